Context: an optimization exercise on an open-source flow, tuned for small area, a short achievable clock period and few clock cycles per item. The choices shown serve that exercise and are no tape-out recipe. Only simulation tests tie the RTL to the original design; equivalence was not proved. The runs stand in the order in which they began. Some may have run side by side, so a run need not build on the results above it, and the first need not be the original design. Some runs may be left out. An edit can pass the tests and still lose a function that they never use.

==> design/flow/design.v <==
module rspc_scanner (
    input  wire        clk,
    input  wire        rst,
    input  wire        in_valid,
    output wire        in_ready,
    input  wire        in_cfg,
    input  wire        in_dir,
    input  wire [7:0]  in_w,
    input  wire [1:0]  in_size,
    input  wire [63:0] in_data,
    output reg         out_valid,
    output reg         out_err,
    output reg         out_match,
    output reg         out_filled,
    output reg  [31:0] out_raw,
    output reg  [31:0] out_crc
);
    assign in_ready = 1'b1;
    localparam [1:0] K_ERR = 2'd0, K_CFG = 2'd1, K_ROLL = 2'd2;
    reg        v0;
    reg        cfg0;
    reg        dir0;
    reg [7:0]  w0;
    reg [1:0]  sz0;
    reg [63:0] d0;
    always @(posedge clk) begin
        v0   <= in_valid & ~rst;
        cfg0 <= in_cfg;
        dir0 <= in_dir;
        w0   <= in_w;
        sz0  <= in_size;
        d0   <= in_data;
    end
    reg          bound;
    reg  [6:0]   W;
    reg          dirr;
    reg  [5:0]   wp;         
    reg  [5:0]   rp;         
    reg  [6:0]   proc;       
    reg          filled;
    reg  [511:0] win;
    wire [3:0] s = 4'd1 << sz0;
    wire       s8 = (sz0 == 2'd3);
    reg size_ok;
    always @(*) begin
        case (sz0)
            2'd0: size_ok = 1'b1;
            2'd1: size_ok = ~W[0];
            2'd2: size_ok = (W[1:0] == 2'b00);
            default: size_ok = (W[2:0] == 3'b000);
        endcase
    end
    wire cfg_ok  = (w0 != 8'd0) && (w0 <= 8'd64);
    wire roll_ok = bound & size_ok;
    wire do_cfg  = v0 & cfg0 & cfg_ok;
    wire do_roll = v0 & ~cfg0 & roll_ok;
    reg [63:0] nb;
    integer k;
    always @(*) begin
        for (k = 0; k < 8; k = k + 1) begin
            if (k >= s)
                nb[8*k +: 8] = 8'd0;
            else if (!dirr)
                nb[8*k +: 8] = d0[8*k +: 8];
            else
                case (sz0)
                    2'd0: nb[8*k +: 8] = d0[7:0];
                    2'd1: nb[8*k +: 8] = d0[8*(1-k) +: 8];
                    2'd2: nb[8*k +: 8] = d0[8*(3-k) +: 8];
                    default: nb[8*k +: 8] = d0[8*(7-k) +: 8];
                endcase
        end
    end
    wire [2:0] wa0 = wp[2:0];
    wire [2:0] wr0 = wp[5:3];
    wire [2:0] wr1 = wp[5:3] + 3'd1;
    reg  [63:0] wrot;           
    reg  [7:0]  bank_we;
    reg  [2:0]  bank_row [0:7];
    integer j;
    always @(*) begin
        for (j = 0; j < 8; j = j + 1) begin
            wrot[8*j +: 8] = nb[8*((j - wa0) & 7) +: 8];
            bank_we[j]     = do_roll && (((j - wa0) & 7) < s);
            bank_row[j]    = (j < wa0) ? wr1 : wr0;
        end
    end
    integer p;
    always @(posedge clk) begin
        for (p = 0; p < 64; p = p + 1)
            if (bank_we[p % 8] && bank_row[p % 8] == (p / 8))
                win[8*p +: 8] <= wrot[8*(p % 8) +: 8];
    end
    wire [2:0] ra0 = rp[2:0];
    wire [2:0] rr0 = rp[5:3];
    wire [2:0] rr1 = rp[5:3] + 3'd1;
    reg  [63:0] bankv;
    reg  [63:0] ob;
    wire [6:0]  need = W - proc;     
    always @(*) begin
        for (j = 0; j < 8; j = j + 1)
            bankv[8*j +: 8] = win[8*(8*((j < ra0) ? rr1 : rr0) + j) +: 8];
        for (k = 0; k < 8; k = k + 1)
            ob[8*k +: 8] = ((k < s) && (filled || need <= k))
                         ? bankv[8*((ra0 + k) & 7) +: 8] : 8'd0;
    end
    wire [31:0] ou = ob[31:0];
    wire [31:0] ov = ob[63:32];
    wire [31:0] zi = cfg0 ? d0[63:32] : ou;
    wire [31:0] zo;
    assign zo[0] = (((((zi[1] ^ zi[2]) ^ (zi[4] ^ zi[5])) ^ ((zi[6] ^ zi[7]) ^ (zi[9] ^ zi[11]))) ^ (((zi[14] ^ zi[15]) ^ (zi[16] ^ zi[20])) ^ ((zi[23] ^ zi[24]) ^ (zi[25] ^ zi[26])))) ^ (zi[27] ^ zi[28]));
    assign zo[1] = (((((zi[2] ^ zi[3]) ^ (zi[5] ^ zi[6])) ^ ((zi[7] ^ zi[8]) ^ (zi[10] ^ zi[12]))) ^ (((zi[15] ^ zi[16]) ^ (zi[17] ^ zi[21])) ^ ((zi[24] ^ zi[25]) ^ (zi[26] ^ zi[27])))) ^ (zi[28] ^ zi[29]));
    assign zo[2] = (((((zi[3] ^ zi[4]) ^ (zi[6] ^ zi[7])) ^ ((zi[8] ^ zi[9]) ^ (zi[11] ^ zi[13]))) ^ (((zi[16] ^ zi[17]) ^ (zi[18] ^ zi[22])) ^ ((zi[25] ^ zi[26]) ^ (zi[27] ^ zi[28])))) ^ (zi[29] ^ zi[30]));
    assign zo[3] = (((((zi[0] ^ zi[4]) ^ (zi[5] ^ zi[7])) ^ ((zi[8] ^ zi[9]) ^ (zi[10] ^ zi[12]))) ^ (((zi[14] ^ zi[17]) ^ (zi[18] ^ zi[19])) ^ ((zi[23] ^ zi[26]) ^ (zi[27] ^ zi[28])))) ^ ((zi[29] ^ zi[30]) ^ zi[31]));
    assign zo[4] = (((((zi[0] ^ zi[2]) ^ (zi[4] ^ zi[7])) ^ ((zi[8] ^ zi[10]) ^ (zi[13] ^ zi[14]))) ^ (((zi[16] ^ zi[18]) ^ (zi[19] ^ zi[23])) ^ ((zi[25] ^ zi[26]) ^ (zi[29] ^ zi[30])))) ^ zi[31]);
    assign zo[5] = ((((zi[0] ^ zi[2]) ^ (zi[3] ^ zi[4])) ^ ((zi[6] ^ zi[7]) ^ (zi[8] ^ zi[16]))) ^ (((zi[17] ^ zi[19]) ^ (zi[23] ^ zi[25])) ^ ((zi[28] ^ zi[30]) ^ zi[31])));
    assign zo[6] = ((((zi[2] ^ zi[3]) ^ (zi[6] ^ zi[8])) ^ ((zi[11] ^ zi[14]) ^ (zi[15] ^ zi[16]))) ^ (((zi[17] ^ zi[18]) ^ (zi[23] ^ zi[25])) ^ ((zi[27] ^ zi[28]) ^ (zi[29] ^ zi[31]))));
    assign zo[7] = (((((zi[0] ^ zi[1]) ^ (zi[2] ^ zi[3])) ^ ((zi[5] ^ zi[6]) ^ (zi[11] ^ zi[12]))) ^ (((zi[14] ^ zi[17]) ^ (zi[18] ^ zi[19])) ^ ((zi[20] ^ zi[23]) ^ (zi[25] ^ zi[27])))) ^ (zi[29] ^ zi[30]));
    assign zo[8] = (((((zi[1] ^ zi[2]) ^ (zi[3] ^ zi[4])) ^ ((zi[6] ^ zi[7]) ^ (zi[12] ^ zi[13]))) ^ (((zi[15] ^ zi[18]) ^ (zi[19] ^ zi[20])) ^ ((zi[21] ^ zi[24]) ^ (zi[26] ^ zi[28])))) ^ (zi[30] ^ zi[31]));
    assign zo[9] = (((((zi[0] ^ zi[1]) ^ (zi[3] ^ zi[6])) ^ ((zi[8] ^ zi[9]) ^ (zi[11] ^ zi[13]))) ^ (((zi[15] ^ zi[19]) ^ (zi[21] ^ zi[22])) ^ ((zi[23] ^ zi[24]) ^ (zi[26] ^ zi[28])))) ^ (zi[29] ^ zi[31]));
    assign zo[10] = ((((zi[5] ^ zi[6]) ^ (zi[10] ^ zi[11])) ^ ((zi[12] ^ zi[15]) ^ (zi[22] ^ zi[26]))) ^ ((zi[28] ^ zi[29]) ^ zi[30]));
    assign zo[11] = ((((zi[0] ^ zi[6]) ^ (zi[7] ^ zi[11])) ^ ((zi[12] ^ zi[13]) ^ (zi[16] ^ zi[23]))) ^ ((zi[27] ^ zi[29]) ^ (zi[30] ^ zi[31])));
    assign zo[12] = (((((zi[2] ^ zi[4]) ^ (zi[5] ^ zi[6])) ^ ((zi[8] ^ zi[9]) ^ (zi[11] ^ zi[12]))) ^ (((zi[13] ^ zi[15]) ^ (zi[16] ^ zi[17])) ^ ((zi[20] ^ zi[23]) ^ (zi[25] ^ zi[26])))) ^ ((zi[27] ^ zi[30]) ^ zi[31]));
    assign zo[13] = (((((zi[0] ^ zi[1]) ^ (zi[2] ^ zi[3])) ^ ((zi[4] ^ zi[10]) ^ (zi[11] ^ zi[12]))) ^ (((zi[13] ^ zi[15]) ^ (zi[17] ^ zi[18])) ^ ((zi[20] ^ zi[21]) ^ (zi[23] ^ zi[25])))) ^ zi[31]);
    assign zo[14] = ((((zi[3] ^ zi[6]) ^ (zi[7] ^ zi[9])) ^ ((zi[12] ^ zi[13]) ^ (zi[15] ^ zi[18]))) ^ (((zi[19] ^ zi[20]) ^ (zi[21] ^ zi[22])) ^ ((zi[23] ^ zi[25]) ^ (zi[27] ^ zi[28]))));
    assign zo[15] = (((((zi[0] ^ zi[4]) ^ (zi[7] ^ zi[8])) ^ ((zi[10] ^ zi[13]) ^ (zi[14] ^ zi[16]))) ^ (((zi[19] ^ zi[20]) ^ (zi[21] ^ zi[22])) ^ ((zi[23] ^ zi[24]) ^ (zi[26] ^ zi[28])))) ^ zi[29]);
    assign zo[16] = (((((zi[0] ^ zi[1]) ^ (zi[5] ^ zi[8])) ^ ((zi[9] ^ zi[11]) ^ (zi[14] ^ zi[15]))) ^ (((zi[17] ^ zi[20]) ^ (zi[21] ^ zi[22])) ^ ((zi[23] ^ zi[24]) ^ (zi[25] ^ zi[27])))) ^ (zi[29] ^ zi[30]));
    assign zo[17] = (((((zi[1] ^ zi[2]) ^ (zi[6] ^ zi[9])) ^ ((zi[10] ^ zi[12]) ^ (zi[15] ^ zi[16]))) ^ (((zi[18] ^ zi[21]) ^ (zi[22] ^ zi[23])) ^ ((zi[24] ^ zi[25]) ^ (zi[26] ^ zi[28])))) ^ (zi[30] ^ zi[31]));
    assign zo[18] = (((((zi[0] ^ zi[1]) ^ (zi[3] ^ zi[4])) ^ ((zi[5] ^ zi[6]) ^ (zi[9] ^ zi[10]))) ^ (((zi[13] ^ zi[14]) ^ (zi[15] ^ zi[17])) ^ ((zi[19] ^ zi[20]) ^ (zi[22] ^ zi[28])))) ^ (zi[29] ^ zi[31]));
    assign zo[19] = ((((zi[9] ^ zi[10]) ^ (zi[18] ^ zi[21])) ^ ((zi[24] ^ zi[25]) ^ (zi[26] ^ zi[27]))) ^ ((zi[28] ^ zi[29]) ^ zi[30]));
    assign zo[20] = ((((zi[10] ^ zi[11]) ^ (zi[19] ^ zi[22])) ^ ((zi[25] ^ zi[26]) ^ (zi[27] ^ zi[28]))) ^ ((zi[29] ^ zi[30]) ^ zi[31]));
    assign zo[21] = ((((zi[1] ^ zi[2]) ^ (zi[4] ^ zi[5])) ^ ((zi[6] ^ zi[7]) ^ (zi[9] ^ zi[12]))) ^ (((zi[14] ^ zi[15]) ^ (zi[16] ^ zi[24])) ^ ((zi[25] ^ zi[29]) ^ (zi[30] ^ zi[31]))));
    assign zo[22] = (((((zi[0] ^ zi[1]) ^ (zi[3] ^ zi[4])) ^ ((zi[8] ^ zi[9]) ^ (zi[10] ^ zi[11]))) ^ (((zi[13] ^ zi[14]) ^ (zi[17] ^ zi[20])) ^ ((zi[23] ^ zi[24]) ^ (zi[27] ^ zi[28])))) ^ (zi[30] ^ zi[31]));
    assign zo[23] = ((((zi[6] ^ zi[7]) ^ (zi[10] ^ zi[12])) ^ ((zi[16] ^ zi[18]) ^ (zi[20] ^ zi[21]))) ^ (((zi[23] ^ zi[26]) ^ (zi[27] ^ zi[29])) ^ zi[31]));
    assign zo[24] = (((((zi[0] ^ zi[1]) ^ (zi[2] ^ zi[4])) ^ ((zi[5] ^ zi[6]) ^ (zi[8] ^ zi[9]))) ^ (((zi[13] ^ zi[14]) ^ (zi[15] ^ zi[16])) ^ ((zi[17] ^ zi[19]) ^ (zi[20] ^ zi[21])))) ^ (((zi[22] ^ zi[23]) ^ (zi[25] ^ zi[26])) ^ zi[30]));
    assign zo[25] = (((((zi[1] ^ zi[2]) ^ (zi[3] ^ zi[5])) ^ ((zi[6] ^ zi[7]) ^ (zi[9] ^ zi[10]))) ^ (((zi[14] ^ zi[15]) ^ (zi[16] ^ zi[17])) ^ ((zi[18] ^ zi[20]) ^ (zi[21] ^ zi[22])))) ^ (((zi[23] ^ zi[24]) ^ (zi[26] ^ zi[27])) ^ zi[31]));
    assign zo[26] = ((((zi[0] ^ zi[1]) ^ (zi[3] ^ zi[5])) ^ ((zi[8] ^ zi[9]) ^ (zi[10] ^ zi[14]))) ^ (((zi[17] ^ zi[18]) ^ (zi[19] ^ zi[20])) ^ ((zi[21] ^ zi[22]) ^ zi[26])));
    assign zo[27] = ((((zi[0] ^ zi[1]) ^ (zi[2] ^ zi[4])) ^ ((zi[6] ^ zi[9]) ^ (zi[10] ^ zi[11]))) ^ (((zi[15] ^ zi[18]) ^ (zi[19] ^ zi[20])) ^ ((zi[21] ^ zi[22]) ^ (zi[23] ^ zi[27]))));
    assign zo[28] = (((((zi[0] ^ zi[1]) ^ (zi[2] ^ zi[3])) ^ ((zi[5] ^ zi[7]) ^ (zi[10] ^ zi[11]))) ^ (((zi[12] ^ zi[16]) ^ (zi[19] ^ zi[20])) ^ ((zi[21] ^ zi[22]) ^ (zi[23] ^ zi[24])))) ^ zi[28]);
    assign zo[29] = (((((zi[1] ^ zi[2]) ^ (zi[3] ^ zi[4])) ^ ((zi[6] ^ zi[8]) ^ (zi[11] ^ zi[12]))) ^ (((zi[13] ^ zi[17]) ^ (zi[20] ^ zi[21])) ^ ((zi[22] ^ zi[23]) ^ (zi[24] ^ zi[25])))) ^ zi[29]);
    assign zo[30] = (((((zi[0] ^ zi[2]) ^ (zi[3] ^ zi[4])) ^ ((zi[5] ^ zi[7]) ^ (zi[9] ^ zi[12]))) ^ (((zi[13] ^ zi[14]) ^ (zi[18] ^ zi[21])) ^ ((zi[22] ^ zi[23]) ^ (zi[24] ^ zi[25])))) ^ (zi[26] ^ zi[30]));
    assign zo[31] = (((((zi[0] ^ zi[1]) ^ (zi[3] ^ zi[4])) ^ ((zi[5] ^ zi[6]) ^ (zi[8] ^ zi[10]))) ^ (((zi[13] ^ zi[14]) ^ (zi[15] ^ zi[19])) ^ ((zi[22] ^ zi[23]) ^ (zi[24] ^ zi[25])))) ^ ((zi[26] ^ zi[27]) ^ zi[31]));
    wire [7:0] sum = {1'b0, proc} + {4'd0, s};
    reg        v1;
    reg [1:0]  k1;
    reg [1:0]  sz1;
    reg        s8_1;
    reg        f1;
    reg [31:0] o1;
    reg [31:0] na1;
    reg [31:0] nb1;
    always @(posedge clk) begin
        v1   <= v0 & ~rst;
        k1   <= (cfg0 ? cfg_ok : roll_ok) ? (cfg0 ? K_CFG : K_ROLL) : K_ERR;
        sz1  <= sz0;
        s8_1 <= ~cfg0 & s8;
        f1   <= filled || (sum >= {1'b0, W});
        o1   <= cfg0 ? d0[31:0]  : ((s8 ? zo : ou) ^ ov);
        na1  <= cfg0 ? d0[63:32] : nb[31:0];
        nb1  <= cfg0 ? zo        : nb[63:32];
        if (rst) begin
            bound <= 1'b0;
        end else if (do_cfg) begin
            bound  <= 1'b1;
            W      <= w0[6:0];
            dirr   <= dir0;
            wp     <= 6'd0;
            rp     <= 6'd0 - w0[5:0];
            proc   <= 7'd0;
            filled <= 1'b0;
        end else if (do_roll) begin
            wp     <= wp + {2'd0, s};
            rp     <= rp + {2'd0, s};
            if (!filled)
                proc <= sum[6:0];
            filled <= filled || (sum >= {1'b0, W});
        end
    end
    reg [31:0] kw;
    always @(*) begin
        case (W)
            7'd1: kw = 32'h00800000;
            7'd2: kw = 32'h00008000;
            7'd3: kw = 32'h00000080;
            7'd4: kw = 32'h82F63B78;
            7'd5: kw = 32'hFBC3FAF9;
            7'd6: kw = 32'h8B277743;
            7'd7: kw = 32'h52A0C93F;
            7'd8: kw = 32'h6EA2D55C;
            7'd9: kw = 32'h1C08B7D6;
            7'd10: kw = 32'hF56E0EF4;
            7'd11: kw = 32'h34019664;
            7'd12: kw = 32'hA66805EB;
            7'd13: kw = 32'h7A1F6B24;
            7'd14: kw = 32'hE75D06AA;
            7'd15: kw = 32'hC94EC098;
            7'd16: kw = 32'h18B8EA18;
            7'd17: kw = 32'h9A9F274A;
            7'd18: kw = 32'h2A03AAA3;
            7'd19: kw = 32'hB13145F8;
            7'd20: kw = 32'h790606FF;
            7'd21: kw = 32'hAD045557;
            7'd22: kw = 32'h8542BA6D;
            7'd23: kw = 32'hDE6B9D0B;
            7'd24: kw = 32'h9957C0A6;
            7'd25: kw = 32'h8473058E;
            7'd26: kw = 32'h2E0AF75A;
            7'd27: kw = 32'h3AE9F81C;
            7'd28: kw = 32'h5D27E147;
            7'd29: kw = 32'h95EC5EB6;
            7'd30: kw = 32'h9421797F;
            7'd31: kw = 32'h2F1F4950;
            7'd32: kw = 32'h510AC59A;
            7'd33: kw = 32'hF91BDEEA;
            7'd34: kw = 32'h882B9BFC;
            7'd35: kw = 32'hBEA58B3E;
            7'd36: kw = 32'h9C25531D;
            7'd37: kw = 32'hAFEAAEEF;
            7'd38: kw = 32'hBD8C7E90;
            7'd39: kw = 32'h92157069;
            7'd40: kw = 32'h19E65DDE;
            7'd41: kw = 32'h7FB2B8D1;
            7'd42: kw = 32'h21C7D010;
            7'd43: kw = 32'h107F00BF;
            7'd44: kw = 32'hEC1631ED;
            7'd45: kw = 32'h5CF4F2F8;
            7'd46: kw = 32'h79EBC348;
            7'd47: kw = 32'hCBDBAEB0;
            7'd48: kw = 32'hB2DEA967;
            7'd49: kw = 32'hB5BE2920;
            7'd50: kw = 32'h200830F7;
            7'd51: kw = 32'h278403AE;
            7'd52: kw = 32'h0E148E82;
            7'd53: kw = 32'h63C35F01;
            7'd54: kw = 32'hF208405C;
            7'd55: kw = 32'h1C941D43;
            7'd56: kw = 32'h52377A55;
            7'd57: kw = 32'h6486F9B5;
            7'd58: kw = 32'h8780E02C;
            7'd59: kw = 32'h6D79C1EE;
            7'd60: kw = 32'h4F256EFC;
            7'd61: kw = 32'hBE6285CB;
            7'd62: kw = 32'h5ABAEF7A;
            7'd63: kw = 32'h1A20C6DA;
            7'd64: kw = 32'hB82BE955;
            default: kw = 32'h00000000;
        endcase
    end
    wire [31:0] mres;
    wire [62:0] mul_c;
    assign mul_c[0] = (kw[31] & o1[31]);
    assign mul_c[1] = ((kw[31] & o1[30]) ^ (kw[30] & o1[31]));
    assign mul_c[2] = (((kw[31] & o1[29]) ^ (kw[30] & o1[30])) ^ (kw[29] & o1[31]));
    assign mul_c[3] = (((kw[31] & o1[28]) ^ (kw[30] & o1[29])) ^ ((kw[29] & o1[30]) ^ (kw[28] & o1[31])));
    assign mul_c[4] = ((((kw[31] & o1[27]) ^ (kw[30] & o1[28])) ^ ((kw[29] & o1[29]) ^ (kw[28] & o1[30]))) ^ (kw[27] & o1[31]));
    assign mul_c[5] = ((((kw[31] & o1[26]) ^ (kw[30] & o1[27])) ^ ((kw[29] & o1[28]) ^ (kw[28] & o1[29]))) ^ ((kw[27] & o1[30]) ^ (kw[26] & o1[31])));
    assign mul_c[6] = ((((kw[31] & o1[25]) ^ (kw[30] & o1[26])) ^ ((kw[29] & o1[27]) ^ (kw[28] & o1[28]))) ^ (((kw[27] & o1[29]) ^ (kw[26] & o1[30])) ^ (kw[25] & o1[31])));
    assign mul_c[7] = ((((kw[31] & o1[24]) ^ (kw[30] & o1[25])) ^ ((kw[29] & o1[26]) ^ (kw[28] & o1[27]))) ^ (((kw[27] & o1[28]) ^ (kw[26] & o1[29])) ^ ((kw[25] & o1[30]) ^ (kw[24] & o1[31]))));
    assign mul_c[8] = (((((kw[31] & o1[23]) ^ (kw[30] & o1[24])) ^ ((kw[29] & o1[25]) ^ (kw[28] & o1[26]))) ^ (((kw[27] & o1[27]) ^ (kw[26] & o1[28])) ^ ((kw[25] & o1[29]) ^ (kw[24] & o1[30])))) ^ (kw[23] & o1[31]));
    assign mul_c[9] = (((((kw[31] & o1[22]) ^ (kw[30] & o1[23])) ^ ((kw[29] & o1[24]) ^ (kw[28] & o1[25]))) ^ (((kw[27] & o1[26]) ^ (kw[26] & o1[27])) ^ ((kw[25] & o1[28]) ^ (kw[24] & o1[29])))) ^ ((kw[23] & o1[30]) ^ (kw[22] & o1[31])));
    assign mul_c[10] = (((((kw[31] & o1[21]) ^ (kw[30] & o1[22])) ^ ((kw[29] & o1[23]) ^ (kw[28] & o1[24]))) ^ (((kw[27] & o1[25]) ^ (kw[26] & o1[26])) ^ ((kw[25] & o1[27]) ^ (kw[24] & o1[28])))) ^ (((kw[23] & o1[29]) ^ (kw[22] & o1[30])) ^ (kw[21] & o1[31])));
    assign mul_c[11] = (((((kw[31] & o1[20]) ^ (kw[30] & o1[21])) ^ ((kw[29] & o1[22]) ^ (kw[28] & o1[23]))) ^ (((kw[27] & o1[24]) ^ (kw[26] & o1[25])) ^ ((kw[25] & o1[26]) ^ (kw[24] & o1[27])))) ^ (((kw[23] & o1[28]) ^ (kw[22] & o1[29])) ^ ((kw[21] & o1[30]) ^ (kw[20] & o1[31]))));
    assign mul_c[12] = (((((kw[31] & o1[19]) ^ (kw[30] & o1[20])) ^ ((kw[29] & o1[21]) ^ (kw[28] & o1[22]))) ^ (((kw[27] & o1[23]) ^ (kw[26] & o1[24])) ^ ((kw[25] & o1[25]) ^ (kw[24] & o1[26])))) ^ ((((kw[23] & o1[27]) ^ (kw[22] & o1[28])) ^ ((kw[21] & o1[29]) ^ (kw[20] & o1[30]))) ^ (kw[19] & o1[31])));
    assign mul_c[13] = (((((kw[31] & o1[18]) ^ (kw[30] & o1[19])) ^ ((kw[29] & o1[20]) ^ (kw[28] & o1[21]))) ^ (((kw[27] & o1[22]) ^ (kw[26] & o1[23])) ^ ((kw[25] & o1[24]) ^ (kw[24] & o1[25])))) ^ ((((kw[23] & o1[26]) ^ (kw[22] & o1[27])) ^ ((kw[21] & o1[28]) ^ (kw[20] & o1[29]))) ^ ((kw[19] & o1[30]) ^ (kw[18] & o1[31]))));
    assign mul_c[14] = (((((kw[31] & o1[17]) ^ (kw[30] & o1[18])) ^ ((kw[29] & o1[19]) ^ (kw[28] & o1[20]))) ^ (((kw[27] & o1[21]) ^ (kw[26] & o1[22])) ^ ((kw[25] & o1[23]) ^ (kw[24] & o1[24])))) ^ ((((kw[23] & o1[25]) ^ (kw[22] & o1[26])) ^ ((kw[21] & o1[27]) ^ (kw[20] & o1[28]))) ^ (((kw[19] & o1[29]) ^ (kw[18] & o1[30])) ^ (kw[17] & o1[31]))));
    assign mul_c[15] = (((((kw[31] & o1[16]) ^ (kw[30] & o1[17])) ^ ((kw[29] & o1[18]) ^ (kw[28] & o1[19]))) ^ (((kw[27] & o1[20]) ^ (kw[26] & o1[21])) ^ ((kw[25] & o1[22]) ^ (kw[24] & o1[23])))) ^ ((((kw[23] & o1[24]) ^ (kw[22] & o1[25])) ^ ((kw[21] & o1[26]) ^ (kw[20] & o1[27]))) ^ (((kw[19] & o1[28]) ^ (kw[18] & o1[29])) ^ ((kw[17] & o1[30]) ^ (kw[16] & o1[31])))));
    assign mul_c[16] = ((((((kw[31] & o1[15]) ^ (kw[30] & o1[16])) ^ ((kw[29] & o1[17]) ^ (kw[28] & o1[18]))) ^ (((kw[27] & o1[19]) ^ (kw[26] & o1[20])) ^ ((kw[25] & o1[21]) ^ (kw[24] & o1[22])))) ^ ((((kw[23] & o1[23]) ^ (kw[22] & o1[24])) ^ ((kw[21] & o1[25]) ^ (kw[20] & o1[26]))) ^ (((kw[19] & o1[27]) ^ (kw[18] & o1[28])) ^ ((kw[17] & o1[29]) ^ (kw[16] & o1[30]))))) ^ (kw[15] & o1[31]));
    assign mul_c[17] = ((((((kw[31] & o1[14]) ^ (kw[30] & o1[15])) ^ ((kw[29] & o1[16]) ^ (kw[28] & o1[17]))) ^ (((kw[27] & o1[18]) ^ (kw[26] & o1[19])) ^ ((kw[25] & o1[20]) ^ (kw[24] & o1[21])))) ^ ((((kw[23] & o1[22]) ^ (kw[22] & o1[23])) ^ ((kw[21] & o1[24]) ^ (kw[20] & o1[25]))) ^ (((kw[19] & o1[26]) ^ (kw[18] & o1[27])) ^ ((kw[17] & o1[28]) ^ (kw[16] & o1[29]))))) ^ ((kw[15] & o1[30]) ^ (kw[14] & o1[31])));
    assign mul_c[18] = ((((((kw[31] & o1[13]) ^ (kw[30] & o1[14])) ^ ((kw[29] & o1[15]) ^ (kw[28] & o1[16]))) ^ (((kw[27] & o1[17]) ^ (kw[26] & o1[18])) ^ ((kw[25] & o1[19]) ^ (kw[24] & o1[20])))) ^ ((((kw[23] & o1[21]) ^ (kw[22] & o1[22])) ^ ((kw[21] & o1[23]) ^ (kw[20] & o1[24]))) ^ (((kw[19] & o1[25]) ^ (kw[18] & o1[26])) ^ ((kw[17] & o1[27]) ^ (kw[16] & o1[28]))))) ^ (((kw[15] & o1[29]) ^ (kw[14] & o1[30])) ^ (kw[13] & o1[31])));
    assign mul_c[19] = ((((((kw[31] & o1[12]) ^ (kw[30] & o1[13])) ^ ((kw[29] & o1[14]) ^ (kw[28] & o1[15]))) ^ (((kw[27] & o1[16]) ^ (kw[26] & o1[17])) ^ ((kw[25] & o1[18]) ^ (kw[24] & o1[19])))) ^ ((((kw[23] & o1[20]) ^ (kw[22] & o1[21])) ^ ((kw[21] & o1[22]) ^ (kw[20] & o1[23]))) ^ (((kw[19] & o1[24]) ^ (kw[18] & o1[25])) ^ ((kw[17] & o1[26]) ^ (kw[16] & o1[27]))))) ^ (((kw[15] & o1[28]) ^ (kw[14] & o1[29])) ^ ((kw[13] & o1[30]) ^ (kw[12] & o1[31]))));
    assign mul_c[20] = ((((((kw[31] & o1[11]) ^ (kw[30] & o1[12])) ^ ((kw[29] & o1[13]) ^ (kw[28] & o1[14]))) ^ (((kw[27] & o1[15]) ^ (kw[26] & o1[16])) ^ ((kw[25] & o1[17]) ^ (kw[24] & o1[18])))) ^ ((((kw[23] & o1[19]) ^ (kw[22] & o1[20])) ^ ((kw[21] & o1[21]) ^ (kw[20] & o1[22]))) ^ (((kw[19] & o1[23]) ^ (kw[18] & o1[24])) ^ ((kw[17] & o1[25]) ^ (kw[16] & o1[26]))))) ^ ((((kw[15] & o1[27]) ^ (kw[14] & o1[28])) ^ ((kw[13] & o1[29]) ^ (kw[12] & o1[30]))) ^ (kw[11] & o1[31])));
    assign mul_c[21] = ((((((kw[31] & o1[10]) ^ (kw[30] & o1[11])) ^ ((kw[29] & o1[12]) ^ (kw[28] & o1[13]))) ^ (((kw[27] & o1[14]) ^ (kw[26] & o1[15])) ^ ((kw[25] & o1[16]) ^ (kw[24] & o1[17])))) ^ ((((kw[23] & o1[18]) ^ (kw[22] & o1[19])) ^ ((kw[21] & o1[20]) ^ (kw[20] & o1[21]))) ^ (((kw[19] & o1[22]) ^ (kw[18] & o1[23])) ^ ((kw[17] & o1[24]) ^ (kw[16] & o1[25]))))) ^ ((((kw[15] & o1[26]) ^ (kw[14] & o1[27])) ^ ((kw[13] & o1[28]) ^ (kw[12] & o1[29]))) ^ ((kw[11] & o1[30]) ^ (kw[10] & o1[31]))));
    assign mul_c[22] = ((((((kw[31] & o1[9]) ^ (kw[30] & o1[10])) ^ ((kw[29] & o1[11]) ^ (kw[28] & o1[12]))) ^ (((kw[27] & o1[13]) ^ (kw[26] & o1[14])) ^ ((kw[25] & o1[15]) ^ (kw[24] & o1[16])))) ^ ((((kw[23] & o1[17]) ^ (kw[22] & o1[18])) ^ ((kw[21] & o1[19]) ^ (kw[20] & o1[20]))) ^ (((kw[19] & o1[21]) ^ (kw[18] & o1[22])) ^ ((kw[17] & o1[23]) ^ (kw[16] & o1[24]))))) ^ ((((kw[15] & o1[25]) ^ (kw[14] & o1[26])) ^ ((kw[13] & o1[27]) ^ (kw[12] & o1[28]))) ^ (((kw[11] & o1[29]) ^ (kw[10] & o1[30])) ^ (kw[9] & o1[31]))));
    assign mul_c[23] = ((((((kw[31] & o1[8]) ^ (kw[30] & o1[9])) ^ ((kw[29] & o1[10]) ^ (kw[28] & o1[11]))) ^ (((kw[27] & o1[12]) ^ (kw[26] & o1[13])) ^ ((kw[25] & o1[14]) ^ (kw[24] & o1[15])))) ^ ((((kw[23] & o1[16]) ^ (kw[22] & o1[17])) ^ ((kw[21] & o1[18]) ^ (kw[20] & o1[19]))) ^ (((kw[19] & o1[20]) ^ (kw[18] & o1[21])) ^ ((kw[17] & o1[22]) ^ (kw[16] & o1[23]))))) ^ ((((kw[15] & o1[24]) ^ (kw[14] & o1[25])) ^ ((kw[13] & o1[26]) ^ (kw[12] & o1[27]))) ^ (((kw[11] & o1[28]) ^ (kw[10] & o1[29])) ^ ((kw[9] & o1[30]) ^ (kw[8] & o1[31])))));
    assign mul_c[24] = ((((((kw[31] & o1[7]) ^ (kw[30] & o1[8])) ^ ((kw[29] & o1[9]) ^ (kw[28] & o1[10]))) ^ (((kw[27] & o1[11]) ^ (kw[26] & o1[12])) ^ ((kw[25] & o1[13]) ^ (kw[24] & o1[14])))) ^ ((((kw[23] & o1[15]) ^ (kw[22] & o1[16])) ^ ((kw[21] & o1[17]) ^ (kw[20] & o1[18]))) ^ (((kw[19] & o1[19]) ^ (kw[18] & o1[20])) ^ ((kw[17] & o1[21]) ^ (kw[16] & o1[22]))))) ^ (((((kw[15] & o1[23]) ^ (kw[14] & o1[24])) ^ ((kw[13] & o1[25]) ^ (kw[12] & o1[26]))) ^ (((kw[11] & o1[27]) ^ (kw[10] & o1[28])) ^ ((kw[9] & o1[29]) ^ (kw[8] & o1[30])))) ^ (kw[7] & o1[31])));
    assign mul_c[25] = ((((((kw[31] & o1[6]) ^ (kw[30] & o1[7])) ^ ((kw[29] & o1[8]) ^ (kw[28] & o1[9]))) ^ (((kw[27] & o1[10]) ^ (kw[26] & o1[11])) ^ ((kw[25] & o1[12]) ^ (kw[24] & o1[13])))) ^ ((((kw[23] & o1[14]) ^ (kw[22] & o1[15])) ^ ((kw[21] & o1[16]) ^ (kw[20] & o1[17]))) ^ (((kw[19] & o1[18]) ^ (kw[18] & o1[19])) ^ ((kw[17] & o1[20]) ^ (kw[16] & o1[21]))))) ^ (((((kw[15] & o1[22]) ^ (kw[14] & o1[23])) ^ ((kw[13] & o1[24]) ^ (kw[12] & o1[25]))) ^ (((kw[11] & o1[26]) ^ (kw[10] & o1[27])) ^ ((kw[9] & o1[28]) ^ (kw[8] & o1[29])))) ^ ((kw[7] & o1[30]) ^ (kw[6] & o1[31]))));
    assign mul_c[26] = ((((((kw[31] & o1[5]) ^ (kw[30] & o1[6])) ^ ((kw[29] & o1[7]) ^ (kw[28] & o1[8]))) ^ (((kw[27] & o1[9]) ^ (kw[26] & o1[10])) ^ ((kw[25] & o1[11]) ^ (kw[24] & o1[12])))) ^ ((((kw[23] & o1[13]) ^ (kw[22] & o1[14])) ^ ((kw[21] & o1[15]) ^ (kw[20] & o1[16]))) ^ (((kw[19] & o1[17]) ^ (kw[18] & o1[18])) ^ ((kw[17] & o1[19]) ^ (kw[16] & o1[20]))))) ^ (((((kw[15] & o1[21]) ^ (kw[14] & o1[22])) ^ ((kw[13] & o1[23]) ^ (kw[12] & o1[24]))) ^ (((kw[11] & o1[25]) ^ (kw[10] & o1[26])) ^ ((kw[9] & o1[27]) ^ (kw[8] & o1[28])))) ^ (((kw[7] & o1[29]) ^ (kw[6] & o1[30])) ^ (kw[5] & o1[31]))));
    assign mul_c[27] = ((((((kw[31] & o1[4]) ^ (kw[30] & o1[5])) ^ ((kw[29] & o1[6]) ^ (kw[28] & o1[7]))) ^ (((kw[27] & o1[8]) ^ (kw[26] & o1[9])) ^ ((kw[25] & o1[10]) ^ (kw[24] & o1[11])))) ^ ((((kw[23] & o1[12]) ^ (kw[22] & o1[13])) ^ ((kw[21] & o1[14]) ^ (kw[20] & o1[15]))) ^ (((kw[19] & o1[16]) ^ (kw[18] & o1[17])) ^ ((kw[17] & o1[18]) ^ (kw[16] & o1[19]))))) ^ (((((kw[15] & o1[20]) ^ (kw[14] & o1[21])) ^ ((kw[13] & o1[22]) ^ (kw[12] & o1[23]))) ^ (((kw[11] & o1[24]) ^ (kw[10] & o1[25])) ^ ((kw[9] & o1[26]) ^ (kw[8] & o1[27])))) ^ (((kw[7] & o1[28]) ^ (kw[6] & o1[29])) ^ ((kw[5] & o1[30]) ^ (kw[4] & o1[31])))));
    assign mul_c[28] = ((((((kw[31] & o1[3]) ^ (kw[30] & o1[4])) ^ ((kw[29] & o1[5]) ^ (kw[28] & o1[6]))) ^ (((kw[27] & o1[7]) ^ (kw[26] & o1[8])) ^ ((kw[25] & o1[9]) ^ (kw[24] & o1[10])))) ^ ((((kw[23] & o1[11]) ^ (kw[22] & o1[12])) ^ ((kw[21] & o1[13]) ^ (kw[20] & o1[14]))) ^ (((kw[19] & o1[15]) ^ (kw[18] & o1[16])) ^ ((kw[17] & o1[17]) ^ (kw[16] & o1[18]))))) ^ (((((kw[15] & o1[19]) ^ (kw[14] & o1[20])) ^ ((kw[13] & o1[21]) ^ (kw[12] & o1[22]))) ^ (((kw[11] & o1[23]) ^ (kw[10] & o1[24])) ^ ((kw[9] & o1[25]) ^ (kw[8] & o1[26])))) ^ ((((kw[7] & o1[27]) ^ (kw[6] & o1[28])) ^ ((kw[5] & o1[29]) ^ (kw[4] & o1[30]))) ^ (kw[3] & o1[31]))));
    assign mul_c[29] = ((((((kw[31] & o1[2]) ^ (kw[30] & o1[3])) ^ ((kw[29] & o1[4]) ^ (kw[28] & o1[5]))) ^ (((kw[27] & o1[6]) ^ (kw[26] & o1[7])) ^ ((kw[25] & o1[8]) ^ (kw[24] & o1[9])))) ^ ((((kw[23] & o1[10]) ^ (kw[22] & o1[11])) ^ ((kw[21] & o1[12]) ^ (kw[20] & o1[13]))) ^ (((kw[19] & o1[14]) ^ (kw[18] & o1[15])) ^ ((kw[17] & o1[16]) ^ (kw[16] & o1[17]))))) ^ (((((kw[15] & o1[18]) ^ (kw[14] & o1[19])) ^ ((kw[13] & o1[20]) ^ (kw[12] & o1[21]))) ^ (((kw[11] & o1[22]) ^ (kw[10] & o1[23])) ^ ((kw[9] & o1[24]) ^ (kw[8] & o1[25])))) ^ ((((kw[7] & o1[26]) ^ (kw[6] & o1[27])) ^ ((kw[5] & o1[28]) ^ (kw[4] & o1[29]))) ^ ((kw[3] & o1[30]) ^ (kw[2] & o1[31])))));
    assign mul_c[30] = ((((((kw[31] & o1[1]) ^ (kw[30] & o1[2])) ^ ((kw[29] & o1[3]) ^ (kw[28] & o1[4]))) ^ (((kw[27] & o1[5]) ^ (kw[26] & o1[6])) ^ ((kw[25] & o1[7]) ^ (kw[24] & o1[8])))) ^ ((((kw[23] & o1[9]) ^ (kw[22] & o1[10])) ^ ((kw[21] & o1[11]) ^ (kw[20] & o1[12]))) ^ (((kw[19] & o1[13]) ^ (kw[18] & o1[14])) ^ ((kw[17] & o1[15]) ^ (kw[16] & o1[16]))))) ^ (((((kw[15] & o1[17]) ^ (kw[14] & o1[18])) ^ ((kw[13] & o1[19]) ^ (kw[12] & o1[20]))) ^ (((kw[11] & o1[21]) ^ (kw[10] & o1[22])) ^ ((kw[9] & o1[23]) ^ (kw[8] & o1[24])))) ^ ((((kw[7] & o1[25]) ^ (kw[6] & o1[26])) ^ ((kw[5] & o1[27]) ^ (kw[4] & o1[28]))) ^ (((kw[3] & o1[29]) ^ (kw[2] & o1[30])) ^ (kw[1] & o1[31])))));
    assign mul_c[31] = ((((((kw[31] & o1[0]) ^ (kw[30] & o1[1])) ^ ((kw[29] & o1[2]) ^ (kw[28] & o1[3]))) ^ (((kw[27] & o1[4]) ^ (kw[26] & o1[5])) ^ ((kw[25] & o1[6]) ^ (kw[24] & o1[7])))) ^ ((((kw[23] & o1[8]) ^ (kw[22] & o1[9])) ^ ((kw[21] & o1[10]) ^ (kw[20] & o1[11]))) ^ (((kw[19] & o1[12]) ^ (kw[18] & o1[13])) ^ ((kw[17] & o1[14]) ^ (kw[16] & o1[15]))))) ^ (((((kw[15] & o1[16]) ^ (kw[14] & o1[17])) ^ ((kw[13] & o1[18]) ^ (kw[12] & o1[19]))) ^ (((kw[11] & o1[20]) ^ (kw[10] & o1[21])) ^ ((kw[9] & o1[22]) ^ (kw[8] & o1[23])))) ^ ((((kw[7] & o1[24]) ^ (kw[6] & o1[25])) ^ ((kw[5] & o1[26]) ^ (kw[4] & o1[27]))) ^ (((kw[3] & o1[28]) ^ (kw[2] & o1[29])) ^ ((kw[1] & o1[30]) ^ (kw[0] & o1[31]))))));
    assign mul_c[32] = ((((((kw[30] & o1[0]) ^ (kw[29] & o1[1])) ^ ((kw[28] & o1[2]) ^ (kw[27] & o1[3]))) ^ (((kw[26] & o1[4]) ^ (kw[25] & o1[5])) ^ ((kw[24] & o1[6]) ^ (kw[23] & o1[7])))) ^ ((((kw[22] & o1[8]) ^ (kw[21] & o1[9])) ^ ((kw[20] & o1[10]) ^ (kw[19] & o1[11]))) ^ (((kw[18] & o1[12]) ^ (kw[17] & o1[13])) ^ ((kw[16] & o1[14]) ^ (kw[15] & o1[15]))))) ^ (((((kw[14] & o1[16]) ^ (kw[13] & o1[17])) ^ ((kw[12] & o1[18]) ^ (kw[11] & o1[19]))) ^ (((kw[10] & o1[20]) ^ (kw[9] & o1[21])) ^ ((kw[8] & o1[22]) ^ (kw[7] & o1[23])))) ^ ((((kw[6] & o1[24]) ^ (kw[5] & o1[25])) ^ ((kw[4] & o1[26]) ^ (kw[3] & o1[27]))) ^ (((kw[2] & o1[28]) ^ (kw[1] & o1[29])) ^ (kw[0] & o1[30])))));
    assign mul_c[33] = ((((((kw[29] & o1[0]) ^ (kw[28] & o1[1])) ^ ((kw[27] & o1[2]) ^ (kw[26] & o1[3]))) ^ (((kw[25] & o1[4]) ^ (kw[24] & o1[5])) ^ ((kw[23] & o1[6]) ^ (kw[22] & o1[7])))) ^ ((((kw[21] & o1[8]) ^ (kw[20] & o1[9])) ^ ((kw[19] & o1[10]) ^ (kw[18] & o1[11]))) ^ (((kw[17] & o1[12]) ^ (kw[16] & o1[13])) ^ ((kw[15] & o1[14]) ^ (kw[14] & o1[15]))))) ^ (((((kw[13] & o1[16]) ^ (kw[12] & o1[17])) ^ ((kw[11] & o1[18]) ^ (kw[10] & o1[19]))) ^ (((kw[9] & o1[20]) ^ (kw[8] & o1[21])) ^ ((kw[7] & o1[22]) ^ (kw[6] & o1[23])))) ^ ((((kw[5] & o1[24]) ^ (kw[4] & o1[25])) ^ ((kw[3] & o1[26]) ^ (kw[2] & o1[27]))) ^ ((kw[1] & o1[28]) ^ (kw[0] & o1[29])))));
    assign mul_c[34] = ((((((kw[28] & o1[0]) ^ (kw[27] & o1[1])) ^ ((kw[26] & o1[2]) ^ (kw[25] & o1[3]))) ^ (((kw[24] & o1[4]) ^ (kw[23] & o1[5])) ^ ((kw[22] & o1[6]) ^ (kw[21] & o1[7])))) ^ ((((kw[20] & o1[8]) ^ (kw[19] & o1[9])) ^ ((kw[18] & o1[10]) ^ (kw[17] & o1[11]))) ^ (((kw[16] & o1[12]) ^ (kw[15] & o1[13])) ^ ((kw[14] & o1[14]) ^ (kw[13] & o1[15]))))) ^ (((((kw[12] & o1[16]) ^ (kw[11] & o1[17])) ^ ((kw[10] & o1[18]) ^ (kw[9] & o1[19]))) ^ (((kw[8] & o1[20]) ^ (kw[7] & o1[21])) ^ ((kw[6] & o1[22]) ^ (kw[5] & o1[23])))) ^ ((((kw[4] & o1[24]) ^ (kw[3] & o1[25])) ^ ((kw[2] & o1[26]) ^ (kw[1] & o1[27]))) ^ (kw[0] & o1[28]))));
    assign mul_c[35] = ((((((kw[27] & o1[0]) ^ (kw[26] & o1[1])) ^ ((kw[25] & o1[2]) ^ (kw[24] & o1[3]))) ^ (((kw[23] & o1[4]) ^ (kw[22] & o1[5])) ^ ((kw[21] & o1[6]) ^ (kw[20] & o1[7])))) ^ ((((kw[19] & o1[8]) ^ (kw[18] & o1[9])) ^ ((kw[17] & o1[10]) ^ (kw[16] & o1[11]))) ^ (((kw[15] & o1[12]) ^ (kw[14] & o1[13])) ^ ((kw[13] & o1[14]) ^ (kw[12] & o1[15]))))) ^ (((((kw[11] & o1[16]) ^ (kw[10] & o1[17])) ^ ((kw[9] & o1[18]) ^ (kw[8] & o1[19]))) ^ (((kw[7] & o1[20]) ^ (kw[6] & o1[21])) ^ ((kw[5] & o1[22]) ^ (kw[4] & o1[23])))) ^ (((kw[3] & o1[24]) ^ (kw[2] & o1[25])) ^ ((kw[1] & o1[26]) ^ (kw[0] & o1[27])))));
    assign mul_c[36] = ((((((kw[26] & o1[0]) ^ (kw[25] & o1[1])) ^ ((kw[24] & o1[2]) ^ (kw[23] & o1[3]))) ^ (((kw[22] & o1[4]) ^ (kw[21] & o1[5])) ^ ((kw[20] & o1[6]) ^ (kw[19] & o1[7])))) ^ ((((kw[18] & o1[8]) ^ (kw[17] & o1[9])) ^ ((kw[16] & o1[10]) ^ (kw[15] & o1[11]))) ^ (((kw[14] & o1[12]) ^ (kw[13] & o1[13])) ^ ((kw[12] & o1[14]) ^ (kw[11] & o1[15]))))) ^ (((((kw[10] & o1[16]) ^ (kw[9] & o1[17])) ^ ((kw[8] & o1[18]) ^ (kw[7] & o1[19]))) ^ (((kw[6] & o1[20]) ^ (kw[5] & o1[21])) ^ ((kw[4] & o1[22]) ^ (kw[3] & o1[23])))) ^ (((kw[2] & o1[24]) ^ (kw[1] & o1[25])) ^ (kw[0] & o1[26]))));
    assign mul_c[37] = ((((((kw[25] & o1[0]) ^ (kw[24] & o1[1])) ^ ((kw[23] & o1[2]) ^ (kw[22] & o1[3]))) ^ (((kw[21] & o1[4]) ^ (kw[20] & o1[5])) ^ ((kw[19] & o1[6]) ^ (kw[18] & o1[7])))) ^ ((((kw[17] & o1[8]) ^ (kw[16] & o1[9])) ^ ((kw[15] & o1[10]) ^ (kw[14] & o1[11]))) ^ (((kw[13] & o1[12]) ^ (kw[12] & o1[13])) ^ ((kw[11] & o1[14]) ^ (kw[10] & o1[15]))))) ^ (((((kw[9] & o1[16]) ^ (kw[8] & o1[17])) ^ ((kw[7] & o1[18]) ^ (kw[6] & o1[19]))) ^ (((kw[5] & o1[20]) ^ (kw[4] & o1[21])) ^ ((kw[3] & o1[22]) ^ (kw[2] & o1[23])))) ^ ((kw[1] & o1[24]) ^ (kw[0] & o1[25]))));
    assign mul_c[38] = ((((((kw[24] & o1[0]) ^ (kw[23] & o1[1])) ^ ((kw[22] & o1[2]) ^ (kw[21] & o1[3]))) ^ (((kw[20] & o1[4]) ^ (kw[19] & o1[5])) ^ ((kw[18] & o1[6]) ^ (kw[17] & o1[7])))) ^ ((((kw[16] & o1[8]) ^ (kw[15] & o1[9])) ^ ((kw[14] & o1[10]) ^ (kw[13] & o1[11]))) ^ (((kw[12] & o1[12]) ^ (kw[11] & o1[13])) ^ ((kw[10] & o1[14]) ^ (kw[9] & o1[15]))))) ^ (((((kw[8] & o1[16]) ^ (kw[7] & o1[17])) ^ ((kw[6] & o1[18]) ^ (kw[5] & o1[19]))) ^ (((kw[4] & o1[20]) ^ (kw[3] & o1[21])) ^ ((kw[2] & o1[22]) ^ (kw[1] & o1[23])))) ^ (kw[0] & o1[24])));
    assign mul_c[39] = ((((((kw[23] & o1[0]) ^ (kw[22] & o1[1])) ^ ((kw[21] & o1[2]) ^ (kw[20] & o1[3]))) ^ (((kw[19] & o1[4]) ^ (kw[18] & o1[5])) ^ ((kw[17] & o1[6]) ^ (kw[16] & o1[7])))) ^ ((((kw[15] & o1[8]) ^ (kw[14] & o1[9])) ^ ((kw[13] & o1[10]) ^ (kw[12] & o1[11]))) ^ (((kw[11] & o1[12]) ^ (kw[10] & o1[13])) ^ ((kw[9] & o1[14]) ^ (kw[8] & o1[15]))))) ^ ((((kw[7] & o1[16]) ^ (kw[6] & o1[17])) ^ ((kw[5] & o1[18]) ^ (kw[4] & o1[19]))) ^ (((kw[3] & o1[20]) ^ (kw[2] & o1[21])) ^ ((kw[1] & o1[22]) ^ (kw[0] & o1[23])))));
    assign mul_c[40] = ((((((kw[22] & o1[0]) ^ (kw[21] & o1[1])) ^ ((kw[20] & o1[2]) ^ (kw[19] & o1[3]))) ^ (((kw[18] & o1[4]) ^ (kw[17] & o1[5])) ^ ((kw[16] & o1[6]) ^ (kw[15] & o1[7])))) ^ ((((kw[14] & o1[8]) ^ (kw[13] & o1[9])) ^ ((kw[12] & o1[10]) ^ (kw[11] & o1[11]))) ^ (((kw[10] & o1[12]) ^ (kw[9] & o1[13])) ^ ((kw[8] & o1[14]) ^ (kw[7] & o1[15]))))) ^ ((((kw[6] & o1[16]) ^ (kw[5] & o1[17])) ^ ((kw[4] & o1[18]) ^ (kw[3] & o1[19]))) ^ (((kw[2] & o1[20]) ^ (kw[1] & o1[21])) ^ (kw[0] & o1[22]))));
    assign mul_c[41] = ((((((kw[21] & o1[0]) ^ (kw[20] & o1[1])) ^ ((kw[19] & o1[2]) ^ (kw[18] & o1[3]))) ^ (((kw[17] & o1[4]) ^ (kw[16] & o1[5])) ^ ((kw[15] & o1[6]) ^ (kw[14] & o1[7])))) ^ ((((kw[13] & o1[8]) ^ (kw[12] & o1[9])) ^ ((kw[11] & o1[10]) ^ (kw[10] & o1[11]))) ^ (((kw[9] & o1[12]) ^ (kw[8] & o1[13])) ^ ((kw[7] & o1[14]) ^ (kw[6] & o1[15]))))) ^ ((((kw[5] & o1[16]) ^ (kw[4] & o1[17])) ^ ((kw[3] & o1[18]) ^ (kw[2] & o1[19]))) ^ ((kw[1] & o1[20]) ^ (kw[0] & o1[21]))));
    assign mul_c[42] = ((((((kw[20] & o1[0]) ^ (kw[19] & o1[1])) ^ ((kw[18] & o1[2]) ^ (kw[17] & o1[3]))) ^ (((kw[16] & o1[4]) ^ (kw[15] & o1[5])) ^ ((kw[14] & o1[6]) ^ (kw[13] & o1[7])))) ^ ((((kw[12] & o1[8]) ^ (kw[11] & o1[9])) ^ ((kw[10] & o1[10]) ^ (kw[9] & o1[11]))) ^ (((kw[8] & o1[12]) ^ (kw[7] & o1[13])) ^ ((kw[6] & o1[14]) ^ (kw[5] & o1[15]))))) ^ ((((kw[4] & o1[16]) ^ (kw[3] & o1[17])) ^ ((kw[2] & o1[18]) ^ (kw[1] & o1[19]))) ^ (kw[0] & o1[20])));
    assign mul_c[43] = ((((((kw[19] & o1[0]) ^ (kw[18] & o1[1])) ^ ((kw[17] & o1[2]) ^ (kw[16] & o1[3]))) ^ (((kw[15] & o1[4]) ^ (kw[14] & o1[5])) ^ ((kw[13] & o1[6]) ^ (kw[12] & o1[7])))) ^ ((((kw[11] & o1[8]) ^ (kw[10] & o1[9])) ^ ((kw[9] & o1[10]) ^ (kw[8] & o1[11]))) ^ (((kw[7] & o1[12]) ^ (kw[6] & o1[13])) ^ ((kw[5] & o1[14]) ^ (kw[4] & o1[15]))))) ^ (((kw[3] & o1[16]) ^ (kw[2] & o1[17])) ^ ((kw[1] & o1[18]) ^ (kw[0] & o1[19]))));
    assign mul_c[44] = ((((((kw[18] & o1[0]) ^ (kw[17] & o1[1])) ^ ((kw[16] & o1[2]) ^ (kw[15] & o1[3]))) ^ (((kw[14] & o1[4]) ^ (kw[13] & o1[5])) ^ ((kw[12] & o1[6]) ^ (kw[11] & o1[7])))) ^ ((((kw[10] & o1[8]) ^ (kw[9] & o1[9])) ^ ((kw[8] & o1[10]) ^ (kw[7] & o1[11]))) ^ (((kw[6] & o1[12]) ^ (kw[5] & o1[13])) ^ ((kw[4] & o1[14]) ^ (kw[3] & o1[15]))))) ^ (((kw[2] & o1[16]) ^ (kw[1] & o1[17])) ^ (kw[0] & o1[18])));
    assign mul_c[45] = ((((((kw[17] & o1[0]) ^ (kw[16] & o1[1])) ^ ((kw[15] & o1[2]) ^ (kw[14] & o1[3]))) ^ (((kw[13] & o1[4]) ^ (kw[12] & o1[5])) ^ ((kw[11] & o1[6]) ^ (kw[10] & o1[7])))) ^ ((((kw[9] & o1[8]) ^ (kw[8] & o1[9])) ^ ((kw[7] & o1[10]) ^ (kw[6] & o1[11]))) ^ (((kw[5] & o1[12]) ^ (kw[4] & o1[13])) ^ ((kw[3] & o1[14]) ^ (kw[2] & o1[15]))))) ^ ((kw[1] & o1[16]) ^ (kw[0] & o1[17])));
    assign mul_c[46] = ((((((kw[16] & o1[0]) ^ (kw[15] & o1[1])) ^ ((kw[14] & o1[2]) ^ (kw[13] & o1[3]))) ^ (((kw[12] & o1[4]) ^ (kw[11] & o1[5])) ^ ((kw[10] & o1[6]) ^ (kw[9] & o1[7])))) ^ ((((kw[8] & o1[8]) ^ (kw[7] & o1[9])) ^ ((kw[6] & o1[10]) ^ (kw[5] & o1[11]))) ^ (((kw[4] & o1[12]) ^ (kw[3] & o1[13])) ^ ((kw[2] & o1[14]) ^ (kw[1] & o1[15]))))) ^ (kw[0] & o1[16]));
    assign mul_c[47] = (((((kw[15] & o1[0]) ^ (kw[14] & o1[1])) ^ ((kw[13] & o1[2]) ^ (kw[12] & o1[3]))) ^ (((kw[11] & o1[4]) ^ (kw[10] & o1[5])) ^ ((kw[9] & o1[6]) ^ (kw[8] & o1[7])))) ^ ((((kw[7] & o1[8]) ^ (kw[6] & o1[9])) ^ ((kw[5] & o1[10]) ^ (kw[4] & o1[11]))) ^ (((kw[3] & o1[12]) ^ (kw[2] & o1[13])) ^ ((kw[1] & o1[14]) ^ (kw[0] & o1[15])))));
    assign mul_c[48] = (((((kw[14] & o1[0]) ^ (kw[13] & o1[1])) ^ ((kw[12] & o1[2]) ^ (kw[11] & o1[3]))) ^ (((kw[10] & o1[4]) ^ (kw[9] & o1[5])) ^ ((kw[8] & o1[6]) ^ (kw[7] & o1[7])))) ^ ((((kw[6] & o1[8]) ^ (kw[5] & o1[9])) ^ ((kw[4] & o1[10]) ^ (kw[3] & o1[11]))) ^ (((kw[2] & o1[12]) ^ (kw[1] & o1[13])) ^ (kw[0] & o1[14]))));
    assign mul_c[49] = (((((kw[13] & o1[0]) ^ (kw[12] & o1[1])) ^ ((kw[11] & o1[2]) ^ (kw[10] & o1[3]))) ^ (((kw[9] & o1[4]) ^ (kw[8] & o1[5])) ^ ((kw[7] & o1[6]) ^ (kw[6] & o1[7])))) ^ ((((kw[5] & o1[8]) ^ (kw[4] & o1[9])) ^ ((kw[3] & o1[10]) ^ (kw[2] & o1[11]))) ^ ((kw[1] & o1[12]) ^ (kw[0] & o1[13]))));
    assign mul_c[50] = (((((kw[12] & o1[0]) ^ (kw[11] & o1[1])) ^ ((kw[10] & o1[2]) ^ (kw[9] & o1[3]))) ^ (((kw[8] & o1[4]) ^ (kw[7] & o1[5])) ^ ((kw[6] & o1[6]) ^ (kw[5] & o1[7])))) ^ ((((kw[4] & o1[8]) ^ (kw[3] & o1[9])) ^ ((kw[2] & o1[10]) ^ (kw[1] & o1[11]))) ^ (kw[0] & o1[12])));
    assign mul_c[51] = (((((kw[11] & o1[0]) ^ (kw[10] & o1[1])) ^ ((kw[9] & o1[2]) ^ (kw[8] & o1[3]))) ^ (((kw[7] & o1[4]) ^ (kw[6] & o1[5])) ^ ((kw[5] & o1[6]) ^ (kw[4] & o1[7])))) ^ (((kw[3] & o1[8]) ^ (kw[2] & o1[9])) ^ ((kw[1] & o1[10]) ^ (kw[0] & o1[11]))));
    assign mul_c[52] = (((((kw[10] & o1[0]) ^ (kw[9] & o1[1])) ^ ((kw[8] & o1[2]) ^ (kw[7] & o1[3]))) ^ (((kw[6] & o1[4]) ^ (kw[5] & o1[5])) ^ ((kw[4] & o1[6]) ^ (kw[3] & o1[7])))) ^ (((kw[2] & o1[8]) ^ (kw[1] & o1[9])) ^ (kw[0] & o1[10])));
    assign mul_c[53] = (((((kw[9] & o1[0]) ^ (kw[8] & o1[1])) ^ ((kw[7] & o1[2]) ^ (kw[6] & o1[3]))) ^ (((kw[5] & o1[4]) ^ (kw[4] & o1[5])) ^ ((kw[3] & o1[6]) ^ (kw[2] & o1[7])))) ^ ((kw[1] & o1[8]) ^ (kw[0] & o1[9])));
    assign mul_c[54] = (((((kw[8] & o1[0]) ^ (kw[7] & o1[1])) ^ ((kw[6] & o1[2]) ^ (kw[5] & o1[3]))) ^ (((kw[4] & o1[4]) ^ (kw[3] & o1[5])) ^ ((kw[2] & o1[6]) ^ (kw[1] & o1[7])))) ^ (kw[0] & o1[8]));
    assign mul_c[55] = ((((kw[7] & o1[0]) ^ (kw[6] & o1[1])) ^ ((kw[5] & o1[2]) ^ (kw[4] & o1[3]))) ^ (((kw[3] & o1[4]) ^ (kw[2] & o1[5])) ^ ((kw[1] & o1[6]) ^ (kw[0] & o1[7]))));
    assign mul_c[56] = ((((kw[6] & o1[0]) ^ (kw[5] & o1[1])) ^ ((kw[4] & o1[2]) ^ (kw[3] & o1[3]))) ^ (((kw[2] & o1[4]) ^ (kw[1] & o1[5])) ^ (kw[0] & o1[6])));
    assign mul_c[57] = ((((kw[5] & o1[0]) ^ (kw[4] & o1[1])) ^ ((kw[3] & o1[2]) ^ (kw[2] & o1[3]))) ^ ((kw[1] & o1[4]) ^ (kw[0] & o1[5])));
    assign mul_c[58] = ((((kw[4] & o1[0]) ^ (kw[3] & o1[1])) ^ ((kw[2] & o1[2]) ^ (kw[1] & o1[3]))) ^ (kw[0] & o1[4]));
    assign mul_c[59] = (((kw[3] & o1[0]) ^ (kw[2] & o1[1])) ^ ((kw[1] & o1[2]) ^ (kw[0] & o1[3])));
    assign mul_c[60] = (((kw[2] & o1[0]) ^ (kw[1] & o1[1])) ^ (kw[0] & o1[2]));
    assign mul_c[61] = ((kw[1] & o1[0]) ^ (kw[0] & o1[1]));
    assign mul_c[62] = (kw[0] & o1[0]);
    assign mres[0] = (((((mul_c[31] ^ mul_c[35]) ^ (mul_c[36] ^ mul_c[37])) ^ ((mul_c[38] ^ mul_c[39]) ^ (mul_c[40] ^ mul_c[43]))) ^ (((mul_c[47] ^ mul_c[48]) ^ (mul_c[49] ^ mul_c[52])) ^ ((mul_c[54] ^ mul_c[56]) ^ (mul_c[57] ^ mul_c[58])))) ^ ((mul_c[59] ^ mul_c[61]) ^ mul_c[62]));
    assign mres[1] = (((((mul_c[30] ^ mul_c[34]) ^ (mul_c[35] ^ mul_c[36])) ^ ((mul_c[37] ^ mul_c[38]) ^ (mul_c[39] ^ mul_c[42]))) ^ (((mul_c[46] ^ mul_c[47]) ^ (mul_c[48] ^ mul_c[51])) ^ ((mul_c[53] ^ mul_c[55]) ^ (mul_c[56] ^ mul_c[57])))) ^ ((mul_c[58] ^ mul_c[60]) ^ mul_c[61]));
    assign mres[2] = (((((mul_c[29] ^ mul_c[33]) ^ (mul_c[34] ^ mul_c[35])) ^ ((mul_c[36] ^ mul_c[37]) ^ (mul_c[38] ^ mul_c[41]))) ^ (((mul_c[45] ^ mul_c[46]) ^ (mul_c[47] ^ mul_c[50])) ^ ((mul_c[52] ^ mul_c[54]) ^ (mul_c[55] ^ mul_c[56])))) ^ ((mul_c[57] ^ mul_c[59]) ^ mul_c[60]));
    assign mres[3] = (((((mul_c[28] ^ mul_c[32]) ^ (mul_c[33] ^ mul_c[34])) ^ ((mul_c[35] ^ mul_c[36]) ^ (mul_c[37] ^ mul_c[40]))) ^ (((mul_c[44] ^ mul_c[45]) ^ (mul_c[46] ^ mul_c[49])) ^ ((mul_c[51] ^ mul_c[53]) ^ (mul_c[54] ^ mul_c[55])))) ^ ((mul_c[56] ^ mul_c[58]) ^ mul_c[59]));
    assign mres[4] = (((((mul_c[27] ^ mul_c[32]) ^ (mul_c[33] ^ mul_c[34])) ^ ((mul_c[37] ^ mul_c[38]) ^ (mul_c[40] ^ mul_c[44]))) ^ (((mul_c[45] ^ mul_c[47]) ^ (mul_c[49] ^ mul_c[50])) ^ ((mul_c[53] ^ mul_c[55]) ^ (mul_c[56] ^ mul_c[59])))) ^ mul_c[61]);
    assign mres[5] = ((((mul_c[26] ^ mul_c[32]) ^ (mul_c[33] ^ mul_c[35])) ^ ((mul_c[38] ^ mul_c[40]) ^ (mul_c[44] ^ mul_c[46]))) ^ (((mul_c[47] ^ mul_c[55]) ^ (mul_c[56] ^ mul_c[57])) ^ ((mul_c[59] ^ mul_c[60]) ^ mul_c[61])));
    assign mres[6] = (((((mul_c[25] ^ mul_c[32]) ^ (mul_c[34] ^ mul_c[35])) ^ ((mul_c[36] ^ mul_c[38]) ^ (mul_c[40] ^ mul_c[45]))) ^ (((mul_c[46] ^ mul_c[47]) ^ (mul_c[48] ^ mul_c[49])) ^ ((mul_c[52] ^ mul_c[55]) ^ (mul_c[57] ^ mul_c[60])))) ^ mul_c[61]);
    assign mres[7] = (((((mul_c[24] ^ mul_c[33]) ^ (mul_c[34] ^ mul_c[36])) ^ ((mul_c[38] ^ mul_c[40]) ^ (mul_c[43] ^ mul_c[44]))) ^ (((mul_c[45] ^ mul_c[46]) ^ (mul_c[49] ^ mul_c[51])) ^ ((mul_c[52] ^ mul_c[57]) ^ (mul_c[58] ^ mul_c[60])))) ^ (mul_c[61] ^ mul_c[62]));
    assign mres[8] = (((((mul_c[23] ^ mul_c[32]) ^ (mul_c[33] ^ mul_c[35])) ^ ((mul_c[37] ^ mul_c[39]) ^ (mul_c[42] ^ mul_c[43]))) ^ (((mul_c[44] ^ mul_c[45]) ^ (mul_c[48] ^ mul_c[50])) ^ ((mul_c[51] ^ mul_c[56]) ^ (mul_c[57] ^ mul_c[59])))) ^ ((mul_c[60] ^ mul_c[61]) ^ mul_c[62]));
    assign mres[9] = (((((mul_c[22] ^ mul_c[32]) ^ (mul_c[34] ^ mul_c[35])) ^ ((mul_c[37] ^ mul_c[39]) ^ (mul_c[40] ^ mul_c[41]))) ^ (((mul_c[42] ^ mul_c[44]) ^ (mul_c[48] ^ mul_c[50])) ^ ((mul_c[52] ^ mul_c[54]) ^ (mul_c[55] ^ mul_c[57])))) ^ (mul_c[60] ^ mul_c[62]));
    assign mres[10] = ((((mul_c[21] ^ mul_c[33]) ^ (mul_c[34] ^ mul_c[35])) ^ ((mul_c[37] ^ mul_c[41]) ^ (mul_c[48] ^ mul_c[51]))) ^ ((mul_c[52] ^ mul_c[53]) ^ (mul_c[57] ^ mul_c[58])));
    assign mres[11] = ((((mul_c[20] ^ mul_c[32]) ^ (mul_c[33] ^ mul_c[34])) ^ ((mul_c[36] ^ mul_c[40]) ^ (mul_c[47] ^ mul_c[50]))) ^ ((mul_c[51] ^ mul_c[52]) ^ (mul_c[56] ^ mul_c[57])));
    assign mres[12] = (((((mul_c[19] ^ mul_c[32]) ^ (mul_c[33] ^ mul_c[36])) ^ ((mul_c[37] ^ mul_c[38]) ^ (mul_c[40] ^ mul_c[43]))) ^ (((mul_c[46] ^ mul_c[47]) ^ (mul_c[48] ^ mul_c[50])) ^ ((mul_c[51] ^ mul_c[52]) ^ (mul_c[54] ^ mul_c[55])))) ^ ((mul_c[57] ^ mul_c[58]) ^ (mul_c[59] ^ mul_c[61])));
    assign mres[13] = (((((mul_c[18] ^ mul_c[32]) ^ (mul_c[38] ^ mul_c[40])) ^ ((mul_c[42] ^ mul_c[43]) ^ (mul_c[45] ^ mul_c[46]))) ^ (((mul_c[48] ^ mul_c[50]) ^ (mul_c[51] ^ mul_c[52])) ^ ((mul_c[53] ^ mul_c[59]) ^ (mul_c[60] ^ mul_c[61])))) ^ mul_c[62]);
    assign mres[14] = (((((mul_c[17] ^ mul_c[35]) ^ (mul_c[36] ^ mul_c[38])) ^ ((mul_c[40] ^ mul_c[41]) ^ (mul_c[42] ^ mul_c[43]))) ^ (((mul_c[44] ^ mul_c[45]) ^ (mul_c[48] ^ mul_c[50])) ^ ((mul_c[51] ^ mul_c[54]) ^ (mul_c[56] ^ mul_c[57])))) ^ mul_c[60]);
    assign mres[15] = (((((mul_c[16] ^ mul_c[34]) ^ (mul_c[35] ^ mul_c[37])) ^ ((mul_c[39] ^ mul_c[40]) ^ (mul_c[41] ^ mul_c[42]))) ^ (((mul_c[43] ^ mul_c[44]) ^ (mul_c[47] ^ mul_c[49])) ^ ((mul_c[50] ^ mul_c[53]) ^ (mul_c[55] ^ mul_c[56])))) ^ mul_c[59]);
    assign mres[16] = (((((mul_c[15] ^ mul_c[33]) ^ (mul_c[34] ^ mul_c[36])) ^ ((mul_c[38] ^ mul_c[39]) ^ (mul_c[40] ^ mul_c[41]))) ^ (((mul_c[42] ^ mul_c[43]) ^ (mul_c[46] ^ mul_c[48])) ^ ((mul_c[49] ^ mul_c[52]) ^ (mul_c[54] ^ mul_c[55])))) ^ (mul_c[58] ^ mul_c[62]));
    assign mres[17] = (((((mul_c[14] ^ mul_c[32]) ^ (mul_c[33] ^ mul_c[35])) ^ ((mul_c[37] ^ mul_c[38]) ^ (mul_c[39] ^ mul_c[40]))) ^ (((mul_c[41] ^ mul_c[42]) ^ (mul_c[45] ^ mul_c[47])) ^ ((mul_c[48] ^ mul_c[51]) ^ (mul_c[53] ^ mul_c[54])))) ^ ((mul_c[57] ^ mul_c[61]) ^ mul_c[62]));
    assign mres[18] = (((((mul_c[13] ^ mul_c[32]) ^ (mul_c[34] ^ mul_c[35])) ^ ((mul_c[41] ^ mul_c[43]) ^ (mul_c[44] ^ mul_c[46]))) ^ (((mul_c[48] ^ mul_c[49]) ^ (mul_c[50] ^ mul_c[53])) ^ ((mul_c[54] ^ mul_c[57]) ^ (mul_c[58] ^ mul_c[59])))) ^ (mul_c[60] ^ mul_c[62]));
    assign mres[19] = ((((mul_c[12] ^ mul_c[33]) ^ (mul_c[34] ^ mul_c[35])) ^ ((mul_c[36] ^ mul_c[37]) ^ (mul_c[38] ^ mul_c[39]))) ^ ((mul_c[42] ^ mul_c[45]) ^ (mul_c[53] ^ mul_c[54])));
    assign mres[20] = ((((mul_c[11] ^ mul_c[32]) ^ (mul_c[33] ^ mul_c[34])) ^ ((mul_c[35] ^ mul_c[36]) ^ (mul_c[37] ^ mul_c[38]))) ^ ((mul_c[41] ^ mul_c[44]) ^ (mul_c[52] ^ mul_c[53])));
    assign mres[21] = (((((mul_c[10] ^ mul_c[32]) ^ (mul_c[33] ^ mul_c[34])) ^ ((mul_c[38] ^ mul_c[39]) ^ (mul_c[47] ^ mul_c[48]))) ^ (((mul_c[49] ^ mul_c[51]) ^ (mul_c[54] ^ mul_c[56])) ^ ((mul_c[57] ^ mul_c[58]) ^ (mul_c[59] ^ mul_c[61])))) ^ mul_c[62]);
    assign mres[22] = (((((mul_c[9] ^ mul_c[32]) ^ (mul_c[33] ^ mul_c[35])) ^ ((mul_c[36] ^ mul_c[39]) ^ (mul_c[40] ^ mul_c[43]))) ^ (((mul_c[46] ^ mul_c[49]) ^ (mul_c[50] ^ mul_c[52])) ^ ((mul_c[53] ^ mul_c[54]) ^ (mul_c[55] ^ mul_c[59])))) ^ (mul_c[60] ^ mul_c[62]));
    assign mres[23] = ((((mul_c[8] ^ mul_c[32]) ^ (mul_c[34] ^ mul_c[36])) ^ ((mul_c[37] ^ mul_c[40]) ^ (mul_c[42] ^ mul_c[43]))) ^ (((mul_c[45] ^ mul_c[47]) ^ (mul_c[51] ^ mul_c[53])) ^ (mul_c[56] ^ mul_c[57])));
    assign mres[24] = (((((mul_c[7] ^ mul_c[33]) ^ (mul_c[37] ^ mul_c[38])) ^ ((mul_c[40] ^ mul_c[41]) ^ (mul_c[42] ^ mul_c[43]))) ^ (((mul_c[44] ^ mul_c[46]) ^ (mul_c[47] ^ mul_c[48])) ^ ((mul_c[49] ^ mul_c[50]) ^ (mul_c[54] ^ mul_c[55])))) ^ (((mul_c[57] ^ mul_c[58]) ^ (mul_c[59] ^ mul_c[61])) ^ mul_c[62]));
    assign mres[25] = (((((mul_c[6] ^ mul_c[32]) ^ (mul_c[36] ^ mul_c[37])) ^ ((mul_c[39] ^ mul_c[40]) ^ (mul_c[41] ^ mul_c[42]))) ^ (((mul_c[43] ^ mul_c[45]) ^ (mul_c[46] ^ mul_c[47])) ^ ((mul_c[48] ^ mul_c[49]) ^ (mul_c[53] ^ mul_c[54])))) ^ (((mul_c[56] ^ mul_c[57]) ^ (mul_c[58] ^ mul_c[60])) ^ (mul_c[61] ^ mul_c[62])));
    assign mres[26] = ((((mul_c[5] ^ mul_c[37]) ^ (mul_c[41] ^ mul_c[42])) ^ ((mul_c[43] ^ mul_c[44]) ^ (mul_c[45] ^ mul_c[46]))) ^ (((mul_c[49] ^ mul_c[53]) ^ (mul_c[54] ^ mul_c[55])) ^ ((mul_c[58] ^ mul_c[60]) ^ mul_c[62])));
    assign mres[27] = ((((mul_c[4] ^ mul_c[36]) ^ (mul_c[40] ^ mul_c[41])) ^ ((mul_c[42] ^ mul_c[43]) ^ (mul_c[44] ^ mul_c[45]))) ^ (((mul_c[48] ^ mul_c[52]) ^ (mul_c[53] ^ mul_c[54])) ^ ((mul_c[57] ^ mul_c[59]) ^ (mul_c[61] ^ mul_c[62]))));
    assign mres[28] = (((((mul_c[3] ^ mul_c[35]) ^ (mul_c[39] ^ mul_c[40])) ^ ((mul_c[41] ^ mul_c[42]) ^ (mul_c[43] ^ mul_c[44]))) ^ (((mul_c[47] ^ mul_c[51]) ^ (mul_c[52] ^ mul_c[53])) ^ ((mul_c[56] ^ mul_c[58]) ^ (mul_c[60] ^ mul_c[61])))) ^ mul_c[62]);
    assign mres[29] = (((((mul_c[2] ^ mul_c[34]) ^ (mul_c[38] ^ mul_c[39])) ^ ((mul_c[40] ^ mul_c[41]) ^ (mul_c[42] ^ mul_c[43]))) ^ (((mul_c[46] ^ mul_c[50]) ^ (mul_c[51] ^ mul_c[52])) ^ ((mul_c[55] ^ mul_c[57]) ^ (mul_c[59] ^ mul_c[60])))) ^ (mul_c[61] ^ mul_c[62]));
    assign mres[30] = (((((mul_c[1] ^ mul_c[33]) ^ (mul_c[37] ^ mul_c[38])) ^ ((mul_c[39] ^ mul_c[40]) ^ (mul_c[41] ^ mul_c[42]))) ^ (((mul_c[45] ^ mul_c[49]) ^ (mul_c[50] ^ mul_c[51])) ^ ((mul_c[54] ^ mul_c[56]) ^ (mul_c[58] ^ mul_c[59])))) ^ (mul_c[60] ^ mul_c[61]));
    assign mres[31] = (((((mul_c[0] ^ mul_c[32]) ^ (mul_c[36] ^ mul_c[37])) ^ ((mul_c[38] ^ mul_c[39]) ^ (mul_c[40] ^ mul_c[41]))) ^ (((mul_c[44] ^ mul_c[48]) ^ (mul_c[49] ^ mul_c[50])) ^ ((mul_c[53] ^ mul_c[55]) ^ (mul_c[57] ^ mul_c[58])))) ^ ((mul_c[59] ^ mul_c[60]) ^ mul_c[62]));
    reg        v2;
    reg [1:0]  k2;
    reg [1:0]  sz2;
    reg        s8_2;
    reg        f2;
    reg [31:0] x2;
    reg [31:0] y2;
    always @(posedge clk) begin
        v2   <= v1 & ~rst;
        k2   <= k1;
        sz2  <= sz1;
        s8_2 <= s8_1;
        f2   <= f1;
        x2   <= na1 ^ (s8_1 ? 32'd0 : mres);
        y2   <= nb1 ^ mres;
    end
    reg  [31:0] raw;
    reg  [31:0] corr;
    reg  [31:0] res;
    wire [31:0] p3 = raw ^ x2;
    wire [31:0] p3z1, p3z2, p3z4;
    assign p3z1[0] = (((p3[0] ^ p3[1]) ^ (p3[2] ^ p3[3])) ^ (p3[4] ^ p3[8]));
    assign p3z1[1] = (((p3[0] ^ p3[1]) ^ (p3[2] ^ p3[3])) ^ ((p3[4] ^ p3[5]) ^ p3[9]));
    assign p3z1[2] = (((p3[1] ^ p3[2]) ^ (p3[3] ^ p3[4])) ^ ((p3[5] ^ p3[6]) ^ p3[10]));
    assign p3z1[3] = (((p3[2] ^ p3[3]) ^ (p3[4] ^ p3[5])) ^ ((p3[6] ^ p3[7]) ^ p3[11]));
    assign p3z1[4] = (((p3[1] ^ p3[2]) ^ (p3[5] ^ p3[6])) ^ (p3[7] ^ p3[12]));
    assign p3z1[5] = (((p3[1] ^ p3[4]) ^ (p3[6] ^ p3[7])) ^ p3[13]);
    assign p3z1[6] = (((p3[1] ^ p3[3]) ^ (p3[4] ^ p3[5])) ^ (p3[7] ^ p3[14]));
    assign p3z1[7] = (((p3[1] ^ p3[3]) ^ (p3[5] ^ p3[6])) ^ p3[15]);
    assign p3z1[8] = (((p3[0] ^ p3[2]) ^ (p3[4] ^ p3[6])) ^ (p3[7] ^ p3[16]));
    assign p3z1[9] = (((p3[0] ^ p3[2]) ^ (p3[4] ^ p3[5])) ^ (p3[7] ^ p3[17]));
    assign p3z1[10] = (((p3[2] ^ p3[4]) ^ (p3[5] ^ p3[6])) ^ p3[18]);
    assign p3z1[11] = (((p3[3] ^ p3[5]) ^ (p3[6] ^ p3[7])) ^ p3[19]);
    assign p3z1[12] = (((p3[1] ^ p3[2]) ^ (p3[3] ^ p3[6])) ^ (p3[7] ^ p3[20]));
    assign p3z1[13] = ((p3[1] ^ p3[7]) ^ p3[21]);
    assign p3z1[14] = ((p3[1] ^ p3[3]) ^ (p3[4] ^ p3[22]));
    assign p3z1[15] = (((p3[0] ^ p3[2]) ^ (p3[4] ^ p3[5])) ^ p3[23]);
    assign p3z1[16] = (((p3[0] ^ p3[1]) ^ (p3[3] ^ p3[5])) ^ (p3[6] ^ p3[24]));
    assign p3z1[17] = (((p3[0] ^ p3[1]) ^ (p3[2] ^ p3[4])) ^ ((p3[6] ^ p3[7]) ^ p3[25]));
    assign p3z1[18] = ((p3[4] ^ p3[5]) ^ (p3[7] ^ p3[26]));
    assign p3z1[19] = (((p3[0] ^ p3[1]) ^ (p3[2] ^ p3[3])) ^ ((p3[4] ^ p3[5]) ^ (p3[6] ^ p3[27])));
    assign p3z1[20] = (((p3[1] ^ p3[2]) ^ (p3[3] ^ p3[4])) ^ ((p3[5] ^ p3[6]) ^ (p3[7] ^ p3[28])));
    assign p3z1[21] = (((p3[0] ^ p3[1]) ^ (p3[5] ^ p3[6])) ^ (p3[7] ^ p3[29]));
    assign p3z1[22] = (((p3[0] ^ p3[3]) ^ (p3[4] ^ p3[6])) ^ (p3[7] ^ p3[30]));
    assign p3z1[23] = (((p3[2] ^ p3[3]) ^ (p3[5] ^ p3[7])) ^ p3[31]);
    assign p3z1[24] = ((p3[1] ^ p3[2]) ^ p3[6]);
    assign p3z1[25] = ((p3[0] ^ p3[2]) ^ (p3[3] ^ p3[7]));
    assign p3z1[26] = p3[2];
    assign p3z1[27] = p3[3];
    assign p3z1[28] = (p3[0] ^ p3[4]);
    assign p3z1[29] = ((p3[0] ^ p3[1]) ^ p3[5]);
    assign p3z1[30] = ((p3[0] ^ p3[1]) ^ (p3[2] ^ p3[6]));
    assign p3z1[31] = (((p3[0] ^ p3[1]) ^ (p3[2] ^ p3[3])) ^ p3[7]);
    assign p3z2[0] = ((((p3[0] ^ p3[4]) ^ (p3[7] ^ p3[8])) ^ ((p3[9] ^ p3[10]) ^ (p3[11] ^ p3[12]))) ^ p3[16]);
    assign p3z2[1] = ((((p3[0] ^ p3[1]) ^ (p3[5] ^ p3[8])) ^ ((p3[9] ^ p3[10]) ^ (p3[11] ^ p3[12]))) ^ (p3[13] ^ p3[17]));
    assign p3z2[2] = ((((p3[0] ^ p3[1]) ^ (p3[2] ^ p3[6])) ^ ((p3[9] ^ p3[10]) ^ (p3[11] ^ p3[12]))) ^ ((p3[13] ^ p3[14]) ^ p3[18]));
    assign p3z2[3] = ((((p3[1] ^ p3[2]) ^ (p3[3] ^ p3[7])) ^ ((p3[10] ^ p3[11]) ^ (p3[12] ^ p3[13]))) ^ ((p3[14] ^ p3[15]) ^ p3[19]));
    assign p3z2[4] = ((((p3[0] ^ p3[2]) ^ (p3[3] ^ p3[7])) ^ ((p3[9] ^ p3[10]) ^ (p3[13] ^ p3[14]))) ^ (p3[15] ^ p3[20]));
    assign p3z2[5] = ((((p3[0] ^ p3[1]) ^ (p3[3] ^ p3[7])) ^ ((p3[9] ^ p3[12]) ^ (p3[14] ^ p3[15]))) ^ p3[21]);
    assign p3z2[6] = ((((p3[0] ^ p3[1]) ^ (p3[2] ^ p3[7])) ^ ((p3[9] ^ p3[11]) ^ (p3[12] ^ p3[13]))) ^ (p3[15] ^ p3[22]));
    assign p3z2[7] = ((((p3[1] ^ p3[2]) ^ (p3[3] ^ p3[4])) ^ ((p3[7] ^ p3[9]) ^ (p3[11] ^ p3[13]))) ^ (p3[14] ^ p3[23]));
    assign p3z2[8] = ((((p3[2] ^ p3[3]) ^ (p3[4] ^ p3[5])) ^ ((p3[8] ^ p3[10]) ^ (p3[12] ^ p3[14]))) ^ (p3[15] ^ p3[24]));
    assign p3z2[9] = ((((p3[3] ^ p3[5]) ^ (p3[6] ^ p3[7])) ^ ((p3[8] ^ p3[10]) ^ (p3[12] ^ p3[13]))) ^ (p3[15] ^ p3[25]));
    assign p3z2[10] = (((p3[6] ^ p3[10]) ^ (p3[12] ^ p3[13])) ^ (p3[14] ^ p3[26]));
    assign p3z2[11] = (((p3[0] ^ p3[7]) ^ (p3[11] ^ p3[13])) ^ ((p3[14] ^ p3[15]) ^ p3[27]));
    assign p3z2[12] = ((((p3[0] ^ p3[1]) ^ (p3[4] ^ p3[7])) ^ ((p3[9] ^ p3[10]) ^ (p3[11] ^ p3[14]))) ^ (p3[15] ^ p3[28]));
    assign p3z2[13] = (((p3[1] ^ p3[2]) ^ (p3[4] ^ p3[5])) ^ ((p3[7] ^ p3[9]) ^ (p3[15] ^ p3[29])));
    assign p3z2[14] = ((((p3[2] ^ p3[3]) ^ (p3[4] ^ p3[5])) ^ ((p3[6] ^ p3[7]) ^ (p3[9] ^ p3[11]))) ^ (p3[12] ^ p3[30]));
    assign p3z2[15] = ((((p3[0] ^ p3[3]) ^ (p3[4] ^ p3[5])) ^ ((p3[6] ^ p3[7]) ^ (p3[8] ^ p3[10]))) ^ ((p3[12] ^ p3[13]) ^ p3[31]));
    assign p3z2[16] = ((((p3[1] ^ p3[4]) ^ (p3[5] ^ p3[6])) ^ ((p3[7] ^ p3[8]) ^ (p3[9] ^ p3[11]))) ^ (p3[13] ^ p3[14]));
    assign p3z2[17] = ((((p3[0] ^ p3[2]) ^ (p3[5] ^ p3[6])) ^ ((p3[7] ^ p3[8]) ^ (p3[9] ^ p3[10]))) ^ ((p3[12] ^ p3[14]) ^ p3[15]));
    assign p3z2[18] = (((p3[1] ^ p3[3]) ^ (p3[4] ^ p3[6])) ^ ((p3[12] ^ p3[13]) ^ p3[15]));
    assign p3z2[19] = ((((p3[2] ^ p3[5]) ^ (p3[8] ^ p3[9])) ^ ((p3[10] ^ p3[11]) ^ (p3[12] ^ p3[13]))) ^ p3[14]);
    assign p3z2[20] = ((((p3[3] ^ p3[6]) ^ (p3[9] ^ p3[10])) ^ ((p3[11] ^ p3[12]) ^ (p3[13] ^ p3[14]))) ^ p3[15]);
    assign p3z2[21] = (((p3[0] ^ p3[8]) ^ (p3[9] ^ p3[13])) ^ (p3[14] ^ p3[15]));
    assign p3z2[22] = (((p3[1] ^ p3[4]) ^ (p3[7] ^ p3[8])) ^ ((p3[11] ^ p3[12]) ^ (p3[14] ^ p3[15])));
    assign p3z2[23] = ((((p3[0] ^ p3[2]) ^ (p3[4] ^ p3[5])) ^ ((p3[7] ^ p3[10]) ^ (p3[11] ^ p3[13]))) ^ p3[15]);
    assign p3z2[24] = ((((p3[0] ^ p3[1]) ^ (p3[3] ^ p3[4])) ^ ((p3[5] ^ p3[6]) ^ (p3[7] ^ p3[9]))) ^ (p3[10] ^ p3[14]));
    assign p3z2[25] = ((((p3[0] ^ p3[1]) ^ (p3[2] ^ p3[4])) ^ ((p3[5] ^ p3[6]) ^ (p3[7] ^ p3[8]))) ^ ((p3[10] ^ p3[11]) ^ p3[15]));
    assign p3z2[26] = (((p3[1] ^ p3[2]) ^ (p3[3] ^ p3[4])) ^ ((p3[5] ^ p3[6]) ^ p3[10]));
    assign p3z2[27] = (((p3[2] ^ p3[3]) ^ (p3[4] ^ p3[5])) ^ ((p3[6] ^ p3[7]) ^ p3[11]));
    assign p3z2[28] = (((p3[0] ^ p3[3]) ^ (p3[4] ^ p3[5])) ^ ((p3[6] ^ p3[7]) ^ (p3[8] ^ p3[12])));
    assign p3z2[29] = (((p3[1] ^ p3[4]) ^ (p3[5] ^ p3[6])) ^ ((p3[7] ^ p3[8]) ^ (p3[9] ^ p3[13])));
    assign p3z2[30] = (((p3[2] ^ p3[5]) ^ (p3[6] ^ p3[7])) ^ ((p3[8] ^ p3[9]) ^ (p3[10] ^ p3[14])));
    assign p3z2[31] = (((p3[3] ^ p3[6]) ^ (p3[7] ^ p3[8])) ^ ((p3[9] ^ p3[10]) ^ (p3[11] ^ p3[15])));
    assign p3z4[0] = (((((p3[1] ^ p3[2]) ^ (p3[4] ^ p3[5])) ^ ((p3[6] ^ p3[7]) ^ (p3[9] ^ p3[11]))) ^ (((p3[14] ^ p3[15]) ^ (p3[16] ^ p3[20])) ^ ((p3[23] ^ p3[24]) ^ (p3[25] ^ p3[26])))) ^ (p3[27] ^ p3[28]));
    assign p3z4[1] = (((((p3[2] ^ p3[3]) ^ (p3[5] ^ p3[6])) ^ ((p3[7] ^ p3[8]) ^ (p3[10] ^ p3[12]))) ^ (((p3[15] ^ p3[16]) ^ (p3[17] ^ p3[21])) ^ ((p3[24] ^ p3[25]) ^ (p3[26] ^ p3[27])))) ^ (p3[28] ^ p3[29]));
    assign p3z4[2] = (((((p3[3] ^ p3[4]) ^ (p3[6] ^ p3[7])) ^ ((p3[8] ^ p3[9]) ^ (p3[11] ^ p3[13]))) ^ (((p3[16] ^ p3[17]) ^ (p3[18] ^ p3[22])) ^ ((p3[25] ^ p3[26]) ^ (p3[27] ^ p3[28])))) ^ (p3[29] ^ p3[30]));
    assign p3z4[3] = (((((p3[0] ^ p3[4]) ^ (p3[5] ^ p3[7])) ^ ((p3[8] ^ p3[9]) ^ (p3[10] ^ p3[12]))) ^ (((p3[14] ^ p3[17]) ^ (p3[18] ^ p3[19])) ^ ((p3[23] ^ p3[26]) ^ (p3[27] ^ p3[28])))) ^ ((p3[29] ^ p3[30]) ^ p3[31]));
    assign p3z4[4] = (((((p3[0] ^ p3[2]) ^ (p3[4] ^ p3[7])) ^ ((p3[8] ^ p3[10]) ^ (p3[13] ^ p3[14]))) ^ (((p3[16] ^ p3[18]) ^ (p3[19] ^ p3[23])) ^ ((p3[25] ^ p3[26]) ^ (p3[29] ^ p3[30])))) ^ p3[31]);
    assign p3z4[5] = ((((p3[0] ^ p3[2]) ^ (p3[3] ^ p3[4])) ^ ((p3[6] ^ p3[7]) ^ (p3[8] ^ p3[16]))) ^ (((p3[17] ^ p3[19]) ^ (p3[23] ^ p3[25])) ^ ((p3[28] ^ p3[30]) ^ p3[31])));
    assign p3z4[6] = ((((p3[2] ^ p3[3]) ^ (p3[6] ^ p3[8])) ^ ((p3[11] ^ p3[14]) ^ (p3[15] ^ p3[16]))) ^ (((p3[17] ^ p3[18]) ^ (p3[23] ^ p3[25])) ^ ((p3[27] ^ p3[28]) ^ (p3[29] ^ p3[31]))));
    assign p3z4[7] = (((((p3[0] ^ p3[1]) ^ (p3[2] ^ p3[3])) ^ ((p3[5] ^ p3[6]) ^ (p3[11] ^ p3[12]))) ^ (((p3[14] ^ p3[17]) ^ (p3[18] ^ p3[19])) ^ ((p3[20] ^ p3[23]) ^ (p3[25] ^ p3[27])))) ^ (p3[29] ^ p3[30]));
    assign p3z4[8] = (((((p3[1] ^ p3[2]) ^ (p3[3] ^ p3[4])) ^ ((p3[6] ^ p3[7]) ^ (p3[12] ^ p3[13]))) ^ (((p3[15] ^ p3[18]) ^ (p3[19] ^ p3[20])) ^ ((p3[21] ^ p3[24]) ^ (p3[26] ^ p3[28])))) ^ (p3[30] ^ p3[31]));
    assign p3z4[9] = (((((p3[0] ^ p3[1]) ^ (p3[3] ^ p3[6])) ^ ((p3[8] ^ p3[9]) ^ (p3[11] ^ p3[13]))) ^ (((p3[15] ^ p3[19]) ^ (p3[21] ^ p3[22])) ^ ((p3[23] ^ p3[24]) ^ (p3[26] ^ p3[28])))) ^ (p3[29] ^ p3[31]));
    assign p3z4[10] = ((((p3[5] ^ p3[6]) ^ (p3[10] ^ p3[11])) ^ ((p3[12] ^ p3[15]) ^ (p3[22] ^ p3[26]))) ^ ((p3[28] ^ p3[29]) ^ p3[30]));
    assign p3z4[11] = ((((p3[0] ^ p3[6]) ^ (p3[7] ^ p3[11])) ^ ((p3[12] ^ p3[13]) ^ (p3[16] ^ p3[23]))) ^ ((p3[27] ^ p3[29]) ^ (p3[30] ^ p3[31])));
    assign p3z4[12] = (((((p3[2] ^ p3[4]) ^ (p3[5] ^ p3[6])) ^ ((p3[8] ^ p3[9]) ^ (p3[11] ^ p3[12]))) ^ (((p3[13] ^ p3[15]) ^ (p3[16] ^ p3[17])) ^ ((p3[20] ^ p3[23]) ^ (p3[25] ^ p3[26])))) ^ ((p3[27] ^ p3[30]) ^ p3[31]));
    assign p3z4[13] = (((((p3[0] ^ p3[1]) ^ (p3[2] ^ p3[3])) ^ ((p3[4] ^ p3[10]) ^ (p3[11] ^ p3[12]))) ^ (((p3[13] ^ p3[15]) ^ (p3[17] ^ p3[18])) ^ ((p3[20] ^ p3[21]) ^ (p3[23] ^ p3[25])))) ^ p3[31]);
    assign p3z4[14] = ((((p3[3] ^ p3[6]) ^ (p3[7] ^ p3[9])) ^ ((p3[12] ^ p3[13]) ^ (p3[15] ^ p3[18]))) ^ (((p3[19] ^ p3[20]) ^ (p3[21] ^ p3[22])) ^ ((p3[23] ^ p3[25]) ^ (p3[27] ^ p3[28]))));
    assign p3z4[15] = (((((p3[0] ^ p3[4]) ^ (p3[7] ^ p3[8])) ^ ((p3[10] ^ p3[13]) ^ (p3[14] ^ p3[16]))) ^ (((p3[19] ^ p3[20]) ^ (p3[21] ^ p3[22])) ^ ((p3[23] ^ p3[24]) ^ (p3[26] ^ p3[28])))) ^ p3[29]);
    assign p3z4[16] = (((((p3[0] ^ p3[1]) ^ (p3[5] ^ p3[8])) ^ ((p3[9] ^ p3[11]) ^ (p3[14] ^ p3[15]))) ^ (((p3[17] ^ p3[20]) ^ (p3[21] ^ p3[22])) ^ ((p3[23] ^ p3[24]) ^ (p3[25] ^ p3[27])))) ^ (p3[29] ^ p3[30]));
    assign p3z4[17] = (((((p3[1] ^ p3[2]) ^ (p3[6] ^ p3[9])) ^ ((p3[10] ^ p3[12]) ^ (p3[15] ^ p3[16]))) ^ (((p3[18] ^ p3[21]) ^ (p3[22] ^ p3[23])) ^ ((p3[24] ^ p3[25]) ^ (p3[26] ^ p3[28])))) ^ (p3[30] ^ p3[31]));
    assign p3z4[18] = (((((p3[0] ^ p3[1]) ^ (p3[3] ^ p3[4])) ^ ((p3[5] ^ p3[6]) ^ (p3[9] ^ p3[10]))) ^ (((p3[13] ^ p3[14]) ^ (p3[15] ^ p3[17])) ^ ((p3[19] ^ p3[20]) ^ (p3[22] ^ p3[28])))) ^ (p3[29] ^ p3[31]));
    assign p3z4[19] = ((((p3[9] ^ p3[10]) ^ (p3[18] ^ p3[21])) ^ ((p3[24] ^ p3[25]) ^ (p3[26] ^ p3[27]))) ^ ((p3[28] ^ p3[29]) ^ p3[30]));
    assign p3z4[20] = ((((p3[10] ^ p3[11]) ^ (p3[19] ^ p3[22])) ^ ((p3[25] ^ p3[26]) ^ (p3[27] ^ p3[28]))) ^ ((p3[29] ^ p3[30]) ^ p3[31]));
    assign p3z4[21] = ((((p3[1] ^ p3[2]) ^ (p3[4] ^ p3[5])) ^ ((p3[6] ^ p3[7]) ^ (p3[9] ^ p3[12]))) ^ (((p3[14] ^ p3[15]) ^ (p3[16] ^ p3[24])) ^ ((p3[25] ^ p3[29]) ^ (p3[30] ^ p3[31]))));
    assign p3z4[22] = (((((p3[0] ^ p3[1]) ^ (p3[3] ^ p3[4])) ^ ((p3[8] ^ p3[9]) ^ (p3[10] ^ p3[11]))) ^ (((p3[13] ^ p3[14]) ^ (p3[17] ^ p3[20])) ^ ((p3[23] ^ p3[24]) ^ (p3[27] ^ p3[28])))) ^ (p3[30] ^ p3[31]));
    assign p3z4[23] = ((((p3[6] ^ p3[7]) ^ (p3[10] ^ p3[12])) ^ ((p3[16] ^ p3[18]) ^ (p3[20] ^ p3[21]))) ^ (((p3[23] ^ p3[26]) ^ (p3[27] ^ p3[29])) ^ p3[31]));
    assign p3z4[24] = (((((p3[0] ^ p3[1]) ^ (p3[2] ^ p3[4])) ^ ((p3[5] ^ p3[6]) ^ (p3[8] ^ p3[9]))) ^ (((p3[13] ^ p3[14]) ^ (p3[15] ^ p3[16])) ^ ((p3[17] ^ p3[19]) ^ (p3[20] ^ p3[21])))) ^ (((p3[22] ^ p3[23]) ^ (p3[25] ^ p3[26])) ^ p3[30]));
    assign p3z4[25] = (((((p3[1] ^ p3[2]) ^ (p3[3] ^ p3[5])) ^ ((p3[6] ^ p3[7]) ^ (p3[9] ^ p3[10]))) ^ (((p3[14] ^ p3[15]) ^ (p3[16] ^ p3[17])) ^ ((p3[18] ^ p3[20]) ^ (p3[21] ^ p3[22])))) ^ (((p3[23] ^ p3[24]) ^ (p3[26] ^ p3[27])) ^ p3[31]));
    assign p3z4[26] = ((((p3[0] ^ p3[1]) ^ (p3[3] ^ p3[5])) ^ ((p3[8] ^ p3[9]) ^ (p3[10] ^ p3[14]))) ^ (((p3[17] ^ p3[18]) ^ (p3[19] ^ p3[20])) ^ ((p3[21] ^ p3[22]) ^ p3[26])));
    assign p3z4[27] = ((((p3[0] ^ p3[1]) ^ (p3[2] ^ p3[4])) ^ ((p3[6] ^ p3[9]) ^ (p3[10] ^ p3[11]))) ^ (((p3[15] ^ p3[18]) ^ (p3[19] ^ p3[20])) ^ ((p3[21] ^ p3[22]) ^ (p3[23] ^ p3[27]))));
    assign p3z4[28] = (((((p3[0] ^ p3[1]) ^ (p3[2] ^ p3[3])) ^ ((p3[5] ^ p3[7]) ^ (p3[10] ^ p3[11]))) ^ (((p3[12] ^ p3[16]) ^ (p3[19] ^ p3[20])) ^ ((p3[21] ^ p3[22]) ^ (p3[23] ^ p3[24])))) ^ p3[28]);
    assign p3z4[29] = (((((p3[1] ^ p3[2]) ^ (p3[3] ^ p3[4])) ^ ((p3[6] ^ p3[8]) ^ (p3[11] ^ p3[12]))) ^ (((p3[13] ^ p3[17]) ^ (p3[20] ^ p3[21])) ^ ((p3[22] ^ p3[23]) ^ (p3[24] ^ p3[25])))) ^ p3[29]);
    assign p3z4[30] = (((((p3[0] ^ p3[2]) ^ (p3[3] ^ p3[4])) ^ ((p3[5] ^ p3[7]) ^ (p3[9] ^ p3[12]))) ^ (((p3[13] ^ p3[14]) ^ (p3[18] ^ p3[21])) ^ ((p3[22] ^ p3[23]) ^ (p3[24] ^ p3[25])))) ^ (p3[26] ^ p3[30]));
    assign p3z4[31] = (((((p3[0] ^ p3[1]) ^ (p3[3] ^ p3[4])) ^ ((p3[5] ^ p3[6]) ^ (p3[8] ^ p3[10]))) ^ (((p3[13] ^ p3[14]) ^ (p3[15] ^ p3[19])) ^ ((p3[22] ^ p3[23]) ^ (p3[24] ^ p3[25])))) ^ ((p3[26] ^ p3[27]) ^ p3[31]));
    wire [31:0] q3 = p3z4 ^ y2;
    wire [31:0] q3z4;
    assign q3z4[0] = (((((q3[1] ^ q3[2]) ^ (q3[4] ^ q3[5])) ^ ((q3[6] ^ q3[7]) ^ (q3[9] ^ q3[11]))) ^ (((q3[14] ^ q3[15]) ^ (q3[16] ^ q3[20])) ^ ((q3[23] ^ q3[24]) ^ (q3[25] ^ q3[26])))) ^ (q3[27] ^ q3[28]));
    assign q3z4[1] = (((((q3[2] ^ q3[3]) ^ (q3[5] ^ q3[6])) ^ ((q3[7] ^ q3[8]) ^ (q3[10] ^ q3[12]))) ^ (((q3[15] ^ q3[16]) ^ (q3[17] ^ q3[21])) ^ ((q3[24] ^ q3[25]) ^ (q3[26] ^ q3[27])))) ^ (q3[28] ^ q3[29]));
    assign q3z4[2] = (((((q3[3] ^ q3[4]) ^ (q3[6] ^ q3[7])) ^ ((q3[8] ^ q3[9]) ^ (q3[11] ^ q3[13]))) ^ (((q3[16] ^ q3[17]) ^ (q3[18] ^ q3[22])) ^ ((q3[25] ^ q3[26]) ^ (q3[27] ^ q3[28])))) ^ (q3[29] ^ q3[30]));
    assign q3z4[3] = (((((q3[0] ^ q3[4]) ^ (q3[5] ^ q3[7])) ^ ((q3[8] ^ q3[9]) ^ (q3[10] ^ q3[12]))) ^ (((q3[14] ^ q3[17]) ^ (q3[18] ^ q3[19])) ^ ((q3[23] ^ q3[26]) ^ (q3[27] ^ q3[28])))) ^ ((q3[29] ^ q3[30]) ^ q3[31]));
    assign q3z4[4] = (((((q3[0] ^ q3[2]) ^ (q3[4] ^ q3[7])) ^ ((q3[8] ^ q3[10]) ^ (q3[13] ^ q3[14]))) ^ (((q3[16] ^ q3[18]) ^ (q3[19] ^ q3[23])) ^ ((q3[25] ^ q3[26]) ^ (q3[29] ^ q3[30])))) ^ q3[31]);
    assign q3z4[5] = ((((q3[0] ^ q3[2]) ^ (q3[3] ^ q3[4])) ^ ((q3[6] ^ q3[7]) ^ (q3[8] ^ q3[16]))) ^ (((q3[17] ^ q3[19]) ^ (q3[23] ^ q3[25])) ^ ((q3[28] ^ q3[30]) ^ q3[31])));
    assign q3z4[6] = ((((q3[2] ^ q3[3]) ^ (q3[6] ^ q3[8])) ^ ((q3[11] ^ q3[14]) ^ (q3[15] ^ q3[16]))) ^ (((q3[17] ^ q3[18]) ^ (q3[23] ^ q3[25])) ^ ((q3[27] ^ q3[28]) ^ (q3[29] ^ q3[31]))));
    assign q3z4[7] = (((((q3[0] ^ q3[1]) ^ (q3[2] ^ q3[3])) ^ ((q3[5] ^ q3[6]) ^ (q3[11] ^ q3[12]))) ^ (((q3[14] ^ q3[17]) ^ (q3[18] ^ q3[19])) ^ ((q3[20] ^ q3[23]) ^ (q3[25] ^ q3[27])))) ^ (q3[29] ^ q3[30]));
    assign q3z4[8] = (((((q3[1] ^ q3[2]) ^ (q3[3] ^ q3[4])) ^ ((q3[6] ^ q3[7]) ^ (q3[12] ^ q3[13]))) ^ (((q3[15] ^ q3[18]) ^ (q3[19] ^ q3[20])) ^ ((q3[21] ^ q3[24]) ^ (q3[26] ^ q3[28])))) ^ (q3[30] ^ q3[31]));
    assign q3z4[9] = (((((q3[0] ^ q3[1]) ^ (q3[3] ^ q3[6])) ^ ((q3[8] ^ q3[9]) ^ (q3[11] ^ q3[13]))) ^ (((q3[15] ^ q3[19]) ^ (q3[21] ^ q3[22])) ^ ((q3[23] ^ q3[24]) ^ (q3[26] ^ q3[28])))) ^ (q3[29] ^ q3[31]));
    assign q3z4[10] = ((((q3[5] ^ q3[6]) ^ (q3[10] ^ q3[11])) ^ ((q3[12] ^ q3[15]) ^ (q3[22] ^ q3[26]))) ^ ((q3[28] ^ q3[29]) ^ q3[30]));
    assign q3z4[11] = ((((q3[0] ^ q3[6]) ^ (q3[7] ^ q3[11])) ^ ((q3[12] ^ q3[13]) ^ (q3[16] ^ q3[23]))) ^ ((q3[27] ^ q3[29]) ^ (q3[30] ^ q3[31])));
    assign q3z4[12] = (((((q3[2] ^ q3[4]) ^ (q3[5] ^ q3[6])) ^ ((q3[8] ^ q3[9]) ^ (q3[11] ^ q3[12]))) ^ (((q3[13] ^ q3[15]) ^ (q3[16] ^ q3[17])) ^ ((q3[20] ^ q3[23]) ^ (q3[25] ^ q3[26])))) ^ ((q3[27] ^ q3[30]) ^ q3[31]));
    assign q3z4[13] = (((((q3[0] ^ q3[1]) ^ (q3[2] ^ q3[3])) ^ ((q3[4] ^ q3[10]) ^ (q3[11] ^ q3[12]))) ^ (((q3[13] ^ q3[15]) ^ (q3[17] ^ q3[18])) ^ ((q3[20] ^ q3[21]) ^ (q3[23] ^ q3[25])))) ^ q3[31]);
    assign q3z4[14] = ((((q3[3] ^ q3[6]) ^ (q3[7] ^ q3[9])) ^ ((q3[12] ^ q3[13]) ^ (q3[15] ^ q3[18]))) ^ (((q3[19] ^ q3[20]) ^ (q3[21] ^ q3[22])) ^ ((q3[23] ^ q3[25]) ^ (q3[27] ^ q3[28]))));
    assign q3z4[15] = (((((q3[0] ^ q3[4]) ^ (q3[7] ^ q3[8])) ^ ((q3[10] ^ q3[13]) ^ (q3[14] ^ q3[16]))) ^ (((q3[19] ^ q3[20]) ^ (q3[21] ^ q3[22])) ^ ((q3[23] ^ q3[24]) ^ (q3[26] ^ q3[28])))) ^ q3[29]);
    assign q3z4[16] = (((((q3[0] ^ q3[1]) ^ (q3[5] ^ q3[8])) ^ ((q3[9] ^ q3[11]) ^ (q3[14] ^ q3[15]))) ^ (((q3[17] ^ q3[20]) ^ (q3[21] ^ q3[22])) ^ ((q3[23] ^ q3[24]) ^ (q3[25] ^ q3[27])))) ^ (q3[29] ^ q3[30]));
    assign q3z4[17] = (((((q3[1] ^ q3[2]) ^ (q3[6] ^ q3[9])) ^ ((q3[10] ^ q3[12]) ^ (q3[15] ^ q3[16]))) ^ (((q3[18] ^ q3[21]) ^ (q3[22] ^ q3[23])) ^ ((q3[24] ^ q3[25]) ^ (q3[26] ^ q3[28])))) ^ (q3[30] ^ q3[31]));
    assign q3z4[18] = (((((q3[0] ^ q3[1]) ^ (q3[3] ^ q3[4])) ^ ((q3[5] ^ q3[6]) ^ (q3[9] ^ q3[10]))) ^ (((q3[13] ^ q3[14]) ^ (q3[15] ^ q3[17])) ^ ((q3[19] ^ q3[20]) ^ (q3[22] ^ q3[28])))) ^ (q3[29] ^ q3[31]));
    assign q3z4[19] = ((((q3[9] ^ q3[10]) ^ (q3[18] ^ q3[21])) ^ ((q3[24] ^ q3[25]) ^ (q3[26] ^ q3[27]))) ^ ((q3[28] ^ q3[29]) ^ q3[30]));
    assign q3z4[20] = ((((q3[10] ^ q3[11]) ^ (q3[19] ^ q3[22])) ^ ((q3[25] ^ q3[26]) ^ (q3[27] ^ q3[28]))) ^ ((q3[29] ^ q3[30]) ^ q3[31]));
    assign q3z4[21] = ((((q3[1] ^ q3[2]) ^ (q3[4] ^ q3[5])) ^ ((q3[6] ^ q3[7]) ^ (q3[9] ^ q3[12]))) ^ (((q3[14] ^ q3[15]) ^ (q3[16] ^ q3[24])) ^ ((q3[25] ^ q3[29]) ^ (q3[30] ^ q3[31]))));
    assign q3z4[22] = (((((q3[0] ^ q3[1]) ^ (q3[3] ^ q3[4])) ^ ((q3[8] ^ q3[9]) ^ (q3[10] ^ q3[11]))) ^ (((q3[13] ^ q3[14]) ^ (q3[17] ^ q3[20])) ^ ((q3[23] ^ q3[24]) ^ (q3[27] ^ q3[28])))) ^ (q3[30] ^ q3[31]));
    assign q3z4[23] = ((((q3[6] ^ q3[7]) ^ (q3[10] ^ q3[12])) ^ ((q3[16] ^ q3[18]) ^ (q3[20] ^ q3[21]))) ^ (((q3[23] ^ q3[26]) ^ (q3[27] ^ q3[29])) ^ q3[31]));
    assign q3z4[24] = (((((q3[0] ^ q3[1]) ^ (q3[2] ^ q3[4])) ^ ((q3[5] ^ q3[6]) ^ (q3[8] ^ q3[9]))) ^ (((q3[13] ^ q3[14]) ^ (q3[15] ^ q3[16])) ^ ((q3[17] ^ q3[19]) ^ (q3[20] ^ q3[21])))) ^ (((q3[22] ^ q3[23]) ^ (q3[25] ^ q3[26])) ^ q3[30]));
    assign q3z4[25] = (((((q3[1] ^ q3[2]) ^ (q3[3] ^ q3[5])) ^ ((q3[6] ^ q3[7]) ^ (q3[9] ^ q3[10]))) ^ (((q3[14] ^ q3[15]) ^ (q3[16] ^ q3[17])) ^ ((q3[18] ^ q3[20]) ^ (q3[21] ^ q3[22])))) ^ (((q3[23] ^ q3[24]) ^ (q3[26] ^ q3[27])) ^ q3[31]));
    assign q3z4[26] = ((((q3[0] ^ q3[1]) ^ (q3[3] ^ q3[5])) ^ ((q3[8] ^ q3[9]) ^ (q3[10] ^ q3[14]))) ^ (((q3[17] ^ q3[18]) ^ (q3[19] ^ q3[20])) ^ ((q3[21] ^ q3[22]) ^ q3[26])));
    assign q3z4[27] = ((((q3[0] ^ q3[1]) ^ (q3[2] ^ q3[4])) ^ ((q3[6] ^ q3[9]) ^ (q3[10] ^ q3[11]))) ^ (((q3[15] ^ q3[18]) ^ (q3[19] ^ q3[20])) ^ ((q3[21] ^ q3[22]) ^ (q3[23] ^ q3[27]))));
    assign q3z4[28] = (((((q3[0] ^ q3[1]) ^ (q3[2] ^ q3[3])) ^ ((q3[5] ^ q3[7]) ^ (q3[10] ^ q3[11]))) ^ (((q3[12] ^ q3[16]) ^ (q3[19] ^ q3[20])) ^ ((q3[21] ^ q3[22]) ^ (q3[23] ^ q3[24])))) ^ q3[28]);
    assign q3z4[29] = (((((q3[1] ^ q3[2]) ^ (q3[3] ^ q3[4])) ^ ((q3[6] ^ q3[8]) ^ (q3[11] ^ q3[12]))) ^ (((q3[13] ^ q3[17]) ^ (q3[20] ^ q3[21])) ^ ((q3[22] ^ q3[23]) ^ (q3[24] ^ q3[25])))) ^ q3[29]);
    assign q3z4[30] = (((((q3[0] ^ q3[2]) ^ (q3[3] ^ q3[4])) ^ ((q3[5] ^ q3[7]) ^ (q3[9] ^ q3[12]))) ^ (((q3[13] ^ q3[14]) ^ (q3[18] ^ q3[21])) ^ ((q3[22] ^ q3[23]) ^ (q3[24] ^ q3[25])))) ^ (q3[26] ^ q3[30]));
    assign q3z4[31] = (((((q3[0] ^ q3[1]) ^ (q3[3] ^ q3[4])) ^ ((q3[5] ^ q3[6]) ^ (q3[8] ^ q3[10]))) ^ (((q3[13] ^ q3[14]) ^ (q3[15] ^ q3[19])) ^ ((q3[22] ^ q3[23]) ^ (q3[24] ^ q3[25])))) ^ ((q3[26] ^ q3[27]) ^ q3[31]));
    reg [31:0] raw_next;
    always @(*) begin
        case (sz2)
            2'd0: raw_next = p3z1;
            2'd1: raw_next = p3z2;
            2'd2: raw_next = p3z4;
            default: raw_next = q3z4;
        endcase
    end
    reg        v3;
    reg [1:0]  k3;
    reg        f3;
    always @(posedge clk) begin
        v3 <= v2 & ~rst;
        k3 <= k2;
        f3 <= f2;
        if (v2 && k2 == K_ROLL)
            raw <= raw_next;
        else if (v2 && k2 == K_CFG) begin
            raw  <= 32'd0;
            corr <= x2;
            res  <= y2;
        end
    end
    wire ok3 = (k3 == K_ROLL);
    always @(posedge clk) begin
        out_valid  <= v3 & ~rst;
        out_err    <= (k3 == K_ERR);
        out_filled <= ok3 & f3;
        out_match  <= ok3 & f3 & (raw == res);
        out_raw    <= ok3 ? raw : 32'd0;
        out_crc    <= ok3 ? (raw ^ corr) : 32'd0;
    end
endmodule
==> design/flow/run.sh <==
#!/bin/bash
# synth_recipe.tcl (not shown) runs the flow's synth.tcl, then flattens the netlist and writes it again
# the make line also repeats each setting of config.mk as NAME=value (left out here)
make -C /OpenROAD-flow-scripts/flow DESIGN_CONFIG=/design/flow/config.mk WORK_HOME=/design/flow/orfs CLKGATE_MAP_FILE= SYNTH_SCRIPT=/design/flow/synth_recipe.tcl finish
==> design/flow/config.mk <==
export PLATFORM = sky130hd
export DESIGN_NAME = rspc_scanner
export DESIGN_NICKNAME = rspc_scanner
export VERILOG_FILES = /design/flow/design.v
export SDC_FILE = /design/flow/constraint.sdc
export NUM_CORES = 4
export LEC_CHECK = 0
export CAP_MARGIN = 20
export CORE_MARGIN = 2
export CORE_UTILIZATION = 40
export SLEW_MARGIN = 20
==> design/flow/constraint.sdc <==
create_clock -name core_clock -period 20.0 [get_ports {clk}]
set_input_delay 4.0000 -clock core_clock [delete_from_list [all_inputs] [get_ports {clk}]]
set_output_delay 4.0000 -clock core_clock [all_outputs]
set_load 0.01 [all_outputs]
==> results.yml, run 1 <==
status:
  status: "timing/DRC/antenna clean"
die:
  fp.dieH_um: 449
  die_w_um: 449
  initial_core_util: 0.402
  dieArea_um2: 201000
  num_io_pins: 148
  rows: 163
  core_area_um2: 197000
global_route:
  antenna_found_initial: 19
  grt-ovfl-total: 0
  grt_pass1_vias: 63100
  grt_first_pass_wirelength_um: 491000
  track_usage: 0.338
  grt_max_degree: 134
place:
  portBuffers: 146
  dp_hpwl_um: 260000
  gp_congestion: 1.05
synthesis:
  ys_types: 106
  synth-simple-area-share: 0.125
  yosys.area.top_type: "edfxtp_1"
  synth_comb_area_leader: "XOR/XNOR gates"
  synth_edf_count: 636
  synthArstFlopShare: 0
  synth_compound_area_frac: 0.107
  synth_common_cells: "xnor2_1 (1742), nand2_1 (1472), edfxtp_1 (636), xor2_1 (477), nor2_1 (474)"
  synth_fp_nets: 8563
  yosysMostFrequentCell: "xnor2_1"
  ys_seq_area_frac: 0.331
  synthMuxAreaShare: 0.103
  yosys_warnings: 12
  synth_seq_cells: 991
  synthAdderAreaFrac: 0.0138
  synth_ff_type: "edfxtp_1"
  synth_top_area_frac: 0.241
  synthTopCellsByArea: "edfxtp_1 (24%), xnor2_1 (19%), dfxtp_1 (9.0%), nand2_1 (7.0%), xor2_1 (5.3%)"
  syn-instance-count: 8400
  syn_area_per_cell_um2: 9.41
  synthesis.area_um2: 79100
  synth_xor_area_frac: 0.283
sta:
  drv_slew: 0
  tns_ps: 0
  finalHoldViolCount: 0
  fmax_mhz: 111
  finalSetupViolCount: 0
  period_share: 0.449
  worst_slew_pin_slew_ps: 1230
  clock_skew_ps: 93.9
  fin_crit_ps: 8980
  slew_headroom: 0.173
  rsz0062_at_grt: "false"
detailed_routing:
  routed_wl_um: 352000
  vias_per_cell: 5.98
  firstDrtPassIters: 8
  antenna_left: 0
  drt-initial-drc-count: 7988
  vias: 66200
  post-route-drc-count: 0
  post_drt_wl_per_cell_um: 31.8
cts:
  cts.sinks: 991
  tritoncts: "built"
  post_cts_buffers: 0
  clockBufferDepth: 3
  cts_resized: 0
  cts_htree_levels: 3
  cts.hold.buffers_added: 0
  cts-root-buf: "clkbuf_16"
  clk_pin_slew_worst_paths_ps: 70
  cts_buffers: 111
  clkLatencyLatePin_ps: 820
critical_path:
  r2r_setup_slack_ps: 11020
  critPathSlowestCell: "buf_4"
  cp-end-kind: "register"
  crit_chain: "buf_12, buf_4, buf_4, buf_4, mux2i_1, o22ai_1, nor3_1, o21ai_0, o21ai_0, o22ai_1, o21ai_0, nand2_1, xnor2_1, xnor3_1, xnor3_1, mux2_1, a21oi_1, a21oi_1"
  worstPathArrival_ps: 9620
  cp_max_fo: 133
  reg2reg_depth: 18
  path_class: "register to register"
  rr_startpoint: "rp[3]"
  max_stage_delay_ps: 840
  start_kind: "register"
  cp.required_ps: 20650
  rr_endpoint: "o1[7]"
layout:
  drive_gt1_frac: 0.103
  nets: 8499
  area_growth_pct: 10.4
hold_path:
  worstHoldStart: "sz1[1]"
  min_path_cells: 0
  hold_path_end: "sz2[1]"
  holdCritPathClass: "register to register"
job:
  maxCapViolCount: 0
layout by cell type (no fill, tap or decap), types with 46 or more instances in the layout:
cell type,count
buf_4,255
a211oi_1,102
mux4_2,139
a21oi_1,224
xnor2_1,1734
nand3_1,88
o211ai_1,71
o21ai_0,299
mux2_2,118
xor2_1,475
edfxtp_1,636
clkbuf_16,116
dfxtp_1,350
inv_1,75
nand2_1,1472
o21ai_1,46
nor2_1,471
ha_1,78
a31oi_1,54
xnor2_2,66
and2_1,66
nor3_1,94
clkdlybuf4s50_1,146
o22ai_1,103
xnor3_1,60
mux2i_1,361
flip-flops by register name, summed over array words and instances (netlist names), 7 cells and up:
signal,count
d0,64
corr,32
W,7
kw,32
raw,32
proc,7
o1,32
w0,8
y2,32
nb1,32
na1,32
x2,32
out_crc,32
res,32
win,512
out_raw,32
metal layers:
metal / track usage / wire length (um)
met2: 0.541 / 160000
met3: 0.0574 / 28900
met1: 0.417 / 134000
met5: 0 / 74
met4: 0.229 / 29000
how the worst max path moves through the flow:
stage / start / endpoint
after floorplan: rst / kw[22]
after global placement: rst / kw[13]
after detailed placement: rst / kw[0]
after CTS: rp[3] / o1[10]
after global routing: rp[3] / o1[7]
final: rp[3] / o1[7]
logic make-up (layout without fill, tap and decap cells):
| logic type | after synthesis | in the layout |
|---|---|---|
| fa+ha+maj | 84 | 84 |
| flops | 991 | 991 |
| simple gates | 2389 | 2389 |
| xor+xnor | 2367 | 2367 |
| other cells | 1 | 9 |
| mux | 624 | 624 |
| buf+inv | 666 | 694 |
| compound gates | 1278 | 1278 |
through the flow:
step,hold slack (ps),cells,utilization,worst slack [ps],area [um2]
after floorplan,310,8400,-,12830,79100
after global placement,313,10900,0.424,11160,83400
after detailed placement,312,10900,0.424,11240,83500
after CTS,325,11100,0.443,11370,87300
after global routing,346,11100,0.443,10860,87300
final,326,11100,0.444,11020,87300
cell type report:
cell class | count | area (um2)
Clock inverter | 69 | 739
Clock buffer | 136 | 3040
Tap cell | 2640 | 3300
Timing Repair Buffer | 404 | 3440
Fill cell | 18900 | 110000
Antenna cell | 8 | 20.0
Multi-Input combinational cell | 6743 | 50200
Sequential cell | 991 | 26200
Inverter | 85 | 319
worst max-delay path: cells and delay by family, from the launching register on:
kind,cells,cell delay [ps]
AO/OA/AOI/OAI,7,2110
XOR/XNOR,3,1410
buffers and inverters,4,2890
flip-flops,1,370
multiplexers,2,610
AND/OR/NAND/NOR,2,1080
Testbench counts, summed over its fixed seeds: cycles 32,032, items 32,000.
Power of run 1 is not shown: default switching activity piles up to over one toggle a cycle in this logic, so the estimate is an artifact.
==> inputs of run 2 (changes only) <==
==> design/flow/design.v (replaced) <==
module rspc_scanner (
    input  wire        clk,
    input  wire        rst,
    input  wire        in_valid,
    output wire        in_ready,
    input  wire        in_cfg,
    input  wire        in_dir,
    input  wire [7:0]  in_w,
    input  wire [1:0]  in_size,
    input  wire [63:0] in_data,
    output reg         out_valid,
    output reg         out_err,
    output reg         out_match,
    output reg         out_filled,
    output reg  [31:0] out_raw,
    output reg  [31:0] out_crc
);
    assign in_ready = 1'b1;
    localparam [1:0] K_ERR = 2'd0, K_CFG = 2'd1, K_ROLL = 2'd2;
    reg        v0;
    reg        cfg0;
    reg        dir0;
    reg [7:0]  w0;
    reg [1:0]  sz0;
    reg [63:0] d0;
    always @(posedge clk) begin
        v0   <= in_valid & ~rst;
        cfg0 <= in_cfg;
        dir0 <= in_dir;
        w0   <= in_w;
        sz0  <= in_size;
        d0   <= in_data;
    end
    reg          bound;
    reg  [6:0]   W;
    reg          dirr;
    reg  [5:0]   wp;         
    reg  [5:0]   rp;         
    reg  [6:0]   need;       
    reg  [31:0]  kw;         
    reg          filled;
    reg  [511:0] win;
    wire [3:0] s = 4'd1 << sz0;
    wire       s8 = (sz0 == 2'd3);
    reg size_ok;
    always @(*) begin
        case (sz0)
            2'd0: size_ok = 1'b1;
            2'd1: size_ok = ~W[0];
            2'd2: size_ok = (W[1:0] == 2'b00);
            default: size_ok = (W[2:0] == 3'b000);
        endcase
    end
    wire cfg_ok  = (w0 != 8'd0) && (w0 <= 8'd64);
    wire roll_ok = bound & size_ok;
    wire do_cfg  = v0 & cfg0 & cfg_ok;
    wire do_roll = v0 & ~cfg0 & roll_ok;
    reg [63:0] nb;
    integer k;
    always @(*) begin
        for (k = 0; k < 8; k = k + 1) begin
            if (k >= s)
                nb[8*k +: 8] = 8'd0;
            else if (!dirr)
                nb[8*k +: 8] = d0[8*k +: 8];
            else
                case (sz0)
                    2'd0: nb[8*k +: 8] = d0[7:0];
                    2'd1: nb[8*k +: 8] = d0[8*(1-k) +: 8];
                    2'd2: nb[8*k +: 8] = d0[8*(3-k) +: 8];
                    default: nb[8*k +: 8] = d0[8*(7-k) +: 8];
                endcase
        end
    end
    wire [2:0] wa0 = wp[2:0];
    wire [2:0] wr0 = wp[5:3];
    wire [2:0] wr1 = wp[5:3] + 3'd1;
    reg  [63:0] wrot;           
    reg  [7:0]  bank_we;
    reg  [2:0]  bank_row [0:7];
    integer j;
    always @(*) begin
        for (j = 0; j < 8; j = j + 1) begin
            wrot[8*j +: 8] = nb[8*((j - wa0) & 7) +: 8];
            bank_we[j]     = do_roll && (((j - wa0) & 7) < s);
            bank_row[j]    = (j < wa0) ? wr1 : wr0;
        end
    end
    integer p;
    always @(posedge clk) begin
        for (p = 0; p < 64; p = p + 1)
            if (bank_we[p % 8] && bank_row[p % 8] == (p / 8))
                win[8*p +: 8] <= wrot[8*(p % 8) +: 8];
    end
    reg  [63:0] rrow;      
    reg  [7:0]  rrot;      
    reg  [7:0]  lreal;     
    reg  [63:0] bankv;
    reg  [63:0] obr;
    reg  [63:0] ob;
    integer r, b;
    always @(*) begin
        for (j = 0; j < 8; j = j + 1) begin
            bankv[8*j +: 8] = 8'd0;
            for (r = 0; r < 8; r = r + 1)
                bankv[8*j +: 8] = bankv[8*j +: 8] | ({8{rrow[8*j + r]}} & win[8*(8*r + j) +: 8]);
        end
        for (k = 0; k < 8; k = k + 1) begin
            obr[8*k +: 8] = 8'd0;
            for (b = 0; b < 8; b = b + 1)
                obr[8*k +: 8] = obr[8*k +: 8] | ({8{rrot[b]}} & bankv[8*((b + k) & 7) +: 8]);
            ob[8*k +: 8] = (lreal[k] && k < s) ? obr[8*k +: 8] : 8'd0;
        end
    end
    wire [31:0] ou = ob[31:0];
    wire [31:0] ov = ob[63:32];
    wire [31:0] zi = cfg0 ? d0[63:32] : ou;
    wire [31:0] zo;
    wire za1_x0 = zi[6] ^ zi[15];
    wire za1_x1 = zi[0] ^ zi[23];
    wire za1_x2 = zi[1] ^ zi[20];
    wire za1_x3 = zi[2] ^ zi[25];
    wire za1_x4 = zi[10] ^ zi[26];
    wire za1_x5 = zi[4] ^ zi[13];
    wire za1_x6 = zi[21] ^ zi[22];
    wire za1_x7 = zi[5] ^ zi[14];
    wire za1_x8 = zi[7] ^ zi[16];
    wire za1_x9 = zi[3] ^ zi[17];
    wire za1_x10 = zi[9] ^ zi[27];
    wire za1_x11 = zi[28] ^ zi[29];
    wire za1_x12 = zi[30] ^ zi[31];
    wire za1_x13 = zi[19] ^ za1_x1;
    wire za1_x14 = zi[12] ^ zi[18];
    wire za1_x15 = zi[11] ^ za1_x2;
    wire za1_x16 = zi[24] ^ za1_x0;
    wire za1_x17 = zi[8] ^ za1_x5;
    wire za1_x18 = za1_x3 ^ za1_x9;
    wire za1_x19 = za1_x4 ^ za1_x11;
    wire za1_x20 = zi[9] ^ za1_x6;
    wire za1_x21 = zi[5] ^ zi[12];
    wire za1_x22 = zi[6] ^ zi[29];
    wire za1_x23 = zi[23] ^ za1_x10;
    wire za1_x24 = zi[26] ^ za1_x3;
    wire za1_x25 = zi[7] ^ za1_x14;
    wire za1_x26 = za1_x8 ^ za1_x12;
    wire za1_x27 = zi[30] ^ za1_x7;
    wire za1_x28 = zi[24] ^ za1_x6;
    wire za1_x29 = za1_x7 ^ za1_x16;
    wire za1_x30 = za1_x13 ^ za1_x17;
    wire za1_x31 = zi[10] ^ za1_x15;
    wire za1_x32 = zi[11] ^ zi[22];
    wire za1_x33 = zi[27] ^ zi[31];
    wire za1_x34 = zi[3] ^ zi[28];
    wire za1_x35 = zi[18] ^ za1_x9;
    wire za1_x36 = zi[25] ^ za1_x10;
    wire za1_x37 = zi[16] ^ za1_x0;
    wire za1_x38 = zi[19] ^ za1_x2;
    wire za1_x39 = zi[8] ^ za1_x18;
    wire za1_x40 = zi[4] ^ za1_x13;
    wire za1_x41 = zi[8] ^ zi[17];
    wire za1_x42 = zi[14] ^ zi[18];
    wire za1_x43 = zi[1] ^ zi[3];
    wire za1_x44 = zi[11] ^ zi[13];
    wire za1_x45 = zi[19] ^ zi[25];
    wire za1_x46 = zi[21] ^ za1_x8;
    wire za1_x47 = zi[26] ^ za1_x11;
    wire za1_x48 = zi[30] ^ za1_x32;
    wire za1_x49 = za1_x10 ^ za1_x12;
    wire za1_x50 = zi[29] ^ za1_x3;
    wire za1_x51 = zi[23] ^ za1_x33;
    wire za1_x52 = zi[27] ^ za1_x22;
    wire za1_x53 = zi[2] ^ za1_x34;
    wire za1_x54 = zi[21] ^ za1_x5;
    wire za1_x55 = zi[15] ^ za1_x1;
    wire za1_x56 = za1_x0 ^ za1_x6;
    wire za1_x57 = za1_x4 ^ za1_x14;
    wire za1_x58 = zi[0] ^ za1_x7;
    wire za1_x59 = zi[24] ^ za1_x1;
    wire za1_x60 = za1_x8 ^ za1_x23;
    wire za1_x61 = zi[27] ^ za1_x19;
    wire za1_x62 = za1_x26 ^ za1_x50;
    wire za1_x63 = zi[11] ^ za1_x37;
    wire za1_x64 = za1_x14 ^ za1_x18;
    wire za1_x65 = za1_x15 ^ za1_x27;
    wire za1_x66 = za1_x12 ^ za1_x16;
    wire za1_x67 = zi[8] ^ za1_x20;
    wire za1_x68 = zi[17] ^ za1_x24;
    wire za1_x69 = zi[20] ^ za1_x23;
    wire za1_x70 = za1_x8 ^ za1_x28;
    wire za1_x71 = za1_x38 ^ za1_x58;
    wire za1_x72 = za1_x20 ^ za1_x27;
    wire za1_x73 = za1_x4 ^ za1_x35;
    wire za1_x74 = zi[4] ^ za1_x29;
    wire za1_x75 = za1_x4 ^ za1_x30;
    assign zo[0] = ((za1_x24 ^ za1_x60) ^ ((zi[28] ^ za1_x15) ^ za1_x74));
    assign zo[1] = ((za1_x46 ^ za1_x39) ^ (za1_x61 ^ (za1_x21 ^ za1_x16)));
    assign zo[2] = ((za1_x48 ^ (zi[6] ^ za1_x8)) ^ ((za1_x17 ^ za1_x35) ^ (za1_x36 ^ za1_x47)));
    assign zo[3] = ((za1_x49 ^ (za1_x7 ^ za1_x41)) ^ (za1_x40 ^ (za1_x19 ^ za1_x25)));
    assign zo[4] = (za1_x75 ^ (za1_x42 ^ za1_x62));
    assign zo[5] = (((zi[6] ^ zi[28]) ^ za1_x26) ^ (za1_x39 ^ za1_x40));
    assign zo[6] = ((za1_x51 ^ (za1_x11 ^ za1_x42)) ^ (za1_x39 ^ za1_x63));
    assign zo[7] = ((za1_x13 ^ za1_x52) ^ (za1_x64 ^ za1_x65));
    assign zo[8] = ((za1_x54 ^ za1_x66) ^ ((zi[26] ^ za1_x25) ^ (za1_x38 ^ za1_x53)));
    assign zo[9] = (((zi[31] ^ za1_x43) ^ za1_x67) ^ ((za1_x44 ^ za1_x13) ^ (za1_x16 ^ za1_x47)));
    assign zo[10] = ((za1_x0 ^ za1_x21) ^ (za1_x19 ^ za1_x48));
    assign zo[11] = ((za1_x44 ^ za1_x26) ^ (za1_x52 ^ (zi[12] ^ za1_x1)));
    assign zo[12] = ((za1_x63 ^ za1_x68) ^ (za1_x69 ^ (za1_x17 ^ (za1_x12 ^ za1_x21))));
    assign zo[13] = ((za1_x55 ^ za1_x31) ^ (za1_x64 ^ (zi[31] ^ za1_x54)));
    assign zo[14] = ((za1_x56 ^ (zi[13] ^ za1_x34)) ^ (za1_x69 ^ (za1_x45 ^ za1_x25)));
    assign zo[15] = (((zi[14] ^ zi[20]) ^ za1_x19) ^ (za1_x30 ^ za1_x70));
    assign zo[16] = ((za1_x55 ^ (zi[29] ^ za1_x41)) ^ (za1_x65 ^ (za1_x28 ^ za1_x36)));
    assign zo[17] = ((za1_x57 ^ (za1_x3 ^ (zi[1] ^ zi[16]))) ^ (za1_x66 ^ ((zi[23] ^ zi[28]) ^ za1_x20)));
    assign zo[18] = (((za1_x0 ^ za1_x5) ^ (za1_x9 ^ za1_x11)) ^ (((zi[9] ^ zi[10]) ^ (zi[22] ^ zi[31])) ^ za1_x71));
    assign zo[19] = (((zi[18] ^ zi[21]) ^ (zi[24] ^ zi[30])) ^ (za1_x19 ^ za1_x36));
    assign zo[20] = (za1_x61 ^ (za1_x45 ^ (za1_x12 ^ za1_x32)));
    assign zo[21] = (za1_x74 ^ ((zi[12] ^ (zi[1] ^ zi[9])) ^ za1_x62));
    assign zo[22] = ((za1_x59 ^ (za1_x9 ^ (zi[14] ^ zi[28]))) ^ (za1_x31 ^ (za1_x17 ^ za1_x49)));
    assign zo[23] = ((za1_x46 ^ za1_x51) ^ (za1_x57 ^ (zi[20] ^ za1_x22)));
    assign zo[24] = ((za1_x30 ^ za1_x68) ^ (za1_x72 ^ (za1_x2 ^ za1_x37)));
    assign zo[25] = ((za1_x29 ^ za1_x60) ^ (za1_x73 ^ ((zi[2] ^ zi[31]) ^ (za1_x2 ^ za1_x6))));
    assign zo[26] = (za1_x73 ^ (za1_x67 ^ za1_x71));
    assign zo[27] = ((za1_x56 ^ (za1_x10 ^ (zi[2] ^ zi[18]))) ^ (za1_x31 ^ za1_x40));
    assign zo[28] = ((za1_x53 ^ za1_x31) ^ (za1_x70 ^ (za1_x21 ^ za1_x13)));
    assign zo[29] = ((za1_x18 ^ za1_x28) ^ ((za1_x22 ^ (zi[12] ^ zi[23])) ^ (za1_x15 ^ za1_x17)));
    assign zo[30] = ((za1_x59 ^ (zi[3] ^ za1_x5)) ^ (za1_x72 ^ (za1_x24 ^ za1_x25)));
    assign zo[31] = (za1_x75 ^ (za1_x29 ^ ((zi[22] ^ zi[25]) ^ (za1_x33 ^ za1_x43))));
    wire [6:0] need_s  = need - {3'd0, s};
    wire       fill_s  = filled || (need <= {3'd0, s});
    reg [31:0] krom;
    always @(*) begin
        case (w0[6:0])
            7'd1: krom = 32'h00800000;
            7'd2: krom = 32'h00008000;
            7'd3: krom = 32'h00000080;
            7'd4: krom = 32'h82F63B78;
            7'd5: krom = 32'hFBC3FAF9;
            7'd6: krom = 32'h8B277743;
            7'd7: krom = 32'h52A0C93F;
            7'd8: krom = 32'h6EA2D55C;
            7'd9: krom = 32'h1C08B7D6;
            7'd10: krom = 32'hF56E0EF4;
            7'd11: krom = 32'h34019664;
            7'd12: krom = 32'hA66805EB;
            7'd13: krom = 32'h7A1F6B24;
            7'd14: krom = 32'hE75D06AA;
            7'd15: krom = 32'hC94EC098;
            7'd16: krom = 32'h18B8EA18;
            7'd17: krom = 32'h9A9F274A;
            7'd18: krom = 32'h2A03AAA3;
            7'd19: krom = 32'hB13145F8;
            7'd20: krom = 32'h790606FF;
            7'd21: krom = 32'hAD045557;
            7'd22: krom = 32'h8542BA6D;
            7'd23: krom = 32'hDE6B9D0B;
            7'd24: krom = 32'h9957C0A6;
            7'd25: krom = 32'h8473058E;
            7'd26: krom = 32'h2E0AF75A;
            7'd27: krom = 32'h3AE9F81C;
            7'd28: krom = 32'h5D27E147;
            7'd29: krom = 32'h95EC5EB6;
            7'd30: krom = 32'h9421797F;
            7'd31: krom = 32'h2F1F4950;
            7'd32: krom = 32'h510AC59A;
            7'd33: krom = 32'hF91BDEEA;
            7'd34: krom = 32'h882B9BFC;
            7'd35: krom = 32'hBEA58B3E;
            7'd36: krom = 32'h9C25531D;
            7'd37: krom = 32'hAFEAAEEF;
            7'd38: krom = 32'hBD8C7E90;
            7'd39: krom = 32'h92157069;
            7'd40: krom = 32'h19E65DDE;
            7'd41: krom = 32'h7FB2B8D1;
            7'd42: krom = 32'h21C7D010;
            7'd43: krom = 32'h107F00BF;
            7'd44: krom = 32'hEC1631ED;
            7'd45: krom = 32'h5CF4F2F8;
            7'd46: krom = 32'h79EBC348;
            7'd47: krom = 32'hCBDBAEB0;
            7'd48: krom = 32'hB2DEA967;
            7'd49: krom = 32'hB5BE2920;
            7'd50: krom = 32'h200830F7;
            7'd51: krom = 32'h278403AE;
            7'd52: krom = 32'h0E148E82;
            7'd53: krom = 32'h63C35F01;
            7'd54: krom = 32'hF208405C;
            7'd55: krom = 32'h1C941D43;
            7'd56: krom = 32'h52377A55;
            7'd57: krom = 32'h6486F9B5;
            7'd58: krom = 32'h8780E02C;
            7'd59: krom = 32'h6D79C1EE;
            7'd60: krom = 32'h4F256EFC;
            7'd61: krom = 32'hBE6285CB;
            7'd62: krom = 32'h5ABAEF7A;
            7'd63: krom = 32'h1A20C6DA;
            7'd64: krom = 32'hB82BE955;
            default: krom = 32'h00000000;
        endcase
    end
    reg [5:0] rp_nx;
    reg [6:0] need_nx;
    reg       filled_nx;
    always @(*) begin
        rp_nx     = rp;
        need_nx   = need;
        filled_nx = filled;
        if (do_cfg) begin
            rp_nx     = 6'd0 - w0[5:0];
            need_nx   = w0[6:0];
            filled_nx = 1'b0;
        end else if (do_roll) begin
            rp_nx     = rp + {2'd0, s};
            need_nx   = need_s;
            filled_nx = fill_s;
        end
    end
    wire [2:0] rr1_nx = rp_nx[5:3] + 3'd1;
    reg        v1;
    reg [1:0]  k1;
    reg [1:0]  sz1;
    reg        s8_1;
    reg        f1;
    reg [31:0] o1;
    reg [31:0] na1;
    reg [31:0] nb1;
    always @(posedge clk) begin
        v1   <= v0 & ~rst;
        k1   <= (cfg0 ? cfg_ok : roll_ok) ? (cfg0 ? K_CFG : K_ROLL) : K_ERR;
        sz1  <= sz0;
        s8_1 <= ~cfg0 & s8;
        f1   <= fill_s;
        o1   <= cfg0 ? d0[31:0]  : ((s8 ? zo : ou) ^ ov);
        na1  <= cfg0 ? d0[63:32] : nb[31:0];
        nb1  <= cfg0 ? zo        : nb[63:32];
        rp     <= rp_nx;
        need   <= need_nx;
        filled <= filled_nx;
        for (j = 0; j < 8; j = j + 1) begin
            rrot[j] <= (rp_nx[2:0] == j);
            for (r = 0; r < 8; r = r + 1)
                rrow[8*j + r] <= ((j < rp_nx[2:0]) ? rr1_nx : rp_nx[5:3]) == r;
        end
        for (k = 0; k < 8; k = k + 1)
            lreal[k] <= filled_nx || (need_nx <= k);
        if (rst) begin
            bound <= 1'b0;
        end else if (do_cfg) begin
            bound  <= 1'b1;
            W      <= w0[6:0];
            kw     <= krom;
            dirr   <= dir0;
            wp     <= 6'd0;
        end else if (do_roll) begin
            wp     <= wp + {2'd0, s};
        end
    end
    wire [31:0] mres;
    wire mul_1 = kw[31] ^ kw[15];
    wire mul_2 = kw[30] ^ kw[14];
    wire mul_3 = kw[29] ^ kw[13];
    wire mul_4 = kw[28] ^ kw[12];
    wire mul_5 = kw[27] ^ kw[11];
    wire mul_6 = kw[26] ^ kw[10];
    wire mul_7 = kw[25] ^ kw[9];
    wire mul_8 = kw[24] ^ kw[8];
    wire mul_9 = kw[23] ^ kw[7];
    wire mul_10 = kw[22] ^ kw[6];
    wire mul_11 = kw[21] ^ kw[5];
    wire mul_12 = kw[20] ^ kw[4];
    wire mul_13 = kw[19] ^ kw[3];
    wire mul_14 = kw[18] ^ kw[2];
    wire mul_15 = kw[17] ^ kw[1];
    wire mul_16 = kw[16] ^ kw[0];
    wire mul_17 = o1[31] ^ o1[15];
    wire mul_18 = o1[30] ^ o1[14];
    wire mul_19 = o1[29] ^ o1[13];
    wire mul_20 = o1[28] ^ o1[12];
    wire mul_21 = o1[27] ^ o1[11];
    wire mul_22 = o1[26] ^ o1[10];
    wire mul_23 = o1[25] ^ o1[9];
    wire mul_24 = o1[24] ^ o1[8];
    wire mul_25 = o1[23] ^ o1[7];
    wire mul_26 = o1[22] ^ o1[6];
    wire mul_27 = o1[21] ^ o1[5];
    wire mul_28 = o1[20] ^ o1[4];
    wire mul_29 = o1[19] ^ o1[3];
    wire mul_30 = o1[18] ^ o1[2];
    wire mul_31 = o1[17] ^ o1[1];
    wire mul_32 = o1[16] ^ o1[0];
    wire mul_33 = kw[31] ^ kw[23];
    wire mul_34 = kw[30] ^ kw[22];
    wire mul_35 = kw[29] ^ kw[21];
    wire mul_36 = kw[28] ^ kw[20];
    wire mul_37 = kw[27] ^ kw[19];
    wire mul_38 = kw[26] ^ kw[18];
    wire mul_39 = kw[25] ^ kw[17];
    wire mul_40 = kw[24] ^ kw[16];
    wire mul_41 = o1[31] ^ o1[23];
    wire mul_42 = o1[30] ^ o1[22];
    wire mul_43 = o1[29] ^ o1[21];
    wire mul_44 = o1[28] ^ o1[20];
    wire mul_45 = o1[27] ^ o1[19];
    wire mul_46 = o1[26] ^ o1[18];
    wire mul_47 = o1[25] ^ o1[17];
    wire mul_48 = o1[24] ^ o1[16];
    wire mul_49 = (kw[31] & o1[31]);
    wire mul_50 = ((kw[31] & o1[30]) ^ (kw[30] & o1[31]));
    wire mul_51 = (((kw[31] & o1[29]) ^ (kw[30] & o1[30])) ^ (kw[29] & o1[31]));
    wire mul_52 = (((kw[31] & o1[28]) ^ (kw[30] & o1[29])) ^ ((kw[29] & o1[30]) ^ (kw[28] & o1[31])));
    wire mul_53 = ((((kw[31] & o1[27]) ^ (kw[30] & o1[28])) ^ ((kw[29] & o1[29]) ^ (kw[28] & o1[30]))) ^ (kw[27] & o1[31]));
    wire mul_54 = ((((kw[31] & o1[26]) ^ (kw[30] & o1[27])) ^ ((kw[29] & o1[28]) ^ (kw[28] & o1[29]))) ^ ((kw[27] & o1[30]) ^ (kw[26] & o1[31])));
    wire mul_55 = ((((kw[31] & o1[25]) ^ (kw[30] & o1[26])) ^ ((kw[29] & o1[27]) ^ (kw[28] & o1[28]))) ^ (((kw[27] & o1[29]) ^ (kw[26] & o1[30])) ^ (kw[25] & o1[31])));
    wire mul_56 = ((((kw[31] & o1[24]) ^ (kw[30] & o1[25])) ^ ((kw[29] & o1[26]) ^ (kw[28] & o1[27]))) ^ (((kw[27] & o1[28]) ^ (kw[26] & o1[29])) ^ ((kw[25] & o1[30]) ^ (kw[24] & o1[31]))));
    wire mul_57 = ((((kw[30] & o1[24]) ^ (kw[29] & o1[25])) ^ ((kw[28] & o1[26]) ^ (kw[27] & o1[27]))) ^ (((kw[26] & o1[28]) ^ (kw[25] & o1[29])) ^ (kw[24] & o1[30])));
    wire mul_58 = ((((kw[29] & o1[24]) ^ (kw[28] & o1[25])) ^ ((kw[27] & o1[26]) ^ (kw[26] & o1[27]))) ^ ((kw[25] & o1[28]) ^ (kw[24] & o1[29])));
    wire mul_59 = ((((kw[28] & o1[24]) ^ (kw[27] & o1[25])) ^ ((kw[26] & o1[26]) ^ (kw[25] & o1[27]))) ^ (kw[24] & o1[28]));
    wire mul_60 = (((kw[27] & o1[24]) ^ (kw[26] & o1[25])) ^ ((kw[25] & o1[26]) ^ (kw[24] & o1[27])));
    wire mul_61 = (((kw[26] & o1[24]) ^ (kw[25] & o1[25])) ^ (kw[24] & o1[26]));
    wire mul_62 = ((kw[25] & o1[24]) ^ (kw[24] & o1[25]));
    wire mul_63 = (kw[24] & o1[24]);
    wire mul_64 = (kw[23] & o1[23]);
    wire mul_65 = ((kw[23] & o1[22]) ^ (kw[22] & o1[23]));
    wire mul_66 = (((kw[23] & o1[21]) ^ (kw[22] & o1[22])) ^ (kw[21] & o1[23]));
    wire mul_67 = (((kw[23] & o1[20]) ^ (kw[22] & o1[21])) ^ ((kw[21] & o1[22]) ^ (kw[20] & o1[23])));
    wire mul_68 = ((((kw[23] & o1[19]) ^ (kw[22] & o1[20])) ^ ((kw[21] & o1[21]) ^ (kw[20] & o1[22]))) ^ (kw[19] & o1[23]));
    wire mul_69 = ((((kw[23] & o1[18]) ^ (kw[22] & o1[19])) ^ ((kw[21] & o1[20]) ^ (kw[20] & o1[21]))) ^ ((kw[19] & o1[22]) ^ (kw[18] & o1[23])));
    wire mul_70 = ((((kw[23] & o1[17]) ^ (kw[22] & o1[18])) ^ ((kw[21] & o1[19]) ^ (kw[20] & o1[20]))) ^ (((kw[19] & o1[21]) ^ (kw[18] & o1[22])) ^ (kw[17] & o1[23])));
    wire mul_71 = ((((kw[23] & o1[16]) ^ (kw[22] & o1[17])) ^ ((kw[21] & o1[18]) ^ (kw[20] & o1[19]))) ^ (((kw[19] & o1[20]) ^ (kw[18] & o1[21])) ^ ((kw[17] & o1[22]) ^ (kw[16] & o1[23]))));
    wire mul_72 = ((((kw[22] & o1[16]) ^ (kw[21] & o1[17])) ^ ((kw[20] & o1[18]) ^ (kw[19] & o1[19]))) ^ (((kw[18] & o1[20]) ^ (kw[17] & o1[21])) ^ (kw[16] & o1[22])));
    wire mul_73 = ((((kw[21] & o1[16]) ^ (kw[20] & o1[17])) ^ ((kw[19] & o1[18]) ^ (kw[18] & o1[19]))) ^ ((kw[17] & o1[20]) ^ (kw[16] & o1[21])));
    wire mul_74 = ((((kw[20] & o1[16]) ^ (kw[19] & o1[17])) ^ ((kw[18] & o1[18]) ^ (kw[17] & o1[19]))) ^ (kw[16] & o1[20]));
    wire mul_75 = (((kw[19] & o1[16]) ^ (kw[18] & o1[17])) ^ ((kw[17] & o1[18]) ^ (kw[16] & o1[19])));
    wire mul_76 = (((kw[18] & o1[16]) ^ (kw[17] & o1[17])) ^ (kw[16] & o1[18]));
    wire mul_77 = ((kw[17] & o1[16]) ^ (kw[16] & o1[17]));
    wire mul_78 = (kw[16] & o1[16]);
    wire mul_79 = (mul_33 & mul_41);
    wire mul_80 = ((mul_33 & mul_42) ^ (mul_34 & mul_41));
    wire mul_81 = (((mul_33 & mul_43) ^ (mul_34 & mul_42)) ^ (mul_35 & mul_41));
    wire mul_82 = (((mul_33 & mul_44) ^ (mul_34 & mul_43)) ^ ((mul_35 & mul_42) ^ (mul_36 & mul_41)));
    wire mul_83 = ((((mul_33 & mul_45) ^ (mul_34 & mul_44)) ^ ((mul_35 & mul_43) ^ (mul_36 & mul_42))) ^ (mul_37 & mul_41));
    wire mul_84 = ((((mul_33 & mul_46) ^ (mul_34 & mul_45)) ^ ((mul_35 & mul_44) ^ (mul_36 & mul_43))) ^ ((mul_37 & mul_42) ^ (mul_38 & mul_41)));
    wire mul_85 = ((((mul_33 & mul_47) ^ (mul_34 & mul_46)) ^ ((mul_35 & mul_45) ^ (mul_36 & mul_44))) ^ (((mul_37 & mul_43) ^ (mul_38 & mul_42)) ^ (mul_39 & mul_41)));
    wire mul_86 = ((((mul_33 & mul_48) ^ (mul_34 & mul_47)) ^ ((mul_35 & mul_46) ^ (mul_36 & mul_45))) ^ (((mul_37 & mul_44) ^ (mul_38 & mul_43)) ^ ((mul_39 & mul_42) ^ (mul_40 & mul_41))));
    wire mul_87 = ((((mul_34 & mul_48) ^ (mul_35 & mul_47)) ^ ((mul_36 & mul_46) ^ (mul_37 & mul_45))) ^ (((mul_38 & mul_44) ^ (mul_39 & mul_43)) ^ (mul_40 & mul_42)));
    wire mul_88 = ((((mul_35 & mul_48) ^ (mul_36 & mul_47)) ^ ((mul_37 & mul_46) ^ (mul_38 & mul_45))) ^ ((mul_39 & mul_44) ^ (mul_40 & mul_43)));
    wire mul_89 = ((((mul_36 & mul_48) ^ (mul_37 & mul_47)) ^ ((mul_38 & mul_46) ^ (mul_39 & mul_45))) ^ (mul_40 & mul_44));
    wire mul_90 = (((mul_37 & mul_48) ^ (mul_38 & mul_47)) ^ ((mul_39 & mul_46) ^ (mul_40 & mul_45)));
    wire mul_91 = (((mul_38 & mul_48) ^ (mul_39 & mul_47)) ^ (mul_40 & mul_46));
    wire mul_92 = ((mul_39 & mul_48) ^ (mul_40 & mul_47));
    wire mul_93 = (mul_40 & mul_48);
    wire mul_94 = ((mul_79 ^ mul_49) ^ mul_64);
    wire mul_95 = ((mul_80 ^ mul_50) ^ mul_65);
    wire mul_96 = ((mul_81 ^ mul_51) ^ mul_66);
    wire mul_97 = ((mul_82 ^ mul_52) ^ mul_67);
    wire mul_98 = ((mul_83 ^ mul_53) ^ mul_68);
    wire mul_99 = ((mul_84 ^ mul_54) ^ mul_69);
    wire mul_100 = ((mul_85 ^ mul_55) ^ mul_70);
    wire mul_101 = ((mul_86 ^ mul_56) ^ mul_71);
    wire mul_102 = ((mul_87 ^ mul_57) ^ mul_72);
    wire mul_103 = ((mul_88 ^ mul_58) ^ mul_73);
    wire mul_104 = ((mul_89 ^ mul_59) ^ mul_74);
    wire mul_105 = ((mul_90 ^ mul_60) ^ mul_75);
    wire mul_106 = ((mul_91 ^ mul_61) ^ mul_76);
    wire mul_107 = ((mul_92 ^ mul_62) ^ mul_77);
    wire mul_108 = ((mul_93 ^ mul_63) ^ mul_78);
    wire mul_109 = (mul_94 ^ mul_57);
    wire mul_110 = (mul_95 ^ mul_58);
    wire mul_111 = (mul_96 ^ mul_59);
    wire mul_112 = (mul_97 ^ mul_60);
    wire mul_113 = (mul_98 ^ mul_61);
    wire mul_114 = (mul_99 ^ mul_62);
    wire mul_115 = (mul_100 ^ mul_63);
    wire mul_116 = (mul_64 ^ mul_102);
    wire mul_117 = (mul_65 ^ mul_103);
    wire mul_118 = (mul_66 ^ mul_104);
    wire mul_119 = (mul_67 ^ mul_105);
    wire mul_120 = (mul_68 ^ mul_106);
    wire mul_121 = (mul_69 ^ mul_107);
    wire mul_122 = (mul_70 ^ mul_108);
    wire mul_123 = kw[15] ^ kw[7];
    wire mul_124 = kw[14] ^ kw[6];
    wire mul_125 = kw[13] ^ kw[5];
    wire mul_126 = kw[12] ^ kw[4];
    wire mul_127 = kw[11] ^ kw[3];
    wire mul_128 = kw[10] ^ kw[2];
    wire mul_129 = kw[9] ^ kw[1];
    wire mul_130 = kw[8] ^ kw[0];
    wire mul_131 = o1[15] ^ o1[7];
    wire mul_132 = o1[14] ^ o1[6];
    wire mul_133 = o1[13] ^ o1[5];
    wire mul_134 = o1[12] ^ o1[4];
    wire mul_135 = o1[11] ^ o1[3];
    wire mul_136 = o1[10] ^ o1[2];
    wire mul_137 = o1[9] ^ o1[1];
    wire mul_138 = o1[8] ^ o1[0];
    wire mul_139 = (kw[15] & o1[15]);
    wire mul_140 = ((kw[15] & o1[14]) ^ (kw[14] & o1[15]));
    wire mul_141 = (((kw[15] & o1[13]) ^ (kw[14] & o1[14])) ^ (kw[13] & o1[15]));
    wire mul_142 = (((kw[15] & o1[12]) ^ (kw[14] & o1[13])) ^ ((kw[13] & o1[14]) ^ (kw[12] & o1[15])));
    wire mul_143 = ((((kw[15] & o1[11]) ^ (kw[14] & o1[12])) ^ ((kw[13] & o1[13]) ^ (kw[12] & o1[14]))) ^ (kw[11] & o1[15]));
    wire mul_144 = ((((kw[15] & o1[10]) ^ (kw[14] & o1[11])) ^ ((kw[13] & o1[12]) ^ (kw[12] & o1[13]))) ^ ((kw[11] & o1[14]) ^ (kw[10] & o1[15])));
    wire mul_145 = ((((kw[15] & o1[9]) ^ (kw[14] & o1[10])) ^ ((kw[13] & o1[11]) ^ (kw[12] & o1[12]))) ^ (((kw[11] & o1[13]) ^ (kw[10] & o1[14])) ^ (kw[9] & o1[15])));
    wire mul_146 = ((((kw[15] & o1[8]) ^ (kw[14] & o1[9])) ^ ((kw[13] & o1[10]) ^ (kw[12] & o1[11]))) ^ (((kw[11] & o1[12]) ^ (kw[10] & o1[13])) ^ ((kw[9] & o1[14]) ^ (kw[8] & o1[15]))));
    wire mul_147 = ((((kw[14] & o1[8]) ^ (kw[13] & o1[9])) ^ ((kw[12] & o1[10]) ^ (kw[11] & o1[11]))) ^ (((kw[10] & o1[12]) ^ (kw[9] & o1[13])) ^ (kw[8] & o1[14])));
    wire mul_148 = ((((kw[13] & o1[8]) ^ (kw[12] & o1[9])) ^ ((kw[11] & o1[10]) ^ (kw[10] & o1[11]))) ^ ((kw[9] & o1[12]) ^ (kw[8] & o1[13])));
    wire mul_149 = ((((kw[12] & o1[8]) ^ (kw[11] & o1[9])) ^ ((kw[10] & o1[10]) ^ (kw[9] & o1[11]))) ^ (kw[8] & o1[12]));
    wire mul_150 = (((kw[11] & o1[8]) ^ (kw[10] & o1[9])) ^ ((kw[9] & o1[10]) ^ (kw[8] & o1[11])));
    wire mul_151 = (((kw[10] & o1[8]) ^ (kw[9] & o1[9])) ^ (kw[8] & o1[10]));
    wire mul_152 = ((kw[9] & o1[8]) ^ (kw[8] & o1[9]));
    wire mul_153 = (kw[8] & o1[8]);
    wire mul_154 = (kw[7] & o1[7]);
    wire mul_155 = ((kw[7] & o1[6]) ^ (kw[6] & o1[7]));
    wire mul_156 = (((kw[7] & o1[5]) ^ (kw[6] & o1[6])) ^ (kw[5] & o1[7]));
    wire mul_157 = (((kw[7] & o1[4]) ^ (kw[6] & o1[5])) ^ ((kw[5] & o1[6]) ^ (kw[4] & o1[7])));
    wire mul_158 = ((((kw[7] & o1[3]) ^ (kw[6] & o1[4])) ^ ((kw[5] & o1[5]) ^ (kw[4] & o1[6]))) ^ (kw[3] & o1[7]));
    wire mul_159 = ((((kw[7] & o1[2]) ^ (kw[6] & o1[3])) ^ ((kw[5] & o1[4]) ^ (kw[4] & o1[5]))) ^ ((kw[3] & o1[6]) ^ (kw[2] & o1[7])));
    wire mul_160 = ((((kw[7] & o1[1]) ^ (kw[6] & o1[2])) ^ ((kw[5] & o1[3]) ^ (kw[4] & o1[4]))) ^ (((kw[3] & o1[5]) ^ (kw[2] & o1[6])) ^ (kw[1] & o1[7])));
    wire mul_161 = ((((kw[7] & o1[0]) ^ (kw[6] & o1[1])) ^ ((kw[5] & o1[2]) ^ (kw[4] & o1[3]))) ^ (((kw[3] & o1[4]) ^ (kw[2] & o1[5])) ^ ((kw[1] & o1[6]) ^ (kw[0] & o1[7]))));
    wire mul_162 = ((((kw[6] & o1[0]) ^ (kw[5] & o1[1])) ^ ((kw[4] & o1[2]) ^ (kw[3] & o1[3]))) ^ (((kw[2] & o1[4]) ^ (kw[1] & o1[5])) ^ (kw[0] & o1[6])));
    wire mul_163 = ((((kw[5] & o1[0]) ^ (kw[4] & o1[1])) ^ ((kw[3] & o1[2]) ^ (kw[2] & o1[3]))) ^ ((kw[1] & o1[4]) ^ (kw[0] & o1[5])));
    wire mul_164 = ((((kw[4] & o1[0]) ^ (kw[3] & o1[1])) ^ ((kw[2] & o1[2]) ^ (kw[1] & o1[3]))) ^ (kw[0] & o1[4]));
    wire mul_165 = (((kw[3] & o1[0]) ^ (kw[2] & o1[1])) ^ ((kw[1] & o1[2]) ^ (kw[0] & o1[3])));
    wire mul_166 = (((kw[2] & o1[0]) ^ (kw[1] & o1[1])) ^ (kw[0] & o1[2]));
    wire mul_167 = ((kw[1] & o1[0]) ^ (kw[0] & o1[1]));
    wire mul_168 = (kw[0] & o1[0]);
    wire mul_169 = (mul_123 & mul_131);
    wire mul_170 = ((mul_123 & mul_132) ^ (mul_124 & mul_131));
    wire mul_171 = (((mul_123 & mul_133) ^ (mul_124 & mul_132)) ^ (mul_125 & mul_131));
    wire mul_172 = (((mul_123 & mul_134) ^ (mul_124 & mul_133)) ^ ((mul_125 & mul_132) ^ (mul_126 & mul_131)));
    wire mul_173 = ((((mul_123 & mul_135) ^ (mul_124 & mul_134)) ^ ((mul_125 & mul_133) ^ (mul_126 & mul_132))) ^ (mul_127 & mul_131));
    wire mul_174 = ((((mul_123 & mul_136) ^ (mul_124 & mul_135)) ^ ((mul_125 & mul_134) ^ (mul_126 & mul_133))) ^ ((mul_127 & mul_132) ^ (mul_128 & mul_131)));
    wire mul_175 = ((((mul_123 & mul_137) ^ (mul_124 & mul_136)) ^ ((mul_125 & mul_135) ^ (mul_126 & mul_134))) ^ (((mul_127 & mul_133) ^ (mul_128 & mul_132)) ^ (mul_129 & mul_131)));
    wire mul_176 = ((((mul_123 & mul_138) ^ (mul_124 & mul_137)) ^ ((mul_125 & mul_136) ^ (mul_126 & mul_135))) ^ (((mul_127 & mul_134) ^ (mul_128 & mul_133)) ^ ((mul_129 & mul_132) ^ (mul_130 & mul_131))));
    wire mul_177 = ((((mul_124 & mul_138) ^ (mul_125 & mul_137)) ^ ((mul_126 & mul_136) ^ (mul_127 & mul_135))) ^ (((mul_128 & mul_134) ^ (mul_129 & mul_133)) ^ (mul_130 & mul_132)));
    wire mul_178 = ((((mul_125 & mul_138) ^ (mul_126 & mul_137)) ^ ((mul_127 & mul_136) ^ (mul_128 & mul_135))) ^ ((mul_129 & mul_134) ^ (mul_130 & mul_133)));
    wire mul_179 = ((((mul_126 & mul_138) ^ (mul_127 & mul_137)) ^ ((mul_128 & mul_136) ^ (mul_129 & mul_135))) ^ (mul_130 & mul_134));
    wire mul_180 = (((mul_127 & mul_138) ^ (mul_128 & mul_137)) ^ ((mul_129 & mul_136) ^ (mul_130 & mul_135)));
    wire mul_181 = (((mul_128 & mul_138) ^ (mul_129 & mul_137)) ^ (mul_130 & mul_136));
    wire mul_182 = ((mul_129 & mul_138) ^ (mul_130 & mul_137));
    wire mul_183 = (mul_130 & mul_138);
    wire mul_184 = ((mul_169 ^ mul_139) ^ mul_154);
    wire mul_185 = ((mul_170 ^ mul_140) ^ mul_155);
    wire mul_186 = ((mul_171 ^ mul_141) ^ mul_156);
    wire mul_187 = ((mul_172 ^ mul_142) ^ mul_157);
    wire mul_188 = ((mul_173 ^ mul_143) ^ mul_158);
    wire mul_189 = ((mul_174 ^ mul_144) ^ mul_159);
    wire mul_190 = ((mul_175 ^ mul_145) ^ mul_160);
    wire mul_191 = ((mul_176 ^ mul_146) ^ mul_161);
    wire mul_192 = ((mul_177 ^ mul_147) ^ mul_162);
    wire mul_193 = ((mul_178 ^ mul_148) ^ mul_163);
    wire mul_194 = ((mul_179 ^ mul_149) ^ mul_164);
    wire mul_195 = ((mul_180 ^ mul_150) ^ mul_165);
    wire mul_196 = ((mul_181 ^ mul_151) ^ mul_166);
    wire mul_197 = ((mul_182 ^ mul_152) ^ mul_167);
    wire mul_198 = ((mul_183 ^ mul_153) ^ mul_168);
    wire mul_199 = (mul_184 ^ mul_147);
    wire mul_200 = (mul_185 ^ mul_148);
    wire mul_201 = (mul_186 ^ mul_149);
    wire mul_202 = (mul_187 ^ mul_150);
    wire mul_203 = (mul_188 ^ mul_151);
    wire mul_204 = (mul_189 ^ mul_152);
    wire mul_205 = (mul_190 ^ mul_153);
    wire mul_206 = (mul_154 ^ mul_192);
    wire mul_207 = (mul_155 ^ mul_193);
    wire mul_208 = (mul_156 ^ mul_194);
    wire mul_209 = (mul_157 ^ mul_195);
    wire mul_210 = (mul_158 ^ mul_196);
    wire mul_211 = (mul_159 ^ mul_197);
    wire mul_212 = (mul_160 ^ mul_198);
    wire mul_213 = mul_1 ^ mul_9;
    wire mul_214 = mul_2 ^ mul_10;
    wire mul_215 = mul_3 ^ mul_11;
    wire mul_216 = mul_4 ^ mul_12;
    wire mul_217 = mul_5 ^ mul_13;
    wire mul_218 = mul_6 ^ mul_14;
    wire mul_219 = mul_7 ^ mul_15;
    wire mul_220 = mul_8 ^ mul_16;
    wire mul_221 = mul_17 ^ mul_25;
    wire mul_222 = mul_18 ^ mul_26;
    wire mul_223 = mul_19 ^ mul_27;
    wire mul_224 = mul_20 ^ mul_28;
    wire mul_225 = mul_21 ^ mul_29;
    wire mul_226 = mul_22 ^ mul_30;
    wire mul_227 = mul_23 ^ mul_31;
    wire mul_228 = mul_24 ^ mul_32;
    wire mul_229 = (mul_1 & mul_17);
    wire mul_230 = ((mul_1 & mul_18) ^ (mul_2 & mul_17));
    wire mul_231 = (((mul_1 & mul_19) ^ (mul_2 & mul_18)) ^ (mul_3 & mul_17));
    wire mul_232 = (((mul_1 & mul_20) ^ (mul_2 & mul_19)) ^ ((mul_3 & mul_18) ^ (mul_4 & mul_17)));
    wire mul_233 = ((((mul_1 & mul_21) ^ (mul_2 & mul_20)) ^ ((mul_3 & mul_19) ^ (mul_4 & mul_18))) ^ (mul_5 & mul_17));
    wire mul_234 = ((((mul_1 & mul_22) ^ (mul_2 & mul_21)) ^ ((mul_3 & mul_20) ^ (mul_4 & mul_19))) ^ ((mul_5 & mul_18) ^ (mul_6 & mul_17)));
    wire mul_235 = ((((mul_1 & mul_23) ^ (mul_2 & mul_22)) ^ ((mul_3 & mul_21) ^ (mul_4 & mul_20))) ^ (((mul_5 & mul_19) ^ (mul_6 & mul_18)) ^ (mul_7 & mul_17)));
    wire mul_236 = ((((mul_1 & mul_24) ^ (mul_2 & mul_23)) ^ ((mul_3 & mul_22) ^ (mul_4 & mul_21))) ^ (((mul_5 & mul_20) ^ (mul_6 & mul_19)) ^ ((mul_7 & mul_18) ^ (mul_8 & mul_17))));
    wire mul_237 = ((((mul_2 & mul_24) ^ (mul_3 & mul_23)) ^ ((mul_4 & mul_22) ^ (mul_5 & mul_21))) ^ (((mul_6 & mul_20) ^ (mul_7 & mul_19)) ^ (mul_8 & mul_18)));
    wire mul_238 = ((((mul_3 & mul_24) ^ (mul_4 & mul_23)) ^ ((mul_5 & mul_22) ^ (mul_6 & mul_21))) ^ ((mul_7 & mul_20) ^ (mul_8 & mul_19)));
    wire mul_239 = ((((mul_4 & mul_24) ^ (mul_5 & mul_23)) ^ ((mul_6 & mul_22) ^ (mul_7 & mul_21))) ^ (mul_8 & mul_20));
    wire mul_240 = (((mul_5 & mul_24) ^ (mul_6 & mul_23)) ^ ((mul_7 & mul_22) ^ (mul_8 & mul_21)));
    wire mul_241 = (((mul_6 & mul_24) ^ (mul_7 & mul_23)) ^ (mul_8 & mul_22));
    wire mul_242 = ((mul_7 & mul_24) ^ (mul_8 & mul_23));
    wire mul_243 = (mul_8 & mul_24);
    wire mul_244 = (mul_9 & mul_25);
    wire mul_245 = ((mul_9 & mul_26) ^ (mul_10 & mul_25));
    wire mul_246 = (((mul_9 & mul_27) ^ (mul_10 & mul_26)) ^ (mul_11 & mul_25));
    wire mul_247 = (((mul_9 & mul_28) ^ (mul_10 & mul_27)) ^ ((mul_11 & mul_26) ^ (mul_12 & mul_25)));
    wire mul_248 = ((((mul_9 & mul_29) ^ (mul_10 & mul_28)) ^ ((mul_11 & mul_27) ^ (mul_12 & mul_26))) ^ (mul_13 & mul_25));
    wire mul_249 = ((((mul_9 & mul_30) ^ (mul_10 & mul_29)) ^ ((mul_11 & mul_28) ^ (mul_12 & mul_27))) ^ ((mul_13 & mul_26) ^ (mul_14 & mul_25)));
    wire mul_250 = ((((mul_9 & mul_31) ^ (mul_10 & mul_30)) ^ ((mul_11 & mul_29) ^ (mul_12 & mul_28))) ^ (((mul_13 & mul_27) ^ (mul_14 & mul_26)) ^ (mul_15 & mul_25)));
    wire mul_251 = ((((mul_9 & mul_32) ^ (mul_10 & mul_31)) ^ ((mul_11 & mul_30) ^ (mul_12 & mul_29))) ^ (((mul_13 & mul_28) ^ (mul_14 & mul_27)) ^ ((mul_15 & mul_26) ^ (mul_16 & mul_25))));
    wire mul_252 = ((((mul_10 & mul_32) ^ (mul_11 & mul_31)) ^ ((mul_12 & mul_30) ^ (mul_13 & mul_29))) ^ (((mul_14 & mul_28) ^ (mul_15 & mul_27)) ^ (mul_16 & mul_26)));
    wire mul_253 = ((((mul_11 & mul_32) ^ (mul_12 & mul_31)) ^ ((mul_13 & mul_30) ^ (mul_14 & mul_29))) ^ ((mul_15 & mul_28) ^ (mul_16 & mul_27)));
    wire mul_254 = ((((mul_12 & mul_32) ^ (mul_13 & mul_31)) ^ ((mul_14 & mul_30) ^ (mul_15 & mul_29))) ^ (mul_16 & mul_28));
    wire mul_255 = (((mul_13 & mul_32) ^ (mul_14 & mul_31)) ^ ((mul_15 & mul_30) ^ (mul_16 & mul_29)));
    wire mul_256 = (((mul_14 & mul_32) ^ (mul_15 & mul_31)) ^ (mul_16 & mul_30));
    wire mul_257 = ((mul_15 & mul_32) ^ (mul_16 & mul_31));
    wire mul_258 = (mul_16 & mul_32);
    wire mul_259 = (mul_213 & mul_221);
    wire mul_260 = ((mul_213 & mul_222) ^ (mul_214 & mul_221));
    wire mul_261 = (((mul_213 & mul_223) ^ (mul_214 & mul_222)) ^ (mul_215 & mul_221));
    wire mul_262 = (((mul_213 & mul_224) ^ (mul_214 & mul_223)) ^ ((mul_215 & mul_222) ^ (mul_216 & mul_221)));
    wire mul_263 = ((((mul_213 & mul_225) ^ (mul_214 & mul_224)) ^ ((mul_215 & mul_223) ^ (mul_216 & mul_222))) ^ (mul_217 & mul_221));
    wire mul_264 = ((((mul_213 & mul_226) ^ (mul_214 & mul_225)) ^ ((mul_215 & mul_224) ^ (mul_216 & mul_223))) ^ ((mul_217 & mul_222) ^ (mul_218 & mul_221)));
    wire mul_265 = ((((mul_213 & mul_227) ^ (mul_214 & mul_226)) ^ ((mul_215 & mul_225) ^ (mul_216 & mul_224))) ^ (((mul_217 & mul_223) ^ (mul_218 & mul_222)) ^ (mul_219 & mul_221)));
    wire mul_266 = ((((mul_213 & mul_228) ^ (mul_214 & mul_227)) ^ ((mul_215 & mul_226) ^ (mul_216 & mul_225))) ^ (((mul_217 & mul_224) ^ (mul_218 & mul_223)) ^ ((mul_219 & mul_222) ^ (mul_220 & mul_221))));
    wire mul_267 = ((((mul_214 & mul_228) ^ (mul_215 & mul_227)) ^ ((mul_216 & mul_226) ^ (mul_217 & mul_225))) ^ (((mul_218 & mul_224) ^ (mul_219 & mul_223)) ^ (mul_220 & mul_222)));
    wire mul_268 = ((((mul_215 & mul_228) ^ (mul_216 & mul_227)) ^ ((mul_217 & mul_226) ^ (mul_218 & mul_225))) ^ ((mul_219 & mul_224) ^ (mul_220 & mul_223)));
    wire mul_269 = ((((mul_216 & mul_228) ^ (mul_217 & mul_227)) ^ ((mul_218 & mul_226) ^ (mul_219 & mul_225))) ^ (mul_220 & mul_224));
    wire mul_270 = (((mul_217 & mul_228) ^ (mul_218 & mul_227)) ^ ((mul_219 & mul_226) ^ (mul_220 & mul_225)));
    wire mul_271 = (((mul_218 & mul_228) ^ (mul_219 & mul_227)) ^ (mul_220 & mul_226));
    wire mul_272 = ((mul_219 & mul_228) ^ (mul_220 & mul_227));
    wire mul_273 = (mul_220 & mul_228);
    wire mul_274 = ((mul_259 ^ mul_229) ^ mul_244);
    wire mul_275 = ((mul_260 ^ mul_230) ^ mul_245);
    wire mul_276 = ((mul_261 ^ mul_231) ^ mul_246);
    wire mul_277 = ((mul_262 ^ mul_232) ^ mul_247);
    wire mul_278 = ((mul_263 ^ mul_233) ^ mul_248);
    wire mul_279 = ((mul_264 ^ mul_234) ^ mul_249);
    wire mul_280 = ((mul_265 ^ mul_235) ^ mul_250);
    wire mul_281 = ((mul_266 ^ mul_236) ^ mul_251);
    wire mul_282 = ((mul_267 ^ mul_237) ^ mul_252);
    wire mul_283 = ((mul_268 ^ mul_238) ^ mul_253);
    wire mul_284 = ((mul_269 ^ mul_239) ^ mul_254);
    wire mul_285 = ((mul_270 ^ mul_240) ^ mul_255);
    wire mul_286 = ((mul_271 ^ mul_241) ^ mul_256);
    wire mul_287 = ((mul_272 ^ mul_242) ^ mul_257);
    wire mul_288 = ((mul_273 ^ mul_243) ^ mul_258);
    wire mul_289 = (mul_274 ^ mul_237);
    wire mul_290 = (mul_275 ^ mul_238);
    wire mul_291 = (mul_276 ^ mul_239);
    wire mul_292 = (mul_277 ^ mul_240);
    wire mul_293 = (mul_278 ^ mul_241);
    wire mul_294 = (mul_279 ^ mul_242);
    wire mul_295 = (mul_280 ^ mul_243);
    wire mul_296 = (mul_244 ^ mul_282);
    wire mul_297 = (mul_245 ^ mul_283);
    wire mul_298 = (mul_246 ^ mul_284);
    wire mul_299 = (mul_247 ^ mul_285);
    wire mul_300 = (mul_248 ^ mul_286);
    wire mul_301 = (mul_249 ^ mul_287);
    wire mul_302 = (mul_250 ^ mul_288);
    wire mul_303 = ((mul_229 ^ mul_49) ^ mul_139);
    wire mul_304 = ((mul_230 ^ mul_50) ^ mul_140);
    wire mul_305 = ((mul_231 ^ mul_51) ^ mul_141);
    wire mul_306 = ((mul_232 ^ mul_52) ^ mul_142);
    wire mul_307 = ((mul_233 ^ mul_53) ^ mul_143);
    wire mul_308 = ((mul_234 ^ mul_54) ^ mul_144);
    wire mul_309 = ((mul_235 ^ mul_55) ^ mul_145);
    wire mul_310 = ((mul_236 ^ mul_56) ^ mul_146);
    wire mul_311 = ((mul_289 ^ mul_109) ^ mul_199);
    wire mul_312 = ((mul_290 ^ mul_110) ^ mul_200);
    wire mul_313 = ((mul_291 ^ mul_111) ^ mul_201);
    wire mul_314 = ((mul_292 ^ mul_112) ^ mul_202);
    wire mul_315 = ((mul_293 ^ mul_113) ^ mul_203);
    wire mul_316 = ((mul_294 ^ mul_114) ^ mul_204);
    wire mul_317 = ((mul_295 ^ mul_115) ^ mul_205);
    wire mul_318 = ((mul_281 ^ mul_101) ^ mul_191);
    wire mul_319 = ((mul_296 ^ mul_116) ^ mul_206);
    wire mul_320 = ((mul_297 ^ mul_117) ^ mul_207);
    wire mul_321 = ((mul_298 ^ mul_118) ^ mul_208);
    wire mul_322 = ((mul_299 ^ mul_119) ^ mul_209);
    wire mul_323 = ((mul_300 ^ mul_120) ^ mul_210);
    wire mul_324 = ((mul_301 ^ mul_121) ^ mul_211);
    wire mul_325 = ((mul_302 ^ mul_122) ^ mul_212);
    wire mul_326 = ((mul_251 ^ mul_71) ^ mul_161);
    wire mul_327 = ((mul_252 ^ mul_72) ^ mul_162);
    wire mul_328 = ((mul_253 ^ mul_73) ^ mul_163);
    wire mul_329 = ((mul_254 ^ mul_74) ^ mul_164);
    wire mul_330 = ((mul_255 ^ mul_75) ^ mul_165);
    wire mul_331 = ((mul_256 ^ mul_76) ^ mul_166);
    wire mul_332 = ((mul_257 ^ mul_77) ^ mul_167);
    wire mul_333 = ((mul_258 ^ mul_78) ^ mul_168);
    wire mul_334 = (mul_303 ^ mul_116);
    wire mul_335 = (mul_304 ^ mul_117);
    wire mul_336 = (mul_305 ^ mul_118);
    wire mul_337 = (mul_306 ^ mul_119);
    wire mul_338 = (mul_307 ^ mul_120);
    wire mul_339 = (mul_308 ^ mul_121);
    wire mul_340 = (mul_309 ^ mul_122);
    wire mul_341 = (mul_310 ^ mul_71);
    wire mul_342 = (mul_311 ^ mul_72);
    wire mul_343 = (mul_312 ^ mul_73);
    wire mul_344 = (mul_313 ^ mul_74);
    wire mul_345 = (mul_314 ^ mul_75);
    wire mul_346 = (mul_315 ^ mul_76);
    wire mul_347 = (mul_316 ^ mul_77);
    wire mul_348 = (mul_317 ^ mul_78);
    wire mul_349 = (mul_139 ^ mul_319);
    wire mul_350 = (mul_140 ^ mul_320);
    wire mul_351 = (mul_141 ^ mul_321);
    wire mul_352 = (mul_142 ^ mul_322);
    wire mul_353 = (mul_143 ^ mul_323);
    wire mul_354 = (mul_144 ^ mul_324);
    wire mul_355 = (mul_145 ^ mul_325);
    wire mul_356 = (mul_146 ^ mul_326);
    wire mul_357 = (mul_199 ^ mul_327);
    wire mul_358 = (mul_200 ^ mul_328);
    wire mul_359 = (mul_201 ^ mul_329);
    wire mul_360 = (mul_202 ^ mul_330);
    wire mul_361 = (mul_203 ^ mul_331);
    wire mul_362 = (mul_204 ^ mul_332);
    wire mul_363 = (mul_205 ^ mul_333);
    wire mulr2_x0 = mul_357 ^ mul_163;
    wire mulr2_x1 = mul_355 ^ mul_167;
    wire mulr2_x2 = mul_360 ^ mul_168;
    wire mulr2_x3 = mul_354 ^ mul_211;
    wire mulr2_x4 = mul_208 ^ mul_165;
    wire mulr2_x5 = mul_358 ^ mul_359;
    wire mulr2_x6 = mul_191 ^ mul_162;
    wire mulr2_x7 = mul_206 ^ mul_212;
    wire mulr2_x8 = mul_207 ^ mul_164;
    wire mulr2_x9 = mul_363 ^ mul_161;
    wire mulr2_x10 = mul_353 ^ mul_210;
    wire mulr2_x11 = mul_351 ^ mul_352;
    wire mulr2_x12 = mul_349 ^ mul_350;
    wire mulr2_x13 = mul_356 ^ mul_166;
    wire mulr2_x14 = mul_362 ^ mul_209;
    wire mulr2_x15 = mulr2_x0 ^ mulr2_x1;
    wire mulr2_x16 = mulr2_x2 ^ mulr2_x8;
    wire mulr2_x17 = mul_361 ^ mulr2_x5;
    wire mulr2_x18 = mul_353 ^ mulr2_x3;
    wire mulr2_x19 = mul_354 ^ mulr2_x4;
    wire mulr2_x20 = mulr2_x9 ^ mulr2_x10;
    wire mulr2_x21 = mul_361 ^ mulr2_x12;
    wire mulr2_x22 = mulr2_x7 ^ mulr2_x16;
    wire mulr2_x23 = mul_209 ^ mul_164;
    wire mulr2_x24 = mul_163 ^ mulr2_x11;
    wire mulr2_x25 = mul_162 ^ mulr2_x14;
    wire mulr2_x26 = mul_351 ^ mulr2_x6;
    wire mulr2_x27 = mul_357 ^ mulr2_x4;
    wire mulr2_x28 = mulr2_x2 ^ mulr2_x13;
    wire mulr2_x29 = mul_349 ^ mulr2_x0;
    wire mulr2_x30 = mul_191 ^ mulr2_x15;
    wire mulr2_x31 = mul_359 ^ mul_206;
    wire mulr2_x32 = mul_350 ^ mul_355;
    wire mulr2_x33 = mul_362 ^ mul_212;
    wire mulr2_x34 = mul_349 ^ mul_166;
    wire mulr2_x35 = mul_352 ^ mulr2_x6;
    wire mulr2_x36 = mul_168 ^ mulr2_x7;
    wire mulr2_x37 = mulr2_x13 ^ mulr2_x18;
    wire mulr2_x38 = mul_358 ^ mulr2_x24;
    wire mulr2_x39 = mul_207 ^ mulr2_x27;
    wire mulr2_x40 = mul_356 ^ mul_165;
    wire mulr2_x41 = mul_357 ^ mul_212;
    wire mulr2_x42 = mul_361 ^ mul_363;
    wire mulr2_x43 = mul_210 ^ mul_211;
    wire mulr2_x44 = mul_355 ^ mul_358;
    wire mulr2_x45 = mul_362 ^ mul_167;
    wire mulr2_x46 = mulr2_x1 ^ mulr2_x31;
    wire mulr2_x47 = mul_166 ^ mulr2_x33;
    wire mulr2_x48 = mul_165 ^ mulr2_x9;
    wire mulr2_x49 = mulr2_x8 ^ mulr2_x41;
    wire mulr2_x50 = mul_161 ^ mulr2_x3;
    wire mulr2_x51 = mul_208 ^ mulr2_x0;
    wire mulr2_x52 = mul_209 ^ mulr2_x12;
    wire mulr2_x53 = mul_360 ^ mulr2_x7;
    wire mulr2_x54 = mul_356 ^ mulr2_x11;
    wire mulr2_x55 = mul_351 ^ mulr2_x5;
    wire mulr2_x56 = mul_352 ^ mulr2_x12;
    wire mulr2_x57 = mulr2_x10 ^ mulr2_x15;
    wire mulr2_x58 = mulr2_x19 ^ mulr2_x20;
    wire mulr2_x59 = mulr2_x11 ^ mulr2_x21;
    wire mulr2_x60 = mulr2_x25 ^ mulr2_x49;
    wire mulr2_x61 = mulr2_x1 ^ mulr2_x26;
    wire mulr2_x62 = mul_352 ^ mulr2_x25;
    wire mulr2_x63 = mul_167 ^ mulr2_x28;
    wire mulr2_x64 = mul_161 ^ mulr2_x29;
    wire mulr2_x65 = mul_359 ^ mulr2_x18;
    wire mulr2_x66 = mul_350 ^ mulr2_x19;
    wire mulr2_x67 = mulr2_x9 ^ mulr2_x17;
    wire mulr2_x68 = mulr2_x6 ^ mulr2_x37;
    wire mulr2_x69 = mulr2_x39 ^ mulr2_x50;
    assign mres[0] = ((mulr2_x35 ^ (mulr2_x40 ^ (mul_318 ^ mul_354))) ^ (mulr2_x22 ^ mulr2_x57));
    assign mres[1] = (mulr2_x68 ^ ((mulr2_x23 ^ mulr2_x24) ^ (mulr2_x46 ^ (mul_348 ^ mulr2_x9))));
    assign mres[2] = (((mul_347 ^ mulr2_x6) ^ mulr2_x38) ^ (mulr2_x58 ^ (mulr2_x32 ^ mulr2_x47)));
    assign mres[3] = ((mulr2_x48 ^ mulr2_x59) ^ (mulr2_x60 ^ (mul_346 ^ mulr2_x18)));
    assign mres[4] = (mulr2_x69 ^ (mulr2_x61 ^ ((mul_345 ^ mul_362) ^ mulr2_x21)));
    assign mres[5] = ((mulr2_x21 ^ mulr2_x35) ^ (mulr2_x48 ^ ((mul_344 ^ mul_166) ^ mulr2_x15)));
    assign mres[6] = ((mulr2_x20 ^ (mulr2_x11 ^ mulr2_x34)) ^ (((mul_343 ^ mul_362) ^ (mul_206 ^ mul_207)) ^ mulr2_x30));
    assign mres[7] = ((mulr2_x16 ^ (mulr2_x14 ^ mulr2_x42)) ^ (((mul_342 ^ mul_350) ^ (mul_351 ^ mul_166)) ^ mulr2_x57));
    assign mres[8] = (((mulr2_x31 ^ (mul_341 ^ mul_163)) ^ mulr2_x62) ^ (mulr2_x63 ^ (mulr2_x19 ^ mulr2_x21)));
    assign mres[9] = (((mulr2_x11 ^ mulr2_x13) ^ ((mul_340 ^ mul_354) ^ (mul_208 ^ mul_210))) ^ (mulr2_x64 ^ (mulr2_x17 ^ mulr2_x36)));
    assign mres[10] = (mulr2_x38 ^ ((mulr2_x3 ^ mulr2_x23) ^ ((mul_339 ^ mul_350) ^ (mul_206 ^ mul_210))));
    assign mres[11] = ((mulr2_x26 ^ mulr2_x51) ^ (mulr2_x52 ^ (mul_338 ^ mulr2_x10)));
    assign mres[12] = (((mul_337 ^ mulr2_x12) ^ mulr2_x30) ^ (mulr2_x58 ^ (mulr2_x23 ^ mulr2_x53)));
    assign mres[13] = ((mulr2_x46 ^ (mulr2_x2 ^ mulr2_x14)) ^ ((mulr2_x34 ^ mulr2_x43) ^ ((mul_336 ^ mul_363) ^ mulr2_x27)));
    assign mres[14] = ((mulr2_x53 ^ ((mul_335 ^ mul_353) ^ (mul_355 ^ mul_166))) ^ (mulr2_x62 ^ (mulr2_x17 ^ mulr2_x51)));
    assign mres[15] = (mulr2_x69 ^ ((mulr2_x6 ^ (mul_334 ^ mul_360)) ^ (mulr2_x17 ^ mulr2_x54)));
    assign mres[16] = ((mulr2_x55 ^ (mul_357 ^ mulr2_x32)) ^ (mulr2_x22 ^ ((mul_101 ^ mul_356) ^ mulr2_x20)));
    assign mres[17] = (((mulr2_x3 ^ mulr2_x5) ^ (mulr2_x14 ^ (mul_115 ^ mul_356))) ^ (mulr2_x30 ^ (mulr2_x36 ^ mulr2_x56)));
    assign mres[18] = (((mulr2_x4 ^ mulr2_x34) ^ (mulr2_x42 ^ (mul_114 ^ mul_211))) ^ (mulr2_x22 ^ mulr2_x38));
    assign mres[19] = ((mulr2_x33 ^ mulr2_x54) ^ ((mul_113 ^ mulr2_x32) ^ mulr2_x65));
    assign mres[20] = (mulr2_x59 ^ ((mul_112 ^ mulr2_x3) ^ (mulr2_x10 ^ mulr2_x44)));
    assign mres[21] = ((mulr2_x52 ^ (mulr2_x8 ^ mulr2_x40)) ^ (mulr2_x61 ^ ((mul_111 ^ mul_163) ^ mulr2_x36)));
    assign mres[22] = ((mulr2_x56 ^ (mul_212 ^ (mul_110 ^ mul_211))) ^ (mulr2_x39 ^ (mulr2_x20 ^ mulr2_x28)));
    assign mres[23] = ((mulr2_x26 ^ mulr2_x29) ^ ((mulr2_x14 ^ (mul_109 ^ mul_360)) ^ mulr2_x65));
    assign mres[24] = ((mulr2_x30 ^ mulr2_x66) ^ (mulr2_x67 ^ (mul_56 ^ mulr2_x22)));
    assign mres[25] = (((mulr2_x5 ^ mulr2_x45) ^ mulr2_x22) ^ (((mul_55 ^ mul_363) ^ mulr2_x29) ^ mulr2_x68));
    assign mres[26] = ((mulr2_x16 ^ mulr2_x47) ^ ((mul_54 ^ mulr2_x3) ^ mulr2_x67));
    assign mres[27] = (((mul_165 ^ mulr2_x0) ^ (mulr2_x2 ^ mulr2_x7)) ^ ((mulr2_x10 ^ mulr2_x45) ^ ((mul_53 ^ mul_211) ^ mulr2_x17)));
    assign mres[28] = ((mulr2_x35 ^ (mulr2_x23 ^ mulr2_x43)) ^ (mulr2_x63 ^ ((mul_52 ^ mul_357) ^ mulr2_x17)));
    assign mres[29] = ((mulr2_x55 ^ (mul_210 ^ mulr2_x4)) ^ ((mulr2_x9 ^ (mul_51 ^ mul_209)) ^ (mulr2_x15 ^ mulr2_x28)));
    assign mres[30] = (((mul_50 ^ mulr2_x1) ^ (mulr2_x5 ^ mulr2_x13)) ^ (mulr2_x60 ^ mulr2_x66));
    assign mres[31] = (((mulr2_x44 ^ (mul_49 ^ mul_361)) ^ mulr2_x37) ^ (mulr2_x64 ^ ((mul_206 ^ mul_168) ^ (mulr2_x4 ^ mulr2_x8))));
    reg        v2;
    reg [1:0]  k2;
    reg [1:0]  sz2;
    reg        s8_2;
    reg        f2;
    reg [31:0] x2;
    reg [31:0] y2;
    always @(posedge clk) begin
        v2   <= v1 & ~rst;
        k2   <= k1;
        sz2  <= sz1;
        s8_2 <= s8_1;
        f2   <= f1;
        x2   <= na1 ^ (s8_1 ? 32'd0 : mres);
        y2   <= nb1 ^ mres;
    end
    reg  [31:0] raw;
    reg  [31:0] corr;
    reg  [31:0] res;
    wire [31:0] p3 = raw ^ x2;
    wire [31:0] p3z1, p3z2, p3z4;
    wire zb3_x0 = p3[5] ^ p3[6];
    wire zb3_x1 = p3[4] ^ p3[7];
    wire zb3_x2 = p3[1] ^ p3[2];
    wire zb3_x3 = p3[0] ^ p3[3];
    wire zb3_x4 = p3[9] ^ p3[14];
    wire zb3_x5 = p3[10] ^ p3[12];
    wire zb3_x6 = p3[11] ^ p3[13];
    wire zb3_x7 = p3[8] ^ p3[15];
    wire zb3_x8 = p3[20] ^ p3[23];
    wire zb3_x9 = p3[25] ^ p3[30];
    wire zb3_x10 = p3[21] ^ p3[22];
    wire zb3_x11 = zb3_x0 ^ zb3_x1;
    wire zb3_x12 = p3[26] ^ p3[28];
    wire zb3_x13 = p3[27] ^ p3[29];
    wire zb3_x14 = p3[15] ^ zb3_x2;
    wire zb3_x15 = p3[3] ^ p3[7];
    wire zb3_x16 = p3[16] ^ p3[31];
    wire zb3_x17 = p3[0] ^ zb3_x1;
    wire zb3_x18 = p3[6] ^ p3[18];
    wire zb3_x19 = p3[4] ^ zb3_x0;
    wire zb3_x20 = p3[1] ^ zb3_x3;
    wire zb3_x21 = p3[10] ^ zb3_x4;
    wire zb3_x22 = p3[17] ^ zb3_x8;
    wire zb3_x23 = p3[24] ^ zb3_x10;
    wire zb3_x24 = p3[2] ^ p3[5];
    wire zb3_x25 = p3[13] ^ p3[19];
    wire zb3_x26 = zb3_x2 ^ zb3_x3;
    wire zb3_x27 = p3[8] ^ zb3_x6;
    wire zb3_x28 = p3[0] ^ p3[7];
    wire zb3_x29 = p3[3] ^ zb3_x2;
    wire zb3_x30 = zb3_x4 ^ zb3_x5;
    wire zb3_x31 = p3[11] ^ zb3_x7;
    wire zb3_x32 = zb3_x12 ^ zb3_x13;
    wire zb3_x33 = p3[23] ^ zb3_x16;
    wire zb3_x34 = p3[2] ^ p3[3];
    wire zb3_x35 = p3[1] ^ p3[3];
    wire zb3_x36 = p3[9] ^ p3[12];
    wire zb3_x37 = p3[18] ^ p3[26];
    wire zb3_x38 = p3[11] ^ p3[19];
    wire zb3_x39 = zb3_x0 ^ zb3_x15;
    wire zb3_x40 = p3[6] ^ zb3_x2;
    wire zb3_x41 = zb3_x4 ^ zb3_x9;
    wire zb3_x42 = p3[11] ^ zb3_x11;
    wire zb3_x43 = p3[8] ^ zb3_x17;
    wire zb3_x44 = zb3_x20 ^ zb3_x21;
    wire zb3_x45 = p3[5] ^ p3[9];
    wire zb3_x46 = p3[6] ^ p3[13];
    wire zb3_x47 = p3[7] ^ p3[21];
    wire zb3_x48 = p3[0] ^ p3[4];
    wire zb3_x49 = p3[2] ^ p3[7];
    wire zb3_x50 = p3[0] ^ p3[1];
    wire zb3_x51 = p3[15] ^ p3[28];
    wire zb3_x52 = p3[9] ^ p3[10];
    wire zb3_x53 = p3[24] ^ p3[25];
    wire zb3_x54 = p3[17] ^ p3[19];
    wire zb3_x55 = p3[23] ^ p3[31];
    wire zb3_x56 = p3[10] ^ p3[14];
    wire zb3_x57 = zb3_x1 ^ zb3_x3;
    wire zb3_x58 = p3[16] ^ zb3_x5;
    wire zb3_x59 = p3[0] ^ zb3_x2;
    wire zb3_x60 = p3[14] ^ zb3_x5;
    wire zb3_x61 = zb3_x6 ^ zb3_x28;
    wire zb3_x62 = p3[2] ^ zb3_x7;
    wire zb3_x63 = p3[27] ^ zb3_x8;
    wire zb3_x64 = p3[29] ^ zb3_x25;
    wire zb3_x65 = p3[27] ^ zb3_x19;
    wire zb3_x66 = p3[8] ^ zb3_x11;
    wire zb3_x67 = zb3_x12 ^ zb3_x14;
    wire zb3_x68 = zb3_x9 ^ zb3_x32;
    wire zb3_x69 = zb3_x9 ^ zb3_x33;
    wire zb3_x70 = p3[4] ^ zb3_x22;
    wire zb3_x71 = zb3_x34 ^ zb3_x42;
    wire zb3_x72 = p3[2] ^ p3[6];
    wire zb3_x73 = p3[6] ^ p3[30];
    wire zb3_x74 = p3[12] ^ p3[15];
    wire zb3_x75 = p3[3] ^ p3[24];
    wire zb3_x76 = p3[12] ^ p3[14];
    wire zb3_x77 = p3[17] ^ p3[22];
    wire zb3_x78 = p3[20] ^ p3[31];
    wire zb3_x79 = p3[6] ^ p3[29];
    wire zb3_x80 = p3[18] ^ p3[21];
    wire zb3_x81 = p3[1] ^ zb3_x1;
    wire zb3_x82 = p3[5] ^ zb3_x1;
    wire zb3_x83 = p3[15] ^ zb3_x0;
    wire zb3_x84 = p3[4] ^ zb3_x35;
    wire zb3_x85 = p3[23] ^ zb3_x24;
    wire zb3_x86 = zb3_x0 ^ zb3_x28;
    wire zb3_x87 = zb3_x3 ^ zb3_x49;
    wire zb3_x88 = p3[5] ^ zb3_x50;
    wire zb3_x89 = p3[19] ^ zb3_x6;
    wire zb3_x90 = p3[13] ^ zb3_x5;
    wire zb3_x91 = p3[31] ^ zb3_x3;
    wire zb3_x92 = p3[15] ^ zb3_x6;
    wire zb3_x93 = p3[9] ^ zb3_x18;
    wire zb3_x94 = p3[5] ^ zb3_x54;
    wire zb3_x95 = p3[25] ^ zb3_x18;
    wire zb3_x96 = zb3_x7 ^ zb3_x55;
    wire zb3_x97 = p3[26] ^ zb3_x16;
    wire zb3_x98 = zb3_x10 ^ zb3_x25;
    wire zb3_x99 = p3[4] ^ zb3_x26;
    wire zb3_x100 = p3[10] ^ zb3_x19;
    wire zb3_x101 = zb3_x17 ^ zb3_x24;
    wire zb3_x102 = p3[7] ^ zb3_x26;
    wire zb3_x103 = p3[29] ^ zb3_x14;
    wire zb3_x104 = zb3_x56 ^ zb3_x64;
    wire zb3_x105 = zb3_x13 ^ zb3_x31;
    wire zb3_x106 = zb3_x9 ^ zb3_x22;
    wire zb3_x107 = zb3_x12 ^ zb3_x23;
    wire zb3_x108 = zb3_x20 ^ zb3_x96;
    wire zb3_x109 = zb3_x22 ^ zb3_x23;
    wire zb3_x110 = p3[12] ^ zb3_x41;
    wire zb3_x111 = zb3_x29 ^ zb3_x100;
    wire zb3_x112 = zb3_x43 ^ zb3_x104;
    wire zb3_x113 = p3[25] ^ zb3_x70;
    assign p3z1[0] = (p3[8] ^ zb3_x99);
    assign p3z1[1] = (zb3_x45 ^ zb3_x99);
    assign p3z1[2] = zb3_x111;
    assign p3z1[3] = zb3_x71;
    assign p3z1[4] = ((p3[7] ^ p3[12]) ^ (zb3_x0 ^ zb3_x2));
    assign p3z1[5] = (zb3_x46 ^ zb3_x81);
    assign p3z1[6] = (zb3_x82 ^ (p3[14] ^ zb3_x35));
    assign p3z1[7] = (zb3_x35 ^ zb3_x83);
    assign p3z1[8] = (zb3_x17 ^ (p3[16] ^ zb3_x72));
    assign p3z1[9] = (p3[17] ^ zb3_x101);
    assign p3z1[10] = ((p3[2] ^ p3[18]) ^ zb3_x19);
    assign p3z1[11] = (p3[19] ^ zb3_x39);
    assign p3z1[12] = (zb3_x40 ^ (p3[20] ^ zb3_x15));
    assign p3z1[13] = (p3[1] ^ zb3_x47);
    assign p3z1[14] = (p3[22] ^ zb3_x84);
    assign p3z1[15] = (zb3_x48 ^ zb3_x85);
    assign p3z1[16] = (zb3_x20 ^ (p3[24] ^ zb3_x0));
    assign p3z1[17] = (zb3_x40 ^ (p3[25] ^ zb3_x17));
    assign p3z1[18] = (p3[26] ^ zb3_x82);
    assign p3z1[19] = (zb3_x26 ^ zb3_x65);
    assign p3z1[20] = (zb3_x29 ^ (p3[28] ^ zb3_x11));
    assign p3z1[21] = ((p3[1] ^ p3[29]) ^ zb3_x86);
    assign p3z1[22] = (zb3_x73 ^ zb3_x57);
    assign p3z1[23] = (zb3_x24 ^ (p3[31] ^ zb3_x15));
    assign p3z1[24] = zb3_x40;
    assign p3z1[25] = zb3_x87;
    assign p3z1[26] = p3[2];
    assign p3z1[27] = p3[3];
    assign p3z1[28] = zb3_x48;
    assign p3z1[29] = zb3_x88;
    assign p3z1[30] = (p3[0] ^ zb3_x40);
    assign p3z1[31] = zb3_x102;
    assign p3z2[0] = (zb3_x43 ^ ((p3[9] ^ p3[11]) ^ zb3_x58));
    assign p3z2[1] = ((zb3_x45 ^ zb3_x50) ^ (zb3_x27 ^ (p3[17] ^ zb3_x5)));
    assign p3z2[2] = ((zb3_x6 ^ zb3_x18) ^ (zb3_x30 ^ zb3_x59));
    assign p3z2[3] = ((zb3_x15 ^ zb3_x14) ^ (zb3_x60 ^ zb3_x89));
    assign p3z2[4] = ((p3[20] ^ (p3[13] ^ p3[15])) ^ (zb3_x21 ^ zb3_x87));
    assign p3z2[5] = ((zb3_x4 ^ zb3_x47) ^ (zb3_x74 ^ zb3_x20));
    assign p3z2[6] = ((p3[22] ^ zb3_x36) ^ (zb3_x14 ^ zb3_x61));
    assign p3z2[7] = ((zb3_x4 ^ zb3_x6) ^ (zb3_x29 ^ (p3[23] ^ zb3_x1)));
    assign p3z2[8] = ((zb3_x24 ^ zb3_x75) ^ (zb3_x60 ^ (p3[4] ^ zb3_x7)));
    assign p3z2[9] = ((p3[25] ^ zb3_x7) ^ (zb3_x39 ^ zb3_x90));
    assign p3z2[10] = (zb3_x60 ^ (p3[26] ^ zb3_x46));
    assign p3z2[11] = (zb3_x61 ^ (p3[27] ^ (p3[14] ^ p3[15])));
    assign p3z2[12] = ((zb3_x51 ^ (p3[1] ^ p3[11])) ^ (zb3_x17 ^ zb3_x21));
    assign p3z2[13] = ((zb3_x1 ^ zb3_x45) ^ zb3_x103);
    assign p3z2[14] = ((p3[30] ^ zb3_x36) ^ zb3_x71);
    assign p3z2[15] = (zb3_x66 ^ (zb3_x90 ^ zb3_x91));
    assign p3z2[16] = ((p3[1] ^ zb3_x4) ^ (zb3_x11 ^ zb3_x27));
    assign p3z2[17] = (zb3_x86 ^ (zb3_x30 ^ zb3_x62));
    assign p3z2[18] = (zb3_x84 ^ (zb3_x46 ^ zb3_x74));
    assign p3z2[19] = (zb3_x30 ^ (zb3_x24 ^ zb3_x27));
    assign p3z2[20] = (zb3_x92 ^ ((p3[3] ^ p3[6]) ^ zb3_x30));
    assign p3z2[21] = ((p3[0] ^ p3[13]) ^ (zb3_x4 ^ zb3_x7));
    assign p3z2[22] = (zb3_x81 ^ (zb3_x76 ^ zb3_x31));
    assign p3z2[23] = (zb3_x101 ^ (p3[10] ^ zb3_x92));
    assign p3z2[24] = (zb3_x11 ^ zb3_x44);
    assign p3z2[25] = ((p3[10] ^ zb3_x11) ^ (zb3_x31 ^ zb3_x59));
    assign p3z2[26] = zb3_x111;
    assign p3z2[27] = zb3_x71;
    assign p3z2[28] = ((p3[12] ^ zb3_x3) ^ zb3_x66);
    assign p3z2[29] = ((p3[13] ^ (p3[1] ^ p3[9])) ^ zb3_x66);
    assign p3z2[30] = ((p3[8] ^ zb3_x0) ^ (zb3_x49 ^ zb3_x21));
    assign p3z2[31] = ((p3[6] ^ zb3_x15) ^ (zb3_x52 ^ zb3_x31));
    assign p3z4[0] = (((p3[16] ^ zb3_x4) ^ zb3_x42) ^ (zb3_x67 ^ (zb3_x53 ^ zb3_x63)));
    assign p3z4[1] = ((zb3_x58 ^ zb3_x62) ^ ((zb3_x53 ^ (p3[17] ^ p3[21])) ^ (zb3_x32 ^ zb3_x39)));
    assign p3z4[2] = ((zb3_x93 ^ (zb3_x1 ^ zb3_x77)) ^ (zb3_x68 ^ ((p3[3] ^ p3[16]) ^ zb3_x27)));
    assign p3z4[3] = ((zb3_x94 ^ (zb3_x55 ^ (p3[18] ^ p3[30]))) ^ (zb3_x43 ^ (zb3_x30 ^ zb3_x32)));
    assign p3z4[4] = (zb3_x112 ^ ((p3[2] ^ zb3_x37) ^ zb3_x69));
    assign p3z4[5] = (((p3[8] ^ p3[28]) ^ zb3_x57) ^ ((zb3_x54 ^ zb3_x72) ^ zb3_x69));
    assign p3z4[6] = ((zb3_x95 ^ (p3[28] ^ zb3_x34)) ^ (zb3_x105 ^ ((p3[14] ^ p3[17]) ^ zb3_x33)));
    assign p3z4[7] = (((p3[18] ^ zb3_x0) ^ (zb3_x13 ^ zb3_x38)) ^ (zb3_x106 ^ (zb3_x76 ^ zb3_x26)));
    assign p3z4[8] = (((zb3_x18 ^ zb3_x25) ^ (zb3_x75 ^ zb3_x78)) ^ (zb3_x67 ^ ((p3[12] ^ p3[21]) ^ (p3[30] ^ zb3_x1))));
    assign p3z4[9] = ((zb3_x89 ^ (p3[9] ^ zb3_x79)) ^ (zb3_x107 ^ zb3_x108));
    assign p3z4[10] = (((p3[11] ^ p3[22]) ^ (p3[29] ^ p3[30])) ^ (zb3_x83 ^ (zb3_x5 ^ zb3_x12)));
    assign p3z4[11] = ((zb3_x73 ^ zb3_x33) ^ (zb3_x61 ^ (p3[12] ^ zb3_x13)));
    assign p3z4[12] = (((zb3_x6 ^ zb3_x36) ^ zb3_x65) ^ (zb3_x106 ^ (zb3_x62 ^ zb3_x97)));
    assign p3z4[13] = (zb3_x113 ^ ((zb3_x80 ^ zb3_x14) ^ (zb3_x91 ^ (zb3_x5 ^ zb3_x6))));
    assign p3z4[14] = ((zb3_x95 ^ zb3_x98) ^ ((zb3_x15 ^ zb3_x36) ^ (zb3_x51 ^ zb3_x63)));
    assign p3z4[15] = (zb3_x112 ^ ((p3[16] ^ zb3_x8) ^ zb3_x107));
    assign p3z4[16] = ((zb3_x41 ^ zb3_x88) ^ (zb3_x105 ^ zb3_x109));
    assign p3z4[17] = ((zb3_x93 ^ zb3_x67) ^ (zb3_x69 ^ (zb3_x5 ^ zb3_x23)));
    assign p3z4[18] = ((zb3_x64 ^ (zb3_x51 ^ zb3_x77)) ^ (zb3_x44 ^ (zb3_x78 ^ zb3_x19)));
    assign p3z4[19] = (zb3_x68 ^ (zb3_x80 ^ (p3[24] ^ zb3_x52)));
    assign p3z4[20] = (zb3_x68 ^ ((p3[10] ^ p3[22]) ^ (p3[31] ^ zb3_x38)));
    assign p3z4[21] = ((zb3_x11 ^ (p3[24] ^ zb3_x16)) ^ (zb3_x103 ^ zb3_x110));
    assign p3z4[22] = (((p3[31] ^ (p3[24] ^ p3[27])) ^ zb3_x44) ^ (zb3_x70 ^ ((p3[28] ^ p3[30]) ^ zb3_x27)));
    assign p3z4[23] = ((zb3_x47 ^ zb3_x97) ^ ((zb3_x5 ^ zb3_x8) ^ (zb3_x13 ^ zb3_x18)));
    assign p3z4[24] = ((zb3_x98 ^ (zb3_x7 ^ (p3[16] ^ p3[26]))) ^ ((zb3_x19 ^ zb3_x22) ^ (zb3_x41 ^ zb3_x59)));
    assign p3z4[25] = (((p3[27] ^ zb3_x16) ^ zb3_x109) ^ ((zb3_x37 ^ zb3_x14) ^ (zb3_x21 ^ zb3_x39)));
    assign p3z4[26] = (((p3[8] ^ p3[20]) ^ zb3_x94) ^ ((zb3_x10 ^ zb3_x37) ^ zb3_x44));
    assign p3z4[27] = ((zb3_x63 ^ (zb3_x10 ^ zb3_x18)) ^ ((zb3_x38 ^ zb3_x48) ^ (zb3_x52 ^ zb3_x14)));
    assign p3z4[28] = ((zb3_x58 ^ (zb3_x8 ^ zb3_x38)) ^ (zb3_x102 ^ ((p3[5] ^ p3[28]) ^ zb3_x23)));
    assign p3z4[29] = (zb3_x113 ^ ((zb3_x23 ^ zb3_x27) ^ (zb3_x29 ^ (p3[12] ^ zb3_x79))));
    assign p3z4[30] = ((zb3_x85 ^ (p3[13] ^ zb3_x37)) ^ (zb3_x110 ^ (zb3_x23 ^ zb3_x57)));
    assign p3z4[31] = (((zb3_x25 ^ zb3_x53) ^ (zb3_x56 ^ (p3[22] ^ p3[26]))) ^ (zb3_x65 ^ zb3_x108));
    wire [31:0] q3 = p3z4 ^ y2;
    wire [31:0] q3z4;
    wire zc4_x0 = q3[6] ^ q3[15];
    wire zc4_x1 = q3[0] ^ q3[23];
    wire zc4_x2 = q3[1] ^ q3[20];
    wire zc4_x3 = q3[2] ^ q3[25];
    wire zc4_x4 = q3[10] ^ q3[26];
    wire zc4_x5 = q3[4] ^ q3[13];
    wire zc4_x6 = q3[21] ^ q3[22];
    wire zc4_x7 = q3[5] ^ q3[14];
    wire zc4_x8 = q3[7] ^ q3[16];
    wire zc4_x9 = q3[3] ^ q3[17];
    wire zc4_x10 = q3[9] ^ q3[27];
    wire zc4_x11 = q3[28] ^ q3[29];
    wire zc4_x12 = q3[30] ^ q3[31];
    wire zc4_x13 = q3[19] ^ zc4_x1;
    wire zc4_x14 = q3[12] ^ q3[18];
    wire zc4_x15 = q3[11] ^ zc4_x2;
    wire zc4_x16 = q3[24] ^ zc4_x0;
    wire zc4_x17 = q3[8] ^ zc4_x5;
    wire zc4_x18 = zc4_x3 ^ zc4_x9;
    wire zc4_x19 = zc4_x4 ^ zc4_x11;
    wire zc4_x20 = q3[9] ^ zc4_x6;
    wire zc4_x21 = q3[5] ^ q3[12];
    wire zc4_x22 = q3[6] ^ q3[29];
    wire zc4_x23 = q3[23] ^ zc4_x10;
    wire zc4_x24 = q3[26] ^ zc4_x3;
    wire zc4_x25 = q3[7] ^ zc4_x14;
    wire zc4_x26 = zc4_x8 ^ zc4_x12;
    wire zc4_x27 = q3[30] ^ zc4_x7;
    wire zc4_x28 = q3[24] ^ zc4_x6;
    wire zc4_x29 = zc4_x7 ^ zc4_x16;
    wire zc4_x30 = zc4_x13 ^ zc4_x17;
    wire zc4_x31 = q3[10] ^ zc4_x15;
    wire zc4_x32 = q3[11] ^ q3[22];
    wire zc4_x33 = q3[27] ^ q3[31];
    wire zc4_x34 = q3[3] ^ q3[28];
    wire zc4_x35 = q3[18] ^ zc4_x9;
    wire zc4_x36 = q3[25] ^ zc4_x10;
    wire zc4_x37 = q3[16] ^ zc4_x0;
    wire zc4_x38 = q3[19] ^ zc4_x2;
    wire zc4_x39 = q3[8] ^ zc4_x18;
    wire zc4_x40 = q3[4] ^ zc4_x13;
    wire zc4_x41 = q3[8] ^ q3[17];
    wire zc4_x42 = q3[14] ^ q3[18];
    wire zc4_x43 = q3[1] ^ q3[3];
    wire zc4_x44 = q3[11] ^ q3[13];
    wire zc4_x45 = q3[19] ^ q3[25];
    wire zc4_x46 = q3[21] ^ zc4_x8;
    wire zc4_x47 = q3[26] ^ zc4_x11;
    wire zc4_x48 = q3[30] ^ zc4_x32;
    wire zc4_x49 = zc4_x10 ^ zc4_x12;
    wire zc4_x50 = q3[29] ^ zc4_x3;
    wire zc4_x51 = q3[23] ^ zc4_x33;
    wire zc4_x52 = q3[27] ^ zc4_x22;
    wire zc4_x53 = q3[2] ^ zc4_x34;
    wire zc4_x54 = q3[21] ^ zc4_x5;
    wire zc4_x55 = q3[15] ^ zc4_x1;
    wire zc4_x56 = zc4_x0 ^ zc4_x6;
    wire zc4_x57 = zc4_x4 ^ zc4_x14;
    wire zc4_x58 = q3[0] ^ zc4_x7;
    wire zc4_x59 = q3[24] ^ zc4_x1;
    wire zc4_x60 = zc4_x8 ^ zc4_x23;
    wire zc4_x61 = q3[27] ^ zc4_x19;
    wire zc4_x62 = zc4_x26 ^ zc4_x50;
    wire zc4_x63 = q3[11] ^ zc4_x37;
    wire zc4_x64 = zc4_x14 ^ zc4_x18;
    wire zc4_x65 = zc4_x15 ^ zc4_x27;
    wire zc4_x66 = zc4_x12 ^ zc4_x16;
    wire zc4_x67 = q3[8] ^ zc4_x20;
    wire zc4_x68 = q3[17] ^ zc4_x24;
    wire zc4_x69 = q3[20] ^ zc4_x23;
    wire zc4_x70 = zc4_x8 ^ zc4_x28;
    wire zc4_x71 = zc4_x38 ^ zc4_x58;
    wire zc4_x72 = zc4_x20 ^ zc4_x27;
    wire zc4_x73 = zc4_x4 ^ zc4_x35;
    wire zc4_x74 = q3[4] ^ zc4_x29;
    wire zc4_x75 = zc4_x4 ^ zc4_x30;
    assign q3z4[0] = ((zc4_x24 ^ zc4_x60) ^ ((q3[28] ^ zc4_x15) ^ zc4_x74));
    assign q3z4[1] = ((zc4_x46 ^ zc4_x39) ^ (zc4_x61 ^ (zc4_x21 ^ zc4_x16)));
    assign q3z4[2] = ((zc4_x48 ^ (q3[6] ^ zc4_x8)) ^ ((zc4_x17 ^ zc4_x35) ^ (zc4_x36 ^ zc4_x47)));
    assign q3z4[3] = ((zc4_x49 ^ (zc4_x7 ^ zc4_x41)) ^ (zc4_x40 ^ (zc4_x19 ^ zc4_x25)));
    assign q3z4[4] = (zc4_x75 ^ (zc4_x42 ^ zc4_x62));
    assign q3z4[5] = (((q3[6] ^ q3[28]) ^ zc4_x26) ^ (zc4_x39 ^ zc4_x40));
    assign q3z4[6] = ((zc4_x51 ^ (zc4_x11 ^ zc4_x42)) ^ (zc4_x39 ^ zc4_x63));
    assign q3z4[7] = ((zc4_x13 ^ zc4_x52) ^ (zc4_x64 ^ zc4_x65));
    assign q3z4[8] = ((zc4_x54 ^ zc4_x66) ^ ((q3[26] ^ zc4_x25) ^ (zc4_x38 ^ zc4_x53)));
    assign q3z4[9] = (((q3[31] ^ zc4_x43) ^ zc4_x67) ^ ((zc4_x44 ^ zc4_x13) ^ (zc4_x16 ^ zc4_x47)));
    assign q3z4[10] = ((zc4_x0 ^ zc4_x21) ^ (zc4_x19 ^ zc4_x48));
    assign q3z4[11] = ((zc4_x44 ^ zc4_x26) ^ (zc4_x52 ^ (q3[12] ^ zc4_x1)));
    assign q3z4[12] = ((zc4_x63 ^ zc4_x68) ^ (zc4_x69 ^ (zc4_x17 ^ (zc4_x12 ^ zc4_x21))));
    assign q3z4[13] = ((zc4_x55 ^ zc4_x31) ^ (zc4_x64 ^ (q3[31] ^ zc4_x54)));
    assign q3z4[14] = ((zc4_x56 ^ (q3[13] ^ zc4_x34)) ^ (zc4_x69 ^ (zc4_x45 ^ zc4_x25)));
    assign q3z4[15] = (((q3[14] ^ q3[20]) ^ zc4_x19) ^ (zc4_x30 ^ zc4_x70));
    assign q3z4[16] = ((zc4_x55 ^ (q3[29] ^ zc4_x41)) ^ (zc4_x65 ^ (zc4_x28 ^ zc4_x36)));
    assign q3z4[17] = ((zc4_x57 ^ (zc4_x3 ^ (q3[1] ^ q3[16]))) ^ (zc4_x66 ^ ((q3[23] ^ q3[28]) ^ zc4_x20)));
    assign q3z4[18] = (((zc4_x0 ^ zc4_x5) ^ (zc4_x9 ^ zc4_x11)) ^ (((q3[9] ^ q3[10]) ^ (q3[22] ^ q3[31])) ^ zc4_x71));
    assign q3z4[19] = (((q3[18] ^ q3[21]) ^ (q3[24] ^ q3[30])) ^ (zc4_x19 ^ zc4_x36));
    assign q3z4[20] = (zc4_x61 ^ (zc4_x45 ^ (zc4_x12 ^ zc4_x32)));
    assign q3z4[21] = (zc4_x74 ^ ((q3[12] ^ (q3[1] ^ q3[9])) ^ zc4_x62));
    assign q3z4[22] = ((zc4_x59 ^ (zc4_x9 ^ (q3[14] ^ q3[28]))) ^ (zc4_x31 ^ (zc4_x17 ^ zc4_x49)));
    assign q3z4[23] = ((zc4_x46 ^ zc4_x51) ^ (zc4_x57 ^ (q3[20] ^ zc4_x22)));
    assign q3z4[24] = ((zc4_x30 ^ zc4_x68) ^ (zc4_x72 ^ (zc4_x2 ^ zc4_x37)));
    assign q3z4[25] = ((zc4_x29 ^ zc4_x60) ^ (zc4_x73 ^ ((q3[2] ^ q3[31]) ^ (zc4_x2 ^ zc4_x6))));
    assign q3z4[26] = (zc4_x73 ^ (zc4_x67 ^ zc4_x71));
    assign q3z4[27] = ((zc4_x56 ^ (zc4_x10 ^ (q3[2] ^ q3[18]))) ^ (zc4_x31 ^ zc4_x40));
    assign q3z4[28] = ((zc4_x53 ^ zc4_x31) ^ (zc4_x70 ^ (zc4_x21 ^ zc4_x13)));
    assign q3z4[29] = ((zc4_x18 ^ zc4_x28) ^ ((zc4_x22 ^ (q3[12] ^ q3[23])) ^ (zc4_x15 ^ zc4_x17)));
    assign q3z4[30] = ((zc4_x59 ^ (q3[3] ^ zc4_x5)) ^ (zc4_x72 ^ (zc4_x24 ^ zc4_x25)));
    assign q3z4[31] = (zc4_x75 ^ (zc4_x29 ^ ((q3[22] ^ q3[25]) ^ (zc4_x33 ^ zc4_x43))));
    reg [31:0] raw_next;
    always @(*) begin
        case (sz2)
            2'd0: raw_next = p3z1;
            2'd1: raw_next = p3z2;
            2'd2: raw_next = p3z4;
            default: raw_next = q3z4;
        endcase
    end
    reg        v3;
    reg [1:0]  k3;
    reg        f3;
    always @(posedge clk) begin
        v3 <= v2 & ~rst;
        k3 <= k2;
        f3 <= f2;
        if (v2 && k2 == K_ROLL)
            raw <= raw_next;
        else if (v2 && k2 == K_CFG) begin
            raw  <= 32'd0;
            corr <= x2;
            res  <= y2;
        end
    end
    wire ok3 = (k3 == K_ROLL);
    always @(posedge clk) begin
        out_valid  <= v3 & ~rst;
        out_err    <= (k3 == K_ERR);
        out_filled <= ok3 & f3;
        out_match  <= ok3 & f3 & (raw == res);
        out_raw    <= ok3 ? raw : 32'd0;
        out_crc    <= ok3 ? (raw ^ corr) : 32'd0;
    end
endmodule
==> run 2 against run 1 <==
Still clean. Via count decreased by 18%. Critical path depth fell by 2. Final cell count down 18%. Worst setup slack better by 1600 ps. Sequential share of layout area increased by 6.3 points. Area after synthesis shrank 13%. Register-to-register slack improved by 1600 ps. Wire length down 18%. Cell area decreased by 12%. Non-clock buffer count decreased by 140. Critical endpoint is now rrow[0]. Largest cell class unchanged.
==> results.yml, run 2 <==
status:
  status: "timing/DRC/antenna clean"
place:
  placed_area_um2: 72900
  gp_congestion: 1.08
  dp_cells: 8822
  dp_hpwl_um: 222000
  portBuffers: 146
layout:
  reg_top3: "win x512, d0 x64, rrow x64"
  largest_reg_flops: 512
  regMostFlops: "win"
  final_common_cell: "xnor2_1"
  design_area_um2: 76700
  area_growth_pct: 10.9
  mostFrequentLayoutCells: "xnor2_1 (1246), nor2_1 (691), edfxtp_1 (650), nand2_1 (636), dfxtp_1 (401)"
  nets: 6773
  fillers: 16100
  seqCellArea_um2: 27900
  multi_input_area_um2: 39500
  drive_gt1_frac: 0.0828
  final_util: 0.447
  finalNonFillerCells: 9036
cts:
  cts_htree_levels: 3
  clk_pin_slew_worst_paths_ps: 70
  clkLatencyLatePin_ps: 800
  post_cts_buffers: 0
  cts_resized: 0
  tritoncts: "built"
  clockBufferDepth: 3
  cts-root-buf: "clkbuf_16"
  cts_buffers: 111
  cts.sinks: 1067
  cts.hold.buffers_added: 0
critical_path:
  cp.required_ps: 20750
  rr_startpoint: "w0[0]"
  startpoint: "w0[0]"
  cp-end-kind: "register"
  start_kind: "register"
  path_class: "register to register"
  critPathSlowestCell: "dfxtp_1"
  critPathTopFamily: "simple AND/OR/NAND/NOR gates"
  cp.buffers_inverters: 3
  worstPathArrival_ps: 8110
  max_stage_delay_ps: 1050
  cp_max_fo: 18
  crit_chain: "clkinv_1, ha_1, inv_1, nor2_1, and3_1, xor2_1, nor3_1, and2_1, a211oi_1, a21oi_1, clkinv_1, nor2_1, nand2_1, nand2_1, a21boi_0, and2_1"
synthesis:
  synth_edf_count: 650
  synthesis.area_um2: 69200
  synth_common_cells: "xnor2_1 (1252), nor2_1 (692), edfxtp_1 (650), nand2_1 (636), dfxtp_1 (417)"
  synth_top_area_frac: 0.282
  yosys_warnings: 12
  syn_area_per_cell_um2: 10.4
  ys_seq_area_frac: 0.403
  synth_seq_cells: 1067
  synth_fp_nets: 6807
  synthTopCellsByArea: "edfxtp_1 (28%), xnor2_1 (16%), dfxtp_1 (12%), xor2_1 (4.9%), xnor3_1 (4.6%)"
  synthArstFlopShare: 0
  yosysMostFrequentCell: "xnor2_1"
  ys_types: 88
  yosys.area.top_type: "edfxtp_1"
  synth_ff_type: "edfxtp_1"
  syn-instance-count: 6660
die:
  core_area_um2: 172000
  num_io_pins: 148
  initial_core_util: 0.403
  rows: 152
  die_w_um: 420
  dieArea_um2: 176000
  fp.dieH_um: 420
sta:
  finalHoldViolCount: 0
  period_share: 0.368
  rsz0062_at_grt: "false"
  finalSetupViolCount: 0
  slew_headroom: 0.0958
  drv_slew: 0
  fmax_mhz: 136
  fin_crit_ps: 7360
  worst_slew_pin_slew_ps: 1340
  clock_skew_ps: 64.2
  tns_ps: 0
hold_path:
  holdCritPathClass: "register to register"
  worstHoldStart: "sz1[1]"
global_route:
  grt-ovfl-total: 0
  antenna_found_initial: 17
  grt_pass1_vias: 51700
  track_usage: 0.319
  grt_first_pass_wirelength_um: 399000
  grt_max_degree: 82
detailed_routing:
  vias_per_cell: 6.01
  drt-initial-drc-count: 7645
  firstDrtPassIters: 7
  vias: 54300
  routed_wl_um: 287000
  antenna_left: 0
  post-route-drc-count: 0
  post_drt_wl_per_cell_um: 31.8
job:
  maxCapViolCount: 0
run 2: area by class of cell:
| class | instances | share of cell area |
|---|---|---|
| clock inverter | 79 | 0.0109 |
| antenna | 2 | 0.0000652 |
| tap | 2310 | 0.0377 |
| multi-input combinational | 5105 | 0.515 |
| inverter | 77 | 0.00377 |
| sequential | 1067 | 0.363 |
| clock buffer | 132 | 0.0387 |
| timing repair buffer | 264 | 0.0308 |
run 2: cell families (layout without fill, tap and decap cells):
logic type	count (synthesis)	in the layout	synth area share
XOR/XNOR	1894	1894	0.287
AO/OA/AOI/OAI	1275	1275	0.128
other	1	3	0.0000542
adder cells (fa/ha/maj)	68	68	0.0127
flip-flops	1067	1067	0.403
AND/OR/NAND/NOR	1683	1683	0.103
multiplexers	184	184	0.0379
buffers and inverters	488	552	0.0284
run 2: routing by layer:
metal | track usage | routed length, um
met1 | 0.396 | 108000
met2 | 0.504 | 130000
met3 | 0.0603 | 25700
met4 | 0.211 | 23100
met5 | 0.00417 | 155
run 2: worst paths after layout:
check,to,slack [ps],depth (start not counted)
setup reg to reg,rrow[0],12640,16
hold / removal,sz2[1],330,0
hold reg to reg,sz2[1],330,0
setup / recovery,rrow[0],12640,16
run 2: per-stage QoR:
stage	hold slack, ps	setup slack (ps)
floorplan	310	14530
global placement	312	12780
detailed placement	315	12780
CTS	324	12810
global route	329	12340
finish	326	12640
Testbench counts for the RTL of run 2, summed over its fixed seeds: cycles 32,032, items 32,000.
Power of run 2 is left out for the same reason.
==> inputs of run 3 (changes only) <==
--- a/design/flow/design.v
+++ b/design/flow/design.v
@@ -21,20 +21,36 @@
     reg        cfg0;
     reg        dir0;
-    reg [7:0]  w0;
+    reg        docfg0;      
+    reg        doroll0;     
+    reg [6:0]  w0;
     reg [1:0]  sz0;
+    reg [3:0]  s1h0;        
     reg [63:0] d0;
+    reg          bound;
+    reg  [2:0]   Wm;         
+    wire [2:0] W_nx     = docfg0 ? w0[2:0] : Wm;
+    wire       bound_nx = docfg0 | bound;
+    reg in_size_ok;
+    always @(*) begin
+        case (in_size)
+            2'd0: in_size_ok = 1'b1;
+            2'd1: in_size_ok = ~W_nx[0];
+            2'd2: in_size_ok = (W_nx[1:0] == 2'b00);
+            default: in_size_ok = (W_nx[2:0] == 3'b000);
+        endcase
+    end
     always @(posedge clk) begin
-        v0   <= in_valid & ~rst;
-        cfg0 <= in_cfg;
-        dir0 <= in_dir;
-        w0   <= in_w;
-        sz0  <= in_size;
-        d0   <= in_data;
+        v0      <= in_valid & ~rst;
+        docfg0  <= in_valid & ~rst & in_cfg & (in_w != 8'd0) & (in_w <= 8'd64);
+        doroll0 <= in_valid & ~rst & ~in_cfg & bound_nx & in_size_ok;
+        cfg0    <= in_cfg;
+        dir0    <= in_dir;
+        w0      <= in_w[6:0];
+        sz0     <= in_size;
+        s1h0    <= 4'd1 << in_size;
+        d0      <= in_data;
     end
-    reg          bound;
-    reg  [6:0]   W;
     reg          dirr;
     reg  [5:0]   wp;         
-    reg  [5:0]   rp;         
     reg  [6:0]   need;       
     reg  [31:0]  kw;         
@@ -42,47 +58,45 @@
     reg  [511:0] win;
     wire [3:0] s = 4'd1 << sz0;
-    wire       s8 = (sz0 == 2'd3);
-    reg size_ok;
-    always @(*) begin
-        case (sz0)
-            2'd0: size_ok = 1'b1;
-            2'd1: size_ok = ~W[0];
-            2'd2: size_ok = (W[1:0] == 2'b00);
-            default: size_ok = (W[2:0] == 3'b000);
-        endcase
-    end
-    wire cfg_ok  = (w0 != 8'd0) && (w0 <= 8'd64);
-    wire roll_ok = bound & size_ok;
-    wire do_cfg  = v0 & cfg0 & cfg_ok;
-    wire do_roll = v0 & ~cfg0 & roll_ok;
+    wire       s8 = s1h0[3];
+    wire [7:0] lane_in = {{4{s1h0[3]}}, {2{s1h0[3] | s1h0[2]}}, ~s1h0[0], 1'b1};
+    wire do_cfg  = docfg0;
+    wire do_roll = doroll0;
     reg [63:0] nb;
     integer k;
+    integer r, b;
     always @(*) begin
         for (k = 0; k < 8; k = k + 1) begin
-            if (k >= s)
-                nb[8*k +: 8] = 8'd0;
-            else if (!dirr)
-                nb[8*k +: 8] = d0[8*k +: 8];
-            else
-                case (sz0)
-                    2'd0: nb[8*k +: 8] = d0[7:0];
-                    2'd1: nb[8*k +: 8] = d0[8*(1-k) +: 8];
-                    2'd2: nb[8*k +: 8] = d0[8*(3-k) +: 8];
-                    default: nb[8*k +: 8] = d0[8*(7-k) +: 8];
-                endcase
+            if (!dirr)
+                nb[8*k +: 8] = {8{lane_in[k]}} & d0[8*k +: 8];
+            else begin
+                nb[8*k +: 8] = {8{s1h0[3]}} & d0[8*(7-k) +: 8];
+                if (k < 4) nb[8*k +: 8] = nb[8*k +: 8] | ({8{s1h0[2]}} & d0[8*((3-k) & 7) +: 8]);
+                if (k < 2) nb[8*k +: 8] = nb[8*k +: 8] | ({8{s1h0[1]}} & d0[8*((1-k) & 7) +: 8]);
+                if (k < 1) nb[8*k +: 8] = nb[8*k +: 8] | ({8{s1h0[0]}} & d0[7:0]);
+            end
         end
     end
-    wire [2:0] wa0 = wp[2:0];
-    wire [2:0] wr0 = wp[5:3];
-    wire [2:0] wr1 = wp[5:3] + 3'd1;
+    reg  [7:0]  woh;            
+    reg  [7:0]  wr0h, wr1h;     
+    reg  [7:0]  jlt;            
     reg  [63:0] wrot;           
     reg  [7:0]  bank_we;
-    reg  [2:0]  bank_row [0:7];
     integer j;
     always @(*) begin
+        for (b = 0; b < 8; b = b + 1) begin
+            woh[b]  = (wp[2:0] == b);
+            wr0h[b] = (wp[5:3] == b);
+            wr1h[b] = (wp[5:3] == ((b - 1) & 7));
+        end
         for (j = 0; j < 8; j = j + 1) begin
-            wrot[8*j +: 8] = nb[8*((j - wa0) & 7) +: 8];
-            bank_we[j]     = do_roll && (((j - wa0) & 7) < s);
-            bank_row[j]    = (j < wa0) ? wr1 : wr0;
+            jlt[j] = 1'b0;
+            for (b = j + 1; b < 8; b = b + 1)
+                jlt[j] = jlt[j] | woh[b];
+            wrot[8*j +: 8] = 8'd0;
+            bank_we[j] = 1'b0;
+            for (b = 0; b < 8; b = b + 1) begin
+                wrot[8*j +: 8] = wrot[8*j +: 8] | ({8{woh[b]}} & nb[8*((j - b) & 7) +: 8]);
+                bank_we[j] = bank_we[j] | (woh[b] & lane_in[(j - b) & 7]);
+            end
         end
     end
@@ -90,5 +104,5 @@
     always @(posedge clk) begin
         for (p = 0; p < 64; p = p + 1)
-            if (bank_we[p % 8] && bank_row[p % 8] == (p / 8))
+            if (do_roll && bank_we[p % 8] && (jlt[p % 8] ? wr1h[p / 8] : wr0h[p / 8]))
                 win[8*p +: 8] <= wrot[8*(p % 8) +: 8];
     end
@@ -97,7 +111,6 @@
     reg  [7:0]  lreal;     
     reg  [63:0] bankv;
-    reg  [63:0] obr;
-    reg  [63:0] ob;
-    integer r, b;
+    reg  [63:0] obl;       
+    reg  [63:0] ob;        
     always @(*) begin
         for (j = 0; j < 8; j = j + 1) begin
@@ -107,13 +120,13 @@
         end
         for (k = 0; k < 8; k = k + 1) begin
-            obr[8*k +: 8] = 8'd0;
+            obl[8*k +: 8] = (k < 4) ? ({8{cfg0}} & d0[32 + 8*(k & 3) +: 8]) : 8'd0;
             for (b = 0; b < 8; b = b + 1)
-                obr[8*k +: 8] = obr[8*k +: 8] | ({8{rrot[b]}} & bankv[8*((b + k) & 7) +: 8]);
-            ob[8*k +: 8] = (lreal[k] && k < s) ? obr[8*k +: 8] : 8'd0;
+                obl[8*k +: 8] = obl[8*k +: 8] | ({8{rrot[b] & lreal[k] & ~cfg0}} & bankv[8*((b + k) & 7) +: 8]);
+            ob[8*k +: 8]  = {8{lane_in[k]}} & obl[8*k +: 8];
         end
     end
     wire [31:0] ou = ob[31:0];
-    wire [31:0] ov = ob[63:32];
-    wire [31:0] zi = cfg0 ? d0[63:32] : ou;
+    wire [31:0] ov = obl[63:32];
+    wire [31:0] zi = obl[31:0];
     wire [31:0] zo;
     wire za1_x0 = zi[6] ^ zi[15];
@@ -297,22 +310,62 @@
         endcase
     end
-    reg [5:0] rp_nx;
+    reg [15:0] need_le;      
+    integer c;
+    always @(*)
+        for (c = 0; c < 16; c = c + 1)
+            need_le[c] = (need <= c);
     reg [6:0] need_nx;
     reg       filled_nx;
+    reg [7:0] lreal_nx;
     always @(*) begin
-        rp_nx     = rp;
         need_nx   = need;
         filled_nx = filled;
+        for (k = 0; k < 8; k = k + 1)
+            lreal_nx[k] = lreal[k];
         if (do_cfg) begin
-            rp_nx     = 6'd0 - w0[5:0];
-            need_nx   = w0[6:0];
+            need_nx   = w0;
             filled_nx = 1'b0;
+            for (k = 0; k < 8; k = k + 1)
+                lreal_nx[k] = (w0 <= k);
         end else if (do_roll) begin
-            rp_nx     = rp + {2'd0, s};
             need_nx   = need_s;
             filled_nx = fill_s;
+            for (k = 0; k < 8; k = k + 1)
+                case (sz0)
+                    2'd0: lreal_nx[k] = filled | need_le[k + 1];
+                    2'd1: lreal_nx[k] = filled | need_le[k + 2];
+                    2'd2: lreal_nx[k] = filled | need_le[k + 4];
+                    default: lreal_nx[k] = filled | need_le[k + 8];
+                endcase
+        end
+    end
+    wire [5:0] nw0 = 6'd0 - w0[5:0];    
+    wire [2:0] nr1 = nw0[5:3] + 3'd1;
+    reg  [7:0] rcons;        
+    reg  [63:0] rrow_nx;
+    reg  [7:0]  rrot_nx;
+    always @(*) begin
+        for (j = 0; j < 8; j = j + 1) begin
+            rcons[j] = 1'b0;
+            for (k = 0; k < 8; k = k + 1)
+                rcons[j] = rcons[j] | (lane_in[k] & rrot[(j - k) & 7]);
+        end
+        for (j = 0; j < 8; j = j + 1) begin
+            if (do_cfg) begin
+                rrot_nx[j] = (nw0[2:0] == j);
+                for (r = 0; r < 8; r = r + 1)
+                    rrow_nx[8*j + r] = ((j < nw0[2:0]) ? nr1 : nw0[5:3]) == r;
+            end else if (do_roll) begin
+                rrot_nx[j] = (s1h0[0] & rrot[(j - 1) & 7]) | (s1h0[1] & rrot[(j - 2) & 7])
+                           | (s1h0[2] & rrot[(j - 4) & 7]) | (s1h0[3] & rrot[j]);
+                for (r = 0; r < 8; r = r + 1)
+                    rrow_nx[8*j + r] = rcons[j] ? rrow[8*j + ((r - 1) & 7)] : rrow[8*j + r];
+            end else begin
+                rrot_nx[j] = rrot[j];
+                for (r = 0; r < 8; r = r + 1)
+                    rrow_nx[8*j + r] = rrow[8*j + r];
+            end
         end
     end
-    wire [2:0] rr1_nx = rp_nx[5:3] + 3'd1;
     reg        v1;
     reg [1:0]  k1;
@@ -325,26 +378,22 @@
     always @(posedge clk) begin
         v1   <= v0 & ~rst;
-        k1   <= (cfg0 ? cfg_ok : roll_ok) ? (cfg0 ? K_CFG : K_ROLL) : K_ERR;
+        k1   <= do_cfg ? K_CFG : do_roll ? K_ROLL : K_ERR;
         sz1  <= sz0;
         s8_1 <= ~cfg0 & s8;
         f1   <= fill_s;
-        o1   <= cfg0 ? d0[31:0]  : ((s8 ? zo : ou) ^ ov);
+        o1   <= ({32{cfg0}} & d0[31:0]) | ({32{~cfg0 & s8}} & (zo ^ ov)) | ({32{~cfg0 & ~s8}} & ou);
         na1  <= cfg0 ? d0[63:32] : nb[31:0];
         nb1  <= cfg0 ? zo        : nb[63:32];
-        rp     <= rp_nx;
         need   <= need_nx;
         filled <= filled_nx;
-        for (j = 0; j < 8; j = j + 1) begin
-            rrot[j] <= (rp_nx[2:0] == j);
-            for (r = 0; r < 8; r = r + 1)
-                rrow[8*j + r] <= ((j < rp_nx[2:0]) ? rr1_nx : rp_nx[5:3]) == r;
-        end
-        for (k = 0; k < 8; k = k + 1)
-            lreal[k] <= filled_nx || (need_nx <= k);
-        if (rst) begin
+        lreal  <= lreal_nx;
+        rrow   <= rrow_nx;
+        rrot   <= rrot_nx;
+        if (rst)
             bound <= 1'b0;
-        end else if (do_cfg) begin
-            bound  <= 1'b1;
-            W      <= w0[6:0];
+        else if (do_cfg)
+            bound <= 1'b1;
+        if (do_cfg) begin
+            Wm     <= w0[2:0];
             kw     <= krom;
             dirr   <= dir0;
@@ -822,6 +871,5 @@
     reg        v2;
     reg [1:0]  k2;
-    reg [1:0]  sz2;
-    reg        s8_2;
+    reg [4:0]  sel2;        
     reg        f2;
     reg [31:0] x2;
@@ -830,6 +878,9 @@
         v2   <= v1 & ~rst;
         k2   <= k1;
-        sz2  <= sz1;
-        s8_2 <= s8_1;
+        sel2[0] <= v1 & (k1 == K_ROLL) & (sz1 == 2'd0);
+        sel2[1] <= v1 & (k1 == K_ROLL) & (sz1 == 2'd1);
+        sel2[2] <= v1 & (k1 == K_ROLL) & (sz1 == 2'd2);
+        sel2[3] <= v1 & (k1 == K_ROLL) & (sz1 == 2'd3);
+        sel2[4] <= ~v1 | (k1 == K_ERR);
         f2   <= f1;
         x2   <= na1 ^ (s8_1 ? 32'd0 : mres);
@@ -1161,13 +1212,7 @@
     assign q3z4[30] = ((zc4_x59 ^ (q3[3] ^ zc4_x5)) ^ (zc4_x72 ^ (zc4_x24 ^ zc4_x25)));
     assign q3z4[31] = (zc4_x75 ^ (zc4_x29 ^ ((q3[22] ^ q3[25]) ^ (zc4_x33 ^ zc4_x43))));
-    reg [31:0] raw_next;
-    always @(*) begin
-        case (sz2)
-            2'd0: raw_next = p3z1;
-            2'd1: raw_next = p3z2;
-            2'd2: raw_next = p3z4;
-            default: raw_next = q3z4;
-        endcase
-    end
+    wire [31:0] raw_next = ({32{sel2[0]}} & p3z1) | ({32{sel2[1]}} & p3z2)
+                         | ({32{sel2[2]}} & p3z4) | ({32{sel2[3]}} & q3z4)
+                         | ({32{sel2[4]}} & raw);
     reg        v3;
     reg [1:0]  k3;
@@ -1177,8 +1222,6 @@
         k3 <= k2;
         f3 <= f2;
-        if (v2 && k2 == K_ROLL)
-            raw <= raw_next;
-        else if (v2 && k2 == K_CFG) begin
-            raw  <= 32'd0;
+        raw <= raw_next;
+        if (v2 && k2 == K_CFG) begin
             corr <= x2;
             res  <= y2;
==> design/flow/flow/run.sh (new file) <==
#!/bin/bash
# Standard layout (standard.sh, unchanged) with two optimisation
# options: the setup repair steps aim for a margin below the clock period so
# the resizer works on the paths that set the achieved period, and the port
# buffers are buf_2 cells.
export SETUP_SLACK_MARGIN=14.6
export BUFFER_PORTS_ARGS="-buffer_cell sky130_fd_sc_hd__buf_2"
bash standard.sh > standard.log 2>&1
==> design/flow/standard.sh (new file) <==
#!/bin/bash
# synth_recipe.tcl (not shown) runs the flow's synth.tcl, then flattens the netlist and writes it again
# the make line also repeats each setting of config.mk as NAME=value (left out here)
make -C /OpenROAD-flow-scripts/flow DESIGN_CONFIG=/design/flow/config.mk WORK_HOME=/design/flow/orfs CLKGATE_MAP_FILE= SYNTH_SCRIPT=/design/flow/synth_recipe.tcl "${@:-finish}"
--- a/design/flow/config.mk
+++ b/design/flow/config.mk
@@ -8,4 +8,4 @@
 export CAP_MARGIN = 20
 export CORE_MARGIN = 2
-export CORE_UTILIZATION = 40
+export CORE_UTILIZATION = 55
 export SLEW_MARGIN = 20
removed: design/flow/run.sh
==> run 3 against run 2 <==
Still clean. Via count up 11%. Register-to-register slack better by 1800 ps. Count of clock-buffer cells in the layout up 13. Non-clock buffer count up 88. Largest cell class unchanged. Highest routed layer unchanged.
==> results.yml, run 3 <==
status:
  status: "timing/DRC/antenna clean"
synthesis:
  yosys_warnings: 1
  synthArstFlopShare: 0
  ys_seq_area_frac: 0.396
  synth_edf_count: 696
  synth_seq_cells: 1069
  ys_types: 86
  synth_fp_nets: 7055
  yosys.area.top_type: "edfxtp_1"
  syn-instance-count: 6938
  synth_common_cells: "xnor2_1 (1151), edfxtp_1 (696), nor2_1 (581), nand2_1 (550), a22oi_1 (484)"
  yosysMostFrequentCell: "xnor2_1"
  synth_ff_type: "edfxtp_1"
  synth_top_area_frac: 0.292
  synthesis.area_um2: 71600
  syn_area_per_cell_um2: 10.3
  synthTopCellsByArea: "edfxtp_1 (29%), xnor2_1 (14%), dfxtp_1 (10%), xnor3_1 (6.0%), a22oi_1 (5.1%)"
global_route:
  track_usage: 0.452
  grt_max_degree: 149
  grt-ovfl-total: 0
  grt_pass1_vias: 55800
  antenna_found_initial: 13
  grt_first_pass_wirelength_um: 425000
sta:
  finalSetupViolCount: 0
  worst_slew_pin_slew_ps: 1230
  tns_ps: 0
  period_share: 0.278
  rsz0062_at_grt: "false"
  slew_headroom: 0.181
  drv_slew: 0
  fmax_mhz: 180
  finalHoldViolCount: 0
  fin_crit_ps: 5560
  clock_skew_ps: 128
place:
  gp_congestion: 1.08
  dp_hpwl_um: 228000
  portBuffers: 146
layout:
  reg_top3: "win x512, d0 x64, rrow x64"
  largest_reg_flops: 512
  final_util: 0.608
  mostFrequentLayoutCells: "xnor2_1 (1140), edfxtp_1 (696), nor2_1 (580), nand2_1 (549), a22oi_1 (484)"
  regMostFlops: "win"
  area_growth_pct: 9.68
  final_common_cell: "xnor2_1"
  drive_gt1_frac: 0.115
  nets: 7037
die:
  die_w_um: 365
  dieArea_um2: 133000
  initial_core_util: 0.554
  fp.dieH_um: 365
  core_area_um2: 129000
  rows: 132
  num_io_pins: 148
critical_path:
  r2r_setup_slack_ps: 14440
  path_class: "register to register"
  start_kind: "register"
  cp.required_ps: 20560
  rr_endpoint: "o1[6]"
  rr_startpoint: "rrot[7]"
  cp-end-kind: "register"
  worstPathArrival_ps: 6120
  reg2reg_depth: 12
  cp_max_fo: 16
cts:
  tritoncts: "built"
  cts.hold.buffers_added: 0
  cts-root-buf: "clkbuf_16"
  clkLatencyLatePin_ps: 830
  clockBufferDepth: 3
  cts_htree_levels: 3
  cts_buffers: 110
  clk_pin_slew_worst_paths_ps: 60
  cts.sinks: 1069
detailed_routing:
  post-route-drc-count: 0
  routed_wl_um: 308000
  vias_per_cell: 6.86
  vias: 60100
  drt-initial-drc-count: 10400
  firstDrtPassIters: 11
  antenna_left: 0
  post_drt_wl_per_cell_um: 35.1
hold_path:
  worstHoldStart: "f2"
  min_path_cells: 0
  hold_path_end: "f3"
  holdCritPathClass: "register to register"
job:
  maxCapViolCount: 0
-- run 3: cell count changes in the layout (fill, tap and decap cells not counted), moves of 63 or more --
cell / change
buf_4: +84
clkdlybuf4s50_1: -146
xnor2_1: -106
nand3_1: +66
a22o_1: -161
o22ai_1: +168
nand2_1: -87
nor3_1: +63
nor2_1: -111
buf_2: +147
a22oi_1: +207
-- run 3: cell families (layout without fill, tap and decap cells) --
| logic type | count (synthesis) | in the layout | synth area share |
|---|---|---|---|
| AOI/OAI and AO/OA | 1531 | 1531 | 0.150 |
| xor gates and xnor gates | 1875 | 1875 | 0.293 |
| adders and majority gates | 39 | 39 | 0.00699 |
| buffers and inverters | 613 | 692 | 0.0338 |
| DFF | 1069 | 1069 | 0.396 |
| muxes | 90 | 90 | 0.0135 |
| other | 1 | 11 | 0.0000523 |
| and+or+nand+nor | 1720 | 1720 | 0.107 |
-- run 3: worst max-delay path by stage --
stage	depth (start not counted)	slack, ps	from	endpoint
final	12	14440	rrot[7]	o1[6]
after detailed placement	11	14130	cfg0	o1[4]
after global placement	11	13970	cfg0	o1[4]
after CTS	12	14630	rrow[10]	o1[4]
after floorplan	4	14960	in_w[3]	docfg0
after global routing	11	14610	rrow[10]	o1[18]
-- run 3: critical path, cell delays in order, from the launching register on --
cell,delay [ps]
edfxtp_1,900
nor2b_1,810
and2_0,470
a221oi_1,150
nand3_1,480
xor2_2,400
xnor3_1,360
xor2_1,400
xnor2_1,180
xnor2_1,330
xor2_1,260
mux2i_1,180
o21ai_0,430
-- run 3: metrics by stage --
step                      hold WS (ps)  instances  setup WS [ps]  area (um2)
after floorplan                    310       6938          14960       71700
after global placement             312       8519          13970       74100
after detailed placement           312       8519          14130       74100
after CTS                          327       8743          14630       78300
after global routing               336       8760          14610       78600
final                              326       8769          14440       78600
-- run 3: cell type report --
type	instances	area, um2
Timing Repair Buffer	352	2300
Clock buffer	145	3110
Sequential cell	1069	28400
Fill cell	10600	50700
Antenna cell	10	25.0
Clock inverter	64	881
Inverter	131	492
Multi-Input combinational cell	5256	41200
Tap cell	1742	2180
-- run 3: routing by layer --
layer	GRT usage	up-vias	share of wire
met2	0.665	4840	0.42
met5	0	-	0.00057
met4	0.289	6	0.082
met1	0.586	29200	0.37
li1	-	25000	-
met3	0.128	1146	0.13
-- run 3: timing repair --
item	in CTS	in global routing
pin swaps	7	6
resized for setup	6	16
setup endpoints to repair	29	27
setup buffers	15	13
Testbench counts for the RTL of run 3, summed over its fixed seeds: cycles 32,032, items 32,000.
Power of run 3 is left out for the same reason.
==> inputs of run 4 (changes only) <==
--- a/design/flow/flow/run.sh
+++ b/design/flow/flow/run.sh
@@ -4,5 +4,5 @@
 # the resizer works on the paths that set the achieved period, and the port
 # buffers are buf_2 cells.
-export SETUP_SLACK_MARGIN=14.6
+export SETUP_SLACK_MARGIN=14.8
 export BUFFER_PORTS_ARGS="-buffer_cell sky130_fd_sc_hd__buf_2"
 bash standard.sh > standard.log 2>&1
==> run 4 against run 3 <==
Flip-flop and latch count did not move. Synthesized cell count did not move. Register-to-register slack improved by 300 ps. Utilization rose by 0.48 points. Via count rose by 0.36%. Count of clock-buffer cells in the layout did not move. Final cell count rose by 0.26%. Global-route usage rose by 0.090 points.
==> results.yml, run 4 <==
synthesis:
  synthesis.area_um2: 71600
  ys_types: 86
  synth_seq_cells: 1069
  synth_edf_count: 696
  synthTopCellsByArea: "edfxtp_1 (29%), xnor2_1 (14%), dfxtp_1 (10%), xnor3_1 (6.0%), a22oi_1 (5.1%)"
  syn_area_per_cell_um2: 10.3
  yosysMostFrequentCell: "xnor2_1"
  ys_seq_area_frac: 0.396
  synth_common_cells: "xnor2_1 (1151), edfxtp_1 (696), nor2_1 (581), nand2_1 (550), a22oi_1 (484)"
  yosys_warnings: 1
  synth_fp_nets: 7055
  yosys.area.top_type: "edfxtp_1"
  synth_top_area_frac: 0.292
  synthArstFlopShare: 0
  synth_ff_type: "edfxtp_1"
  syn-instance-count: 6938
global_route:
  grt_use_met2: 0.666
  met1_usage: 0.583
  track_usage: 0.453
  use_met3: 0.132
  busiest_layer: "met2"
  antenna_found_initial: 14
  grt_pass1_vias: 56100
  grt-ovfl-total: 0
  grt_first_pass_wirelength_um: 426000
  grt_max_degree: 149
sta:
  tns_ps: 0
  worst_slew_pin_slew_ps: 1280
  fin_hold_ws_ps: 326
  finalSetupViolCount: 0
  fin_ws_ps: 14740
  fin_crit_ps: 5260
  drv_slew: 0
  finalHoldViolCount: 0
  rsz0062_at_grt: "true"
  period_share: 0.263
  clock_skew_ps: 121
  fmax_mhz: 190
  slew_headroom: 0.146
cts:
  cts-root-buf: "clkbuf_16"
  clockBufferDepth: 3
  cts_htree_levels: 3
  clk_pin_slew_worst_paths_ps: 60
  cts.sinks: 1069
  tritoncts: "built"
  clkLatencyLatePin_ps: 830
  cts_buffers: 110
place:
  dp_hpwl_um: 228000
  placed_area_um2: 74100
  gp_congestion: 1.08
  portBuffers: 146
  place_worst_setup_slack_ps: 14130
layout:
  final_common_cell: "xnor2_1"
  mostFrequentLayoutCells: "xnor2_1 (1125), edfxtp_1 (696), nor2_1 (580), nand2_1 (549), a22oi_1 (484)"
  reg_top3: "win x512, d0 x64, rrow x64"
  nets: 7061
  regMostFlops: "win"
  largest_reg_flops: 512
  fillers: 10600
  design_area_um2: 79200
  area_growth_pct: 10.5
  drive_gt1_frac: 0.126
detailed_routing:
  drt-initial-drc-count: 11200
  antenna_left: 0
  vias: 60400
  post-route-drc-count: 0
  firstDrtPassIters: 11
  post_drt_wl_per_cell_um: 35.1
  routed_wl_um: 308000
  vias_per_cell: 6.86
critical_path:
  rr_endpoint: "o1[27]"
  cp.required_ps: 20580
  critPathSlowestCell: "a2111oi_1"
  worstPathArrival_ps: 5840
  max_stage_delay_ps: 700
  reg2reg_depth: 14
  start_kind: "register"
  crit_chain: "a22oi_1, nand4_1, buf_4, a2111oi_1, nand4_1, buf_4, xnor2_2, xor2_2, xor2_1, xnor2_1, xnor2_1, xor2_1, xnor2_1, o21ai_1"
  crit_top_cell: "xnor2_1"
  critPathTopFamily: "XOR/XNOR gates"
  cp_max_fo: 9
  r2r_setup_slack_ps: 14740
  cp.buffers_inverters: 2
  cp-end-kind: "register"
  path_class: "register to register"
  rr_startpoint: "rrow[32]"
die:
  num_io_pins: 148
  rows: 132
  dieArea_um2: 133000
  initial_core_util: 0.554
  core_area_um2: 129000
  die_w_um: 365
  fp.dieH_um: 365
hold_path:
  hold_path_end: "f3"
  worstHoldStart: "f2"
  min_path_cells: 0
  holdCritPathClass: "register to register"
status:
  status: "timing/DRC/antenna clean"
job:
  maxCapViolCount: 0
==> run 4: cell types whose count changed in the layout (fill, tap and decap cells not counted), moves of 5 or more <==
cell / before / now
dfxtp_1: 363 / 333
dfxtp_2: 6 / 36
buf_2: 147 / 118
buf_6: 0 / 28
buf_4: 201 / 225
xnor2_1: 1140 / 1125
xnor2_2: 92 / 104
a2111oi_0: 14 / 9
a2111oi_1: 0 / 5
==> run 4: repair_timing <==
| item | 4_1_cts | 5_1_grt |
|---|---|---|
| hold buffers | 0 | 0 |
| resized for setup | 45 | 69 |
| setup buffers | 26 | 27 |
| pin swaps | 11 | 6 |
| setup endpoints to repair | 106 | 116 |
==> run 4: through the flow <==
| step | cells | utilization |
|---|---|---|
| 3_3_place_gp | 8519 | 0.573 |
| 4_1_cts | 8754 | 0.607 |
| 5_1_grt | 8787 | 0.612 |
| 3_5_place_dp | 8519 | 0.573 |
| 2_1_floorplan | 6938 | - |
| 6_report | 8792 | 0.612 |
==> run 4: worst max-delay path by stage <==
| stage | start | to | slack, ps | depth (start not counted) |
|---|---|---|---|---|
| after floorplan | in_w[3] | docfg0 | 14960 | 4 |
| after detailed placement | cfg0 | o1[4] | 14130 | 11 |
| after global routing | out_crc[31] | out_crc[31] | 14710 | 1 |
| final | rrow[32] | o1[27] | 14740 | 14 |
| after global placement | cfg0 | o1[4] | 13970 | 11 |
| after CTS | out_crc[1] | out_crc[1] | 14750 | 1 |
==> run 4: area by class of cell <==
cell class | count | area, um2 | share of cell area
diodes | 9 | 22.5 | 0.000284
clock buffers | 145 | 3110 | 0.0393
clock inverters | 64 | 881 | 0.0111
inverters | 131 | 492 | 0.00621
multi-input cells | 5256 | 41400 | 0.523
flip-flops and latches | 1069 | 28400 | 0.359
well taps | 1742 | 2180 | 0.0275
repair buffers | 376 | 2670 | 0.0337
==> run 4: cells by family after synthesis <==
family | Yosys count | share of synthesized area
flops | 1069 | 0.396
buf+inv | 613 | 0.0338
compound gates | 1531 | 0.150
simple gates | 1720 | 0.107
other cells | 1 | 0.0000523
mux | 90 | 0.0135
xor+xnor | 1875 | 0.293
fa+ha+maj | 39 | 0.00699
==> run 4: metal layers <==
layer | up-vias | routed length (um) | part of all wire
met5 | - | 13 | 0.000042
met4 | 2 | 25800 | 0.084
met1 | 29300 | 112000 | 0.36
met3 | 1156 | 39900 | 0.13
met2 | 4915 | 130000 | 0.42
li1 | 25000 | - | -
==> run 4: worst reg2reg max path, stage by stage (launching register included) <==
cell       delay [ps]
edfxtp_1          620
a22oi_1           290
nand4_1           350
buf_4             340
a2111oi_1         700
nand4_1           170
buf_4             210
xnor2_2           320
xor2_2            430
xor2_1            490
xnor2_1           150
xnor2_1           310
xor2_1            390
xnor2_1           170
o21ai_1            70
Power of run 4 is left out for the same reason.

-- re-timing with driven ports --
How much do the figures lean on ideal ports? The routed layouts below were timed once more, with nothing changed but the port constraints.
Step 1: set_driving_cell puts a clkbuf_16 on clk and a buf_2 on each other input, an assumption about the parent block.
Step 2 adds t to the input delays and takes it off the output delays; t is the mean of the earliest and latest rising clock arrival at the registers after step 1. Input paths then give back, and output paths get back, about the clock's delay inside the block.
Three values: no drivers, after step 1, after step 2; two values: the first two.
run | shift t [ns] | setup slack, ns | worst setup path at the end | worst register clock-pin slew, ns | cell pins on the clock port's net
run 1 | 0.863 | 11.022 / 11.022 / 11.022 | register to register | 0.07 / 0.07 | 1
run 2 | 0.864 | 12.642 / 12.642 / 12.642 | register to register | 0.08 / 0.08 | 1
run 3 | 0.852 | 14.442 / 14.442 / 14.442 | register to register | 0.07 / 0.07 | 1
run 4 | 0.852 | 14.740 / 14.658 / 14.740 | register to register | 0.07 / 0.07 | 1
After both steps every run listed still meets setup and hold.
